From an optimization exercise on the open Yosys and OpenROAD flow, aimed at small area; shortcuts taken in it are not production practice.
At most, simulation tests tie the RTL to the original design; equivalence was not proved.
The runs stand in the order in which they began. Some may have run side by side, so a run need not build on the results above it, and the first need not be the original design.
Some runs may be left out. An edit can pass the tests and still lose a function that they never use.
No functional check of the RTL was part of runs 1, 7 and 8.
Power is estimated from default activity; no workload was simulated.

**design.v**
```verilog
module dht22_ctrl #(
    parameter integer CLKS_PER_US     = 3,
    parameter integer START_LOW_US    = 2000,
    parameter integer MIN_INTERVAL_MS = 10,
    parameter integer ACK_TIMEOUT_US  = 200,
    parameter integer CAL_TIMEOUT_US  = 200,
    parameter integer LEAD_SLACK_US   = 30,
    parameter integer SETTLE_US       = 40,
    parameter integer CLASS_THRESH_US = 40,
    parameter integer CAL_MAX_BITS    = 40
) (
    input  wire        clk,
    input  wire        rst,
    input  wire        bus_req,
    input  wire        bus_we,
    input  wire [3:0]  bus_addr,
    input  wire [31:0] bus_wdata,
    output wire        bus_ack,
    output reg  [31:0] bus_rdata,
    input  wire        line_in,
    output reg         line_oe,
    output reg         line_out
);
    localparam [2:0] PH_IDLE      = 3'd0;
    localparam [2:0] PH_START_LOW = 3'd1;
    localparam [2:0] PH_W_RESP    = 3'd2;
    localparam [2:0] PH_W_ACKL    = 3'd3;
    localparam [2:0] PH_W_ACKH    = 3'd4;
    localparam [2:0] PH_W_LEAD    = 3'd5;
    localparam [2:0] PH_SETTLE    = 3'd6;
    localparam [2:0] PH_W_HIGH    = 3'd7;
    localparam [2:0] OP_BEGIN   = 3'd1;
    localparam [2:0] OP_RECOVER = 3'd2;
    localparam [2:0] OP_READ    = 3'd3;
    localparam [2:0] OP_MEASURE = 3'd4;
    localparam [2:0] OP_START   = 3'd5;
    localparam [1:0] LS_POWERED_ON    = 2'd0;
    localparam [1:0] LS_UNINITIALIZED = 2'd1;
    localparam [1:0] LS_READY         = 2'd3;
    localparam [7:0] RC_OK       = 8'h00;
    localparam [7:0] RC_POWER_ON = 8'h01;
    localparam [7:0] RC_BUSY     = 8'h02;
    localparam [7:0] RC_CHECKSUM = 8'h03;
    localparam [7:0] RC_TERR     = 8'h10;
    localparam [7:0] RC_CAL_ERR  = 8'h20;
    localparam integer PRE_W = (CLKS_PER_US > 1) ? $clog2(CLKS_PER_US) : 1;
    reg [PRE_W-1:0] pre_cnt;
    reg [9:0]       us_cnt;
    reg [31:0]      now_ms;
    reg [2:0]  phase;
    reg        mode;
    reg [2:0]  op;
    reg [15:0] cnt;
    reg [5:0]  bitcnt;
    reg        pend_valid;
    reg [2:0]  pend_cmd;
    reg        done;
    reg [7:0]  err;
    reg        cached;
    reg        ovr;
    reg        ill;
    reg [1:0]  lstate;
    reg        recovering;
    reg        cal_done;
    reg        ts_valid;
    reg [31:0] last_start_ms;
    reg [15:0] ack80_low, ack80_high, bit_lead_low, bit_high_zero, bit_high_one;
    reg [15:0] c_ackl, c_ackh, c_lead, c_h0, c_h1;
    reg        seen0, seen1;
    reg [39:0] acc;
    reg [39:0] frame;
    reg        frame_valid;
    reg [7:0]  cs_calc;
    reg        line_meta, line_sync;
    wire tick = (pre_cnt == CLKS_PER_US - 1);
    wire s    = line_sync;
    wire [31:0] elapsed_ms    = now_ms - last_start_ms;
    wire        interval_busy = ts_valid && (elapsed_ms < MIN_INTERVAL_MS);
    wire        busy          = pend_valid || (phase != PH_IDLE);
    reg  [2:0]  dstate;
    always @(*) begin
        if (phase != PH_IDLE)
            dstate = mode ? 3'd2 : 3'd4;
        else
            dstate = {1'b0, lstate};
    end
    assign bus_ack = bus_req && !tick && !rst;
    wire   bus_wr  = bus_ack && bus_we;
    reg [15:0] wait_bound;
    reg        wait_level;
    reg [2:0]  wait_stage;
    always @(*) begin
        wait_bound = CAL_TIMEOUT_US;
        wait_level = 1'b1;
        wait_stage = 3'd1;
        case (phase)
            PH_W_RESP: begin
                wait_bound = mode ? CAL_TIMEOUT_US : ACK_TIMEOUT_US;
                wait_level = 1'b1;
                wait_stage = 3'd1;
            end
            PH_W_ACKL: begin
                wait_bound = mode ? CAL_TIMEOUT_US : ACK_TIMEOUT_US;
                wait_level = 1'b0;
                wait_stage = 3'd1;
            end
            PH_W_ACKH: begin
                wait_bound = mode ? CAL_TIMEOUT_US : ACK_TIMEOUT_US;
                wait_level = 1'b1;
                wait_stage = 3'd2;
            end
            PH_W_LEAD: begin
                wait_bound = mode ? CAL_TIMEOUT_US : bit_lead_low + LEAD_SLACK_US;
                wait_level = 1'b0;
                wait_stage = (bitcnt == 6'd0) ? 3'd3 : 3'd5;
            end
            PH_W_HIGH: begin
                wait_bound = mode ? CAL_TIMEOUT_US : bit_high_one;
                wait_level = 1'b1;
                wait_stage = 3'd4;
            end
            default: ;
        endcase
    end
    wire [15:0] cnt_inc   = cnt + 16'd1;    
    wire        wait_end  = (s != wait_level);
    wire        wait_tout = !wait_end && (cnt_inc >= wait_bound);
    wire        cls   = (cnt_inc > CLASS_THRESH_US);
    wire [15:0] h0    = (!cls && !seen0) ? cnt_inc : c_h0;
    wire [15:0] h1    = ( cls && !seen1) ? cnt_inc : c_h1;
    wire        s0    = seen0 || !cls;
    wire        s1    = seen1 ||  cls;
    wire [5:0]  nb    = bitcnt + 6'd1;
    wire [7:0]  cs_sum = acc[39:32] + acc[31:24] + acc[23:16] + acc[15:8];
    wire [15:0] temp_mag    = {1'b0, frame[22:8]};
    wire [15:0] temp_tenths = frame[23] ? (16'd0 - temp_mag) : temp_mag;
    always @(*) begin
        case (bus_addr)
            4'h1: bus_rdata = {4'd0, bitcnt, phase, op, cached, mode, ill, ovr,
                               line_out, line_oe, ts_valid, interval_busy, frame_valid,
                               cal_done, recovering, dstate, done, busy};
            4'h2: bus_rdata = {24'd0, err};
            4'h3: bus_rdata = frame[39:8];
            4'h4: bus_rdata = {16'd0, cs_calc, frame[7:0]};
            4'h5: bus_rdata = acc[31:0];
            4'h6: bus_rdata = {24'd0, acc[39:32]};
            4'h7: bus_rdata = {ack80_high, ack80_low};
            4'h8: bus_rdata = {16'd0, bit_lead_low};
            4'h9: bus_rdata = {bit_high_one, bit_high_zero};
            4'hA: bus_rdata = last_start_ms;
            4'hB: bus_rdata = now_ms;
            4'hC: bus_rdata = {temp_tenths, frame[39:24]};
            default: bus_rdata = 32'd0;
        endcase
    end
    always @(posedge clk) begin
        if (rst) begin
            line_meta <= 1'b1;
            line_sync <= 1'b1;
        end else begin
            line_meta <= line_in;
            line_sync <= line_meta;
        end
    end
    always @(posedge clk) begin
        if (rst) begin
            pre_cnt       <= {PRE_W{1'b0}};
            us_cnt        <= 10'd0;
            now_ms        <= 32'd0;
            phase         <= PH_IDLE;
            mode          <= 1'b0;
            op            <= 3'd0;
            cnt           <= 16'd0;
            bitcnt        <= 6'd0;
            pend_valid    <= 1'b0;
            pend_cmd      <= 3'd0;
            done          <= 1'b0;
            err           <= RC_OK;
            cached        <= 1'b0;
            ovr           <= 1'b0;
            ill           <= 1'b0;
            lstate        <= LS_POWERED_ON;
            recovering    <= 1'b0;
            cal_done      <= 1'b0;
            ts_valid      <= 1'b0;
            last_start_ms <= 32'd0;
            ack80_low     <= 16'd0;
            ack80_high    <= 16'd0;
            bit_lead_low  <= 16'd0;
            bit_high_zero <= 16'd0;
            bit_high_one  <= 16'd0;
            c_ackl        <= 16'd0;
            c_ackh        <= 16'd0;
            c_lead        <= 16'd0;
            c_h0          <= 16'd0;
            c_h1          <= 16'd0;
            seen0         <= 1'b0;
            seen1         <= 1'b0;
            acc           <= 40'd0;
            frame         <= 40'd0;
            frame_valid   <= 1'b0;
            cs_calc       <= 8'd0;
            line_oe       <= 1'b0;
            line_out      <= 1'b0;
        end else begin
            pre_cnt <= tick ? {PRE_W{1'b0}} : pre_cnt + 1'b1;
            if (bus_wr && bus_addr == 4'h0) begin
                if (bus_wdata == 32'd0) begin
                end else if (bus_wdata[31:3] != 29'd0 || bus_wdata[2:0] == 3'd6 ||
                             bus_wdata[2:0] == 3'd7) begin
                    ill <= 1'b1;
                end else if (busy) begin
                    ovr <= 1'b1;
                end else begin
                    pend_valid <= 1'b1;
                    pend_cmd   <= bus_wdata[2:0];
                end
            end
            if (bus_wr && bus_addr == 4'h1) begin
                if (bus_wdata[12]) ovr <= 1'b0;
                if (bus_wdata[13]) ill <= 1'b0;
            end
            if (tick) begin
                if (us_cnt == 10'd999) begin
                    us_cnt <= 10'd0;
                    now_ms <= now_ms + 32'd1;
                end else begin
                    us_cnt <= us_cnt + 10'd1;
                end
                case (phase)
                    PH_IDLE: if (pend_valid) begin
                        pend_valid <= 1'b0;
                        op         <= pend_cmd;
                        done       <= 1'b0;
                        cached     <= 1'b0;
                        case (pend_cmd)
                            OP_BEGIN, OP_RECOVER, OP_READ: begin
                                if (pend_cmd == OP_READ && cal_done) begin
                                    if (interval_busy) begin
                                        if (frame_valid) begin
                                            cached <= 1'b1;
                                            err    <= RC_OK;
                                        end else begin
                                            err    <= RC_BUSY;
                                        end
                                        done <= 1'b1;
                                    end else begin
                                        mode     <= 1'b0;
                                        phase    <= PH_START_LOW;
                                        cnt      <= 16'd0;
                                        bitcnt   <= 6'd0;
                                        line_oe  <= 1'b1;
                                        line_out <= 1'b0;
                                        acc      <= 40'd0;
                                    end
                                end else begin
                                    if (pend_cmd == OP_RECOVER && !recovering) begin
                                        recovering  <= 1'b1;
                                        frame_valid <= 1'b0;
                                    end
                                    if (lstate == LS_POWERED_ON ||
                                        (pend_cmd == OP_RECOVER && !recovering)) begin
                                        lstate        <= LS_UNINITIALIZED;
                                        last_start_ms <= now_ms;
                                        ts_valid      <= 1'b1;
                                        err           <= RC_POWER_ON;
                                        done          <= 1'b1;
                                    end else if (interval_busy) begin
                                        err  <= RC_BUSY;
                                        done <= 1'b1;
                                    end else begin
                                        mode     <= 1'b1;
                                        phase    <= PH_START_LOW;
                                        cnt      <= 16'd0;
                                        bitcnt   <= 6'd0;
                                        line_oe  <= 1'b1;
                                        line_out <= 1'b0;
                                        c_ackl   <= 16'd0;
                                        c_ackh   <= 16'd0;
                                        c_lead   <= 16'd0;
                                        c_h0     <= 16'd0;
                                        c_h1     <= 16'd0;
                                        seen0    <= 1'b0;
                                        seen1    <= 1'b0;
                                    end
                                end
                            end
                            OP_MEASURE, OP_START: begin
                                if (interval_busy) begin
                                    err  <= RC_BUSY;
                                    done <= 1'b1;
                                end else begin
                                    mode     <= (pend_cmd == OP_MEASURE);
                                    phase    <= PH_START_LOW;
                                    cnt      <= 16'd0;
                                    bitcnt   <= 6'd0;
                                    line_oe  <= 1'b1;
                                    line_out <= 1'b0;
                                    if (pend_cmd == OP_MEASURE) begin
                                        c_ackl <= 16'd0;
                                        c_ackh <= 16'd0;
                                        c_lead <= 16'd0;
                                        c_h0   <= 16'd0;
                                        c_h1   <= 16'd0;
                                        seen0  <= 1'b0;
                                        seen1  <= 1'b0;
                                    end
                                end
                            end
                            default: ;
                        endcase
                    end
                    PH_START_LOW: begin
                        if (cnt_inc == START_LOW_US) begin
                            line_oe       <= 1'b0;
                            last_start_ms <= now_ms;
                            ts_valid      <= 1'b1;
                            if (op == OP_START) begin
                                err   <= RC_OK;
                                done  <= 1'b1;
                                phase <= PH_IDLE;
                            end else begin
                                phase <= PH_W_RESP;
                                cnt   <= 16'd0;
                            end
                        end else begin
                            cnt <= cnt_inc;
                        end
                    end
                    PH_SETTLE: begin
                        if (cnt_inc == SETTLE_US) begin
                            acc    <= {acc[38:0], s};
                            bitcnt <= nb;
                            phase  <= PH_W_HIGH;
                            cnt    <= 16'd0;
                        end else begin
                            cnt <= cnt_inc;
                        end
                    end
                    default: begin
                        if (wait_end) begin
                            case (phase)
                                PH_W_RESP: begin
                                    phase <= PH_W_ACKL;
                                    cnt   <= 16'd0;
                                end
                                PH_W_ACKL: begin
                                    if (mode) c_ackl <= cnt_inc;
                                    phase <= PH_W_ACKH;
                                    cnt   <= 16'd0;
                                end
                                PH_W_ACKH: begin
                                    if (mode) c_ackh <= cnt_inc;
                                    phase <= PH_W_LEAD;
                                    cnt   <= 16'd0;
                                end
                                PH_W_LEAD: begin
                                    if (mode) begin
                                        if (bitcnt == 6'd0) c_lead <= cnt_inc;
                                        phase <= PH_W_HIGH;
                                    end else begin
                                        phase <= PH_SETTLE;
                                    end
                                    cnt <= 16'd0;
                                end
                                PH_W_HIGH: begin
                                    if (mode) begin
                                        c_h0   <= h0;
                                        c_h1   <= h1;
                                        seen0  <= s0;
                                        seen1  <= s1;
                                        bitcnt <= nb;
                                        if (s0 && s1) begin
                                            ack80_low     <= c_ackl;
                                            ack80_high    <= c_ackh;
                                            bit_lead_low  <= c_lead;
                                            bit_high_zero <= h0;
                                            bit_high_one  <= h1;
                                            cal_done      <= 1'b1;
                                            if (op == OP_BEGIN || op == OP_RECOVER || op == OP_READ) begin
                                                lstate     <= LS_READY;
                                                recovering <= 1'b0;
                                            end
                                            if (op == OP_READ) begin
                                                if (interval_busy) begin
                                                    if (frame_valid) begin
                                                        cached <= 1'b1;
                                                        err    <= RC_OK;
                                                    end else begin
                                                        err    <= RC_BUSY;
                                                    end
                                                    done  <= 1'b1;
                                                    phase <= PH_IDLE;
                                                end else begin
                                                    mode     <= 1'b0;
                                                    phase    <= PH_START_LOW;
                                                    cnt      <= 16'd0;
                                                    bitcnt   <= 6'd0;
                                                    line_oe  <= 1'b1;
                                                    line_out <= 1'b0;
                                                    acc      <= 40'd0;
                                                end
                                            end else begin
                                                err   <= RC_OK;
                                                done  <= 1'b1;
                                                phase <= PH_IDLE;
                                            end
                                        end else if (nb == CAL_MAX_BITS) begin
                                            if (op == OP_BEGIN || op == OP_RECOVER || op == OP_READ)
                                                lstate <= LS_UNINITIALIZED;
                                            if (op == OP_RECOVER)
                                                recovering <= 1'b0;
                                            err   <= RC_CAL_ERR | 8'd4;
                                            done  <= 1'b1;
                                            phase <= PH_IDLE;
                                        end else begin
                                            phase <= PH_W_LEAD;
                                            cnt   <= 16'd0;
                                        end
                                    end else begin
                                        if (bitcnt == 6'd40) begin
                                            line_oe  <= 1'b1;
                                            line_out <= 1'b1;
                                            cs_calc  <= cs_sum;
                                            if (cs_sum == acc[7:0]) begin
                                                frame       <= acc;
                                                frame_valid <= 1'b1;
                                                err         <= RC_OK;
                                            end else begin
                                                err         <= RC_CHECKSUM;
                                            end
                                            done  <= 1'b1;
                                            phase <= PH_IDLE;
                                        end else begin
                                            phase <= PH_W_LEAD;
                                            cnt   <= 16'd0;
                                        end
                                    end
                                end
                                default: ;
                            endcase
                        end else if (wait_tout) begin
                            if (mode) begin
                                if (op == OP_BEGIN || op == OP_RECOVER || op == OP_READ)
                                    lstate <= LS_UNINITIALIZED;
                                if (op == OP_RECOVER)
                                    recovering <= 1'b0;
                                err <= RC_CAL_ERR | {5'd0, wait_stage};
                            end else begin
                                err <= RC_TERR | {5'd0, wait_stage};
                            end
                            done  <= 1'b1;
                            phase <= PH_IDLE;
                        end else begin
                            cnt <= cnt_inc;
                        end
                    end
                endcase
            end
        end
    end
endmodule
```
**run.sh**
```bash
#!/bin/bash
# synth_recipe.tcl (not shown) runs the flow's synth.tcl, then flattens the netlist and writes it again
# the make line also repeats each setting of config.mk as NAME=value (left out here)
make -C /OpenROAD-flow-scripts/flow DESIGN_CONFIG=/design/flow/config.mk WORK_HOME=/design/flow/orfs CLKGATE_MAP_FILE= SYNTH_SCRIPT=/design/flow/synth_recipe.tcl finish
```
**config.mk**
```make
export PLATFORM = sky130hd
export DESIGN_NAME = dht22_ctrl
export DESIGN_NICKNAME = dht22_ctrl
export VERILOG_FILES = /design/flow/design.v
export SDC_FILE = /design/flow/constraint.sdc
export NUM_CORES = 4
export LEC_CHECK = 0
export CAP_MARGIN = 20
export CORE_MARGIN = 2
export CORE_UTILIZATION = 40
export SLEW_MARGIN = 20
```
**constraint.sdc**
```tcl
create_clock -name core_clock -period 10.0 [get_ports {clk}]
set_input_delay 2.0000 -clock core_clock [delete_from_list [all_inputs] [get_ports {clk}]]
set_output_delay 2.0000 -clock core_clock [all_outputs]
set_load 0.01 [all_outputs]
```
==> results.txt, run 1 <==
- Among all flip-flop cells after synthesis, the most frequent one is sky130_fd_sc_hd__dfxtp_1.
- The core occupancy in the finished layout is 45.82%.
- Of all nets on the critical path, the largest fanout is 25.
- The first detailed-routing pass took 6 iterations.
- The number of max-slew violations in the final report is 0.
- The synthesized design contains 0 enable-type register cells.
- The initial antenna violation count was 1.
- The number of distinct standard cells referenced by the synthesized netlist is 89.
- For this run, the number of Yosys warnings is 1.
- Port buffering added 75 buffers.
- In the synthesized netlist, mux cells make up 4.064% of the area.
- After Yosys synthesis, and, or, nand and nor cells account for 22.20% of the synthesized area.
- The combinational family with the most area after synthesis is compound AO/OA/AOI/OAI gates.
- Entering global routing, the biggest net connects 199 pins.
- The fmax is 137.0 MHz.
- Counting flops and latches in the post-synthesis netlist gives 381.
- The placed wire-length estimate is 63890 um.
- The worst setup path is captured at an output pin.
- TritonCTS built the clock tree.
- The worst path uses 73.01% of the clock period.
- Once detail routing completed, the nets flagged for antenna violations numbered 0.
- Summing the areas of all compound-gate instances in the mapped netlist gives 23.79% of the synthesized area.
- The insertion delay to the later sink of the worst-skew pair is 0.61 ns.
- The run finished with no timing, DRC or antenna violations.
- The core region is 52660 um^2.
- The layout net count is 2771.
- Once the clock tree was built, the setup fixing pass inserted 0 buffers.
- The power per unit of standard cell area is 136.2 nW/um^2.
- The remaining global-route overflow is 0.
- Setup repair after global routing left no endpoint under its margin.
- The worst-case IR drop observed on VDD is 0.0001078 V.
- At the worst endpoint, the required time is 8.00 ns.
- The proportion of layout cells with a drive suffix above 1 is 6.148%.
- Across the run, the number of max-cap violations was 0.
- Adding up every negative setup slack in the final design gives 0 ns.
- The die is 234.8 um wide.
- Measured against its own limit, the worst slew margin works out to 24.23%.
- In the final layout, flip-flops and latches occupy 7627 um^2.
- Dividing the detail-routed wire length by the instance count gives 25.52 um.
- Routability-driven placement finished with a final weighted congestion of 1.029.
- The cell area after technology mapping is 21300 um^2.
- 0 antenna diodes ended up in the layout.
- In this run, post-CTS repair resized a total of 0 instances.
- 76 I/O pins were placed.
- The proportion of synthesized chip area in sequential cells is 35.80%.
- The count of endpoints failing hold in the final timing report is 0.
- The synthesis-to-finish area growth is 13.26%.
- The first global-routing pass estimated 128000 um of wire.
- The iteration-0 DRC count of the detailed router is 2584.
- The number of sinks driven by the clock tree is 381.
- The critical setup path kind is flip-flop to output pin.
- The standby leakage power is 8.699 nW.
- The critical path launch point type is a flip-flop.
- Across every metal layer, demand over resource in global routing totals 30.16%.
- For the worst setup path, the data arrival time is 5.30 ns.
- Using the TritonRoute via totals, the vias-per-cell ratio works out to 6.228.
- The master cell of the clock root buffer is sky130_fd_sc_hd__clkbuf_16.
- The fraction of synthesized cell area in xor and xnor cells is 4.399%.
- The clock arrives with 0.02759 ns of skew.
- The H-tree generated during clock tree synthesis spans 2 levels.
- The post-detailed-route DRC marker count is 0.
- After clock tree synthesis, the flow added hold-fix buffers numbering 0.
- For this block, the routed nets add up to 86050 um of wire.
- The total vias in the final route is 21000.
- The total of fill cells in the finished design is 5159.
- The clock buffer count from CTS is 43.
- The min-delay analysis places its worst path in the category flip-flop to flip-flop.
- The number of failing setup endpoints in the final timing report is 0.
- Dividing the synthesized area by the synthesized cell count gives 7.982 um^2.
- The buffer depth of the longest clock path is 3.
- Summing the areas of all fa, ha and maj instances in the mapped netlist gives 5.098% of the synthesized area.
- The initial standard-cell utilization of the core is 40.46%.
- When the netlist entered floorplanning its net count stood at 2787.
- The via count of the first global-routing pass is 19430.
- The clock-pin slew of the registers on the worst-case setup and hold paths is 0.06 ns.
- The slew at the pin closest to its max-slew limit is 1.127 ns.
- In the final layout, the multi-input gates occupy 12810 um^2.
- Row generation in the floorplan step produced 84 rows.
- The number of standard cells after synthesis is 2669.
- The die footprint is 55120 um^2.
- The share of async-settable or async-resettable flops after synthesis is 0%.
- The floorplan step set the die height to 234.8 um.
- The minimum clock period is 7.301 ns.
## power breakdown
part / switching (mW) / internal (mW)
Sequential: 0.00390 / 1.52
Combinational: 0.0638 / 0.0267
Clock: 0.699 / 0.972
Total: 0.767 / 2.52
## worst paths after layout
kind	from	end	slack [ns]	cells after the start
setup reg to reg	cnt[0]$_SDFFE_PP0P_	cnt[3]$_SDFFE_PP0P_	4.01	13
hold reg to reg	pre_cnt[0]$_SDFF_PP0_	pre_cnt[0]$_SDFF_PP0_	0.43	1
setup / recovery	last_start_ms[11]$_SDFFE_PP0P_	bus_rdata[8]	2.70	14
hold / removal	pre_cnt[0]$_SDFF_PP0_	pre_cnt[0]$_SDFF_PP0_	0.43	1
## placed cells by master, fill, tap and decap left out, drive strengths merged, types with 16 or more instances in the layout
cell type and count:
nand2 408, dfxtp 381, a21oi 240, nor2 228, mux2i 82, inv 79
o21ai 79, a22oi 77, nand3 76, a22o 75, clkdlybuf4s50 74, nand4 63
ha 62, clkbuf 59, xnor2 57, xor2 50, nor3 49, o211ai 41
buf 40, nand2b 36, nor4 34, a221oi 30, and3 29, o2bb2ai 28
and2 23, or3 22, a211oi 21, a21o 20, a31oi 16
## final cells by class
type                            instances  share of cell area, %
Inverter                               79                  1.229
Clock buffer                           59                  4.957
Sequential cell                       381                  31.61
Clock inverter                         17                  1.063
Multi-Input combinational cell       2034                  53.09
Tap cell                              688                  3.568
Timing Repair Buffer                  114                  4.480
## stage by stage
stage	power [mW]	instance area [um^2]	hold slack, ns	setup slack (ns)	cells
2_1_floorplan	1.600	21300	0.3895	4.272	2669
3_3_place_gp	1.644	22640	0.4013	2.885	3295
3_5_place_dp	1.647	22670	0.4024	2.882	3296
4_1_cts	3.299	24120	0.4278	2.697	3372
5_1_grt	3.365	24130	0.4502	2.474	3372
6_report	3.287	24130	0.4256	2.699	3372
## layer usage
metal	wire length [um]	up-vias	global-route usage, %
li1	-	9653	-
met1	37880	10250	42.24
met2	37740	934	46.53
met3	6990	161	4.746
met4	3443	0	11.51
met5	0	-	0
## worst max-delay path, cell delays in order, from the launching register on
cell	delay, ns
sky130_fd_sc_hd__dfxtp_1	0.36
sky130_fd_sc_hd__inv_1	0.05
sky130_fd_sc_hd__ha_1	0.47
sky130_fd_sc_hd__a21oi_1	0.35
sky130_fd_sc_hd__o21a_1	0.18
sky130_fd_sc_hd__a2bb2oi_1	0.37
sky130_fd_sc_hd__nand3b_1	0.19
sky130_fd_sc_hd__mux2_1	0.38
sky130_fd_sc_hd__or3_1	0.38
sky130_fd_sc_hd__or3_1	0.43
sky130_fd_sc_hd__nor4_4	0.26
sky130_fd_sc_hd__buf_4	0.39
sky130_fd_sc_hd__nand2_1	0.09
sky130_fd_sc_hd__nand2_1	0.20
sky130_fd_sc_hd__clkdlybuf4s50_1	0.57
## cell usage after synthesis, drive strengths merged, types with 23 or more instances
| master | instances | area share [%] |
|---|---|---|
| a21oi | 240 | 5.7 |
| a221oi | 30 | 1.2 |
| buf | 30 | 0.70 |
| dfxtp | 381 | 36 |
| o211ai | 41 | 1.4 |
| o2bb2ai | 28 | 1.2 |
| nand4 | 63 | 1.9 |
| o21ai | 79 | 1.9 |
| nor2 | 228 | 4.1 |
| mux2i | 82 | 3.9 |
| nand2 | 408 | 7.2 |
| a22oi | 77 | 2.7 |
| xnor2 | 57 | 2.3 |
| nand2b | 36 | 1.1 |
| nor3 | 49 | 1.2 |
| nand3 | 76 | 1.8 |
| a22o | 75 | 3.1 |
| ha | 62 | 3.6 |
| clkbuf | 145 | 2.6 |
| xor2 | 50 | 2.1 |
| and3 | 29 | 0.85 |
| and2 | 23 | 0.68 |
| nor4 | 34 | 1.1 |
| inv | 78 | 1.4 |
## registers in the layout (all words and copies together) (netlist names), 32 cells and up
register / cells
last_start_ms: 32
acc: 40
now_ms: 32
frame: 40
## cells by family (layout without fill, tap and decap cells)
kind of cell,Yosys count,after routing
AOI/OAI and AO/OA,743,743
DFF,381,381
muxes,86,86
xor gates and xnor gates,107,107
buffers and inverters,254,269
and+or+nand+nor,1020,1020
adders and majority gates,78,78
==> run 2: changes to the inputs <==
==> design.v (replaced) <==
module dht22_ctrl #(
    parameter integer CLKS_PER_US     = 3,
    parameter integer START_LOW_US    = 2000,
    parameter integer MIN_INTERVAL_MS = 10,
    parameter integer ACK_TIMEOUT_US  = 200,
    parameter integer CAL_TIMEOUT_US  = 200,
    parameter integer LEAD_SLACK_US   = 30,
    parameter integer SETTLE_US       = 40,
    parameter integer CLASS_THRESH_US = 40,
    parameter integer CAL_MAX_BITS    = 40
) (
    input  wire        clk,
    input  wire        rst,
    input  wire        bus_req,
    input  wire        bus_we,
    input  wire [3:0]  bus_addr,
    input  wire [31:0] bus_wdata,
    output wire        bus_ack,
    output reg  [31:0] bus_rdata,
    input  wire        line_in,
    output reg         line_oe,
    output reg         line_out
);
    localparam [2:0] PH_IDLE      = 3'd0;
    localparam [2:0] PH_START_LOW = 3'd1;
    localparam [2:0] PH_W_RESP    = 3'd2;
    localparam [2:0] PH_W_ACKL    = 3'd3;
    localparam [2:0] PH_W_ACKH    = 3'd4;
    localparam [2:0] PH_W_LEAD    = 3'd5;
    localparam [2:0] PH_SETTLE    = 3'd6;
    localparam [2:0] PH_W_HIGH    = 3'd7;
    localparam [2:0] OP_BEGIN   = 3'd1;
    localparam [2:0] OP_RECOVER = 3'd2;
    localparam [2:0] OP_READ    = 3'd3;
    localparam [2:0] OP_MEASURE = 3'd4;
    localparam [2:0] OP_START   = 3'd5;
    localparam [10:0] LEAD_OFS = 11'd256 - LEAD_SLACK_US;
    reg [1:0]  pre;             
    reg [9:0]  us_cnt;
    reg [31:0] now_ms;
    reg [3:0]  ecnt;            
    reg [2:0]  phase;
    reg        mode;
    reg [2:0]  op;
    reg [10:0] cnt;
    reg [5:0]  bitcnt;
    reg        pend_valid;
    reg [2:0]  pend_cmd;
    reg        done;
    reg        e_cal, e_dec;    
    reg [2:0]  e_g;
    reg        cached;
    reg        ovr;
    reg        ill;
    reg [1:0]  lstate;
    reg        recovering;
    reg        cal_done;
    reg        ts_valid;
    reg [31:0] last_start_ms;
    reg [7:0]  p_ackl, p_ackh, p_lead, p_h1;
    reg [5:0]  p_h0;
    reg [7:0]  c_ackl, c_ackh, c_lead, c_h1;
    reg [5:0]  c_h0;
    reg        seen0, seen1;
    reg [39:0] acc;
    reg [39:0] frame;
    reg        frame_valid;
    reg [7:0]  cs_calc;
    reg        fr_w, cs_w;      
    reg        line_meta, line_sync;
    wire tick = pre[1];
    wire s    = line_sync;
    wire us_wrap = &{us_cnt[9:5], us_cnt[2:0]};          
    wire [31:0] now_inc = now_ms + 32'd1;
    wire        now_hits_last = (now_inc == last_start_ms);
    wire interval_busy = ts_valid & ~(ecnt[3] & ecnt[1]);   
    wire idle = (phase == PH_IDLE);
    wire busy = pend_valid | ~idle;
    wire [2:0] dstate = idle ? {1'b0, lstate} : (mode ? 3'd2 : 3'd4);
    assign bus_ack = bus_req & ~tick & ~rst;
    wire   bus_wr  = bus_ack & bus_we;
    wire [10:0] c = cnt + 11'd1;
    wire [7:0]  d = c[7:0];
    wire c_start = &{c[10:6], c[4]};                     
    wire c_settle = c[5] & c[3];                         
    wire c_200   = c[7] & c[6] & c[3];                   
    wire wait_level = ~phase[0] | (phase[1] & phase[2]);
    wire wait_end   = (s != wait_level);
    wire bound_hit  = mode ? c_200 :
                      (phase == PH_W_LEAD) ? (d == p_lead) :
                      (phase == PH_W_HIGH) ? (d == p_h1) : c_200;
    reg [2:0] wait_stage;
    always @(*) begin
        case (phase)
            PH_W_ACKH: wait_stage = 3'd2;
            PH_W_LEAD: wait_stage = (bitcnt == 6'd0) ? 3'd3 : 3'd5;
            PH_W_HIGH: wait_stage = 3'd4;
            default:   wait_stage = 3'd1;
        endcase
    end
    wire        cls = (d > 8'd40);
    wire [5:0]  h0  = (~cls & ~seen0) ? d[5:0] : c_h0;
    wire [7:0]  h1  = ( cls & ~seen1) ? d : c_h1;
    wire        s0  = seen0 | ~cls;
    wire        s1  = seen1 |  cls;
    wire [5:0]  nb  = bitcnt + 6'd1;
    wire [7:0]  cs_sum = acc[39:32] + acc[31:24] + acc[23:16] + acc[15:8];
    wire [39:0] frame_r = fr_w ? frame : 40'd0;
    wire [7:0]  cs_r    = cs_w ? cs_calc : 8'd0;
    wire [7:0]  pa_l    = cal_done ? p_ackl : 8'd0;
    wire [7:0]  pa_h    = cal_done ? p_ackh : 8'd0;
    wire [7:0]  pl      = cal_done ? p_lead : 8'd0;
    wire [5:0]  ph0     = cal_done ? p_h0 : 6'd0;
    wire [7:0]  ph1     = cal_done ? p_h1 : 8'd0;
    wire [31:0] lst_r   = ts_valid ? last_start_ms : 32'd0;
    wire [15:0] temp_mag    = {1'b0, frame[22:8]};
    wire [15:0] temp_tenths = frame[23] ? (16'd0 - temp_mag) : temp_mag;
    always @(*) begin
        case (bus_addr)
            4'h1: bus_rdata = {4'd0, bitcnt, phase, op, cached, mode, ill, ovr,
                               line_out, line_oe, ts_valid, interval_busy, frame_valid,
                               cal_done, recovering, dstate, done, busy};
            4'h2: bus_rdata = {26'd0, e_cal, e_dec, 1'b0, e_g};
            4'h3: bus_rdata = frame_r[39:8];
            4'h4: bus_rdata = {16'd0, cs_r, frame_r[7:0]};
            4'h5: bus_rdata = acc[31:0];
            4'h6: bus_rdata = {24'd0, acc[39:32]};
            4'h7: bus_rdata = {8'd0, pa_h, 8'd0, pa_l};
            4'h8: bus_rdata = {24'd0, pl};
            4'h9: bus_rdata = {8'd0, ph1, 10'd0, ph0};
            4'hA: bus_rdata = lst_r;
            4'hB: bus_rdata = now_ms;
            4'hC: bus_rdata = fr_w ? {temp_tenths, frame[39:24]} : 32'd0;
            default: bus_rdata = 32'd0;
        endcase
    end
    always @(posedge clk) begin
        line_meta <= line_in;
        line_sync <= line_meta;
    end
    reg ts_set;
    always @(posedge clk) begin
        if (rst) begin
            pre           <= 2'b00;
            us_cnt        <= 10'd0;
            now_ms        <= 32'd0;
            phase         <= PH_IDLE;
            mode          <= 1'b0;
            op            <= 3'd0;
            bitcnt        <= 6'd0;
            pend_valid    <= 1'b0;
            done          <= 1'b0;
            e_cal         <= 1'b0;
            e_dec         <= 1'b0;
            e_g           <= 3'd0;
            cached        <= 1'b0;
            ovr           <= 1'b0;
            ill           <= 1'b0;
            lstate        <= 2'd0;
            recovering    <= 1'b0;
            cal_done      <= 1'b0;
            ts_valid      <= 1'b0;
            acc           <= 40'd0;
            frame_valid   <= 1'b0;
            fr_w          <= 1'b0;
            cs_w          <= 1'b0;
            line_oe       <= 1'b0;
            line_out      <= 1'b0;
        end else begin
            pre <= {pre[0], ~pre[0] & ~pre[1]};
            if (bus_wr && bus_addr == 4'h0) begin
                if (bus_wdata == 32'd0) begin
                end else if (bus_wdata[31:3] != 29'd0 || bus_wdata[2:1] == 2'b11) begin
                    ill <= 1'b1;
                end else if (busy) begin
                    ovr <= 1'b1;
                end else begin
                    pend_valid <= 1'b1;
                end
            end
            if (bus_wr && bus_addr == 4'h1) begin
                if (bus_wdata[12]) ovr <= 1'b0;
                if (bus_wdata[13]) ill <= 1'b0;
            end
            if (tick) begin
                ts_set = 1'b0;
                if (us_wrap) begin
                    us_cnt <= 10'd0;
                    now_ms <= now_inc;
                end else begin
                    us_cnt <= us_cnt + 10'd1;
                end
                case (phase)
                    PH_IDLE: if (pend_valid) begin
                        pend_valid <= 1'b0;
                        op         <= pend_cmd;
                        done       <= 1'b0;
                        cached     <= 1'b0;
                        if (pend_cmd == OP_READ && cal_done) begin
                            if (interval_busy) begin
                                cached <= frame_valid;
                                e_cal  <= 1'b0;
                                e_dec  <= 1'b0;
                                e_g    <= frame_valid ? 3'd0 : 3'd2;
                                done   <= 1'b1;
                            end else begin
                                mode     <= 1'b0;
                                phase    <= PH_START_LOW;
                                bitcnt   <= 6'd0;
                                line_oe  <= 1'b1;
                                line_out <= 1'b0;
                                acc      <= 40'd0;
                            end
                        end else if (pend_cmd[2:1] != 2'b10) begin
                            if (pend_cmd == OP_RECOVER && !recovering) begin
                                recovering  <= 1'b1;
                                frame_valid <= 1'b0;
                            end
                            if (lstate == 2'd0 || (pend_cmd == OP_RECOVER && !recovering)) begin
                                lstate   <= 2'd1;
                                ts_set    = 1'b1;
                                ts_valid <= 1'b1;
                                e_cal    <= 1'b0;
                                e_dec    <= 1'b0;
                                e_g      <= 3'd1;
                                done     <= 1'b1;
                            end else if (interval_busy) begin
                                e_cal <= 1'b0;
                                e_dec <= 1'b0;
                                e_g   <= 3'd2;
                                done  <= 1'b1;
                            end else begin
                                mode     <= 1'b1;
                                phase    <= PH_START_LOW;
                                bitcnt   <= 6'd0;
                                line_oe  <= 1'b1;
                                line_out <= 1'b0;
                                seen0    <= 1'b0;
                                seen1    <= 1'b0;
                            end
                        end else begin
                            if (interval_busy) begin
                                e_cal <= 1'b0;
                                e_dec <= 1'b0;
                                e_g   <= 3'd2;
                                done  <= 1'b1;
                            end else begin
                                mode     <= ~pend_cmd[0];
                                phase    <= PH_START_LOW;
                                bitcnt   <= 6'd0;
                                line_oe  <= 1'b1;
                                line_out <= 1'b0;
                                seen0    <= 1'b0;
                                seen1    <= 1'b0;
                            end
                        end
                    end
                    PH_START_LOW: begin
                        if (c_start) begin
                            line_oe  <= 1'b0;
                            ts_set    = 1'b1;
                            ts_valid <= 1'b1;
                            if (op == OP_START) begin
                                e_cal <= 1'b0;
                                e_dec <= 1'b0;
                                e_g   <= 3'd0;
                                done  <= 1'b1;
                                phase <= PH_IDLE;
                            end else begin
                                phase <= PH_W_RESP;
                            end
                        end
                    end
                    PH_SETTLE: begin
                        if (c_settle) begin
                            acc    <= {acc[38:0], s};
                            bitcnt <= nb;
                            phase  <= PH_W_HIGH;
                        end
                    end
                    default: begin
                        if (wait_end) begin
                            case (phase)
                                PH_W_RESP: phase <= PH_W_ACKL;
                                PH_W_ACKL: begin
                                    c_ackl <= d;
                                    phase  <= PH_W_ACKH;
                                end
                                PH_W_ACKH: begin
                                    c_ackh <= d;
                                    phase  <= PH_W_LEAD;
                                end
                                PH_W_LEAD: begin
                                    if (mode) begin
                                        if (bitcnt == 6'd0) c_lead <= d;
                                        phase <= PH_W_HIGH;
                                    end else begin
                                        phase <= PH_SETTLE;
                                    end
                                end
                                default: begin  
                                    if (mode) begin
                                        c_h0   <= h0;
                                        c_h1   <= h1;
                                        seen0  <= s0;
                                        seen1  <= s1;
                                        bitcnt <= nb;
                                        if (s0 && s1) begin
                                            p_ackl   <= c_ackl;
                                            p_ackh   <= c_ackh;
                                            p_lead   <= c_lead;
                                            p_h0     <= h0;
                                            p_h1     <= h1;
                                            cal_done <= 1'b1;
                                            if (!op[2]) begin
                                                lstate     <= 2'd3;
                                                recovering <= 1'b0;
                                            end
                                            if (op == OP_READ) begin
                                                if (interval_busy) begin
                                                    cached <= frame_valid;
                                                    e_cal  <= 1'b0;
                                                    e_dec  <= 1'b0;
                                                    e_g    <= frame_valid ? 3'd0 : 3'd2;
                                                    done   <= 1'b1;
                                                    phase  <= PH_IDLE;
                                                end else begin
                                                    mode     <= 1'b0;
                                                    phase    <= PH_START_LOW;
                                                    bitcnt   <= 6'd0;
                                                    line_oe  <= 1'b1;
                                                    line_out <= 1'b0;
                                                    acc      <= 40'd0;
                                                end
                                            end else begin
                                                e_cal <= 1'b0;
                                                e_dec <= 1'b0;
                                                e_g   <= 3'd0;
                                                done  <= 1'b1;
                                                phase <= PH_IDLE;
                                            end
                                        end else if (bitcnt == 6'd39) begin
                                            if (!op[2]) lstate <= 2'd1;
                                            if (op == OP_RECOVER) recovering <= 1'b0;
                                            e_cal <= 1'b1;
                                            e_dec <= 1'b0;
                                            e_g   <= 3'd4;
                                            done  <= 1'b1;
                                            phase <= PH_IDLE;
                                        end else begin
                                            phase <= PH_W_LEAD;
                                        end
                                    end else begin
                                        if (bitcnt[5] & bitcnt[3]) begin    
                                            line_oe  <= 1'b1;
                                            line_out <= 1'b1;
                                            cs_calc  <= cs_sum;
                                            cs_w     <= 1'b1;
                                            if (cs_sum == acc[7:0]) begin
                                                frame       <= acc;
                                                fr_w        <= 1'b1;
                                                frame_valid <= 1'b1;
                                                e_g         <= 3'd0;
                                            end else begin
                                                e_g         <= 3'd3;
                                            end
                                            e_cal <= 1'b0;
                                            e_dec <= 1'b0;
                                            done  <= 1'b1;
                                            phase <= PH_IDLE;
                                        end else begin
                                            phase <= PH_W_LEAD;
                                        end
                                    end
                                end
                            endcase
                        end else if (bound_hit) begin
                            if (mode) begin
                                if (!op[2]) lstate <= 2'd1;
                                if (op == OP_RECOVER) recovering <= 1'b0;
                                e_cal <= 1'b1;
                                e_dec <= 1'b0;
                            end else begin
                                e_cal <= 1'b0;
                                e_dec <= 1'b1;
                            end
                            e_g   <= wait_stage;
                            done  <= 1'b1;
                            phase <= PH_IDLE;
                        end
                    end
                endcase
                if (ts_set) begin
                    last_start_ms <= now_ms;
                    ecnt          <= {3'd0, us_wrap};
                end else if (us_wrap) begin
                    if (now_hits_last)
                        ecnt <= 4'd0;
                    else if (!(ecnt[3] & ecnt[1]))
                        ecnt <= ecnt + 4'd1;
                end
            end
        end
    end
    always @(posedge clk) begin
        if (bus_wr && bus_addr == 4'h0 && !busy)
            pend_cmd <= bus_wdata[2:0];
    end
    always @(posedge clk) begin
        if (tick) begin
            if (phase == PH_START_LOW) begin
                cnt <= c_start ? 11'd0 : c;
            end else if (phase == PH_SETTLE) begin
                cnt <= c_settle ? 11'd0 : c;
            end else if (phase == PH_IDLE) begin
                cnt <= 11'd0;
            end else if (wait_end) begin
                if (!mode && (phase == PH_W_ACKH || (phase == PH_W_HIGH)))
                    cnt <= LEAD_OFS;
                else
                    cnt <= 11'd0;
            end else begin
                cnt <= c;
            end
        end
    end
endmodule
==> results.txt, run 2 <==
- The number of optimization iterations in the first detailed-route pass is 10 (+4).
- The logic depth of the worst path, buffers included is 7 (-7).
- The share of the clock period used by the worst path after layout is 68.57% (-4.4 points).
- Leaving out fill and tap cells, the most frequent cells in the layout are 176 x sky130_fd_sc_hd__edfxtp_1, 172 x sky130_fd_sc_hd__nor2_1, 119 x sky130_fd_sc_hd__dfxtp_1, 95 x sky130_fd_sc_hd__nand2_1, 74 x sky130_fd_sc_hd__clkdlybuf4s50_1.
- The total placed instance area is 17000 um^2 (-25%).
- The row count came to 72 (-14%).
- The minimum clock period is 6.857 ns (-0.4442 ns).
- The number of warnings printed during yosys synthesis is 1 (unchanged).
- The final total power was 2.634 mW (-20%).
- The worst setup path is launched from an input port.
- The buffers inserted during post-CTS setup optimization is 0 (unchanged).
- The fmax is 145.8 MHz (+6.5%).
- The final setup skew is 0.01575 ns (-0.01184 ns).
- The die span in y is 203.2 um (-13%).
- The largest voltage drop on the vdd net is 0.00009460 V (-12%).
- The placeable core region is 38920 um^2 (-26%).
- The per-instance average area after synthesis is 10.27 um^2 (+29%).
- The remaining global-route overflow is 0 (unchanged).
- The via count of the first global-routing pass is 12470 (-36%).
- Among all cell types in the netlist, the one instantiated most often is sky130_fd_sc_hd__edfxtp_1.
- The insertion delay to the later sink of the worst-skew pair is 0.54 ns (-0.07 ns).
- The buffer and inverter count on the worst path is 2 (-1).
- The core occupancy in the finished layout is 46.60% (+0.77 points).
- The area share of the leading cell type in the synthesized netlist is 33.29% (-2.5 points).
- The layout net count is 1647 (-41%).
- The placer congestion estimate is 0.9626 (-6.5%).
- The worst setup slack before clock tree synthesis is 3.087 ns (+0.2049 ns).
- The cell family contributing the most delay on the critical path is simple AND/OR/NAND/NOR gates.
- The library cell used most frequently in the layout, excluding fill and tap cells, is sky130_fd_sc_hd__edfxtp_1.
- The worst stage delay on the critical path came to 0.76 ns (+0.19 ns).
- The share of async-settable or async-resettable flops after synthesis is 0% (unchanged).
- The total routing usage reported by global routing is 25.79% (-4.4 points).
- The power per unit of standard cell area was 145.2 nW/um^2 (+6.6%).
- The path class of the tightest hold or removal check is flip-flop to flip-flop.
- The number of cells on the worst hold path is 0 (-1).
- The cell seen most often among critical-path stages is sky130_fd_sc_hd__clkdlybuf4s50_1.
- The number of failing setup endpoints in the final timing report is 0 (unchanged).
- The initial antenna violation count came to 1 (unchanged).
- The slew at the pin closest to its max-slew limit was 1.067 ns (-0.06016 ns).
- The boundary pin count is 76 (unchanged).
- The tree is rooted in a sky130_fd_sc_hd__clkbuf_16.
- The synthesized design spends more area on one cell type than any other, namely sky130_fd_sc_hd__edfxtp_1.
- The count of endpoints failing hold in the final timing report is 0 (unchanged).
- The post-synthesis net count is 1619 (-42%).
- The number of sinks driven by the clock tree is 295 (-23%).
- The proportion of layout cells with a drive suffix above 1 is 7.635% (+1.5 points).
- The count of buffers inserted at the top-level ports was 75 (unchanged).
- The post-route met1 wirelength came to 21780 um (-42%).
- The standard cell with the maximum stage delay on the critical path is sky130_fd_sc_hd__and4_1.
- The required time at the worst-slack endpoint is 8.00 ns (about the same).
- The worst setup margin was 3.143 ns (+0.4442 ns).
- The number of distinct standard cells referenced by the synthesized netlist came to 101 (+13%).
- The number of standard cells after synthesis was 1546 (-42%).
- The post-cts resize count was 0 (unchanged).
- The relative max-transition margin is 28.87% (+4.6 points).
- The buffer depth of the longest clock path is 3 (unchanged).
- The largest registers in the layout are acc (40), frame (40).
- The CTS tree is built.
- The run finished with no timing, DRC or antenna violations.
- Traced cell by cell, the critical path runs through clkdlybuf4s50_1 -> nor2_1 -> and4_1 -> a222oi_1 -> and3_1 -> nand3_1 -> clkdlybuf4s50_1.
- The routed wire length on met3 is 5663 um (-19%).
- The number of max-slew violations in the final report came to 0 (unchanged).
- The iteration-0 DRC count of the detailed router was 1816 (-30%).
- The hold-fix buffer count after cts came to 0 (unchanged).
- The maximum fanout along the worst path is 18 (-28%).
- The total vias in the final route is 13260 (-37%).
- The antenna violation net count after detailed routing is 0 (unchanged).
- The max capacitance violation total is 0 (unchanged).
- The area of all placed cells without fillers is 18130 um^2 (-25%).
- The depth of the CTS H-tree is 2 (unchanged).
- The average wire per standard cell is 25.27 um (-0.98%).
- The cell area after technology mapping is 15880 um^2 (-25%).
- The clock-pin slew of the registers on the worst-case setup and hold paths is 0.06 ns (about the same).
- The sum of routed wire length over all layers was 53470 um (-38%).
- The number of enable-type register cells in the synthesized netlist was 176 (+176).
- The die width came to 203.2 um (-13%).
- The antenna diode count is 0 (unchanged).
- The met2 wirelength from detailed routing came to 24250 um (-36%).
- Yosys attributes the largest share of cell area to sky130_fd_sc_hd__edfxtp_1 33%, sky130_fd_sc_hd__dfxtp_1 15%, sky130_fd_sc_hd__nor2_1 4.1%.
- The post-detailed-route DRC marker count was 0 (unchanged).
- The critical setup path kind is input port to output pin.
- The total negative setup slack is 0 ns (unchanged).
- The synthesis-to-finish area growth is 14.22%.
- The clock buffer count from CTS is 35 (-19%).
- The die footprint is 41300 um^2 (-25%).
- By count the netlist is led by 176 x sky130_fd_sc_hd__edfxtp_1, 175 x sky130_fd_sc_hd__nor2_1, 119 x sky130_fd_sc_hd__dfxtp_1.
- The initial standard-cell utilization of the core is 40.80% (+0.34 points).
- The proportion of synthesized chip area in sequential cells was 48.29% (+12 points).
- The worst setup path is captured at an output pin.
- The standby leakage power came to 6.035 nW (-31%).
- The flop and latch count out of synthesis is 295 (-23%).
- The routed via count divided by cell count came to 6.268 (+0.64%).
- The global-route wire length before repair is 80010 um (-37%).
- The pin count of the biggest net entering global routing is 76 (-62%).
- The placed wire-length estimate came to 39070 um (-39%).
- Setup repair after global routing left no endpoint under its margin.
- The main flop type after synthesis is sky130_fd_sc_hd__edfxtp_1.
- The worst reg2reg path depth is 13 (unchanged).
- The arrival time at the worst endpoint came to 4.86 ns (-0.44 ns).
- The highest metal layer carrying signal wires in the routed design is met4.
-- run 2: changes by cell type after synthesis, moves of 51 or more --
cell / previous run / this run
sky130_fd_sc_hd__nand2_1: 407 / 95
sky130_fd_sc_hd__nor2_1: 226 / 175
sky130_fd_sc_hd__a22o_1: 75 / 5
sky130_fd_sc_hd__a21oi_1: 239 / 62
sky130_fd_sc_hd__clkbuf_1: 145 / 74
sky130_fd_sc_hd__mux2i_1: 82 / 12
sky130_fd_sc_hd__dfxtp_1: 381 / 119
sky130_fd_sc_hd__edfxtp_1: 0 / 176
-- run 2: power breakdown --
part,internal (mW),switching [mW]
clock network,0.756,0.522
logic,0.0285,0.0416
registers,1.28,0.00570
-- run 2: cell type report --
class	count	area [um^2]
tap	518	648.1
sequential	295	7667
clock inverter	19	210.2
fill	3652	20780
timing repair buffer	98	920.9
inverter	57	216.5
clock buffer	42	912.1
multi-input combinational	1087	7560
-- run 2: through the flow --
stage | hold slack (ns) | instances
floorplan | 0.3096 | 1546
global placement | 0.3115 | 2055
detailed placement | 0.3154 | 2055
CTS | 0.3283 | 2116
global route | 0.3296 | 2116
finish | 0.3265 | 2116
-- run 2: cells by family after synthesis --
family	count (synthesis)	share of synthesized area, %
AOI/OAI and AO/OA	365	17.42
xor gates and xnor gates	137	8.479
muxes	16	1.040
adders and majority gates	32	3.184
DFF	295	48.29
and+or+nand+nor	537	17.23
buffers and inverters	164	4.366
-- run 2: path summary, 6_finish.rpt --
kind / slack (ns) / startpoint / endpoint
max: 3.14 / bus_addr[1] / bus_rdata[5]
min: 0.33 / line_meta$_DFF_P_ / line_sync$_DFF_P_
max reg2reg: 4.65 / acc[17]$_SDFFE_PP0P_ / frame[5]$_DFFE_PP_
min reg2reg: 0.33 / line_meta$_DFF_P_ / line_sync$_DFF_P_
-- run 2: per-layer routing --
layer	global-route usage, %	vias up
met1	35.93	6489
met3	4.570	110
li1	-	5915
met5	0	-
met4	9.202	0
met2	40.35	750
==> run 3: changes to the inputs <==
==> flow/run.sh (new file) <==
#!/bin/bash
# Standard ORFS layout (standard.sh) with two changes:
#  - ports are buffered with the smallest buffer instead of clkdlybuf4s50_1
#  - CTS uses small clock buffers, larger sink clusters and no dummy loads
set -euo pipefail
export BUFFER_PORTS_ARGS="-buffer_cell sky130_fd_sc_hd__buf_1"
export CTS_ARGS="-sink_clustering_enable -repair_clock_nets -dont_use_dummy_load -buf_list sky130_fd_sc_hd__clkbuf_8 -sink_clustering_size 16 -sink_clustering_max_diameter 50"
bash standard.sh > standard.log 2>&1
==> standard.sh (new file) <==
#!/bin/bash
# synth_recipe.tcl (not shown) runs the flow's synth.tcl, then flattens the netlist and writes it again
# the make line also repeats each setting of config.mk as NAME=value (left out here)
make -C /OpenROAD-flow-scripts/flow DESIGN_CONFIG=/design/flow/config.mk WORK_HOME=/design/flow/orfs CLKGATE_MAP_FILE= SYNTH_SCRIPT=/design/flow/synth_recipe.tcl "${@:-finish}"
removed: run.sh
==> results.txt, run 3 <==
- The worst reg2reg path depth is 13 (unchanged).
- The routed via count divided by cell count was 6.239 (-0.48%).
- The post-detailed-route DRC marker count is 0 (unchanged).
- The area share of the leading cell type in the synthesized netlist is 33.29% (unchanged).
- The layout net count is 1648 (+0.061%).
- The share of the clock period used by the worst path after layout is 62.39% (-6.2 points).
- The minimum clock period is 6.239 ns (-0.6178 ns).
- The largest registers in the layout are acc (40), frame (40).
- The initial antenna violation count is 2 (+1).
- The placer congestion estimate is 0.9622 (about the same).
- The insertion delay to the later sink of the worst-skew pair is 0.63 ns (+0.09 ns).
- The worst setup margin is 3.761 ns (+0.6178 ns).
- The type of the tightest min-delay check is flip-flop to flip-flop.
- The total vias in the final route is 13050 (-1.7%).
- The worst setup slack before clock tree synthesis is 3.806 ns (+0.7188 ns).
- The die footprint is 41300 um^2 (unchanged).
- The row count was 72 (unchanged).
- The number of max-slew violations in the final report is 0 (unchanged).
- The initial standard-cell utilization of the core is 40.80% (unchanged).
- In this run the critical register-to-register path is captured at frame[37]$_DFFE_PP_.
- The buffer depth of the longest clock path is 3 (unchanged).
- The count of buffers inserted at the top-level ports is 75 (unchanged).
- The leading cell type by number of instances after synthesis is sky130_fd_sc_hd__edfxtp_1.
- The tree is rooted in a sky130_fd_sc_hd__clkbuf_8.
- The flop-to-flop setup slack is 4.51 ns (-0.14 ns).
- The worst setup path is launched from an input port.
- The depth of the CTS H-tree is 2 (unchanged).
- The number of enable-type register cells in the synthesized netlist is 176 (unchanged).
- The share of async-settable or async-resettable flops after synthesis is 0% (unchanged).
- The CTS tree is built.
- The remaining global-route overflow was 0 (unchanged).
- The worst setup path is of the input port to output pin kind.
- The final setup skew is 0.07803 ns (+0.06227 ns).
- The leading cell type in the layout, fill and taps excluded is sky130_fd_sc_hd__edfxtp_1.
- The max capacitance violation total is 0 (unchanged).
- The number of sinks driven by the clock tree is 295 (unchanged).
- The standard cell with the maximum stage delay on the critical path is sky130_fd_sc_hd__nor2_1.
- The fmax is 160.3 MHz (+9.9%).
- The proportion of layout cells with a drive suffix above 1 is 6.802% (-0.83 points).
- The flop and latch count out of synthesis came to 295 (unchanged).
- The global-route wire length before repair was 78630 um (-1.7%).
- The worst stage delay on the critical path came to 0.82 ns (+0.06 ns).
- The maximum fanout along the worst path came to 14 (-4).
- The iteration-0 DRC count of the detailed router was 1895 (+4.4%).
- The die span in y is 203.2 um (unchanged).
- The number of optimization iterations in the first detailed-route pass is 9 (-1).
- The hold-fix buffer count after cts is 0 (unchanged).
- The number of failing setup endpoints in the final timing report was 0 (unchanged).
- The buffers inserted during post-CTS setup optimization is 0 (unchanged).
- The total routing usage reported by global routing is 25.36% (-0.43 points).
- The antenna violation net count after detailed routing was 0 (unchanged).
- The average wire per standard cell is 25.10 um (-0.67%).
- The die width is 203.2 um (unchanged).
- Among all flip-flop cells after synthesis, the most frequent one is sky130_fd_sc_hd__edfxtp_1.
- The total negative setup slack is 0 ns (unchanged).
- The post-synthesis net count came to 1619 (unchanged).
- The end of the worst hold path is line_sync$_DFF_P_.
- By count the netlist is led by 176 x sky130_fd_sc_hd__edfxtp_1, 175 x sky130_fd_sc_hd__nor2_1, 119 x sky130_fd_sc_hd__dfxtp_1.
- The number of warnings printed during yosys synthesis came to 1 (unchanged).
- The per-instance average area after synthesis is 10.27 um^2 (unchanged).
- The largest voltage drop on the vdd net is 0.00006562 V (-31%).
- The required time at the worst-slack endpoint came to 8.00 ns (about the same).
- The via count of the first global-routing pass is 12450 (-0.13%).
- The library cells used most frequently in the layout, excluding fill and tap cells, are 176 x sky130_fd_sc_hd__edfxtp_1, 173 x sky130_fd_sc_hd__nor2_1, 119 x sky130_fd_sc_hd__dfxtp_1, 95 x sky130_fd_sc_hd__nand2_1, 74 x sky130_fd_sc_hd__buf_1.
- The startpoint identified for the worst hold timing path is line_meta$_DFF_P_.
- The sum of routed wire length over all layers is 52480 um (-1.8%).
- The count of endpoints failing hold in the final timing report was 0 (unchanged).
- The slew at the pin closest to its max-slew limit was 1.138 ns (+0.07059 ns).
- The relative max-transition margin is 23.46% (-5.4 points).
- The antenna diode count is 0 (unchanged).
- The clock buffer count from CTS is 37 (+5.7%).
- The placeable core region came to 38920 um^2 (unchanged).
- The post-cts resize count is 0 (unchanged).
- The run finished with no timing, DRC or antenna violations.
- From synthesis to final layout, the design area changed by 7.376%.
- The power per unit of standard cell area is 123.2 nW/um^2 (-15%).
- The pin count of the biggest net entering global routing was 85 (+12%).
- The number of standard cells after synthesis is 1546 (unchanged).
- The placed wire-length estimate is 38580 um (-1.3%).
- Sorting the synthesized cells by area gives the leading types as sky130_fd_sc_hd__edfxtp_1 33%, sky130_fd_sc_hd__dfxtp_1 15%, sky130_fd_sc_hd__nor2_1 4.1%.
- The sort of element at the end of the critical path is an output pin.
- The standby leakage power is 5.576 nW (-7.6%).
- The arrival time at the worst endpoint is 4.24 ns (-0.62 ns).
- The cell seen most often among critical-path stages is sky130_fd_sc_hd__buf_1.
- The number of cells on the worst hold path is 0 (unchanged).
- Walking the worst path, the cells encountered are buf_1 -> nor2b_1 -> nand2_1 -> nor2_1 -> a222oi_1 -> and3_1 -> nand3_1 -> buf_1.
- The startpoint of the worst register-to-register path is acc[25]$_SDFFE_PP0P_.
- The cell area after technology mapping is 15880 um^2 (unchanged).
- The proportion of synthesized chip area in sequential cells is 48.29% (unchanged).
- The cell type with the largest total area after synthesis is sky130_fd_sc_hd__edfxtp_1.
- Setup repair after global routing left no endpoint under its margin.
- The number of distinct standard cells referenced by the synthesized netlist is 101 (unchanged).
- The clock-pin slew of the registers on the worst-case setup and hold paths is 0.06 ns (about the same).
- The boundary pin count came to 76 (unchanged).
## run 3: cell counts after synthesis
Identical to the previous run, type by type.
## run 3: critical path, delay by kind of cell
| family | cells | cell delay, ns |
|---|---|---|
| and+or+nand+nor | 5 | 1.57 |
| buffers and inverters | 2 | 0.45 |
| AOI/OAI and AO/OA | 1 | 0.20 |
## run 3: final cells by class
type | instances | area (um^2)
Multi-Input combinational cell | 1087 | 7557
Timing Repair Buffer | 97 | 450.4
Clock buffer | 37 | 509.2
Sequential cell | 295 | 7667
Inverter | 57 | 216.5
Tap cell | 518 | 648.1
Fill cell | 3712 | 21870
## run 3: how the worst max path moves through the flow
stage / endpoint / depth (start not counted) / startpoint / slack, ns
after floorplan: p_ackh[0]$_DFFE_PP_ / 3 / rst / 4.24
after global placement: bus_rdata[5] / 8 / bus_addr[3] / 3.88
after detailed placement: bus_rdata[5] / 8 / bus_addr[3] / 3.81
after CTS: bus_rdata[5] / 8 / bus_addr[3] / 3.80
after global routing: bus_rdata[5] / 8 / bus_addr[3] / 3.58
final: bus_rdata[5] / 8 / bus_addr[3] / 3.76
## run 3: stage by stage
stage / util [%] / hold WS, ns / area [um^2] / total power [mW] / instances
6_report: 43.81 / 0.3282 / 17050 / 2.101 / 2091
5_1_grt: 43.81 / 0.3327 / 17050 / 2.165 / 2091
3_5_place_dp: 42.48 / 0.3121 / 16530 / 1.370 / 2054
4_1_cts: 43.79 / 0.3272 / 17040 / 2.118 / 2091
2_1_floorplan: - / 0.3096 / 15880 / 1.347 / 1546
3_3_place_gp: 42.48 / 0.3183 / 16530 / 1.369 / 2054
## run 3: power breakdown
group	switching [mW]	total (mW)	internal, mW
Clock	0.429	0.757	0.328
Combinational	0.0414	0.0597	0.0183
Sequential	0.00537	1.28	1.28
## run 3: layer usage
metal / vias up / share of wire (%) / GRT usage (%) / wire, um
li1: 5875 / - / - / -
met1: 6322 / 40 / 34.48 / 21090
met2: 718 / 44 / 38.31 / 23130
met3: 130 / 11 / 6.679 / 5946
met4: 0 / 4.4 / 10.53 / 2324
met5: - / 0 / 0 / 0
## run 3: cells by family after synthesis
kind of cell | count (synthesis) | share of synthesized area [%]
mux | 16 | 1.040
simple gates | 537 | 17.23
buf+inv | 164 | 4.366
flops | 295 | 48.29
xor+xnor | 137 | 8.479
compound gates | 365 | 17.42
fa+ha+maj | 32 | 3.184
==> run 4: changes to the inputs <==
--- a/flow/run.sh
+++ b/flow/run.sh
@@ -6,3 +6,3 @@
 export BUFFER_PORTS_ARGS="-buffer_cell sky130_fd_sc_hd__buf_1"
-export CTS_ARGS="-sink_clustering_enable -repair_clock_nets -dont_use_dummy_load -buf_list sky130_fd_sc_hd__clkbuf_8 -sink_clustering_size 16 -sink_clustering_max_diameter 50"
+export CTS_ARGS="-sink_clustering_enable -repair_clock_nets -dont_use_dummy_load -buf_list sky130_fd_sc_hd__clkbuf_4 -sink_clustering_size 10 -sink_clustering_max_diameter 40"
 bash standard.sh > standard.log 2>&1
==> results.txt, run 4 <==
- The buffers inserted during post-CTS setup optimization came to 0 (unchanged).
- The master cell of the clock root buffer is sky130_fd_sc_hd__clkbuf_4.
- The compound-cell area share of the yosys netlist is 17.42% (unchanged).
- The fmax came to 159.4 MHz (-0.56%).
- The placer congestion estimate came to 0.9622 (unchanged).
- The sequential cell area in the final layout was 7667 um^2 (unchanged).
- The post-route met1 wirelength is 21160 um (+0.37%).
- The die footprint is 41300 um^2 (unchanged).
- The largest registers in the layout are acc (40), frame (40).
- The area fraction in and, or, nand and nor cells after synthesis is 17.23% (unchanged).
- The via count of the first global-routing pass is 12500 (+0.43%).
- The net switching share of the total power was 23.53% (+0.89 points).
- The number of sinks driven by the clock tree came to 295 (unchanged).
- The standby leakage power is 5.531 nW (-0.81%).
- The number of warnings printed during yosys synthesis is 1 (unchanged).
- The iteration-0 DRC count of the detailed router is 1971 (+4.0%).
- The placed instance count is 2054 (unchanged).
- The area of all placed cells without fillers is 16900 um^2 (-0.86%).
- The hold-fix buffer count after cts was 0 (unchanged).
- The clock buffer count from CTS is 48 (+30%).
- The share of async-settable or async-resettable flops after synthesis is 0% (unchanged).
- The combinational fraction of design power is 3.0% (+0.2 points).
- The post-cts resize count is 0 (unchanged).
- By startpoint and endpoint, the worst setup path is classified as input port to output pin.
- The total vias in the final route is 13210 (+1.3%).
- The part of the total power dissipated in the clock network is 32.2% (-3.8 points).
- The met2 wirelength from detailed routing is 22970 um (-0.67%).
- The core occupancy in the finished layout came to 43.43% (-0.38 points).
- The die span in y is 203.2 um (unchanged).
- The main flop type after synthesis is sky130_fd_sc_hd__edfxtp_1.
- The fraction of power consumed by sequential logic is 64.8% (+3.7 points).
- The global-route wire length before repair is 78810 um (+0.23%).
- The largest voltage drop on the vdd net is 0.00005134 V (-22%).
- The proportion of synthesized chip area in sequential cells was 48.29% (unchanged).
- The share of the clock period used by the worst path after layout is 62.75% (+0.35 points).
- The combined area of the multi-input logic cells is 7557 um^2 (unchanged).
- The boundary pin count is 76 (unchanged).
- The average wire per standard cell came to 25.00 um (-0.40%).
- The post-synthesis net count is 1619 (unchanged).
- The power per unit of standard cell area was 117.2 nW/um^2 (-4.9%).
- The worst setup slack before clock tree synthesis is 3.806 ns (unchanged).
- The insertion delay to the later sink of the worst-skew pair is 0.81 ns (+0.18 ns).
- The power spent charging and discharging nets came to 466.0 uW (-2.0%).
- The worst setup margin is 3.725 ns (-0.03545 ns).
- The fraction of synthesized cell area in xor and xnor cells was 8.479% (unchanged).
- The library cells used most frequently in the layout, excluding fill and tap cells, are 176 x sky130_fd_sc_hd__edfxtp_1, 173 x sky130_fd_sc_hd__nor2_1, 119 x sky130_fd_sc_hd__dfxtp_1, 95 x sky130_fd_sc_hd__nand2_1, 74 x sky130_fd_sc_hd__buf_1.
- The internal power summed over all cells is 1.515 mW (-6.8%).
- The routed wire length on met3 is 6038 um (+1.5%).
- The flow ran to the end and the layout has no timing, DRC or antenna violations.
- The sum of routed wire length over all layers is 52570 um (+0.17%).
- The total negative setup slack is 0 ns (unchanged).
- The worst hold path belongs to the class flip-flop to flip-flop.
- The number of enable-type register cells in the synthesized netlist was 176 (unchanged).
- The total placed instance area came to 16530 um^2 (unchanged).
- The placeable core region is 38920 um^2 (unchanged).
- The initial standard-cell utilization of the core was 40.80% (unchanged).
- The pin count of the biggest net entering global routing is 85 (unchanged).
- The number of max-slew violations in the final report is 0 (unchanged).
- The number of standard cells after synthesis is 1546 (unchanged).
- The die width is 203.2 um (unchanged).
- Setup repair after global routing left no endpoint under its margin.
- The count of buffers inserted at the top-level ports is 75 (unchanged).
- The depth of the CTS H-tree is 2 (unchanged).
- The maximum fanout along the worst path is 14 (unchanged).
- The number of failing setup endpoints in the final timing report was 0 (unchanged).
- The placed wire-length estimate came to 38580 um (unchanged).
- The total of fill cells in the finished design is 3748 (+0.97%).
- The per-instance average area after synthesis is 10.27 um^2 (unchanged).
- The worst hold slack is 0.3382 ns (+0.009976 ns).
- The antenna violation net count after detailed routing is 0 (unchanged).
- The critical path launch point type is an input port.
- The post-detailed-route DRC marker count was 0 (unchanged).
- The flop and latch count out of synthesis was 295 (unchanged).
- The clock-pin slew of the registers on the worst-case setup and hold paths is 0.11 ns (+0.05 ns).
- The layout net count is 1659 (+0.67%).
- The adder and majority cell fraction of the synthesized area is 3.184% (unchanged).
- The final setup skew came to 0.1063 ns (+0.02832 ns).
- The area share of the leading cell type in the synthesized netlist was 33.29% (unchanged).
- The routed via count divided by cell count is 6.281 (+0.68%).
- The required time at the worst-slack endpoint is 8.00 ns (about the same).
- The slew at the pin closest to its max-slew limit came to 1.138 ns (+0.0003824 ns).
- The cell area after technology mapping came to 15880 um^2 (unchanged).
- After synthesis, the largest family of logic cells by area is compound AO/OA/AOI/OAI gates.
- The sort of element at the end of the critical path is an output pin.
- The final total power was 1.981 mW (-5.7%).
- The number of distinct standard cells referenced by the synthesized netlist is 101 (unchanged).
- The number of optimization iterations in the first detailed-route pass was 12 (+3).
- The uppermost layer routed is met4.
- The row count is 72 (unchanged).
- The remaining global-route overflow is 0 (unchanged).
- The minimum clock period is 6.275 ns (+0.03545 ns).
- The arrival time at the worst endpoint came to 4.27 ns (+0.03 ns).
- The total routing usage reported by global routing is 25.39% (+0.029 points).
- The initial antenna violation count was 3 (+1).
- The post-route non-filler standard cell count came to 2103 (+0.57%).
- The relative max-transition margin was 23.44% (-0.026 points).
- The largest total area in the synthesized netlist belongs to sky130_fd_sc_hd__edfxtp_1.
- The count of endpoints failing hold in the final timing report came to 0 (unchanged).
- The max capacitance violation total is 0 (unchanged).
- Sorting the synthesized cells by area gives the leading types as sky130_fd_sc_hd__edfxtp_1 33%, sky130_fd_sc_hd__dfxtp_1 15%, sky130_fd_sc_hd__nor2_1 4.1%.
- The leading cell type by number of instances after synthesis is sky130_fd_sc_hd__edfxtp_1.
- The synthesis-to-finish area growth is 6.454%.
- The proportion of layout cells with a drive suffix above 1 is 7.449% (+0.65 points).
- Leaving out fill and tap cells, the most frequent cell in the layout is sky130_fd_sc_hd__edfxtp_1.
- The fraction of synthesized area in multiplexers came to 1.040% (unchanged).
- TritonCTS built the clock tree.
- The commonest cells after synthesis are 176 x sky130_fd_sc_hd__edfxtp_1, 175 x sky130_fd_sc_hd__nor2_1, 119 x sky130_fd_sc_hd__dfxtp_1.
- The buffer depth of the longest clock path came to 3 (unchanged).
## run 4: cell counts after synthesis
Identical to the previous run, type by type.
## run 4: kinds of logic (layout without fill, tap and decap cells)
family / Yosys count / in the layout
other: 0 / 1
AO/OA/AOI/OAI: 365 / 365
adder cells (fa/ha/maj): 32 / 32
flip-flops: 295 / 295
AND/OR/NAND/NOR: 537 / 537
XOR/XNOR: 137 / 137
buffers and inverters: 164 / 202
multiplexers: 16 / 16
## run 4: metal layers
metal / GRT usage (%) / vias up
met5: 0 / -
met1: 34.63 / 6342
met2: 37.93 / 807
li1: - / 5922
met3: 6.536 / 138
met4: 11.44 / 0
## run 4: path summary, 6_finish.rpt
kind / startpoint / end / slack, ns / cells past startpoint
worst max-delay path: bus_addr[3] / bus_rdata[5] / 3.73 / 8
worst min register to register: line_meta$_DFF_P_ / line_sync$_DFF_P_ / 0.34 / 0
worst min-delay path: line_meta$_DFF_P_ / line_sync$_DFF_P_ / 0.34 / 0
worst max register to register: acc[9]$_SDFFE_PP0P_ / frame[8]$_DFFE_PP_ / 4.48 / 13
## run 4: worst max-delay path, cell delays in order
cell and delay [ns]:
sky130_fd_sc_hd__buf_1 0.30, sky130_fd_sc_hd__nor2b_1 0.28, sky130_fd_sc_hd__nand2_1 0.10, sky130_fd_sc_hd__nor2_1 0.84, sky130_fd_sc_hd__a222oi_1 0.20, sky130_fd_sc_hd__and3_1 0.24, sky130_fd_sc_hd__nand3_1 0.14, sky130_fd_sc_hd__buf_1 0.17
## run 4: power groups by stage
stage,logic (mW),registers [mW],clock network [mW]
detailed placement,0.0588,1.31,0
CTS,0.0590,1.28,0.653
global placement,0.0579,1.31,0
global route,0.0646,1.28,0.695
finish,0.0599,1.28,0.637
floorplan,0.0389,1.31,0
## run 4: cell type report
class / instances / share of cell area (%)
Inverter: 57 / 1.281
Tap cell: 518 / 3.834
Antenna cell: 1 / 0.01480
Sequential cell: 295 / 45.36
Clock buffer: 48 / 2.132
Timing Repair Buffer: 97 / 2.665
Multi-Input combinational cell: 1087 / 44.71
==> run 5: changes to the inputs <==
--- a/design.v
+++ b/design.v
@@ -36,5 +36,4 @@
     localparam [2:0] OP_START   = 3'd5;
-    localparam [10:0] LEAD_OFS = 11'd256 - LEAD_SLACK_US;
     reg [1:0]  pre;             
-    reg [9:0]  us_cnt;
+    reg [9:0]  us_lfsr;         
     reg [31:0] now_ms;
@@ -72,3 +71,3 @@
     wire s    = line_sync;
-    wire us_wrap = &{us_cnt[9:5], us_cnt[2:0]};          
+    wire us_wrap = (us_lfsr == 10'b1010110010);
     wire [31:0] now_inc = now_ms + 32'd1;
@@ -88,5 +87,7 @@
     wire wait_end   = (s != wait_level);
+    wire c_lead_b = c[8] & c[4] & c[3] & c[2] & c[0];    
+    wire c_high_b = &c[7:0];                             
     wire bound_hit  = mode ? c_200 :
-                      (phase == PH_W_LEAD) ? (d == p_lead) :
-                      (phase == PH_W_HIGH) ? (d == p_h1) : c_200;
+                      (phase == PH_W_LEAD) ? c_lead_b :
+                      (phase == PH_W_HIGH) ? c_high_b : c_200;
     reg [2:0] wait_stage;
@@ -144,3 +145,3 @@
             pre           <= 2'b00;
-            us_cnt        <= 10'd0;
+            us_lfsr       <= 10'd0;
             now_ms        <= 32'd0;
@@ -187,6 +188,6 @@
                 if (us_wrap) begin
-                    us_cnt <= 10'd0;
-                    now_ms <= now_inc;
+                    us_lfsr <= 10'd0;
+                    now_ms  <= now_inc;
                 end else begin
-                    us_cnt <= us_cnt + 10'd1;
+                    us_lfsr <= {us_lfsr[8:0], ~(us_lfsr[9] ^ us_lfsr[6])};
                 end
@@ -413,3 +414,3 @@
             end else if (phase == PH_SETTLE) begin
-                cnt <= c_settle ? 11'd0 : c;
+                cnt <= c_settle ? {3'd0, ~p_h1} : c;    
             end else if (phase == PH_IDLE) begin
@@ -418,3 +419,3 @@
                 if (!mode && (phase == PH_W_ACKH || (phase == PH_W_HIGH)))
-                    cnt <= LEAD_OFS;
+                    cnt <= {3'd0, ~p_lead};
                 else
==> flow/run.sh (replaced) <==
#!/bin/bash
# Layout flow: the standard synthesis, then the combinational logic between
# the registers is re-mapped by ABC for area (registers, their names and cell
# types are kept), then the standard layout from that netlist, with the
# ports buffered by the smallest buffer and a clock tree of small buffers.
# Each tool's output goes to a log file here.
set -euo pipefail
here=$(pwd)
res=$here/orfs/results/$FLOW_PLATFORM/dht22_ctrl/base
lib=$FLOW_HOME/platforms/$FLOW_PLATFORM/lib/sky130_fd_sc_hd__tt_025C_1v80.lib
yosys_bin=$FLOW_HOME/../tools/install/yosys/bin/yosys
[[ -x $yosys_bin ]] || yosys_bin=yosys

# 1. standard synthesis
bash standard.sh synth > synth.log 2>&1

# 2. area re-mapping of the combinational logic
dont_use=""
for c in $(sed -n '/^export DONT_USE_CELLS/,/^$/p' $FLOW_HOME/platforms/$FLOW_PLATFORM/config.mk | tr -d '\\' | tr ' ' '\n' | grep '^sky130'); do
  dont_use="$dont_use -dont_use $c"
done
cp $res/1_2_yosys.v $here/synth_standard.v
cat > reopt.ys <<EOY
read_liberty -ignore_miss_func $lib
read_verilog $here/synth_standard.v
hierarchy -top $FLOW_TOP
setattr -mod -set keep_hierarchy 1 sky130_fd_sc_hd__dfxtp_1 sky130_fd_sc_hd__dfxtp_2 sky130_fd_sc_hd__dfxtp_4 sky130_fd_sc_hd__edfxtp_1 sky130_fd_sc_hd__conb_1
flatten
opt_clean -purge
abc -liberty $lib $dont_use -script $here/flow/area.abc
splitnets
opt_clean -purge
hilomap -singleton -hicell sky130_fd_sc_hd__conb_1 HI -locell sky130_fd_sc_hd__conb_1 LO
select $FLOW_TOP
insbuf -buf sky130_fd_sc_hd__buf_4 A X
write_verilog -noattr -nohex -nodec -selected $here/synth_reopt.v
EOY
$yosys_bin -s reopt.ys > reopt.log 2>&1
cp $here/synth_reopt.v $res/1_2_yosys.v
rm -f $res/1_synth.odb $res/1_synth.sdc

# 3. layout
export BUFFER_PORTS_ARGS="-buffer_cell sky130_fd_sc_hd__buf_1"
export CTS_ARGS="-sink_clustering_enable -repair_clock_nets -dont_use_dummy_load -buf_list sky130_fd_sc_hd__clkbuf_4 -sink_clustering_size 10 -sink_clustering_max_diameter 40"
bash standard.sh > layout.log 2>&1
==> flow/area.abc (new file) <==
strash
&get -n
&fraig -x
&put
scorr
dc2
dc2
strash
&get -n
&syn2
&dc2
&dch -f
&nf -R 1000
&put
--- a/config.mk
+++ b/config.mk
@@ -9,3 +9,3 @@
 export CORE_MARGIN = 2
-export CORE_UTILIZATION = 40
+export CORE_UTILIZATION = 65
 export SLEW_MARGIN = 20
==> results.txt, run 5 <==
- The cell area after technology mapping is 14030 um^2 (-12%).
- The placeable core region is 21090 um^2 (-46%).
- The initial antenna violation count is 1 (-2).
- The placed wire-length estimate came to 33420 um (-13%).
- The standby leakage power was 4.897 nW (-11%).
- The number of warnings printed during yosys synthesis is 1 (unchanged).
- The global-route wire length before repair is 68550 um (-13%).
- The number of sinks driven by the clock tree is 295 (unchanged).
- The cell seen most often among critical-path stages is sky130_fd_sc_hd__buf_1.
- The total vias in the final route is 12800 (-3.1%).
- The required time at the worst-slack endpoint is 8.00 ns (about the same).
- The maximum fanout along the worst path came to 8 (-6).
- The arrival time at the worst endpoint is 4.38 ns (+0.11 ns).
- The buffers inserted during post-CTS setup optimization is 0 (unchanged).
- The worst setup slack before clock tree synthesis is 3.777 ns (-0.02913 ns).
- The critical setup path kind is input port to output pin.
- The average wire per standard cell is 25.66 um (+2.6%).
- The count of buffers inserted at the top-level ports was 75 (unchanged).
- The iteration-0 DRC count of the detailed router was 2278 (+16%).
- The clock-pin slew of the registers on the worst-case setup and hold paths is 0.10 ns (about the same).
- The proportion of layout cells with a drive suffix above 1 was 5.026% (-2.4 points).
- The library cells used most frequently in the layout, excluding fill and tap cells, are 176 x sky130_fd_sc_hd__edfxtp_1, 162 x sky130_fd_sc_hd__nand2_1, 138 x sky130_fd_sc_hd__nor2_1, 119 x sky130_fd_sc_hd__dfxtp_1, 117 x sky130_fd_sc_hd__a21oi_1.
- The fmax is 156.7 MHz (-1.7%).
- The largest voltage drop on the vdd net is 0.0001097 V (+110%).
- The fraction of power consumed by sequential logic is 67.0% (+2.2 points).
- The post-cts resize count came to 0 (unchanged).
- The internal power summed over all cells is 1.478 mW (-2.4%).
- The layout net count is 1575 (-5.1%).
- The post-synthesis net count came to 1433 (-11%).
- The clock buffer count from CTS is 41 (-15%).
- The number of optimization iterations in the first detailed-route pass came to 15 (+3).
- The insertion delay to the later sink of the worst-skew pair was 0.70 ns (-0.11 ns).
- The remaining global-route overflow is 0 (unchanged).
- The max capacitance violation total came to 0 (unchanged).
- The depth of the CTS H-tree was 2 (unchanged).
- The hold-fix buffer count after cts was 0 (unchanged).
- The row count is 53 (-26%).
- The number of max-slew violations in the final report is 0 (unchanged).
- The total negative setup slack is 0 ns (unchanged).
- The final setup skew is 0.07095 ns (-0.03540 ns).
- The min-delay analysis places its worst path in the category flip-flop to flip-flop.
- The slowest stage of the critical path belongs to the cell sky130_fd_sc_hd__nor3_1.
- The number of standard cells after synthesis is 1392 (-10%).
- TritonCTS built the clock tree.
- The routed via count divided by cell count is 7.080 (+13%).
- STA classifies the critical path endpoint as an output pin.
- The critical path launch point type is an input port.
- The pin count of the biggest net entering global routing is 49 (-42%).
- The placer congestion estimate came to 1.030 (+7.1%).
- The part of the total power dissipated in the clock network was 30.6% (-1.6 points).
- The antenna violation net count after detailed routing came to 0 (unchanged).
- The flow ran to the end and the layout has no timing, DRC or antenna violations.
- The core occupancy in the finished layout is 72.03% (+29 points).
- The power per unit of standard cell area is 125.8 nW/um^2 (+7.4%).
- The power spent charging and discharging nets is 433.5 uW (-7.0%).
- The via count of the first global-routing pass was 11630 (-7.0%).
- Traced cell by cell, the critical path runs through buf_1 -> nor2b_1 -> nand2_1 -> nor3_1 -> a22oi_1 -> and4_1 -> nand4_1 -> buf_1.
- The buffer depth of the longest clock path is 3 (unchanged).
- The die width is 150.9 um (-26%).
- The total routing usage reported by global routing came to 40.56% (+15 points).
- The boundary pin count was 76 (unchanged).
- The worst stage delay on the critical path came to 0.93 ns (+0.09 ns).
- The placed instance count is 1766 (-14%).
- Setup repair after global routing left no endpoint under its margin.
- The final total power is 1.911 mW (-3.5%).
- The per-instance average area after synthesis was 10.08 um^2 (-1.9%).
- The root buffer cell chosen for the clock tree is sky130_fd_sc_hd__clkbuf_4.
- In the final layout, the registers with the most flip-flops are acc (40), frame (40).
- The library cell used most frequently in the layout, excluding fill and tap cells, is sky130_fd_sc_hd__edfxtp_1.
- The share of the clock period used by the worst path after layout is 63.81% (+1.1 points).
- The initial standard-cell utilization of the core is 66.51% (+26 points).
- The minimum clock period is 6.381 ns (+0.1060 ns).
- The relative max-transition margin is 18.54% (-4.9 points).
- The worst setup margin is 3.619 ns (-0.1060 ns).
- The combinational fraction of design power is 2.4% (-0.6 points).
- The post-detailed-route DRC marker count is 0 (unchanged).
- The die span in y came to 150.9 um (-26%).
- The count of endpoints failing hold in the final timing report is 0 (unchanged).
- The slew at the pin closest to its max-slew limit is 1.213 ns (+0.07467 ns).
- From synthesis to final layout, the design area changed by 8.296%.
- The die footprint is 22770 um^2 (-45%).
- The sum of routed wire length over all layers is 46390 um (-12%).
- The net switching share of the total power is 22.68% (-0.84 points).
- The number of failing setup endpoints in the final timing report is 0 (unchanged).
- The post-route non-filler standard cell count came to 1808 (-14%).
## run 5: per-stage QoR
| step | hold WS, ns | instance area [um^2] |
|---|---|---|
| after floorplan | 0.3096 | 14030 |
| after global placement | 0.3168 | 14870 |
| after detailed placement | 0.3197 | 14870 |
| after CTS | 0.3757 | 15180 |
| after global routing | 0.3791 | 15190 |
| final | 0.3677 | 15190 |
## run 5: power by group through the flow
stage | Sequential [mW] | Clock, mW | Combinational, mW
final | 1.28 | 0.585 | 0.0454
after global routing | 1.28 | 0.623 | 0.0487
after CTS | 1.28 | 0.578 | 0.0442
after detailed placement | 1.31 | 0 | 0.0439
after global placement | 1.31 | 0 | 0.0427
after floorplan | 1.31 | 0 | 0.0174
## run 5: routing by layer
layer	vias to the layer above	track usage, %	part of all wire (%)
met4	0	17.71	4.9
met1	6016	57.69	38
li1	5670	-	-
met3	164	9.548	14
met5	-	0	0
met2	950	59.66	43
## run 5: path summary, 6_finish.rpt
kind,startpoint,end,slack [ns],cells after the start
worst max register to register,now_ms[2]$_SDFFE_PP0P_,ecnt[2]$_SDFFCE_PP0P_,4.22,18
worst min-delay path,line_meta$_DFF_P_,line_sync$_DFF_P_,0.37,0
worst max-delay path,bus_addr[3],bus_rdata[4],3.62,8
worst min register to register,line_meta$_DFF_P_,line_sync$_DFF_P_,0.37,0
## run 5: cell type report
type	instances	area, um^2
diodes	1	2.502
clock buffers	41	307.8
fillers	1618	5898
inverters	24	90.09
multi-input cells	1073	6312
flip-flops and latches	295	7667
well taps	275	344.1
repair buffers	99	465.4
## run 5: worst max-delay path: cells and delay by family
family / cells / cell delay, ns
and+or+nand+nor: 5 / 1.77
buffers and inverters: 2 / 0.39
AOI/OAI and AO/OA: 1 / 0.22
==> run 6: changes to the inputs <==
--- a/config.mk
+++ b/config.mk
@@ -9,3 +9,3 @@
 export CORE_MARGIN = 2
-export CORE_UTILIZATION = 65
+export CORE_UTILIZATION = 40
 export SLEW_MARGIN = 20
==> results.txt, run 6 <==
- The depth of the CTS H-tree was 2 (unchanged).
- The fmax is 159.6 MHz (+1.9%).
- The buffer depth of the longest clock path was 3 (unchanged).
- The final setup skew is 0.07894 ns (+0.007994 ns).
- The sum of routed wire length over all layers was 50400 um (+8.6%).
- The post-cts resize count is 0 (unchanged).
- The library cell used most frequently in the layout, excluding fill and tap cells, is sky130_fd_sc_hd__edfxtp_1.
- The count of buffers inserted at the top-level ports is 75 (unchanged).
- The row count was 68 (+28%).
- The flop-to-flop setup slack is 4.02 ns (-0.20 ns).
- The power per unit of standard cell area is 126.0 nW/um^2 (+0.11%).
- The critical path in this run is classified as flip-flop to output pin.
- The via count of the first global-routing pass was 11660 (+0.28%).
- The initial standard-cell utilization of the core came to 40.60% (-26 points).
- The placed wire-length estimate came to 36440 um (+9.0%).
- The initial antenna violation count is 3 (+2).
- The number of max-slew violations in the final report came to 0 (unchanged).
- The hold-fix buffer count after cts is 0 (unchanged).
- The placer congestion estimate is 0.9662 (-6.2%).
- The maximum fanout along the worst path is 6 (-2).
- The die footprint was 36580 um^2 (+61%).
- The placeable core region is 34540 um^2 (+64%).
- The total routing usage reported by global routing is 27.62% (-13 points).
- The total vias in the final route was 12440 (-2.8%).
- The arrival time at the worst endpoint came to 4.26 ns (-0.12 ns).
- The die width is 191.3 um (+27%).
- The remaining global-route overflow came to 0 (unchanged).
- The buffers inserted during post-CTS setup optimization was 0 (unchanged).
- The largest registers in the layout are acc (40), frame (40).
- The max capacitance violation total is 0 (unchanged).
- The number of sinks driven by the clock tree was 295 (unchanged).
- The area of all placed cells without fillers is 15480 um^2 (+1.9%).
- The minimum clock period is 6.265 ns (-0.1159 ns).
- The slew at the pin closest to its max-slew limit came to 1.189 ns (-0.02347 ns).
- The count of endpoints failing hold in the final timing report came to 0 (unchanged).
- The post-detailed-route DRC marker count was 0 (unchanged).
- The antenna violation net count after detailed routing was 0 (unchanged).
- The routed via count divided by cell count is 6.235 (-12%).
- The number of failing setup endpoints in the final timing report is 0 (unchanged).
- The standby leakage power came to 4.923 nW (+0.54%).
- The post-route non-filler standard cell count is 1995 (+10%).
- The clock-pin slew of the registers on the worst-case setup and hold paths is 0.10 ns (about the same).
- The flow ran to the end and the layout has no timing, DRC or antenna violations.
- The relative max-transition margin is 19.99% (+1.5 points).
- The clock buffer count from CTS was 46 (+12%).
- The pin count of the biggest net entering global routing is 50 (+2.0%).
- The per-instance average area after synthesis is 10.08 um^2 (unchanged).
- The global-route wire length before repair came to 74840 um (+9.2%).
- The share of the clock period used by the worst path after layout is 62.65% (-1.2 points).
- The post-synthesis net count is 1433 (unchanged).
- The average wire per standard cell is 25.26 um (-1.6%).
- The top cell types in the final layout, fill and taps aside, are 176 x sky130_fd_sc_hd__edfxtp_1, 162 x sky130_fd_sc_hd__nand2_1, 139 x sky130_fd_sc_hd__nor2_1, 119 x sky130_fd_sc_hd__dfxtp_1, 117 x sky130_fd_sc_hd__a21oi_1.
- The master cell of the clock root buffer is sky130_fd_sc_hd__clkbuf_4.
- The cell area after technology mapping came to 14030 um^2 (unchanged).
- The number of optimization iterations in the first detailed-route pass is 7 (-8).
- The total placed instance area is 15100 um^2 (+1.6%).
- STA classifies the critical path endpoint as an output pin.
- The die span in y is 191.3 um (+27%).
- The placed instance count is 1945 (+10%).
- The number of standard cells after synthesis is 1392 (unchanged).
- The boundary pin count came to 76 (unchanged).
- The layout net count is 1580 (+0.32%).
- The iteration-0 DRC count of the detailed router is 1931 (-15%).
- Compared with the post-synthesis result, the final layout area differs by 10.37%.
- The proportion of layout cells with a drive suffix above 1 is 5.270% (+0.24 points).
- Setup repair after global routing left no endpoint under its margin.
- The insertion delay to the later sink of the worst-skew pair was 0.77 ns (+0.07 ns).
- The number of warnings printed during yosys synthesis is 1 (unchanged).
- The required time at the worst-slack endpoint came to 8.00 ns (about the same).
- The largest voltage drop on the vdd net came to 0.00009001 V (-18%).
- The final total power is 1.950 mW (+2.0%).
- In this run the worst hold path is classified as flip-flop to flip-flop.
- The core occupancy in the finished layout is 44.82% (-27 points).
- TritonCTS built the clock tree.
- STA classifies the critical path startpoint as a flip-flop.
- The total negative setup slack is 0 ns (unchanged).
==> run 6: final timing paths <==
| check | start | to | cells after the start |
|---|---|---|---|
| worst min-delay path | line_meta$_DFF_P_ | line_sync$_DFF_P_ | 0 |
| worst min register to register | line_meta$_DFF_P_ | line_sync$_DFF_P_ | 0 |
| worst max-delay path | frame[8]$_DFFE_PP_ | bus_rdata[30] | 9 |
| worst max register to register | now_ms[0]$_SDFFE_PP0P_ | ecnt[0]$_DFFE_PP_ | 18 |
==> run 6: metrics by stage <==
stage | hold WS (ns) | worst slack (ns)
after global placement | 0.3113 | 3.792
after CTS | 0.3336 | 3.663
after floorplan | 0.3096 | 3.748
after detailed placement | 0.3144 | 3.657
final | 0.3302 | 3.735
after global routing | 0.3512 | 3.378
==> run 6: area by class of cell <==
cell class                 instances  area, um^2
fill                            3391       19060
sequential                       295        7667
multi-input combinational       1073        6324
tap                              455       569.3
timing repair buffer              99       478.0
clock buffer                      46       345.3
inverter                          24       90.09
antenna                            3       7.507
==> run 6: per-layer routing <==
layer	part of all wire [%]	vias to the layer above	track usage [%]
met5	0.026	-	0
li1	-	5678	-
met2	45	659	42.39
met1	41	5970	37.38
met3	9.7	130	5.930
met4	4.3	2	12.49
==> run 6: power by group <==
part	leakage, nW	internal [mW]	switching [mW]
combinational	2.12	0.0113	0.0341
clock	0.212	0.210	0.414
sequential	2.59	1.28	0.00326
==> run 6: worst max-delay path: stages (launching register included) <==
cell,delay [ns]
sky130_fd_sc_hd__edfxtp_1,0.50
sky130_fd_sc_hd__or4_1,0.63
sky130_fd_sc_hd__or3_1,0.39
sky130_fd_sc_hd__or3_1,0.39
sky130_fd_sc_hd__or4_1,0.51
sky130_fd_sc_hd__or4_1,0.48
sky130_fd_sc_hd__nand3_1,0.11
sky130_fd_sc_hd__nand2_1,0.06
sky130_fd_sc_hd__o211ai_1,0.25
sky130_fd_sc_hd__buf_1,0.18
==> run 7: changes to the inputs <==
--- a/design.v
+++ b/design.v
@@ -73,4 +73,4 @@
     wire [31:0] now_inc = now_ms + 32'd1;
-    wire        now_hits_last = (now_inc == last_start_ms);
-    wire interval_busy = ts_valid & ~(ecnt[3] & ecnt[1]);   
+    wire        now_eq_last = (now_ms == last_start_ms);
+    wire interval_busy = ts_valid & (~(ecnt[3] & ecnt[1]) | now_eq_last);
     wire idle = (phase == PH_IDLE);
@@ -397,4 +397,4 @@
                 end else if (us_wrap) begin
-                    if (now_hits_last)
-                        ecnt <= 4'd0;
+                    if (now_eq_last)
+                        ecnt <= 4'd1;
                     else if (!(ecnt[3] & ecnt[1]))
--- a/flow/run.sh
+++ b/flow/run.sh
@@ -43,3 +43,3 @@
 export BUFFER_PORTS_ARGS="-buffer_cell sky130_fd_sc_hd__buf_1"
-export CTS_ARGS="-sink_clustering_enable -repair_clock_nets -dont_use_dummy_load -buf_list sky130_fd_sc_hd__clkbuf_4 -sink_clustering_size 10 -sink_clustering_max_diameter 40"
+export CTS_ARGS="-sink_clustering_enable -repair_clock_nets -dont_use_dummy_load -buf_list sky130_fd_sc_hd__clkbuf_8 -sink_clustering_size 20 -sink_clustering_max_diameter 40"
 bash standard.sh > layout.log 2>&1
--- a/config.mk
+++ b/config.mk
@@ -9,3 +9,4 @@
 export CORE_MARGIN = 2
-export CORE_UTILIZATION = 40
+export CORE_UTILIZATION = 65
+export GPL_TIMING_DRIVEN = 0
 export SLEW_MARGIN = 20
==> results.txt, run 7 <==
- The average wire per standard cell was 25.27 um (about the same).
- The total negative setup slack is 0 ns (unchanged).
- The post-synthesis net count was 1265 (-12%).
- The pin count of the biggest net entering global routing is 43 (-14%).
- The row count was 52 (-24%).
- The maximum fanout along the worst path is 14 (+8).
- The boundary pin count is 76 (unchanged).
- The worst hold path belongs to the class flip-flop to flip-flop.
- The iteration-0 DRC count of the detailed router is 1834 (-5.0%).
- Setup repair after global routing left no endpoint under its margin.
- The library cell used most frequently in the layout, excluding fill and tap cells, is sky130_fd_sc_hd__edfxtp_1.
- The die width came to 147.7 um (-23%).
- On the critical path the largest part of the delay comes from simple AND/OR/NAND/NOR gates.
- The master cell of the clock root buffer is sky130_fd_sc_hd__clkbuf_8.
- The initial antenna violation count came to 0 (-3).
- The placed wire-length estimate was 30050 um (-18%).
- The worst reg2reg path depth was 22 (+4).
- The per-instance average area after synthesis is 10.97 um^2 (+8.9%).
- The hold-fix buffer count after cts is 0 (unchanged).
- The max capacitance violation total was 0 (unchanged).
- The antenna violation net count after detailed routing came to 0 (unchanged).
- The relative max-transition margin is 18.82% (-1.2 points).
- The depth of the CTS H-tree was 2 (unchanged).
- The slew at the pin closest to its max-slew limit came to 1.217 ns (+0.02788 ns).
- The origin of the worst setup path is bus_addr[0].
- The share of the clock period used by the worst path after layout came to 71.83% (+9.2 points).
- The layout net count came to 1390 (-12%).
- The largest voltage drop on the vdd net is 0.0001681 V (+87%).
- The largest registers in the layout are acc (40), frame (40).
- The buffers inserted during post-CTS setup optimization came to 0 (unchanged).
- The minimum clock period is 7.183 ns (+0.9186 ns).
- The number of warnings printed during yosys synthesis is 1 (unchanged).
- The count of endpoints failing hold in the final timing report is 0 (unchanged).
- The routed via count divided by cell count is 7.000 (+12%).
- Leaving out fill and tap cells, the most frequent cells in the layout are 176 x sky130_fd_sc_hd__edfxtp_1, 119 x sky130_fd_sc_hd__dfxtp_1, 106 x sky130_fd_sc_hd__nand2_1, 95 x sky130_fd_sc_hd__nor2_1, 74 x sky130_fd_sc_hd__a21oi_1.
- The via count of the first global-routing pass is 10310 (-12%).
- The antenna diode count is 0 (-3).
- The remaining global-route overflow came to 0 (unchanged).
- The critical path is of the input port to output pin type.
- The number of max-slew violations in the final report is 0 (unchanged).
- The total vias in the final route is 11320 (-9.0%).
- The clock buffer count from CTS is 38 (-17%).
- The die span in y is 147.7 um (-23%).
- The combined area of the multi-input logic cells is 5632 um^2 (-11%).
- The worst stage delay on the critical path is 0.89 ns (+0.26 ns).
- The proportion of layout cells with a drive suffix above 1 is 4.529% (-0.74 points).
- The critical path launch point type is an input port.
- The startpoint of the worst register-to-register path is us_lfsr[3]$_SDFFE_PP0P_.
- The endpoint of the most critical setup path is bus_rdata[3].
- The arrival time at the worst endpoint is 5.18 ns (+0.92 ns).
- The number of failing setup endpoints in the final timing report was 0 (unchanged).
- The number of optimization iterations in the first detailed-route pass was 13 (+6).
- The insertion delay to the later sink of the worst-skew pair is 0.56 ns (-0.21 ns).
- The sort of element at the end of the critical path is an output pin.
- The flop-to-flop setup slack was 3.70 ns (-0.32 ns).
- The total of fill cells in the finished design is 1480 (-56%).
- The synthesis-to-finish area growth is 9.709%.
- The final setup skew is 0.05648 ns (-0.02246 ns).
- The count of buffers inserted at the top-level ports is 75 (unchanged).
- The placeable core region is 20230 um^2 (-41%).
- The flow ran to the end and the layout has no timing, DRC or antenna violations.
- The power per unit of standard cell area is 140.7 nW/um^2 (+12%).
- The number of standard cells after synthesis was 1224 (-12%).
- The standby leakage power came to 5.154 nW (+4.7%).
- The total routing usage reported by global routing is 37.47% (+9.9 points).
- The sequential cell area in the final layout is 7667 um^2 (unchanged).
- The buffer depth of the longest clock path is 3 (unchanged).
- The logic depth of the worst path, buffers included is 9 (unchanged).
- The initial standard-cell utilization of the core came to 66.37% (+26 points).
- The placer congestion estimate came to 1.004 (+3.9%).
- The buffer and inverter count on the worst path is 2 (+1).
- The post-detailed-route DRC marker count was 0 (unchanged).
- The CTS tree is built.
- The number of sinks driven by the clock tree is 295 (unchanged).
- The placed instance count is 1579 (-19%).
- The reg-to-reg critical path endpoint is now_ms[31]$_SDFFE_PP0P_.
- The clock-pin slew of the registers on the worst-case setup and hold paths is 0.07 ns (-0.03 ns).
- The standard cell with the maximum stage delay on the critical path is sky130_fd_sc_hd__nor2_1.
- The die footprint came to 21830 um^2 (-40%).
- The critical path goes through buf_1 -> nor2b_1 -> nand2b_1 -> nor2_1 -> o21ai_0 -> nor2_1 -> a211oi_1 -> nand3_1 -> buf_1.
- The post-route non-filler standard cell count is 1617 (-19%).
- The sum of routed wire length over all layers is 40860 um (-19%).
- The fmax was 139.2 MHz (-13%).
- The cell area after technology mapping came to 13430 um^2 (-4.3%).
- The post-cts resize count came to 0 (unchanged).
- The global-route wire length before repair is 61620 um (-18%).
- The required time at the worst-slack endpoint was 8.00 ns (about the same).
run 7: per-stage QoR:
| stage | hold WS [ns] | util [%] | area [um^2] | setup WS [ns] | total power [mW] |
|---|---|---|---|---|---|
| 2_1_floorplan | 0.3096 | - | 13430 | 4.248 | 1.331 |
| 3_3_place_gp | 0.3100 | 69.43 | 14050 | 1.166 | 1.355 |
| 3_5_place_dp | 0.3219 | 70.22 | 14210 | 3.029 | 1.359 |
| 4_1_cts | 0.3446 | 72.80 | 14730 | 3.016 | 2.072 |
| 5_1_grt | 0.3497 | 72.81 | 14730 | 2.731 | 2.118 |
| 6_report | 0.3392 | 72.81 | 14730 | 2.817 | 2.074 |
run 7: worst min-delay path by stage:
stage	start	cells after the start	end	slack (ns)
3_5_place_dp	line_meta$_DFF_P_	0	line_sync$_DFF_P_	0.32
5_1_grt	line_meta$_DFF_P_	0	line_sync$_DFF_P_	0.35
2_1_floorplan	line_meta$_DFF_P_	0	line_sync$_DFF_P_	0.31
6_report	line_meta$_DFF_P_	0	line_sync$_DFF_P_	0.34
3_3_place_gp	line_meta$_DFF_P_	0	line_sync$_DFF_P_	0.31
4_1_cts	line_meta$_DFF_P_	0	line_sync$_DFF_P_	0.34
run 7: report_power, final:
group	internal (mW)	switching, mW	total (mW)
Sequential	1.28	0.00537	1.28
Combinational	0.0146	0.0345	0.0491
Clock	0.337	0.404	0.740
Total	1.63	0.444	2.07
run 7: layout make-up:
class | count | share of cell area [%]
well taps | 270 | 2.293
multi-input cells | 885 | 38.22
repair buffers | 85 | 2.769
clock buffers | 38 | 3.550
flip-flops and latches | 295 | 52.04
inverters | 44 | 1.121
run 7: per-layer routing:
layer  global-route usage [%]  wire [um]
met1                    54.57      16030
met2                    56.21      17610
met3                    8.580       5637
met4                    12.31       1582
met5                        0          0
run 7: worst reg2reg max path, stage by stage (launching register included):
cell	delay, ns
sky130_fd_sc_hd__dfxtp_1	0.33
sky130_fd_sc_hd__or4_1	0.52
sky130_fd_sc_hd__nor3_1	0.51
sky130_fd_sc_hd__and3_1	0.32
sky130_fd_sc_hd__and4_1	0.29
sky130_fd_sc_hd__and3_1	0.21
sky130_fd_sc_hd__and2_0	0.27
sky130_fd_sc_hd__and3_1	0.23
sky130_fd_sc_hd__and2_0	0.28
sky130_fd_sc_hd__and3_1	0.25
sky130_fd_sc_hd__and2_0	0.27
sky130_fd_sc_hd__and3_1	0.24
sky130_fd_sc_hd__and2_0	0.30
sky130_fd_sc_hd__and3_1	0.25
sky130_fd_sc_hd__and2_0	0.24
sky130_fd_sc_hd__and3_1	0.22
sky130_fd_sc_hd__and2_0	0.24
sky130_fd_sc_hd__and3_1	0.24
sky130_fd_sc_hd__and3_1	0.23
sky130_fd_sc_hd__and3_1	0.25
sky130_fd_sc_hd__and3_1	0.26
sky130_fd_sc_hd__a21oi_1	0.09
sky130_fd_sc_hd__nor3_1	0.18
==> run 8: changes to the inputs <==
--- a/flow/run.sh
+++ b/flow/run.sh
@@ -43,3 +43,3 @@
 export BUFFER_PORTS_ARGS="-buffer_cell sky130_fd_sc_hd__buf_1"
-export CTS_ARGS="-sink_clustering_enable -repair_clock_nets -dont_use_dummy_load -buf_list sky130_fd_sc_hd__clkbuf_8 -sink_clustering_size 20 -sink_clustering_max_diameter 40"
+export CTS_ARGS="-sink_clustering_enable -repair_clock_nets -dont_use_dummy_load -buf_list sky130_fd_sc_hd__clkbuf_4 -sink_clustering_size 10 -sink_clustering_max_diameter 40"
 bash standard.sh > layout.log 2>&1
--- a/config.mk
+++ b/config.mk
@@ -10,3 +10,2 @@
 export CORE_UTILIZATION = 65
-export GPL_TIMING_DRIVEN = 0
 export SLEW_MARGIN = 20
==> results.txt, run 8 <==
- The depth of the CTS H-tree was 2 (unchanged).
- The arrival time at the worst endpoint is 4.78 ns (-0.40 ns).
- The placeable core region is 20230 um^2 (unchanged).
- The proportion of layout cells with a drive suffix above 1 is 4.926% (+0.40 points).
- The boundary pin count is 76 (unchanged).
- The placer congestion estimate is 1.035 (+3.1%).
- The critical path launch point type is an input port.
- The number of warnings printed during yosys synthesis is 1 (unchanged).
- The CTS tree is built.
- The largest registers in the layout are acc (40), frame (40).
- The post-synthesis net count is 1265 (unchanged).
- The clock-pin slew of the registers on the worst-case setup and hold paths is 0.08 ns (about the same).
- The hold-fix buffer count after cts was 0 (unchanged).
- The worst hold path belongs to the class flip-flop to flip-flop.
- The standby leakage power came to 5.100 nW (-1.0%).
- The number of standard cells after synthesis is 1224 (unchanged).
- The via count of the first global-routing pass is 10360 (+0.50%).
- The number of optimization iterations in the first detailed-route pass is 10 (-3).
- The worst hold slack is 0.3322 ns (-0.007029 ns).
- The average wire per standard cell is 25.32 um (+0.18%).
- The global-route wire length before repair is 61860 um (+0.38%).
- The insertion delay to the later sink of the worst-skew pair is 0.67 ns (+0.11 ns).
- The buffers inserted during post-CTS setup optimization is 0 (unchanged).
- The relative max-transition margin was 29.07% (+10 points).
- The initial standard-cell utilization of the core is 66.37% (unchanged).
- The die footprint is 21830 um^2 (unchanged).
- The total routing usage reported by global routing is 37.78% (+0.31 points).
- The count of endpoints failing hold in the final timing report is 0 (unchanged).
- The minimum clock period is 6.776 ns (-0.4076 ns).
- The maximum fanout along the worst path was 14 (unchanged).
- The area growth from synthesis to layout is 8.311%.
- The max capacitance violation total came to 0 (unchanged).
- The largest voltage drop on the vdd net is 0.0001387 V (-17%).
- The row count came to 52 (unchanged).
- The number of failing setup endpoints in the final timing report is 0 (unchanged).
- STA classifies the critical path endpoint as an output pin.
- The final total power is 1.906 mW (-8.1%).
- The slew at the pin closest to its max-slew limit is 1.060 ns (-0.1570 ns).
- The total negative setup slack is 0 ns (unchanged).
- The per-instance average area after synthesis is 10.97 um^2 (unchanged).
- The fmax is 147.6 MHz (+6.0%).
- The remaining global-route overflow came to 0 (unchanged).
- The pin count of the biggest net entering global routing is 55 (+28%).
- The clock buffer count from CTS is 43 (+13%).
- The routed via count divided by cell count was 7.024 (+0.34%).
- The share of the clock period used by the worst path after layout is 67.76% (-4.1 points).
- The master cell of the clock root buffer is sky130_fd_sc_hd__clkbuf_4.
- Leaving out fill and tap cells, the most frequent cells in the layout are 176 x sky130_fd_sc_hd__edfxtp_1, 119 x sky130_fd_sc_hd__dfxtp_1, 106 x sky130_fd_sc_hd__nand2_1, 96 x sky130_fd_sc_hd__nor2_1.
- The critical setup path kind is input port to output pin.
- The buffer depth of the longest clock path is 3 (unchanged).
- The power per unit of standard cell area is 131.1 nW/um^2 (-6.9%).
- The number of sinks driven by the clock tree is 295 (unchanged).
- The sum of routed wire length over all layers is 41290 um (+1.0%).
- The die span in y came to 147.7 um (unchanged).
- The antenna violation net count after detailed routing is 0 (unchanged).
- The placed wire-length estimate was 30300 um (+0.83%).
- The required time at the worst-slack endpoint is 8.00 ns (about the same).
- The layout net count is 1403 (+0.94%).
- The post-cts resize count was 0 (unchanged).
- The post-detailed-route DRC marker count came to 0 (unchanged).
- The total vias in the final route is 11460 (+1.2%).
- The cell area after technology mapping was 13430 um^2 (unchanged).
- The initial antenna violation count was 1 (+1).
- The number of max-slew violations in the final report is 0 (unchanged).
- The iteration-0 DRC count of the detailed router is 2078 (+13%).
- The count of buffers inserted at the top-level ports is 75 (unchanged).
- The die width is 147.7 um (unchanged).
- Setup repair after global routing left no endpoint under its margin.
- The final setup skew is 0.08068 ns (+0.02420 ns).
- The leading cell type in the layout, fill and taps excluded is sky130_fd_sc_hd__edfxtp_1.
- The run finished with no timing, DRC or antenna violations.
run 8: layout make-up:
cell class / instances / area (um^2)
Fill cell: 1475 / 5689
Tap cell: 270 / 337.8
Sequential cell: 295 / 7667
Antenna cell: 1 / 2.502
Timing Repair Buffer: 93 / 437.9
Inverter: 44 / 165.2
Multi-Input combinational cell: 885 / 5612
Clock buffer: 43 / 322.8
run 8: metrics by stage:
stage	std cells	setup WS (ns)	instance area [um^2]	utilization, %
3_3_place_gp	1586	3.471	14190	70.13
5_1_grt	1631	3.050	14550	71.88
2_1_floorplan	1224	4.248	13430	-
6_report	1631	3.224	14550	71.88
3_5_place_dp	1587	3.357	14220	70.27
4_1_cts	1630	3.348	14540	71.87
run 8: metal layers:
layer  global-route usage [%]  vias up  part of all wire [%]
met4                    15.29        0                   5.1
li1                         -     5084                     -
met3                    10.56      157                    14
met5                        0        -                     0
met1                    54.44     5381                    39
met2                    54.49      834                    42
run 8: final timing paths:
check / startpoint / endpoint / slack (ns) / cells past startpoint
worst max register to register: us_lfsr[3]$_SDFFE_PP0P_ / now_ms[31]$_SDFFE_PP0P_ / 3.78 / 22
worst min-delay path: line_meta$_DFF_P_ / line_sync$_DFF_P_ / 0.33 / 0
worst max-delay path: bus_addr[0] / bus_rdata[3] / 3.22 / 9
worst min register to register: line_meta$_DFF_P_ / line_sync$_DFF_P_ / 0.33 / 0
run 8: critical path: stages:
cell and delay, ns:
sky130_fd_sc_hd__buf_1 0.50, sky130_fd_sc_hd__nor2b_1 0.32, sky130_fd_sc_hd__nand2b_1 0.28, sky130_fd_sc_hd__nor2_1 0.88, sky130_fd_sc_hd__o21ai_0 0.26, sky130_fd_sc_hd__nor2_1 0.16, sky130_fd_sc_hd__a211oi_1 0.06, sky130_fd_sc_hd__nand3_1 0.13
sky130_fd_sc_hd__buf_1 0.18
run 8: power by group:
| group | total (mW) | internal (mW) | switching [mW] |
|---|---|---|---|
| registers | 1.28 | 1.28 | 0.00353 |
| clock network | 0.576 | 0.197 | 0.378 |
| logic | 0.0495 | 0.0140 | 0.0356 |
| total | 1.91 | 1.49 | 0.417 |
==> run 9: changes to the inputs <==
--- a/design.v
+++ b/design.v
@@ -107,3 +107,4 @@
     wire [5:0]  nb  = bitcnt + 6'd1;
-    wire [7:0]  cs_sum = acc[39:32] + acc[31:24] + acc[23:16] + acc[15:8];
+    wire [7:0]  cs_sum   = c_ackl;
+    wire        byte_end = (bitcnt[2:0] == 3'd0) & (bitcnt[5:3] != 3'd0) & ~(bitcnt[5] & bitcnt[3]);
     wire [39:0] frame_r = fr_w ? frame : 40'd0;
@@ -286,3 +287,3 @@
                                 PH_W_ACKL: begin
-                                    c_ackl <= d;
+                                    c_ackl <= mode ? d : 8'd0;
                                     phase  <= PH_W_ACKH;
@@ -372,2 +373,3 @@
                                         end else begin
+                                            if (byte_end) c_ackl <= c_ackl + acc[7:0];
                                             phase <= PH_W_LEAD;
--- a/config.mk
+++ b/config.mk
@@ -10,2 +10,3 @@
 export CORE_UTILIZATION = 65
+export GPL_TIMING_DRIVEN = 0
 export SLEW_MARGIN = 20
==> results.txt, run 9 <==
- The flow ran to the end and the layout has no timing, DRC or antenna violations.
- The type of the tightest min-delay check is flip-flop to flip-flop.
- The routed wire length on met3 is 5150 um (-12%).
- The total negative setup slack came to 0 ns (unchanged).
- The placed wire-length estimate was 29850 um (-1.5%).
- The post-synthesis net count is 1241 (-1.9%).
- The library cells used most frequently in the layout, excluding fill and tap cells, are 176 x sky130_fd_sc_hd__edfxtp_1, 127 x sky130_fd_sc_hd__nor2_1, 119 x sky130_fd_sc_hd__dfxtp_1, 92 x sky130_fd_sc_hd__nand2_1, 82 x sky130_fd_sc_hd__a21oi_1.
- The pin count of the biggest net entering global routing is 38 (-31%).
- The worst setup path is captured at an output pin.
- The depth of the CTS H-tree is 2 (unchanged).
- The slew at the pin closest to its max-slew limit is 1.182 ns (+0.1215 ns).
- The initial antenna violation count is 1 (unchanged).
- On the critical path the largest part of the delay comes from simple AND/OR/NAND/NOR gates.
- The worst setup slack before clock tree synthesis is 3.220 ns (-0.1370 ns).
- The most critical setup path has its startpoint at bus_addr[2].
- The total routing usage reported by global routing is 38.22% (+0.44 points).
- The post-cts resize count is 0 (unchanged).
- Setup repair after global routing left no endpoint under its margin.
- The worst setup margin came to 3.102 ns (-0.1224 ns).
- The reg-to-reg critical path endpoint is now_ms[31]$_SDFFE_PP0P_.
- In the final layout, the registers with the most flip-flops are acc (40), frame (40).
- The standby leakage power is 4.700 nW (-7.8%).
- The count of endpoints failing hold in the final timing report is 0 (unchanged).
- The met2 wirelength from detailed routing is 18130 um (+4.4%).
- The leading cell type in the layout, fill and taps excluded is sky130_fd_sc_hd__edfxtp_1.
- The number of optimization iterations in the first detailed-route pass is 9 (-1).
- The max capacitance violation total is 0 (unchanged).
- The initial standard-cell utilization of the core is 66.65% (+0.29 points).
- The post-detailed-route DRC marker count came to 0 (unchanged).
- The share of the clock period used by the worst path after layout is 68.98% (+1.2 points).
- The insertion delay to the later sink of the worst-skew pair is 0.71 ns (+0.04 ns).
- The critical path launch point type is an input port.
- The minimum clock period is 6.898 ns (+0.1224 ns).
- The cell area after technology mapping came to 13060 um^2 (-2.8%).
- The arrival time at the worst endpoint is 4.90 ns (+0.12 ns).
- The placeable core region was 19590 um^2 (-3.2%).
- Traced cell by cell, the critical path runs through buf_1 -> nor2b_1 -> and3_1 -> o21ai_0 -> and3_1 -> o21ai_0 -> buf_1.
- The die span in y is 145.7 um (-1.4%).
- The number of sinks driven by the clock tree is 295 (unchanged).
- The clock buffer count from CTS is 42 (-2.3%).
- The global-route wire length before repair was 61780 um (-0.13%).
- The buffers inserted during post-CTS setup optimization is 0 (unchanged).
- The tree is rooted in a sky130_fd_sc_hd__clkbuf_4.
- The proportion of layout cells with a drive suffix above 1 is 5.560% (+0.63 points).
- The core occupancy in the finished layout is 72.77% (+0.88 points).
- The routed via count divided by cell count is 7.091 (+0.95%).
- The average wire per standard cell came to 25.62 um (+1.2%).
- The count of buffers inserted at the top-level ports is 75 (unchanged).
- The layout net count is 1374 (-2.1%).
- The number of standard cells after synthesis was 1200 (-2.0%).
- The fmax is 145.0 MHz (-1.8%).
- The final setup skew came to 0.1031 ns (+0.02239 ns).
- The buffer depth of the longest clock path is 3 (unchanged).
- Compared with the post-synthesis result, the final layout area differs by 9.170%.
- The largest individual stage delay along the critical path comes from the cell sky130_fd_sc_hd__buf_1.
- The post-route met1 wirelength is 15430 um (-3.5%).
- The flop-to-flop setup slack is 3.24 ns (-0.54 ns).
- The critical path in this run is classified as input port to output pin.
- The antenna violation net count after detailed routing came to 0 (unchanged).
- The total vias in the final route is 11330 (-1.1%).
- The die footprint is 21240 um^2 (-2.7%).
- The required time at the worst-slack endpoint is 8.00 ns (about the same).
- The placed instance count was 1554 (-2.1%).
- The startpoint of the worst register-to-register path is us_lfsr[2]$_SDFFE_PP0P_.
- The buffer and inverter count on the worst path is 2 (unchanged).
- The largest voltage drop on the vdd net is 0.0001076 V (-22%).
- The row count was 51 (-1.9%).
- The iteration-0 DRC count of the detailed router was 1731 (-17%).
- The CTS tree is built.
- The boundary pin count is 76 (unchanged).
- The remaining global-route overflow was 0 (unchanged).
- The number of cells on the worst hold path is 0 (unchanged).
- The per-instance average area after synthesis is 10.88 um^2 (-0.82%).
- The via count of the first global-routing pass is 10240 (-1.1%).
- The clock-pin slew of the registers on the worst-case setup and hold paths is 0.07 ns (about the same).
- The number of warnings printed during yosys synthesis came to 1 (unchanged).
- The post-route non-filler standard cell count is 1598 (-2.0%).
- The worst reg2reg path depth was 23 (+4.5%).
- The relative max-transition margin was 21.23% (-7.8 points).
- The sum of routed wire length over all layers is 40940 um (-0.84%).
- The die width is 145.7 um (-1.4%).
- The number of failing setup endpoints in the final timing report is 0 (unchanged).
- The hold-fix buffer count after cts came to 0 (unchanged).
- The endpoint of the most critical setup path is bus_rdata[22].
- The placer congestion estimate was 0.9956 (-3.8%).
- The number of max-slew violations in the final report is 0 (unchanged).
- Signal routing reaches up to met4.
- The power per unit of standard cell area was 134.5 nW/um^2 (+2.6%).
- The maximum fanout along the worst path is 22 (+8).
- The worst stage delay on the critical path is 0.84 ns (-0.04 ns).
- The logic depth of the worst path, buffers included came to 7 (-2).
[run 9: how the worst min path moves through the flow]
stage	start	to	slack, ns
6_report	line_meta$_DFF_P_	line_sync$_DFF_P_	0.33
5_1_grt	line_meta$_DFF_P_	line_sync$_DFF_P_	0.34
4_1_cts	line_meta$_DFF_P_	line_sync$_DFF_P_	0.33
3_5_place_dp	line_meta$_DFF_P_	line_sync$_DFF_P_	0.31
3_3_place_gp	line_meta$_DFF_P_	line_sync$_DFF_P_	0.31
2_1_floorplan	line_meta$_DFF_P_	line_sync$_DFF_P_	0.31
[run 9: report_power, final]
group | internal (mW) | leakage, nW | switching (mW)
clock network | 0.193 | 0.193 | 0.393
registers | 1.28 | 2.61 | 0.00551
logic | 0.0136 | 1.90 | 0.0344
total | 1.48 | 4.70 | 0.433
[run 9: worst register-to-register path: stages, from the launching register on]
cell                      delay (ns)
sky130_fd_sc_hd__dfxtp_1        0.33
sky130_fd_sc_hd__or4b_1         0.49
sky130_fd_sc_hd__nor3_1         0.45
sky130_fd_sc_hd__nand2_1        0.23
sky130_fd_sc_hd__nor3_1         0.50
sky130_fd_sc_hd__and3_1         0.27
sky130_fd_sc_hd__and2_0         0.26
sky130_fd_sc_hd__and3_1         0.24
sky130_fd_sc_hd__and2_0         0.24
sky130_fd_sc_hd__and3_1         0.27
sky130_fd_sc_hd__and2_0         0.28
sky130_fd_sc_hd__and3_1         0.24
sky130_fd_sc_hd__and2_0         0.32
sky130_fd_sc_hd__and3_1         0.25
sky130_fd_sc_hd__and2_0         0.24
sky130_fd_sc_hd__and3_1         0.33
sky130_fd_sc_hd__and2_0         0.28
sky130_fd_sc_hd__and3_1         0.24
sky130_fd_sc_hd__and2_0         0.25
sky130_fd_sc_hd__and3_1         0.23
sky130_fd_sc_hd__and2_0         0.28
sky130_fd_sc_hd__and3_1         0.29
sky130_fd_sc_hd__and3_1         0.18
sky130_fd_sc_hd__nor3_1         0.05
[run 9: stage by stage]
step	hold slack (ns)	cell area, um^2	power (mW)
final	0.3292	14250	1.917
after global routing	0.3365	14250	1.961
after CTS	0.3296	14240	1.912
after detailed placement	0.3121	13930	1.357
after global placement	0.3145	13670	1.352
after floorplan	0.3096	13060	1.328
[run 9: routing by layer]
metal | track usage (%) | vias to the layer above
met3 | 8.245 | 134
met1 | 52.77 | 5363
met5 | 0 | -
met2 | 57.81 | 862
li1 | - | 4972
met4 | 18.97 | 0
[run 9: final cells by class]
class / instances / area (um^2)
Sequential cell: 295 / 7667
Multi-Input combinational cell: 872 / 5339
Fill cell: 1453 / 5335
Timing Repair Buffer: 89 / 471.7
Tap cell: 265 / 331.6
Clock buffer: 42 / 315.3
Inverter: 33 / 125.1
Antenna cell: 2 / 5.005
==> run 10: changes to the inputs <==
--- a/flow/run.sh
+++ b/flow/run.sh
@@ -43,3 +43,3 @@
 export BUFFER_PORTS_ARGS="-buffer_cell sky130_fd_sc_hd__buf_1"
-export CTS_ARGS="-sink_clustering_enable -repair_clock_nets -dont_use_dummy_load -buf_list sky130_fd_sc_hd__clkbuf_4 -sink_clustering_size 10 -sink_clustering_max_diameter 40"
+export CTS_ARGS="-sink_clustering_enable -repair_clock_nets -dont_use_dummy_load -buf_list sky130_fd_sc_hd__clkbuf_8 -sink_clustering_size 14 -sink_clustering_max_diameter 60"
 bash standard.sh > layout.log 2>&1
--- a/config.mk
+++ b/config.mk
@@ -7,3 +7,3 @@
 export LEC_CHECK = 0
-export CAP_MARGIN = 20
+export CAP_MARGIN = 5
 export CORE_MARGIN = 2
@@ -11,2 +11,2 @@
 export GPL_TIMING_DRIVEN = 0
-export SLEW_MARGIN = 20
+export SLEW_MARGIN = 5
==> results.txt, run 10 <==
- The flow ran to the end and the layout has no timing, DRC or antenna violations.
- The kind of cell with the highest combined delay along the critical path is simple AND/OR/NAND/NOR gates.
- In the layout the commonest cells are 176 x sky130_fd_sc_hd__edfxtp_1, 129 x sky130_fd_sc_hd__nor2_1, 119 x sky130_fd_sc_hd__dfxtp_1, 92 x sky130_fd_sc_hd__nand2_1, 82 x sky130_fd_sc_hd__a21oi_1.
- The depth of the CTS H-tree came to 1 (-1).
- The layout net count is 1360 (-1.0%).
- The minimum clock period is 6.878 ns (-0.02001 ns).
- The buffer and inverter count on the worst path was 0 (-2).
- The sort of element at the end of the critical path is a flip-flop.
- The number of sinks driven by the clock tree is 295 (unchanged).
- The cell area after technology mapping came to 13060 um^2 (unchanged).
- The relative max-transition margin is 7.397% (-14 points).
- The via count of the first global-routing pass is 10080 (-1.6%).
- The iteration-0 DRC count of the detailed router was 1860 (+7.5%).
- The share of the clock period used by the worst path after layout is 68.78% (-0.20 points).
- The proportion of layout cells with a drive suffix above 1 is 4.176% (-1.4 points).
- The number of failing setup endpoints in the final timing report is 0 (unchanged).
- The worst stage delay on the critical path is 0.51 ns (-0.33 ns).
- The final setup skew is 0.05606 ns (-0.04700 ns).
- The initial standard-cell utilization of the core came to 66.65% (unchanged).
- The max capacitance violation total is 0 (unchanged).
- The placed wire-length estimate is 29620 um (-0.75%).
- The standard cell with the maximum stage delay on the critical path is sky130_fd_sc_hd__or4b_1.
- The arrival time at the worst endpoint is 7.33 ns (+2.43 ns).
- The placer congestion estimate was 0.9956 (unchanged).
- From synthesis to final layout, the design area changed by 9.764%.
- The placed instance count is 1553 (-0.064%).
- The standby leakage power came to 4.708 nW (+0.16%).
- The tree is rooted in a sky130_fd_sc_hd__clkbuf_8.
- The die span in y is 145.7 um (unchanged).
- The number of optimization iterations in the first detailed-route pass came to 10 (+1).
- By startpoint and endpoint, the worst setup path is classified as flip-flop to flip-flop.
- The per-instance average area after synthesis is 10.88 um^2 (unchanged).
- Leaving out fill and tap cells, the most frequent cell in the layout is sky130_fd_sc_hd__edfxtp_1.
- The critical path launch point type is a flip-flop.
- The number of standard cells after synthesis is 1200 (unchanged).
- The type of the tightest min-delay check is flip-flop to flip-flop.
- The post-cts resize count is 0 (unchanged).
- The signal on the critical path passes through or4b_1 -> nor3_1 -> nand2_1 -> nor3_1 -> and3_1 -> and2_0 -> and3_1 -> and2_0 -> and3_1 -> and2_0 -> and3_1 -> and2_0 -> and3_1 -> and2_0 -> and3_1 -> and2_0 -> and3_1 -> and2_0 -> and3_1 -> and2_0 -> and3_1 -> and3_1 -> nor3_1.
- TritonCTS built the clock tree.
- The count of endpoints failing hold in the final timing report is 0 (unchanged).
- Setup repair after global routing left no endpoint under its margin.
- The antenna violation net count after detailed routing is 0 (unchanged).
- The remaining global-route overflow is 0 (unchanged).
- The buffers inserted during post-CTS setup optimization is 0 (unchanged).
- The placeable core region is 19590 um^2 (unchanged).
- The maximum fanout along the worst path is 5 (-77%).
- The fmax is 145.4 MHz (+0.29%).
- The buffer depth of the longest clock path is 3 (unchanged).
- The post-synthesis net count is 1241 (unchanged).
- The required time at the worst-slack endpoint is 10.45 ns (+2.45 ns).
- The initial antenna violation count is 0 (-1).
- The total routing usage reported by global routing is 37.70% (-0.52 points).
- The number of max-slew violations in the final report is 0 (unchanged).
- The post-detailed-route DRC marker count is 0 (unchanged).
- In this design, the critical path's most frequently occurring cell is sky130_fd_sc_hd__and3_1.
- The pin count of the biggest net entering global routing is 46 (+21%).
- The die width is 145.7 um (unchanged).
- The total negative setup slack is 0 ns (unchanged).
- The row count was 51 (unchanged).
- The number of warnings printed during yosys synthesis is 1 (unchanged).
- The average wire per standard cell is 25.81 um (+0.73%).
- The die footprint is 21240 um^2 (unchanged).
- The post-route non-filler standard cell count is 1583 (-0.94%).
- The total vias in the final route was 11230 (-0.86%).
- In the final layout, the registers with the most flip-flops are acc (40), frame (40).
- The flop-to-flop setup slack is 3.12 ns (-0.12 ns).
- The boundary pin count came to 76 (unchanged).
- The clock buffer count from CTS is 27 (-36%).
- The total of fill cells in the finished design is 1423 (-2.1%).
- The slew at the pin closest to its max-slew limit is 1.384 ns (+0.2024 ns).
- The routed via count divided by cell count was 7.096 (about the same).
- The global-route wire length before repair is 61500 um (-0.45%).
- The insertion delay to the later sink of the worst-skew pair is 0.59 ns (-0.12 ns).
- The count of buffers inserted at the top-level ports came to 75 (unchanged).
- The hold-fix buffer count after cts came to 0 (unchanged).
- The clock-pin slew of the registers on the worst-case setup and hold paths came to 0.10 ns (+0.03 ns).
- The sum of routed wire length over all layers is 40860 um (-0.21%).
- The power per unit of standard cell area is 136.4 nW/um^2 (+1.5%).
- The largest voltage drop on the vdd net is 0.0001284 V (+19%).
[run 10: final cells by class]
type | instances | area (um^2) | area share, %
Antenna cell | 1 | 2.502 | 0.01746
Clock buffer | 27 | 371.6 | 2.593
Inverter | 33 | 123.9 | 0.8643
Multi-Input combinational cell | 872 | 5323 | 37.14
Sequential cell | 295 | 7667 | 53.50
Tap cell | 265 | 331.6 | 2.313
Timing Repair Buffer | 90 | 513.0 | 3.579
[run 10: final timing paths]
check	from	end	cells after the start
max	us_lfsr[8]$_SDFFE_PP0P_	now_ms[31]$_SDFFE_PP0P_	23
min	line_meta$_DFF_P_	line_sync$_DFF_P_	0
max reg2reg	us_lfsr[8]$_SDFFE_PP0P_	now_ms[31]$_SDFFE_PP0P_	23
min reg2reg	line_meta$_DFF_P_	line_sync$_DFF_P_	0
[run 10: per-stage QoR]
step / setup slack, ns / hold slack, ns / total power, mW / cell area (um^2) / utilization [%]
after floorplan: 3.930 / 0.3096 / 1.328 / 13060 / -
after global placement: 0.3531 / 0.3145 / 1.352 / 13670 / 69.78
after detailed placement: 3.179 / 0.3135 / 1.356 / 13910 / 70.99
after CTS: 3.167 / 0.3332 / 1.951 / 14280 / 72.89
after global routing: 2.528 / 0.3399 / 1.998 / 14330 / 73.15
final: 3.122 / 0.3332 / 1.955 / 14330 / 73.16
[run 10: routing by layer]
metal  GRT usage, %  part of all wire [%]  wire, um  up-vias
li1               -                     -         -     4942
met1          52.88                    38     15510     5367
met2          57.10                    45     18250      797
met3          7.304                    12      4881      127
met4          17.89                   5.4      2215        0
met5              0                     0         0        -
[run 10: power by group]
group	switching [mW]	total (mW)	internal (mW)
Sequential	0.00558	1.28	1.28
Clock	0.386	0.626	0.240
Combinational	0.0340	0.0469	0.0129
Total	0.425	1.96	1.53
==> run 11: changes to the inputs <==
--- a/flow/run.sh
+++ b/flow/run.sh
@@ -37,5 +37,12 @@
 EOY
-$yosys_bin -s reopt.ys > reopt.log 2>&1
-cp $here/synth_reopt.v $res/1_2_yosys.v
-rm -f $res/1_synth.odb $res/1_synth.sdc
+# keep the standard netlist if the re-mapping fails or changes the registers
+if $yosys_bin -s reopt.ys > reopt.log 2>&1; then
+  n_std=$(grep -cE '^ *sky130_fd_sc_hd__e?dfxtp_[0-9]+ ' synth_standard.v || true)
+  n_new=$(grep -cE '^ *sky130_fd_sc_hd__e?dfxtp_[0-9]+ ' synth_reopt.v || true)
+  n_all=$(grep -cE '^ *sky130_fd_sc_hd__' synth_reopt.v || true)
+  if [[ $n_std -gt 0 && $n_std -eq $n_new && $n_all -gt $((n_new + 100)) ]]; then
+    cp $here/synth_reopt.v $res/1_2_yosys.v
+    rm -f $res/1_synth.odb $res/1_synth.sdc
+  fi
+fi
 
@@ -43,3 +50,3 @@
 export BUFFER_PORTS_ARGS="-buffer_cell sky130_fd_sc_hd__buf_1"
-export CTS_ARGS="-sink_clustering_enable -repair_clock_nets -dont_use_dummy_load -buf_list sky130_fd_sc_hd__clkbuf_8 -sink_clustering_size 14 -sink_clustering_max_diameter 60"
+export CTS_ARGS="-sink_clustering_enable -repair_clock_nets -dont_use_dummy_load -buf_list sky130_fd_sc_hd__clkbuf_4 -sink_clustering_size 10 -sink_clustering_max_diameter 40"
 bash standard.sh > layout.log 2>&1
--- a/flow/area.abc
+++ b/flow/area.abc
@@ -14 +14,6 @@
 &put
+strash
+&get -n
+&dch -f
+&nf -R 1000
+&put
--- a/config.mk
+++ b/config.mk
@@ -7,3 +7,3 @@
 export LEC_CHECK = 0
-export CAP_MARGIN = 5
+export CAP_MARGIN = 20
 export CORE_MARGIN = 2
@@ -11,2 +11,2 @@
 export GPL_TIMING_DRIVEN = 0
-export SLEW_MARGIN = 5
+export SLEW_MARGIN = 20
==> results.txt, run 11 <==
- The flow ran to the end and the layout has no timing, DRC or antenna violations.
- The count of buffers inserted at the top-level ports is 75 (unchanged).
- The number of cells on the worst hold path is 0 (unchanged).
- The number of standard cells after synthesis came to 1194 (-0.50%).
- The number of warnings printed during yosys synthesis is 1 (unchanged).
- The flop-to-flop setup slack is 3.17 ns (+0.05 ns).
- The maximum fanout along the worst path is 22 (+17).
- The depth of the CTS H-tree is 2 (+1).
- The path with the worst hold slack has its endpoint at line_sync$_DFF_P_.
- The number of max-slew violations in the final report is 0 (unchanged).
- The buffers inserted during post-CTS setup optimization was 0 (unchanged).
- The worst setup slack before clock tree synthesis was 3.301 ns (+0.1218 ns).
- The via count of the first global-routing pass is 10390 (+3.1%).
- The sort of element at the end of the critical path is a flip-flop.
- The antenna violation net count after detailed routing was 0 (unchanged).
- The total of fill cells in the finished design is 1466 (+3.0%).
- The slew at the pin closest to its max-slew limit is 1.161 ns (-0.2233 ns).
- The placeable core region is 19530 um^2 (-0.33%).
- Leaving out fill and tap cells, the most frequent cell in the layout is sky130_fd_sc_hd__edfxtp_1.
- The relative max-transition margin is 22.52% (+15 points).
- The synthesis-to-finish area growth is 9.800% (about the same).
- The initial standard-cell utilization of the core is 66.56% (-0.090 points).
- The power per unit of standard cell area was 133.6 nW/um^2 (-2.1%).
- The fmax was 146.5 MHz (+0.78%).
- The worst hold slack is 0.3296 ns (-0.003568 ns).
- The layout net count is 1372 (+0.88%).
- The worst reg2reg path depth came to 21 (-8.7%).
- The sum of routed wire length over all layers came to 41280 um (+1.0%).
- The post-synthesis net count is 1235 (-0.48%).
- The max capacitance violation total is 0 (unchanged).
- The post-cts resize count came to 0 (unchanged).
- Setup repair after global routing left no endpoint under its margin.
- The global-route wire length before repair is 62620 um (+1.8%).
- The largest voltage drop on the vdd net is 0.00009988 V (-22%).
- The cell sitting at the root of the clock tree is a sky130_fd_sc_hd__clkbuf_4.
- The count of endpoints failing hold in the final timing report came to 0 (unchanged).
- The number of sinks driven by the clock tree is 295 (unchanged).
- The iteration-0 DRC count of the detailed router is 1728 (-7.1%).
- The placed wire-length estimate is 30050 um (+1.4%).
- The minimum clock period is 6.825 ns (-0.05294 ns).
- The proportion of layout cells with a drive suffix above 1 is 6.095% (+1.9 points).
- The worst register-to-register path begins at pre[1]$_SDFF_PP0_.
- The die footprint was 21140 um^2 (-0.45%).
- The total vias in the final route is 11270 (+0.32%).
- The buffer depth of the longest clock path was 3 (unchanged).
- The number of failing setup endpoints in the final timing report is 0 (unchanged).
- The cell area after technology mapping was 13000 um^2 (-0.46%).
- The clock-pin slew of the registers on the worst-case setup and hold paths is 0.10 ns (about the same).
- The final setup skew is 0.09306 ns (+0.03700 ns).
- The boundary pin count came to 76 (unchanged).
- The post-route non-filler standard cell count was 1596 (+0.82%).
- The routed via count divided by cell count came to 7.061 (-0.50%).
- The critical setup path kind is flip-flop to flip-flop.
- The share of the clock period used by the worst path after layout is 68.25% (-0.53 points).
- The placed instance count is 1553 (unchanged).
- The number of optimization iterations in the first detailed-route pass came to 26 (+16).
- The CTS tree is built.
- The per-instance average area after synthesis is 10.89 um^2 (about the same).
- The placer congestion estimate is 0.9837 (-1.2%).
- The arrival time at the worst endpoint is 7.41 ns (+0.08 ns).
- The row count is 51 (unchanged).
- The critical path launch point type is a flip-flop.
- The pin count of the biggest net entering global routing is 37 (-20%).
- The largest registers in the layout are acc (40), frame (40).
- Leaving out fill and tap cells, the most frequent cells in the layout are 176 x sky130_fd_sc_hd__edfxtp_1, 133 x sky130_fd_sc_hd__nor2_1, 119 x sky130_fd_sc_hd__dfxtp_1, 87 x sky130_fd_sc_hd__a21oi_1, 83 x sky130_fd_sc_hd__nand2_1.
- The post-detailed-route DRC marker count is 0 (unchanged).
- The worst setup margin is 3.175 ns (+0.05294 ns).
- The clock buffer count from CTS was 41 (+52%).
- The remaining global-route overflow is 0 (unchanged).
- The type of the tightest min-delay check is flip-flop to flip-flop.
- The die span in y was 145.4 um (-0.23%).
- The initial antenna violation count is 2 (+2).
- The average wire per standard cell was 25.87 um (+0.22%).
- The worst hold path begins at line_meta$_DFF_P_.
- The hold-fix buffer count after cts came to 0 (unchanged).
- The reg-to-reg critical path endpoint is now_ms[30]$_SDFFE_PP0P_.
- The insertion delay to the later sink of the worst-skew pair was 0.70 ns (+0.11 ns).
- The standby leakage power is 4.861 nW (+3.3%).
- The total routing usage reported by global routing came to 38.86% (+1.2 points).
- The die width is 145.4 um (-0.23%).
- The required time at the worst-slack endpoint came to 10.59 ns (+0.14 ns).
## run 11: cell count changes in the layout (fill, tap and decap cells not counted), moves of 7 or more
| cell | previous run | this run |
|---|---|---|
| sky130_fd_sc_hd__clkinv_1 | 33 | 26 |
| sky130_fd_sc_hd__o211ai_1 | 12 | 3 |
| sky130_fd_sc_hd__nand2_1 | 92 | 83 |
| sky130_fd_sc_hd__a22oi_1 | 56 | 63 |
| sky130_fd_sc_hd__clkbuf_4 | 0 | 41 |
| sky130_fd_sc_hd__clkbuf_8 | 27 | 0 |
| sky130_fd_sc_hd__nor3_1 | 35 | 48 |
| sky130_fd_sc_hd__nand3_1 | 33 | 47 |
| sky130_fd_sc_hd__nand2b_1 | 20 | 13 |
| sky130_fd_sc_hd__o21ai_0 | 73 | 58 |
## run 11: routing by layer
metal	wire, um	part of all wire, %	GRT usage [%]
met1	15800	38	54.64
met2	18240	44	57.87
met3	5097	12	9.310
met4	2148	5.2	17.75
met5	0	0	0
## run 11: metrics by stage
stage	cell area (um^2)	power, mW	utilization, %	setup TNS [ns]
floorplan	13000	1.327	-	0
global placement	13610	1.352	69.70	-36.01
detailed placement	13950	1.356	71.43	0
CTS	14250	1.895	73.00	0
global route	14270	1.952	73.09	0
finish	14270	1.906	73.09	0
## run 11: power breakdown
| group | total [mW] | leakage [nW] | switching, mW | internal [mW] |
|---|---|---|---|---|
| Combinational | 0.0473 | 1.99 | 0.0341 | 0.0132 |
| Sequential | 1.28 | 2.68 | 0.00577 | 1.28 |
| Clock | 0.576 | 0.189 | 0.388 | 0.188 |
## run 11: worst max path at each step
stage	slack [ns]	end	start
2_1_floorplan	3.69	acc[0]$_SDFFE_PP0P_	cnt[0]$_DFFE_PP_
3_3_place_gp	-0.56	frame[16]$_DFFE_PP_	rst
3_5_place_dp	3.30	bus_rdata[1]	bus_addr[3]
4_1_cts	3.33	bus_rdata[1]	bus_addr[3]
5_1_grt	2.71	now_ms[31]$_SDFFE_PP0P_	pre[1]$_SDFF_PP0_
6_report	3.17	now_ms[30]$_SDFFE_PP0P_	pre[1]$_SDFF_PP0_
## run 11: cell type report
| class | count | area [um^2] | area share (%) |
|---|---|---|---|
| inverter | 27 | 102.6 | 0.7189 |
| tap | 265 | 331.6 | 2.323 |
| antenna | 2 | 5.005 | 0.03507 |
| timing repair buffer | 94 | 531.8 | 3.726 |
| multi-input combinational | 872 | 5325 | 37.31 |
| clock buffer | 41 | 307.8 | 2.157 |
| sequential | 295 | 7667 | 53.73 |
## run 11: critical path, cell delays in order (launching register included)
cell and delay (ns):
sky130_fd_sc_hd__dfxtp_1 1.04, sky130_fd_sc_hd__nand2_1 0.24, sky130_fd_sc_hd__nor3_1 0.71, sky130_fd_sc_hd__and3_1 0.31
sky130_fd_sc_hd__and2_0 0.27, sky130_fd_sc_hd__and3_1 0.28, sky130_fd_sc_hd__and2_0 0.25, sky130_fd_sc_hd__and3_1 0.24
sky130_fd_sc_hd__and2_0 0.26, sky130_fd_sc_hd__and3_1 0.22, sky130_fd_sc_hd__and2_0 0.33, sky130_fd_sc_hd__and3_1 0.25
sky130_fd_sc_hd__and2_0 0.30, sky130_fd_sc_hd__and3_1 0.25, sky130_fd_sc_hd__and2_0 0.27, sky130_fd_sc_hd__and3_1 0.25
sky130_fd_sc_hd__and2_0 0.25, sky130_fd_sc_hd__and3_1 0.28, sky130_fd_sc_hd__and2_0 0.27, sky130_fd_sc_hd__and3_1 0.25
sky130_fd_sc_hd__and2_0 0.17, sky130_fd_sc_hd__nor3_1 0.06
==> run 12: changes to the inputs <==
--- a/flow/run.sh
+++ b/flow/run.sh
@@ -50,3 +50,3 @@
 export BUFFER_PORTS_ARGS="-buffer_cell sky130_fd_sc_hd__buf_1"
-export CTS_ARGS="-sink_clustering_enable -repair_clock_nets -dont_use_dummy_load -buf_list sky130_fd_sc_hd__clkbuf_4 -sink_clustering_size 10 -sink_clustering_max_diameter 40"
+export CTS_ARGS="-sink_clustering_enable -repair_clock_nets -dont_use_dummy_load -root_buf sky130_fd_sc_hd__clkbuf_8 -tree_buf sky130_fd_sc_hd__clkbuf_8 -buf_list sky130_fd_sc_hd__clkbuf_4 -sink_clustering_size 10 -sink_clustering_max_diameter 45"
 bash standard.sh > layout.log 2>&1
==> results.txt, run 12 <==
- The placer congestion estimate was 0.9837 (unchanged).
- The placed wire-length estimate is 30050 um (unchanged).
- The number of max-slew violations in the final report came to 0 (unchanged).
- The number of failing setup endpoints in the final timing report came to 0 (unchanged).
- The post-route non-filler standard cell count is 1592 (-0.25%).
- The maximum fanout along the worst path is 22 (unchanged).
- The global-route wire length before repair is 62440 um (-0.30%).
- The total vias in the final route came to 11270 (+0.018%).
- The share of the clock period used by the worst path after layout is 68.43% (+0.18 points).
- The tree is rooted in a sky130_fd_sc_hd__clkbuf_8.
- In the final layout, the registers with the most flip-flops are acc (40), frame (40).
- The required time at the worst-slack endpoint came to 10.44 ns (-0.15 ns).
- The boundary pin count is 76 (unchanged).
- The row count was 51 (unchanged).
- The proportion of layout cells with a drive suffix above 1 came to 5.878% (-0.22 points).
- The slew at the pin closest to its max-slew limit was 1.121 ns (-0.03933 ns).
- The largest voltage drop on the vdd net is 0.0001185 V (+19%).
- The max capacitance violation total came to 0 (unchanged).
- The per-instance average area after synthesis is 10.89 um^2 (unchanged).
- The buffers inserted during post-CTS setup optimization is 0 (unchanged).
- The insertion delay to the later sink of the worst-skew pair is 0.56 ns (-0.14 ns).
- The initial standard-cell utilization of the core came to 66.56% (unchanged).
- The layout net count is 1370 (-0.15%).
- The count of buffers inserted at the top-level ports is 75 (unchanged).
- TritonCTS built the clock tree.
- The die width is 145.4 um (unchanged).
- The final setup skew is 0.06200 ns (-0.03106 ns).
- In this run the most critical hold path is launched from line_meta$_DFF_P_.
- The core occupancy in the finished layout was 73.13% (about the same).
- The leading cell type in the layout, fill and taps excluded is sky130_fd_sc_hd__edfxtp_1.
- The minimum clock period is 6.843 ns (+0.01772 ns).
- The total of fill cells in the finished design is 1460 (-0.41%).
- The average wire per standard cell is 26.03 um (+0.63%).
- The cell area after technology mapping came to 13000 um^2 (unchanged).
- The number of optimization iterations in the first detailed-route pass came to 10 (-62%).
- The die footprint is 21140 um^2 (unchanged).
- STA classifies the critical path startpoint as a flip-flop.
- The worst setup slack before clock tree synthesis is 3.301 ns (unchanged).
- The total routing usage reported by global routing is 38.72% (-0.14 points).
- The post-synthesis net count is 1235 (unchanged).
- The routed via count divided by cell count is 7.080 (+0.27%).
- The fmax was 146.1 MHz (-0.26%).
- The relative max-transition margin is 24.46% (+1.9 points).
- The total negative setup slack was 0 ns (unchanged).
- The run finished with no timing, DRC or antenna violations.
- The pin count of the biggest net entering global routing was 37 (unchanged).
- The worst setup path is captured at a flip-flop.
- The number of warnings printed during yosys synthesis was 1 (unchanged).
- The iteration-0 DRC count of the detailed router came to 1836 (+6.3%).
- The startpoint of the worst register-to-register path is pre[1]$_SDFF_PP0_.
- The worst setup margin is 3.157 ns (-0.01772 ns).
- The worst hold slack is 0.3291 ns (-0.0004630 ns).
- The hold-fix buffer count after cts is 0 (unchanged).
- The clock buffer count from CTS is 38 (-7.3%).
- The placeable core region was 19530 um^2 (unchanged).
- The number of sinks driven by the clock tree was 295 (unchanged).
- The placed instance count was 1553 (unchanged).
- The remaining global-route overflow was 0 (unchanged).
- The die span in y came to 145.4 um (unchanged).
- The standby leakage power is 4.869 nW (+0.16%).
- The via count of the first global-routing pass is 10300 (-0.85%).
- The count of endpoints failing hold in the final timing report is 0 (unchanged).
- The synthesis-to-finish area growth is 9.858% (about the same).
- The post-detailed-route DRC marker count is 0 (unchanged).
- The origin of the worst setup path is pre[1]$_SDFF_PP0_.
- The initial antenna violation count is 0 (-2).
- The power per unit of standard cell area is 134.2 nW/um^2 (+0.46%).
- The depth of the CTS H-tree is 2 (unchanged).
- The buffer depth of the longest clock path was 3 (unchanged).
- In the layout the commonest cells are 176 x sky130_fd_sc_hd__edfxtp_1, 133 x sky130_fd_sc_hd__nor2_1, 119 x sky130_fd_sc_hd__dfxtp_1, 87 x sky130_fd_sc_hd__a21oi_1, 83 x sky130_fd_sc_hd__nand2_1.
- The antenna violation net count after detailed routing is 0 (unchanged).
- The number of standard cells after synthesis was 1194 (unchanged).
- The clock-pin slew of the registers on the worst-case setup and hold paths is 0.11 ns (about the same).
- The antenna diode count came to 0 (-2).
- The sum of routed wire length over all layers came to 41440 um (+0.38%).
- The arrival time at the worst endpoint came to 7.28 ns (-0.13 ns).
- The post-cts resize count is 0 (unchanged).
- Setup repair after global routing left no endpoint under its margin.
- The tightest min-delay check is of the flip-flop to flip-flop type.
- The critical setup path kind is flip-flop to flip-flop.
## run 12: path summary, 6_finish.rpt
kind	cells after the start	slack [ns]	endpoint
max	21	3.16	now_ms[30]$_SDFFE_PP0P_
min	0	0.33	line_sync$_DFF_P_
max reg2reg	21	3.16	now_ms[30]$_SDFFE_PP0P_
min reg2reg	0	0.33	line_sync$_DFF_P_
## run 12: critical path: stages (launching register included)
cell and delay, ns:
sky130_fd_sc_hd__dfxtp_1 1.07, sky130_fd_sc_hd__nand2_1 0.24, sky130_fd_sc_hd__nor3_1 0.65, sky130_fd_sc_hd__and3_1 0.31
sky130_fd_sc_hd__and2_0 0.28, sky130_fd_sc_hd__and3_1 0.28, sky130_fd_sc_hd__and2_0 0.25, sky130_fd_sc_hd__and3_1 0.24
sky130_fd_sc_hd__and2_0 0.25, sky130_fd_sc_hd__and3_1 0.22, sky130_fd_sc_hd__and2_0 0.33, sky130_fd_sc_hd__and3_1 0.25
sky130_fd_sc_hd__and2_0 0.30, sky130_fd_sc_hd__and3_1 0.25, sky130_fd_sc_hd__and2_0 0.27, sky130_fd_sc_hd__and3_1 0.25
sky130_fd_sc_hd__and2_0 0.25, sky130_fd_sc_hd__and3_1 0.28, sky130_fd_sc_hd__and2_0 0.27, sky130_fd_sc_hd__and3_1 0.25
sky130_fd_sc_hd__and2_0 0.17, sky130_fd_sc_hd__nor3_1 0.06
## run 12: area by class of cell
type                    count  area [um^2]  area share (%)
clock buffers              38        316.6           2.217
inverters                  27        102.6          0.7185
multi-input cells         872         5321           37.27
flip-flops and latches    295         7667           53.70
well taps                 265        331.6           2.322
repair buffers             95        539.3           3.777
## run 12: where the power goes
group          leakage [nW]  internal, mW  switching (mW)
Clock                 0.188         0.199           0.387
Combinational          2.00        0.0132          0.0344
Sequential             2.68          1.28         0.00575
## run 12: metal layers
layer | up-vias | global-route usage [%] | part of all wire [%]
li1 | 4960 | - | -
met1 | 5273 | 53.89 | 37
met2 | 881 | 57.39 | 44
met3 | 157 | 9.718 | 13
met4 | 0 | 18.82 | 5.8
met5 | - | 0 | 0
## run 12: per-stage QoR
stage | area (um^2) | total power [mW]
floorplan | 13000 | 1.327
detailed placement | 13950 | 1.356
global placement | 13610 | 1.352
global route | 14280 | 1.958
CTS | 14260 | 1.906
finish | 14280 | 1.916
==> run 13: changes to the inputs <==
--- a/flow/run.sh
+++ b/flow/run.sh
@@ -50,3 +50,3 @@
 export BUFFER_PORTS_ARGS="-buffer_cell sky130_fd_sc_hd__buf_1"
-export CTS_ARGS="-sink_clustering_enable -repair_clock_nets -dont_use_dummy_load -root_buf sky130_fd_sc_hd__clkbuf_8 -tree_buf sky130_fd_sc_hd__clkbuf_8 -buf_list sky130_fd_sc_hd__clkbuf_4 -sink_clustering_size 10 -sink_clustering_max_diameter 45"
+export CTS_ARGS="-sink_clustering_enable -repair_clock_nets -dont_use_dummy_load -root_buf sky130_fd_sc_hd__clkbuf_16 -tree_buf sky130_fd_sc_hd__clkbuf_16 -buf_list sky130_fd_sc_hd__clkbuf_4 -sink_clustering_size 11 -sink_clustering_max_diameter 40"
 bash standard.sh > layout.log 2>&1
==> results.txt, run 13 <==
- The flow ran to the end and the layout has no timing, DRC or antenna violations.
- The number of max-slew violations in the final report is 0 (unchanged).
- The layout net count came to 1370 (unchanged).
- The critical path launch point type is a flip-flop.
- Setup repair after global routing left no endpoint under its margin.
- The antenna violation net count after detailed routing was 0 (unchanged).
- The total negative setup slack is 0 ns (unchanged).
- The buffer and inverter count on the worst path is 0 (unchanged).
- The fmax came to 146.6 MHz (+0.34%).
- The via count of the first global-routing pass is 10400 (+0.94%).
- The min-delay analysis places its worst path in the category flip-flop to flip-flop.
- The buffer depth of the longest clock path is 3 (unchanged).
- The global-route wire length before repair is 62630 um (+0.31%).
- The remaining global-route overflow was 0 (unchanged).
- The die span in y is 145.4 um (unchanged).
- The startpoint of the worst hold path is line_meta$_DFF_P_.
- The iteration-0 DRC count of the detailed router is 1630 (-11%).
- The initial standard-cell utilization of the core is 66.56% (unchanged).
- The largest registers in the layout are acc (40), frame (40).
- The count of endpoints failing hold in the final timing report was 0 (unchanged).
- The total vias in the final route is 11290 (+0.13%).
- The library cell used most frequently in the layout, excluding fill and tap cells, is sky130_fd_sc_hd__edfxtp_1.
- The area of all placed cells without fillers is 14340 um^2 (+0.42%).
- The number of failing setup endpoints in the final timing report is 0 (unchanged).
- The arrival time at the worst endpoint came to 7.22 ns (-0.06 ns).
- The placer congestion estimate is 0.9837 (unchanged).
- The pin count of the biggest net entering global routing is 37 (unchanged).
- The fraction of power consumed by sequential logic is 65.2% (-1.7 points).
- The relative max-transition margin is 24.66% (+0.20 points).
- The clock-pin slew of the registers on the worst-case setup and hold paths is 0.11 ns (about the same).
- The boundary pin count is 76 (unchanged).
- The initial antenna violation count is 0 (unchanged).
- The per-instance average area after synthesis is 10.89 um^2 (unchanged).
- The library cells used most frequently in the layout, excluding fill and tap cells, are 176 x sky130_fd_sc_hd__edfxtp_1, 133 x sky130_fd_sc_hd__nor2_1, 119 x sky130_fd_sc_hd__dfxtp_1, 87 x sky130_fd_sc_hd__a21oi_1, 83 x sky130_fd_sc_hd__nand2_1.
- The post-cts resize count came to 0 (unchanged).
- The post-synthesis net count is 1235 (unchanged).
- Grouping stages by cell kind, the critical path spends the most delay in simple AND/OR/NAND/NOR gates.
- The insertion delay to the later sink of the worst-skew pair is 0.52 ns (-0.04 ns).
- The critical path starts at pre[1]$_SDFF_PP0_.
- The total routing usage reported by global routing is 38.85% (+0.13 points).
- The cell area after technology mapping is 13000 um^2 (unchanged).
- The max capacitance violation total is 0 (unchanged).
- The post-detailed-route DRC marker count is 0 (unchanged).
- The hold-fix buffer count after cts is 0 (unchanged).
- The worst stage delay on the critical path is 1.06 ns (about the same).
- The core occupancy in the finished layout is 73.43% (+0.31 points).
- The final total power was 1.966 mW (+2.6%).
- The net switching share of the total power is 21.77% (-0.50 points).
- The number of optimization iterations in the first detailed-route pass is 12 (+2).
- The die footprint is 21140 um^2 (unchanged).
- The internal power summed over all cells is 1.538 mW (+3.3%).
- The largest voltage drop on the vdd net is 0.0001204 V (+1.6%).
- The standard cell with the maximum stage delay on the critical path is sky130_fd_sc_hd__dfxtp_1.
- The clock buffer count from CTS came to 39 (+2.6%).
- The placeable core region is 19530 um^2 (unchanged).
- The power spent charging and discharging nets came to 428.0 uW (+0.31%).
- The sum of routed wire length over all layers is 41410 um (about the same).
- The power per unit of standard cell area came to 137.1 nW/um^2 (+2.2%).
- The antenna diode count came to 0 (unchanged).
- The final setup skew is 0.07125 ns (+0.009247 ns).
- The required time at the worst-slack endpoint was 10.40 ns (-0.04 ns).
- The standby leakage power is 4.891 nW (+0.44%).
- The number of standard cells after synthesis is 1194 (unchanged).
- The share of the clock period used by the worst path after layout was 68.20% (-0.23 points).
- The minimum clock period came to 6.820 ns (-0.02347 ns).
- The depth of the CTS H-tree is 2 (unchanged).
- The placed wire-length estimate is 30050 um (unchanged).
- The combinational fraction of design power is 2.4% (about the same).
- The number of sinks driven by the clock tree is 295 (unchanged).
- Clock tree synthesis selected as its root buffer the cell sky130_fd_sc_hd__clkbuf_16.
- The slew at the pin closest to its max-slew limit is 1.115 ns (-0.005788 ns).
- The part of the total power dissipated in the clock network is 32.3% (+1.7 points).
- The count of buffers inserted at the top-level ports came to 75 (unchanged).
- The buffers inserted during post-CTS setup optimization is 0 (unchanged).
- The routed via count divided by cell count was 7.089 (+0.13%).
- The row count is 51 (unchanged).
- The proportion of layout cells with a drive suffix above 1 was 5.953% (+0.075 points).
- The total placed instance area was 13950 um^2 (unchanged).
- STA classifies the critical path endpoint as a flip-flop.
- The average wire per standard cell came to 26.01 um (about the same).
- The setup path with the least slack is of type flip-flop to flip-flop.
- The startpoint of the worst register-to-register path is pre[1]$_SDFF_PP0_.
- Walking the worst path, the cells encountered are nand2_1 -> nor3_1 -> and3_1 -> and2_0 -> and3_1 -> and2_0 -> and3_1 -> and2_0 -> and3_1 -> and2_0 -> and3_1 -> and2_0 -> and3_1 -> and2_0 -> and3_1 -> and2_0 -> and3_1 -> and2_0 -> and3_1 -> and2_0 -> nor3_1.
- TritonCTS built the clock tree.
- The synthesis-to-finish area growth is 10.32%.
- The die width was 145.4 um (unchanged).
- The number of warnings printed during yosys synthesis is 1 (unchanged).
- The maximum fanout along the worst path is 22 (unchanged).
-- run 13: cell type report --
type                       count  area, um^2
sequential                   295        7667
multi-input combinational    872        5325
fill                        1450        5187
timing repair buffer          94       531.8
clock buffer                  39       380.4
tap                          265       331.6
inverter                      27       102.6
-- run 13: path summary, 6_finish.rpt --
kind                                  end  slack, ns  depth (start not counted)
hold reg to reg         line_sync$_DFF_P_       0.33                          0
hold / removal          line_sync$_DFF_P_       0.33                          0
setup reg to reg  now_ms[30]$_SDFFE_PP0P_       3.18                         21
setup / recovery  now_ms[30]$_SDFFE_PP0P_       3.18                         21
-- run 13: through the flow --
step | hold slack (ns) | instances | setup slack, ns
3_5_place_dp | 0.3146 | 1553 | 3.301
5_1_grt | 0.3455 | 1592 | 2.647
6_report | 0.3291 | 1592 | 3.180
4_1_cts | 0.3325 | 1592 | 3.337
3_3_place_gp | 0.3138 | 1534 | -0.5636
2_1_floorplan | 0.3096 | 1194 | 3.691
-- run 13: power by group through the flow --
stage	clock network, mW	registers, mW	logic [mW]
2_1_floorplan	0	1.31	0.0189
3_3_place_gp	0	1.31	0.0418
3_5_place_dp	0	1.31	0.0458
4_1_cts	0.631	1.28	0.0459
5_1_grt	0.678	1.28	0.0509
6_report	0.636	1.28	0.0476
-- run 13: layer usage --
metal	vias up	part of all wire [%]	GRT usage, %
met5	-	0	0
met4	0	5.9	18.87
met3	157	12	8.871
met2	839	44	57.61
met1	5333	38	54.66
li1	4957	-	-

-- re-timing with driven ports --
The flow's constraints put no driver on any port. The routed layouts listed below were extracted and timed again, unchanged, in two steps.
Step 1, drivers: a clkbuf_16 drives clk and a buf_2 each remaining input, both assumed.
Step 2, shift: input delay + t, output delay - t, t = (earliest + latest rising clock arrival at the registers) / 2. This alone moves slack from input paths to output paths.
a / b / c = ideal ports / drivers / drivers and shift; a / b = the first two.
run | t (ns) | setup slack, ns | worst setup path after step 2
run 1 | 0.652 | 2.699 / 2.640 / 2.908 | input to output
run 2 | 0.590 | 3.143 / 3.118 / 3.118 | input to output
run 3 | 0.640 | 3.761 / 3.691 / 3.691 | input to output
run 4 | 0.811 | 3.725 / 3.657 / 3.657 | input to output
run 5 | 0.708 | 3.619 / 3.547 / 3.547 | input to output
run 6 | 0.779 | 3.735 / 3.686 / 3.774 | input to output
run 7 | 0.579 | 2.817 / 2.792 / 2.792 | input to output
run 8 | 0.674 | 3.224 / 3.201 / 3.201 | input to output
run 9 | 0.696 | 3.102 / 3.071 / 3.071 | input to output
run 10 | 0.611 | 3.122 / 3.107 / 3.107 | input to output
run 11 | 0.694 | 3.175 / 3.175 / 3.175 | register to register
run 12 | 0.578 | 3.157 / 3.157 / 3.157 | register to register
run 13 | 0.529 | 3.180 / 3.180 / 3.180 | register to register
After both steps every run listed still meets setup and hold. The setup slack of run 5, which loses most, moves by -0.072 ns with the drivers and by -0.072 ns with both steps.
